Context: an optimization exercise on an open-source flow, tuned for small area, a short achievable clock period and few clock cycles. The choices shown serve that exercise and are no tape-out recipe.
Only simulation tests tie the RTL to the original design; equivalence was not proved.
Runs are listed by start time; runs that overlapped did not see each other's results, and the first one shown may already differ from the original design.
The series may have gaps, and a smaller design here may also do less where the tests do not look.

### flow/constraint.sdc
create_clock -name core_clock -period 12.0 [get_ports {clk}]
set_input_delay 2.4000 -clock core_clock [delete_from_list [all_inputs] [get_ports {clk}]]
set_output_delay 2.4000 -clock core_clock [all_outputs]
set_load 0.01 [all_outputs]
### flow/config.mk
export PLATFORM = sky130hd
export DESIGN_NAME = bace
export DESIGN_NICKNAME = bace
export VERILOG_FILES = /design/flow/design.v
export SDC_FILE = /design/flow/constraint.sdc
export NUM_CORES = 4
export LEC_CHECK = 0
export CAP_MARGIN = 20
export CORE_MARGIN = 2
export CORE_UTILIZATION = 40
export SLEW_MARGIN = 20
### flow/design.v
module bace (
    input  wire        clk,
    input  wire        rst,
    input  wire        req_valid,
    input  wire        req_we,
    input  wire [4:0]  req_addr,
    input  wire [31:0] req_wdata,
    output reg         rsp_valid,
    output reg  [31:0] rsp_rdata,
    output wire        irq
);
    localparam integer W     = 32;
    localparam integer LW    = 5;
    localparam integer NMAX  = 1024;
    localparam integer NWMAX = NMAX / W;
    localparam [7:0] E_ILLEGAL      = 8'd1;
    localparam [7:0] E_FULL         = 8'd2;
    localparam [7:0] E_RANGE        = 8'd3;
    localparam [7:0] E_LAGMIN       = 8'd4;
    localparam [7:0] E_INSUFFICIENT = 8'd5;
    localparam [7:0] E_SHORT        = 8'd6;
    localparam [1:0] S_IDLE  = 2'd0;
    localparam [1:0] S_NEXT  = 2'd1;    
    localparam [1:0] S_DIST  = 2'd2;    
    localparam [1:0] S_TRACK = 2'd3;    
    reg         ie_err, ie_swept;
    reg  [7:0]  errcode;
    reg  [31:0] errcmd;
    reg  [15:0] lagmin;
    reg  [31:0] thresh;
    reg  [31:0] sdata;
    reg         zstate, nonfin;
    reg  [10:0] len;
    reg  [W-1:0] mem [0:NWMAX-1];
    reg         edge_f;
    reg  [W-1:0] win;
    reg  [15:0] pos;
    reg  [10:0] widx;
    reg  [LW-1:0] shift;
    reg  [15:0] dist_r, dlag_r;
    reg         dvalid;
    reg  [15:0] best_lag, best_dist;
    reg         found, swept;
    reg         last_bit;
    reg  [1:0]  state;
    reg         sweeping;
    reg  [9:0]  pair;        
    reg  [15:0] acc;         
    wire [5:0]  nwords = (len + W - 1) >> LW;            
    wire [4:0]  kpairs = (nwords >> 1) - 5'd1;           
    wire [10:0] half   = len >> 1;
    wire        done_f = (pos >= {5'd0, half});
    wire        full_f = (len == NMAX);
    wire        errf   = (errcode != 8'd0);
    wire [31:0] status = {23'd0, full_f, swept, found, dvalid, done_f,
                          nonfin, edge_f, zstate, errf};
    assign irq = (ie_err & errf) | (ie_swept & swept);
    function [W-1:0] memrd(input [15:0] j);
        begin
            if (j < NWMAX) memrd = mem[j[LW-1:0]];
            else           memrd = {W{1'b0}};
        end
    endfunction
    reg  [15:0] g_idx;
    reg  [LW-1:0] g_sh;
    wire [W-1:0] g_w0 = memrd(g_idx);
    wire [W-1:0] g_w1 = (g_sh == 0) ? {W{1'b0}} : memrd(g_idx + 16'd1);
    wire [2*W-1:0] g_pair = {g_w1, g_w0};
    wire [W-1:0] g_win = g_pair >> g_sh;
    wire [W-1:0] base_w = memrd({6'd0, pair});
    function [6:0] popcount(input [W-1:0] v);
        integer b;
        begin
            popcount = 7'd0;
            for (b = 0; b < W; b = b + 1)
                popcount = popcount + {6'd0, v[b]};
        end
    endfunction
    wire [6:0] pair_pop = popcount(base_w ^ g_win);
    function is_nan(input [31:0] x);
        is_nan = (x[30:23] == 8'hFF) && (x[22:0] != 23'd0);
    endfunction
    function signed [32:0] ord_key(input [31:0] x);
        ord_key = x[31] ? -$signed({2'b00, x[30:0]}) : $signed({2'b00, x[30:0]});
    endfunction
    function fgt(input [31:0] a, input [31:0] b);
        fgt = !is_nan(a) && !is_nan(b) && (ord_key(a) > ord_key(b));
    endfunction
    function flt(input [31:0] a, input [31:0] b);
        flt = !is_nan(a) && !is_nan(b) && (ord_key(a) < ord_key(b));
    endfunction
    wire enc_hi  = fgt(sdata, thresh);
    wire enc_lo  = flt(sdata, thresh ^ 32'h8000_0000);
    wire enc_bit = enc_hi ? 1'b1 : (enc_lo ? 1'b0 : zstate);
    wire sdata_nonfinite = (sdata[30:23] == 8'hFF);
    wire [31:0] c     = req_wdata;
    wire [7:0]  opc   = c[31:24];
    wire [23:0] arg   = c[23:0];
    wire [15:0] w_idx = arg[23:8];
    wire [7:0]  w_sh  = arg[7:0];
    wire is_nop    = (opc == 8'h00) && (arg == 24'd0);
    wire is_clear  = (opc == 8'h01) && (arg == 24'd0);
    wire is_push   = (opc == 8'h02) && (arg == 24'd0);
    wire is_pushb  = (opc == 8'h03) && (arg[23:1] == 23'd0);
    wire is_window = (opc == 8'h04) && (w_sh < W);
    wire is_seek   = (opc == 8'h05) && (arg[23:16] == 8'd0);
    wire is_step   = (opc == 8'h06) && (arg == 24'd0);
    wire is_sweep  = (opc == 8'h07) && (arg == 24'd0);
    wire cmd_write = req_valid && req_we && (req_addr == 5'd0);
    always @(*) begin
        if (state == S_IDLE) begin
            g_idx = w_idx;
            g_sh  = w_sh[LW-1:0];
        end else begin
            g_idx = {6'd0, pair} + {5'd0, widx};
            g_sh  = shift;
        end
    end
    reg [31:0] rd_val;
    always @(*) begin
        case (req_addr)
            5'd1:  rd_val = {30'd0, ie_swept, ie_err};
            5'd2:  rd_val = status;
            5'd3:  rd_val = {24'd0, errcode};
            5'd4:  rd_val = errcmd;
            5'd5:  rd_val = {16'd0, lagmin};
            5'd6:  rd_val = thresh;
            5'd8:  rd_val = sdata;
            5'd10: rd_val = {21'd0, len};
            5'd11: rd_val = {26'd0, nwords};
            5'd12: rd_val = {16'd0, pos};
            5'd13: rd_val = {21'd0, widx};
            5'd14: rd_val = {27'd0, shift};
            5'd15: rd_val = {16'd0, dist_r};
            5'd16: rd_val = {16'd0, dlag_r};
            5'd17: rd_val = {16'd0, best_lag};
            5'd18: rd_val = {16'd0, best_dist};
            5'd19: rd_val = win;
            5'd21: rd_val = {NMAX[15:0], 8'd0, W[7:0]};
            default: rd_val = 32'd0;
        endcase
    end
    task automatic do_seek(input [15:0] lag);
        begin
            pos       <= lag;
            widx      <= lag[15:LW];
            shift     <= lag[LW-1:0];
            best_lag  <= 16'd0;
            best_dist <= 16'hFFFF;
            found     <= 1'b0;
            dvalid    <= 1'b0;
            swept     <= 1'b0;
        end
    endtask
    task automatic fault(input [7:0] code);
        begin
            errcode <= code;
            errcmd  <= c;
        end
    endtask
    always @(posedge clk) begin
        if (rst) begin
            ie_err    <= 1'b0;
            ie_swept  <= 1'b0;
            errcode   <= 8'd0;
            errcmd    <= 32'd0;
            lagmin    <= 16'd0;
            thresh    <= 32'd0;
            sdata     <= 32'd0;
            zstate    <= 1'b0;
            nonfin    <= 1'b0;
            len       <= 11'd0;
            edge_f    <= 1'b0;
            win       <= {W{1'b0}};
            pos       <= 16'd0;
            widx      <= 11'd0;
            shift     <= {LW{1'b0}};
            dist_r      <= 16'd0;
            dlag_r      <= 16'd0;
            dvalid    <= 1'b0;
            best_lag  <= 16'd0;
            best_dist <= 16'hFFFF;
            found     <= 1'b0;
            swept     <= 1'b0;
            last_bit  <= 1'b0;
            state     <= S_IDLE;
            sweeping  <= 1'b0;
            pair      <= 10'd0;
            acc       <= 16'd0;
            rsp_valid <= 1'b0;
            rsp_rdata <= 32'd0;
        end else begin
            rsp_valid <= 1'b0;
            case (state)
            S_IDLE: begin
                if (req_valid) begin
                    rsp_rdata <= req_we ? 32'd0 : rd_val;
                    rsp_valid <= 1'b1;
                    if (req_we) begin
                        case (req_addr)
                            5'd0: ;   
                            5'd1: begin ie_err <= req_wdata[0]; ie_swept <= req_wdata[1]; end
                            5'd5: lagmin <= req_wdata[15:0];
                            5'd6: thresh <= req_wdata;
                            5'd8: sdata  <= req_wdata;
                            default: ;
                        endcase
                    end
                end
                if (cmd_write) begin
                    if (errf) begin
                        if (c == 32'h0100_0000) begin
                            errcode <= 8'd0; errcmd <= 32'd0;
                            zstate <= 1'b0; nonfin <= 1'b0;
                            len <= 11'd0; edge_f <= 1'b0; win <= {W{1'b0}};
                            pos <= 16'd0; widx <= 11'd0; shift <= {LW{1'b0}};
                            dist_r <= 16'd0; dlag_r <= 16'd0; dvalid <= 1'b0;
                            best_lag <= 16'd0; best_dist <= 16'hFFFF;
                            found <= 1'b0; swept <= 1'b0;
                        end
                    end else if (is_nop) begin
                    end else if (is_clear) begin
                        errcode <= 8'd0; errcmd <= 32'd0;
                        zstate <= 1'b0; nonfin <= 1'b0;
                        len <= 11'd0; edge_f <= 1'b0; win <= {W{1'b0}};
                        pos <= 16'd0; widx <= 11'd0; shift <= {LW{1'b0}};
                        dist_r <= 16'd0; dlag_r <= 16'd0; dvalid <= 1'b0;
                        best_lag <= 16'd0; best_dist <= 16'hFFFF;
                        found <= 1'b0; swept <= 1'b0;
                    end else if (is_push || is_pushb) begin
                        if (full_f) begin
                            fault(E_FULL);
                        end else begin : append
                            reg b;
                            b = is_push ? enc_bit : c[0];
                            if (is_push) begin
                                zstate <= enc_bit;
                                if (sdata_nonfinite) nonfin <= 1'b1;
                            end
                            if (len[LW-1:0] == 0)
                                mem[len[9:LW]] <= {{(W-1){1'b0}}, b};
                            else
                                mem[len[9:LW]] <= (mem[len[9:LW]] & ~(32'd1 << len[LW-1:0]))
                                                | ({31'd0, b} << len[LW-1:0]);
                            if (len != 0 && b != last_bit) edge_f <= 1'b1;
                            last_bit <= b;
                            len   <= len + 11'd1;
                            swept <= 1'b0;
                        end
                    end else if (is_window) begin
                        if ((w_idx >= {10'd0, nwords}) ||
                            (w_sh != 0 && (w_idx + 16'd1) >= {10'd0, nwords}))
                            fault(E_RANGE);
                        else
                            win <= g_win;
                    end else if (is_seek) begin
                        do_seek(arg[15:0]);
                    end else if (is_step) begin
                        if (done_f) begin
                            dvalid <= 1'b0;
                        end else if (nwords < 2) begin
                            fault(E_SHORT);
                        end else begin
                            rsp_valid <= 1'b0;
                            sweeping  <= 1'b0;
                            pair      <= 10'd0;
                            acc       <= 16'd0;
                            state     <= S_DIST;
                        end
                    end else if (is_sweep) begin
                        if (lagmin == 16'd0) begin
                            fault(E_LAGMIN);
                        end else if ({6'd0, len} <= {lagmin, 1'b0}) begin
                            fault(E_INSUFFICIENT);
                        end else if (nwords < 2) begin
                            fault(E_SHORT);
                        end else begin
                            do_seek(lagmin);
                            rsp_valid <= 1'b0;
                            sweeping  <= 1'b1;
                            state     <= S_NEXT;
                        end
                    end else begin
                        fault(E_ILLEGAL);
                    end
                end
            end
            S_NEXT: begin
                if (done_f) begin
                    swept     <= 1'b1;
                    sweeping  <= 1'b0;
                    rsp_valid <= 1'b1;
                    state     <= S_IDLE;
                end else begin
                    pair  <= 10'd0;
                    acc   <= 16'd0;
                    state <= S_DIST;
                end
            end
            S_DIST: begin
                if (pair == {5'd0, kpairs}) begin
                    state <= S_TRACK;
                end else begin
                    acc  <= acc + {9'd0, pair_pop};
                    pair <= pair + 10'd1;
                end
            end
            S_TRACK: begin
                dist_r   <= acc;
                dlag_r   <= pos;
                dvalid <= 1'b1;
                if (acc < best_dist) begin
                    best_dist <= acc;
                    best_lag  <= pos;
                    found     <= 1'b1;
                end
                pos <= pos + 16'd1;
                if (shift == W - 1) begin
                    shift <= {LW{1'b0}};
                    widx  <= widx + 11'd1;
                end else begin
                    shift <= shift + 1'b1;
                end
                if (sweeping) begin
                    state <= S_NEXT;
                end else begin
                    rsp_valid <= 1'b1;
                    state     <= S_IDLE;
                end
            end
            endcase
        end
    end
endmodule
### flow/run.sh
#!/bin/bash
# synth_recipe.tcl (not shown) runs the flow's synth.tcl, then flattens the netlist and writes it again
# the make line also repeats each setting of config.mk as NAME=value (left out here)
make -C /OpenROAD-flow-scripts/flow DESIGN_CONFIG=/design/flow/config.mk WORK_HOME=/design/flow/orfs CLKGATE_MAP_FILE= SYNTH_SCRIPT=/design/flow/synth_recipe.tcl finish
==> results of run 1 <==
==> critical path: cells and delay by family <==
family	cells	cell delay (ns)
AOI/OAI and AO/OA	9	1.45
xor gates and xnor gates	2	0.40
adders and majority gates	9	4.04
buffers and inverters	13	1.78
muxes	3	0.90
and+or+nand+nor	7	1.37
==> cell families after synthesis <==
logic type | Yosys count
muxes | 1491
adders and majority gates | 186
xor gates and xnor gates | 176
buffers and inverters | 780
AOI/OAI and AO/OA | 1361
and+or+nand+nor | 2315
DFF | 1364
==> flip-flops by register name (all words and copies together) (netlist names), 32 cells and up, named ones only <==
signal,count
mem,1024
errcmd,32
rsp_rdata,32
sdata,32
thresh,32
win,32
==> cell usage in the layout, fill, tap and decap left out, types with 44 or more instances in the layout <==
| master | n |
|---|---|
| clkdlybuf4s50_1 | 72 |
| nor2_1 | 433 |
| dfxtp_1 | 330 |
| inv_1 | 96 |
| mux4_2 | 949 |
| a21o_1 | 49 |
| a211oi_1 | 88 |
| buf_4 | 684 |
| buf_12 | 79 |
| xor2_1 | 71 |
| and2_1 | 50 |
| a21oi_1 | 317 |
| clkbuf_16 | 167 |
| o21ai_0 | 140 |
| a22oi_1 | 171 |
| a31oi_1 | 73 |
| nand2_1 | 954 |
| nand4_1 | 52 |
| ha_1 | 157 |
| a311oi_1 | 86 |
| xnor2_1 | 101 |
| mux2i_1 | 480 |
| edfxtp_1 | 1024 |
| nand2b_1 | 44 |
| nand3_1 | 332 |
| and3_1 | 117 |
| nor3_1 | 115 |
==> final cells by class <==
cell class                 instances  area [um^2]
clock buffer                     200         4224
tap                             3009         3765
fill                           20100       120900
clock inverter                    85         1184
timing repair buffer             862         7995
inverter                         101        402.9
multi-input combinational       5529        51670
antenna                            1        2.502
sequential                      1364        37590
==> layer usage <==
layer / wire length, um / global-route usage [%] / part of all wire (%)
met3: 51350 / 9.751 / 13
met2: 171100 / 48.58 / 43
met4: 31590 / 21.57 / 7.9
met1: 143900 / 42.41 / 36
met5: 250 / 0.3470 / 0.063
==> worst paths after layout <==
| check | startpoint | cells past startpoint | to |
|---|---|---|---|
| setup / recovery | req_wdata[8] | 43 | acc[10] |
| hold / removal | edge_f | 2 | edge_f |
| setup reg to reg | widx[1] | 42 | acc[10] |
| hold reg to reg | edge_f | 2 | edge_f |
==> timing repair <==
action,4_1_cts,5_1_grt
resized for setup,7,50
setup buffers,0,13
pin swaps,0,11
setup endpoints to repair,4,10
gates cloned,0,7
==> through the flow <==
| step | hold slack, ns | util, % | instances | setup slack [ns] |
|---|---|---|---|---|
| final | 0.4789 | 46.92 | 11150 | 0.3170 |
| after global routing | 0.4958 | 46.91 | 11150 | -0.002589 |
| after CTS | 0.4769 | 46.61 | 11130 | 0.01931 |
| after detailed placement | 0.4583 | 44.22 | 10840 | -1.179 |
| after global placement | 0.4587 | 44.16 | 10840 | -1.264 |
| after floorplan | 0.4249 | - | 7673 | 0.02632 |
==> run notes, run 1 <==
Compound-Gate Fraction of Synth Area 10.20%; H-tree depth 4; Tmin final 11.68 ns; Worst path slowest cell fa_1; Max FO, Critical Path 18; sequential share of the synthesized area 40.92%; Area contributors post-synth edfxtp_1 (34%), mux4_2 (23%), dfxtp_1 (7.4%), mux2i_1 (5.5%), nand2_1 (3.9%); initial antenna violation count 10; All-Layer GR Usage 33.05%; adder-cell share of the synthesized area 2.756%; total grt overflow 0; vias in the first global route 72910; Cells after Synth 7673; Total Wirelength 398100 um; Clock Sinks 1364; Worst-path clk slew 0.06 ns; TritonCTS clock tree built; CP Capture Type flop; combinational family with the most area after synthesis multiplexers; via count 77030; Synth Warn # 1; share of cells above drive strength 1 26.91%; Worst Skew 0.07455 ns; Die Span Y 483.0 um; Worst Path Arrival 12.42 ns; Synth top cells by count edfxtp_1 (1024), nand2_1 (957), mux4_2 (949); Top FF cell, synth edfxtp_1; fmax 85.59 MHz; die area 233300 um^2; Synth Register Bits 1364; CP max stage delay 0.57 ns; multiplexer share of the synthesized area 29.26%; R2R setup slack 0.86 ns; PortBufs 74; CTS Buf Count 158; maximum buffer depth of the clock tree 3; DRT antenna net count 0; critical path's most frequent cell fa_1; Netlist Area Pre-Place 91790 um^2; first-pass GRT wire length 556400 um; iteration count of the initial detailed-routing pass 8; Critical Path Start Type input port; area added between synthesis and finish 16.39%; largest net degree at the start of global routing 111; Final period util 97.36%; Simple-Gate Fraction of Synth Area 11.43%; Slew Limit Fails 0; cts hold-fix bufs 0; number of enable flip-flop cells after synthesis 1024; GPL Wtd Cong 1.034; Max Cap Violations 0; NumNets Final 8243; design area 106800 um^2; Placed Area 100700 um^2; vias per cell 6.908; WL per Instance 35.71 um; Post-Syn Nets 7900; die width 483.0 um; initial core utilization 40.31%; core area 227700 um^2; Setup Viol. Count Final 0; most common cell in the synthesized netlist edfxtp_1; status timing/DRC/antenna clean; CP Class in2reg; Async SR Flop Fraction 0%; Synth Area per Inst 11.96 um^2; slew at the pin with the worst max-slew slack 1.137 ns; Synth top area share 33.50%; number of hold violations in the final report 0; TNS Setup 0 ns; clk root buf clkbuf_16; Ports 75; Hold WC Path Type reg2reg; worst path required time 12.73 ns; area leader, netlist edfxtp_1; # DRC 0; initial DRC count 11390; FP Rows 175; number of library cell types mapped by synthesis 108; clock latency (worst-skew pair) 0.88 ns; HPWL after DPL 268000 um; xor and xnor area share after synthesis 1.688%; Slew headroom 22.02%
Testbench counts, summed over its fixed seeds: cycles 173,311.
Power of run 1 is not shown: the default activity estimate is doubtful for this run.
==> run 2: changes to the inputs <==
==> flow/design.v (replaced) <==
module bace (
    input  wire        clk,
    input  wire        rst,
    input  wire        req_valid,
    input  wire        req_we,
    input  wire [4:0]  req_addr,
    input  wire [31:0] req_wdata,
    output reg         rsp_valid,
    output reg  [31:0] rsp_rdata,
    output wire        irq
);
    localparam [2:0] E_ILLEGAL      = 3'd1;
    localparam [2:0] E_FULL         = 3'd2;
    localparam [2:0] E_RANGE        = 3'd3;
    localparam [2:0] E_LAGMIN       = 3'd4;
    localparam [2:0] E_INSUFFICIENT = 3'd5;
    localparam [2:0] E_SHORT        = 3'd6;
    localparam [2:0] Q_IDLE  = 3'd0;
    localparam [2:0] Q_WIN   = 3'd1;    
    localparam [2:0] Q_STEP  = 3'd2;    
    localparam [2:0] Q_SWEEP = 3'd3;    
    localparam [2:0] Q_DRAIN = 3'd4;    
    reg         op_v, op_fast, op_we;
    reg  [4:0]  op_addr;
    reg  [31:0] op_wd;
    reg         ie_err, ie_swept;
    reg  [2:0]  errcode;
    reg  [31:0] errcmd;
    reg  [15:0] lagmin;
    reg  [31:0] thresh;
    reg  [31:0] sdata;
    reg         zstate, nonfin;
    reg  [10:0] len;
    reg  [1023:0] memv;
    reg  [31:0] stage;       
    reg         edge_f;
    reg  [31:0] win;
    reg  [15:0] pos;
    reg  [8:0]  dist_r, dlag_r;
    reg         dvalid;
    reg  [8:0]  best_lag, best_dist;    
    reg         found, swept;
    reg         last_bit;
    reg         enc_hi, enc_lo;         
    reg         irq_r;
    reg  [2:0]  seq;
    reg         seq_sweep;
    reg  [9:0]  tgt;
    reg  [479:0] S;
    reg  [9:0]  p;
    reg  [10:0] q;           
    reg  [31:15] fb;         
    assign irq = irq_r;
    wire [5:0]  nwords = (len + 11'd31) >> 5;
    wire [9:0]  half   = len[10:1];
    wire        done_f = (pos >= {6'd0, half});
    wire        full_f = len[10];
    wire        errf   = (errcode != 3'd0);
    wire [4:0]  kpairs = (nwords >> 1) - 5'd1;
    wire [31:0] status = {23'd0, full_f, swept, found, dvalid, done_f,
                          nonfin, edge_f, zstate, errf};
    function is_nan(input [31:0] x);
        is_nan = (x[30:23] == 8'hFF) && (x[22:0] != 23'd0);
    endfunction
    function signed [32:0] ord_key(input [31:0] x);
        ord_key = x[31] ? -$signed({2'b00, x[30:0]}) : $signed({2'b00, x[30:0]});
    endfunction
    function fgt(input [31:0] a, input [31:0] b);
        fgt = !is_nan(a) && !is_nan(b) && (ord_key(a) > ord_key(b));
    endfunction
    function flt(input [31:0] a, input [31:0] b);
        flt = !is_nan(a) && !is_nan(b) && (ord_key(a) < ord_key(b));
    endfunction
    wire in_clear = (req_wdata == 32'h0100_0000);
    wire in_push  = (req_wdata == 32'h0200_0000);
    wire in_fast  = req_we && ((req_addr != 5'd0) || in_clear || in_push);
    wire [31:0] c     = op_wd;
    wire [7:0]  opc   = c[31:24];
    wire [23:0] arg   = c[23:0];
    wire [15:0] w_idx = arg[23:8];
    wire [7:0]  w_sh  = arg[7:0];
    wire is_nop    = (opc == 8'h00) && (arg == 24'd0);
    wire is_clear  = (opc == 8'h01) && (arg == 24'd0);
    wire is_push   = (opc == 8'h02) && (arg == 24'd0);
    wire is_pushb  = (opc == 8'h03) && (arg[23:1] == 23'd0);
    wire is_window = (opc == 8'h04) && (w_sh < 8'd32);
    wire is_seek   = (opc == 8'h05) && (arg[23:16] == 8'd0);
    wire is_step   = (opc == 8'h06) && (arg == 24'd0);
    wire is_sweep  = (opc == 8'h07) && (arg == 24'd0);
    wire ex      = op_v && (seq == Q_IDLE);
    wire ex_cmd  = ex && op_we && (op_addr == 5'd0);
    wire ex_reg  = ex && op_we && (op_addr != 5'd0);
    wire win_bad = (w_idx >= {10'd0, nwords}) ||
                   (w_sh != 8'd0 && (w_idx + 16'd1) >= {10'd0, nwords});
    wire enc_bit  = enc_hi ? 1'b1 : (enc_lo ? 1'b0 : zstate);
    wire push_b   = is_push ? enc_bit : c[0];
    wire push_ok  = ex_cmd && !errf && (is_push || is_pushb) && !full_f;
    wire [4:0] ls = len[4:0];
    reg  [31:0] stage_nx;
    integer k;
    always @(*) begin
        for (k = 0; k < 32; k = k + 1)
            stage_nx[k] = (k[4:0] == ls) ? push_b : ((k[4:0] < ls) ? stage[k] : 1'b0);
    end
    reg         vA;
    reg  [8:0]  lagA;
    reg  [4:0]  ga [0:29];
    reg         vB;
    reg  [8:0]  lagB;
    reg  [6:0]  pb [0:5];
    reg         vC;
    reg  [8:0]  lagC;
    reg  [8:0]  dC;
    wire [479:0] xa = memv[479:0] ^ S;
    function [4:0] pop16(input [15:0] v);
        integer b;
        begin
            pop16 = 5'd0;
            for (b = 0; b < 16; b = b + 1)
                pop16 = pop16 + {4'd0, v[b]};
        end
    endfunction
    reg [14:0] wact;
    integer g;
    always @(*) begin
        for (g = 0; g < 15; g = g + 1)
            wact[g] = (g < kpairs);
    end
    reg [4:0] gm [0:29];
    always @(*) begin
        for (g = 0; g < 30; g = g + 1)
            gm[g] = wact[g / 2] ? ga[g] : 5'd0;
    end
    wire inj = ((seq == Q_STEP) && (p == tgt)) ||
               ((seq == Q_SWEEP) && (p >= lagmin[9:0]) && (p != half));
    wire [8:0] dsum = {2'd0, pb[0]} + {2'd0, pb[1]} + {2'd0, pb[2]} +
                      {2'd0, pb[3]} + {2'd0, pb[4]} + {2'd0, pb[5]};
    always @(posedge clk) begin
        for (g = 0; g < 30; g = g + 1)
            ga[g] <= pop16(xa[16*g +: 16]);
        lagA <= p[8:0];
        for (g = 0; g < 6; g = g + 1)
            pb[g] <= {2'd0, gm[5*g]} + {2'd0, gm[5*g+1]} + {2'd0, gm[5*g+2]} +
                     {2'd0, gm[5*g+3]} + {2'd0, gm[5*g+4]};
        lagB <= lagA;
        dC   <= dsum;
        lagC <= lagB;
        if (rst) begin
            vA <= 1'b0; vB <= 1'b0; vC <= 1'b0;
        end else begin
            vA <= inj; vB <= vA; vC <= vB;
        end
    end
    wire s_load = (seq == Q_IDLE);
    wire feed   = q[10] ? 1'b0 : fb[q[9:5]];
    wire [4:0] fsel = s_load ? 5'd0 : (q[4:0] + 5'd1);
    integer w;
    always @(posedge clk) begin
        if (s_load) begin
            S <= memv[479:0];
            p <= 10'd0;
            q <= 11'd480;
        end else begin
            S <= {feed, S[479:1]};
            p <= p + 10'd1;
            q <= q + 11'd1;
        end
        for (w = 15; w < 32; w = w + 1)
            fb[w] <= memv[32*w + fsel];
    end
    reg [31:0] rd_val;
    always @(*) begin
        case (op_addr)
            5'd1:  rd_val = {30'd0, ie_swept, ie_err};
            5'd2:  rd_val = status;
            5'd3:  rd_val = {29'd0, errcode};
            5'd4:  rd_val = errcmd;
            5'd5:  rd_val = {16'd0, lagmin};
            5'd6:  rd_val = thresh;
            5'd8:  rd_val = sdata;
            5'd10: rd_val = {21'd0, len};
            5'd11: rd_val = {26'd0, nwords};
            5'd12: rd_val = {16'd0, pos};
            5'd13: rd_val = {21'd0, pos[15:5]};
            5'd14: rd_val = {27'd0, pos[4:0]};
            5'd15: rd_val = {23'd0, dist_r};
            5'd16: rd_val = {23'd0, dlag_r};
            5'd17: rd_val = {23'd0, best_lag};
            5'd18: rd_val = found ? {23'd0, best_dist} : 32'h0000_FFFF;
            5'd19: rd_val = win;
            5'd21: rd_val = 32'h0400_0020;
            default: rd_val = 32'd0;
        endcase
    end
    reg         n_ie_err, n_ie_swept;
    reg  [2:0]  n_errcode;
    reg  [31:0] n_errcmd;
    reg  [15:0] n_lagmin;
    reg  [31:0] n_thresh, n_sdata;
    reg         n_zstate, n_nonfin;
    reg  [10:0] n_len;
    reg         n_edge;
    reg  [31:0] n_win;
    reg  [15:0] n_pos;
    reg  [8:0]  n_dist, n_dlag, n_best_lag, n_best_dist;
    reg         n_dvalid, n_found, n_swept;
    reg  [2:0]  n_seq;
    reg         n_seq_sweep;
    reg  [9:0]  n_tgt;
    reg         slow_rsp;
    task automatic clear_all;
        begin
            n_errcode = 3'd0; n_errcmd = 32'd0;
            n_zstate = 1'b0; n_nonfin = 1'b0;
            n_len = 11'd0; n_edge = 1'b0; n_win = 32'd0;
            n_pos = 16'd0;
            n_dist = 9'd0; n_dlag = 9'd0; n_dvalid = 1'b0;
            n_best_lag = 9'd0; n_best_dist = 9'd0;
            n_found = 1'b0; n_swept = 1'b0;
        end
    endtask
    task automatic seek(input [15:0] lag);
        begin
            n_pos = lag;
            n_best_lag = 9'd0; n_best_dist = 9'd0;
            n_found = 1'b0; n_dvalid = 1'b0; n_swept = 1'b0;
        end
    endtask
    task automatic fault(input [2:0] code);
        begin
            n_errcode = code;
            n_errcmd  = c;
        end
    endtask
    always @(*) begin
        n_ie_err = ie_err; n_ie_swept = ie_swept;
        n_errcode = errcode; n_errcmd = errcmd;
        n_lagmin = lagmin; n_thresh = thresh; n_sdata = sdata;
        n_zstate = zstate; n_nonfin = nonfin;
        n_len = len; n_edge = edge_f; n_win = win; n_pos = pos;
        n_dist = dist_r; n_dlag = dlag_r; n_dvalid = dvalid;
        n_best_lag = best_lag; n_best_dist = best_dist;
        n_found = found; n_swept = swept;
        n_seq = seq; n_seq_sweep = seq_sweep; n_tgt = tgt;
        slow_rsp = 1'b0;
        if (vC) begin
            n_dist   = dC;
            n_dlag   = lagC;
            n_dvalid = 1'b1;
            if (!found || dC < best_dist) begin
                n_best_dist = dC;
                n_best_lag  = lagC;
                n_found     = 1'b1;
            end
            n_pos = {7'd0, lagC} + 16'd1;
        end
        case (seq)
        Q_WIN: begin
            if (p == tgt) begin
                n_win = S[31:0];
                n_seq = Q_IDLE;
                slow_rsp = 1'b1;
            end
        end
        Q_STEP: begin
            if (p == tgt) n_seq = Q_DRAIN;
        end
        Q_SWEEP: begin
            if (p == half) n_seq = Q_DRAIN;
        end
        Q_DRAIN: begin
            if (!vA && !vB) begin
                if (seq_sweep) n_swept = 1'b1;
                n_seq = Q_IDLE;
                slow_rsp = 1'b1;
            end
        end
        default: ;
        endcase
        if (ex) begin
            if (!op_fast) slow_rsp = 1'b1;
            if (op_we) begin
                case (op_addr)
                    5'd1: begin n_ie_err = op_wd[0]; n_ie_swept = op_wd[1]; end
                    5'd5: n_lagmin = op_wd[15:0];
                    5'd6: n_thresh = op_wd;
                    5'd8: n_sdata  = op_wd;
                    default: ;
                endcase
            end
            if (ex_cmd) begin
                if (errf) begin
                    if (c == 32'h0100_0000) clear_all;
                end else if (is_nop) begin
                end else if (is_clear) begin
                    clear_all;
                end else if (is_push || is_pushb) begin
                    if (full_f) begin
                        fault(E_FULL);
                    end else begin
                        if (is_push) begin
                            n_zstate = enc_bit;
                            if (sdata[30:23] == 8'hFF) n_nonfin = 1'b1;
                        end
                        if (len != 11'd0 && push_b != last_bit) n_edge = 1'b1;
                        n_len   = len + 11'd1;
                        n_swept = 1'b0;
                    end
                end else if (is_window) begin
                    if (win_bad) begin
                        fault(E_RANGE);
                    end else begin
                        n_tgt = {w_idx[4:0], w_sh[4:0]};
                        n_seq = Q_WIN;
                        slow_rsp = 1'b0;
                    end
                end else if (is_seek) begin
                    seek(arg[15:0]);
                end else if (is_step) begin
                    if (done_f) begin
                        n_dvalid = 1'b0;
                    end else if (nwords < 6'd2) begin
                        fault(E_SHORT);
                    end else begin
                        n_tgt = pos[9:0];
                        n_seq = Q_STEP;
                        n_seq_sweep = 1'b0;
                        slow_rsp = 1'b0;
                    end
                end else if (is_sweep) begin
                    if (lagmin == 16'd0) begin
                        fault(E_LAGMIN);
                    end else if ({5'd0, len} <= {lagmin, 1'b0}) begin
                        fault(E_INSUFFICIENT);
                    end else if (nwords < 6'd2) begin
                        fault(E_SHORT);
                    end else begin
                        seek(lagmin);
                        n_seq = Q_SWEEP;
                        n_seq_sweep = 1'b1;
                        slow_rsp = 1'b0;
                    end
                end else begin
                    fault(E_ILLEGAL);
                end
            end
        end
    end
    wire n_errf   = (n_errcode != 3'd0);
    wire n_irq    = (n_ie_err & n_errf) | (n_ie_swept & n_swept);
    wire n_full   = n_len[10];
    wire irq_push = n_errf ? n_irq : (n_full ? (n_ie_err | (n_ie_swept & n_swept)) : 1'b0);
    wire irq_pred = (req_addr == 5'd0) ? (req_wdata[25] & irq_push) :
                    (req_addr == 5'd1) ? ((req_wdata[0] & n_errf) | (req_wdata[1] & n_swept)) :
                    n_irq;
    always @(posedge clk) begin
        op_we   <= req_we;
        op_addr <= req_addr;
        op_wd   <= req_wdata;
        rsp_rdata <= rd_val;
        enc_hi <= fgt(n_sdata, n_thresh);
        enc_lo <= flt(n_sdata, n_thresh ^ 32'h8000_0000);
        if (push_ok) begin
            stage    <= stage_nx;
            last_bit <= push_b;
        end
        if (rst) begin
            op_v      <= 1'b0;
            op_fast   <= 1'b0;
            rsp_valid <= 1'b0;
            irq_r     <= 1'b0;
            ie_err    <= 1'b0;
            ie_swept  <= 1'b0;
            errcode   <= 3'd0;
            errcmd    <= 32'd0;
            lagmin    <= 16'd0;
            thresh    <= 32'd0;
            sdata     <= 32'd0;
            zstate    <= 1'b0;
            nonfin    <= 1'b0;
            len       <= 11'd0;
            edge_f    <= 1'b0;
            win       <= 32'd0;
            pos       <= 16'd0;
            dist_r    <= 9'd0;
            dlag_r    <= 9'd0;
            dvalid    <= 1'b0;
            best_lag  <= 9'd0;
            best_dist <= 9'd0;
            found     <= 1'b0;
            swept     <= 1'b0;
            seq       <= Q_IDLE;
            seq_sweep <= 1'b0;
            tgt       <= 10'd0;
        end else begin
            op_v      <= req_valid;
            op_fast   <= req_valid && in_fast;
            rsp_valid <= (req_valid && in_fast) || slow_rsp;
            irq_r     <= (req_valid && in_fast) ? irq_pred : n_irq;
            ie_err    <= n_ie_err;
            ie_swept  <= n_ie_swept;
            errcode   <= n_errcode;
            errcmd    <= n_errcmd;
            lagmin    <= n_lagmin;
            thresh    <= n_thresh;
            sdata     <= n_sdata;
            zstate    <= n_zstate;
            nonfin    <= n_nonfin;
            len       <= n_len;
            edge_f    <= n_edge;
            win       <= n_win;
            pos       <= n_pos;
            dist_r    <= n_dist;
            dlag_r    <= n_dlag;
            dvalid    <= n_dvalid;
            best_lag  <= n_best_lag;
            best_dist <= n_best_dist;
            found     <= n_found;
            swept     <= n_swept;
            seq       <= n_seq;
            seq_sweep <= n_seq_sweep;
            tgt       <= n_tgt;
        end
    end
    integer m;
    always @(posedge clk) begin
        for (m = 0; m < 32; m = m + 1)
            if (push_ok && len[9:5] == m[4:0])
                memv[32*m +: 32] <= stage_nx;
    end
endmodule
==> run notes, run 2 <==
worst setup path end pb[0][6]; HPWL after DPL 181400 um; biggest regs memv (1024), S (480), ga (150); final non-filler cell total 12090; RSZ-0062 raised after global routing no; clk root buf clkbuf_16; die width 495.5 um; GPL Wtd Cong 0.9331; TNS Setup 0 ns; fmax 139.5 MHz; Tmin final 7.168 ns; clock latency (worst-skew pair) 0.89 ns; DRT antenna net count 0; PortBufs 74; Synth Area per Inst 11.18 um^2; Placed Area 101400 um^2; CTS Buf Count 221; Async SR Flop Fraction 0%; largest net degree at the start of global routing 124; Synth top area share 32.82%; worst path required time 12.80 ns; reg2reg end pb[0][6]; Synth top cells by count nand2_1 (2038), dfxtp_1 (1057), edfxtp_1 (1056); Final period util 59.73%; R2R setup slack 4.83 ns; Post-Syn Nets 9425; most common cell in the synthesized netlist nand2_1; Synth Warn # 4; # DRC 0; share of cells above drive strength 1 7.307%; FP Rows 180; iteration count of the initial detailed-routing pass 15; maximum buffer depth of the clock tree 3; sequential share of the synthesized area 54.72%; slew at the pin with the worst max-slew slack 1.158 ns; Max FO, Critical Path 22; Clock Sinks 2113; WL per Instance 23.53 um; Total Wirelength 284500 um; first-pass GRT wire length 421400 um; CP Capture Type flop; Cells after Synth 8644; Die Span Y 495.5 um; max reg flops 1024; R2R depth 21; vias in the first global route 64190; total grt overflow 0; core area 240300 um^2; # Post-CTS Setup Buffers 0; cts hold-fix bufs 0; vias per cell 5.310; NumNets Final 9476; Worst Path Arrival 7.96 ns; status timing/DRC/antenna clean; initial core utilization 40.21%; Netlist Area Pre-Place 96620 um^2; most frequent cells in the layout nand2_1 (2035), edfxtp_1 (1056), dfxtp_1 (1055); most common cell after layout, fill and taps aside nand2_1; Critical Path Start Type flop; area added between synthesis and finish 12.86%; Synth Register Bits 2113; die area 245500 um^2; Top FF cell, synth dfxtp_1; H-tree depth 4; number of hold violations in the final report 0; CTS resizes 0; Ports 75; Worst Skew 0.06947 ns; Slew Limit Fails 0; Max Cap Violations 0; TritonCTS clock tree built; number of library cell types mapped by synthesis 95; Area contributors post-synth edfxtp_1 (33%), dfxtp_1 (22%), fa_1 (8.5%), nand2_1 (7.9%), xor2_1 (4.3%); via count 64180; fin util 45.38%; initial DRC count 6156; crit path launch len[1]; design area 109000 um^2; initial antenna violation count 28; worst reg2reg startpoint len[1]; area leader, netlist edfxtp_1; CP Class reg2reg; Hold WC Path Type reg2reg; Setup Viol. Count Final 0; number of enable flip-flop cells after synthesis 1056; All-Layer GR Usage 23.04%; placed cells 11660; Slew headroom 22.62%; Worst-path clk slew 0.06 ns
## run 2: changes by cell type in the layout (fill, tap and decap cells not counted), moves of 120 or more
cell | previous run | this run
a22oi_1 | 171 | 51
buf_4 | 684 | 139
dfxtp_1 | 330 | 1055
fa_1 | 25 | 412
ha_1 | 157 | 327
inv_1 | 96 | 408
mux2i_1 | 480 | 147
mux4_2 | 949 | 4
nand2_1 | 954 | 2035
nand3_1 | 332 | 154
xnor2_1 | 101 | 243
xor2_1 | 71 | 477
## run 2: logic make-up (layout without fill, tap and decap cells)
family / count (synthesis) / count (layout) / share of synthesized area, %
AOI/OAI and AO/OA: 1021 / 1021 / 7.385
xor gates and xnor gates: 723 / 723 / 6.562
adders and majority gates: 741 / 741 / 12.79
buffers and inverters: 802 / 1053 / 3.177
DFF: 2113 / 2113 / 54.72
muxes: 172 / 172 / 1.858
other: 0 / 7 / 0
and+or+nand+nor: 3072 / 3072 / 13.50
## run 2: area by class of cell
| type | count | area (um^2) |
|---|---|---|
| antenna | 7 | 17.52 |
| clock buffer | 307 | 6221 |
| tap | 3185 | 3985 |
| fill | 21880 | 131300 |
| clock inverter | 116 | 1389 |
| inverter | 415 | 1562 |
| timing repair buffer | 215 | 1842 |
| sequential | 2113 | 52880 |
| multi-input combinational | 5729 | 41150 |
## run 2: worst min path at each step
| stage | start | end | slack [ns] | depth (start not counted) |
|---|---|---|---|---|
| floorplan | lagA[0] | lagB[0] | 0.31 | 0 |
| global placement | lagA[0] | lagB[0] | 0.31 | 0 |
| detailed placement | lagA[1] | lagB[1] | 0.31 | 0 |
| CTS | lagA[1] | lagB[1] | 0.30 | 0 |
| global route | lagA[1] | lagB[1] | 0.31 | 0 |
| finish | lagA[1] | lagB[1] | 0.30 | 0 |
## run 2: routing by layer
layer	global-route usage (%)	share of wire [%]	vias up
li1	-	-	29520
met1	30.42	42	31870
met2	38.30	48	2284
met3	3.102	6.2	506
met4	9.085	4.1	8
met5	0	0.10	-
## run 2: worst max-delay path, stage by stage (launching register included)
cell,delay [ns]
dfxtp_1,0.87
inv_1,0.27
ha_1,0.28
nor4b_2,0.19
o211a_1,0.22
nor3_1,0.85
xnor2_1,0.22
and2_1,0.31
nand3_1,0.40
or2_2,0.51
and2_1,0.20
fa_1,0.54
inv_1,0.06
fa_1,0.44
fa_1,0.57
inv_1,0.06
ha_1,0.28
a21o_1,0.18
a21oi_1,0.23
o21bai_1,0.09
a21oi_1,0.18
xnor2_1,0.15
## run 2: metrics by stage
| step | hold WS, ns | worst slack (ns) |
|---|---|---|
| floorplan | 0.3096 | 6.287 |
| global placement | 0.3097 | 4.977 |
| detailed placement | 0.3121 | 4.917 |
| CTS | 0.3037 | 4.868 |
| global route | 0.3094 | 4.413 |
| finish | 0.3038 | 4.832 |
Testbench counts for the RTL of run 2, summed over its fixed seeds: cycles 42,713.
Power of run 2 is not shown: the default activity estimate is doubtful for this run.
==> run 3: changes to the inputs <==
==> flow/design.v (replaced) <==
module bace (
    input  wire        clk,
    input  wire        rst,
    input  wire        req_valid,
    input  wire        req_we,
    input  wire [4:0]  req_addr,
    input  wire [31:0] req_wdata,
    output reg         rsp_valid,
    output reg  [31:0] rsp_rdata,
    output wire        irq
);
    localparam [2:0] E_ILLEGAL      = 3'd1;
    localparam [2:0] E_FULL         = 3'd2;
    localparam [2:0] E_RANGE        = 3'd3;
    localparam [2:0] E_LAGMIN       = 3'd4;
    localparam [2:0] E_INSUFFICIENT = 3'd5;
    localparam [2:0] E_SHORT        = 3'd6;
    localparam [2:0] Q_IDLE  = 3'd0;
    localparam [2:0] Q_WIN   = 3'd1;    
    localparam [2:0] Q_STEP  = 3'd2;    
    localparam [2:0] Q_SWEEP = 3'd3;    
    localparam [2:0] Q_DRAIN = 3'd4;    
    reg         op_v, op_fast, op_rd, op_cmd;
    reg         op_wctrl, op_wlag, op_wthr, op_wsd;
    reg  [4:0]  op_addr;
    reg  [31:0] op_wd;
    reg         k_nop, k_clear, k_push, k_pushb, k_window, k_seek, k_step, k_sweep;
    reg         ie_err, ie_swept;
    reg  [2:0]  errcode;
    reg  [31:0] errcmd_l;    
    reg  [15:0] lagmin;
    reg  [31:0] thresh;
    reg  [31:0] sdata;
    reg         zstate, nonfin;
    reg  [10:0] len;
    reg  [5:0]  nwords;      
    reg  [1023:0] memv;
    reg  [31:0] stage;       
    reg         edge_f;
    reg  [31:0] win;
    reg  [15:0] pos;
    reg  [8:0]  dist_r, dlag_r;
    reg         dvalid;
    reg  [8:0]  best_lag, best_dist;    
    reg         found, swept;
    reg         last_bit;
    reg         enc_hi, enc_lo;         
    reg         irq_r;
    reg         rsp_pend;
    reg  [2:0]  seq;
    reg         seq_sweep;
    reg  [9:0]  tgt;
    reg  [479:0] S;
    reg  [9:0]  p;
    reg  [10:0] q;           
    reg  [4:0]  fr;          
    reg  [31:15] fb;         
    assign irq = irq_r;
    wire [9:0]  half   = len[10:1];
    wire        done_f = (pos >= {6'd0, half});
    wire        full_f = len[10];
    wire        errf   = (errcode != 3'd0);
    wire [4:0]  kpairs = (nwords[5:1]) - 5'd1;
    wire [31:0] status = {23'd0, full_f, swept, found, dvalid, done_f,
                          nonfin, edge_f, zstate, errf};
    wire [7:0]  i_opc   = req_wdata[31:24];
    wire [23:0] i_arg   = req_wdata[23:0];
    wire        i_arg0  = (i_arg == 24'd0);
    wire in_clear = (i_opc == 8'h01) && i_arg0;
    wire in_push  = (i_opc == 8'h02) && i_arg0;
    wire in_fast  = req_we && ((req_addr != 5'd0) || in_clear || in_push);
    always @(posedge clk) begin
        op_addr  <= req_addr;
        op_wd    <= req_wdata;
        op_rd    <= !req_we;
        op_cmd   <= req_we && (req_addr == 5'd0);
        op_wctrl <= req_we && (req_addr == 5'd1);
        op_wlag  <= req_we && (req_addr == 5'd5);
        op_wthr  <= req_we && (req_addr == 5'd6);
        op_wsd   <= req_we && (req_addr == 5'd8);
        k_nop    <= (i_opc == 8'h00) && i_arg0;
        k_clear  <= in_clear;
        k_push   <= in_push;
        k_pushb  <= (i_opc == 8'h03) && (i_arg[23:1] == 23'd0);
        k_window <= (i_opc == 8'h04) && (i_arg[7:0] < 8'd32);
        k_seek   <= (i_opc == 8'h05) && (i_arg[23:16] == 8'd0);
        k_step   <= (i_opc == 8'h06) && i_arg0;
        k_sweep  <= (i_opc == 8'h07) && i_arg0;
    end
    wire [31:0] c     = op_wd;
    wire [15:0] w_idx = c[23:8];
    wire [7:0]  w_sh  = c[7:0];
    wire ex_cmd = op_v && op_cmd;
    wire win_bad = (w_idx[15:5] != 11'd0) ||
                   ({1'b0, w_idx[4:0]} >= nwords) ||
                   (w_sh != 8'd0 && ({1'b0, w_idx[4:0]} + 6'd1) >= nwords);
    wire enc_bit  = enc_hi ? 1'b1 : (enc_lo ? 1'b0 : zstate);
    wire push_b   = k_push ? enc_bit : c[0];
    wire push_ok  = ex_cmd && !errf && (k_push || k_pushb) && !full_f;
    wire [4:0] ls = len[4:0];
    reg  [31:0] stage_nx;
    integer k;
    always @(*) begin
        for (k = 0; k < 32; k = k + 1)
            stage_nx[k] = (k[4:0] == ls) ? push_b : ((k[4:0] < ls) ? stage[k] : 1'b0);
    end
    wire [31:0] n_sd = (op_v && op_wsd) ? op_wd : sdata;
    wire [31:0] n_th = (op_v && op_wthr) ? op_wd : thresh;
    wire nan_s = (n_sd[30:23] == 8'hFF) && (n_sd[22:0] != 23'd0);
    wire nan_t = (n_th[30:23] == 8'hFF) && (n_th[22:0] != 23'd0);
    wire mag_gt = (n_sd[30:0] > n_th[30:0]);
    wire mag_lt = (n_sd[30:0] < n_th[30:0]);
    wire bz     = (n_sd[30:0] == 31'd0) && (n_th[30:0] == 31'd0);
    wire ss = n_sd[31], ts = n_th[31];
    wire n_enc_hi = !nan_s && !nan_t &&
                    ((!ss && !ts && mag_gt) || (!ss && ts && !bz) || (ss && ts && mag_lt));
    wire n_enc_lo = !nan_s && !nan_t &&
                    ((!ss && ts && mag_lt) || (ss && ts && !bz) || (ss && !ts && mag_gt));
    reg         vA;
    reg  [8:0]  lagA;
    reg  [4:0]  ga [0:29];
    reg         vB;
    reg  [8:0]  lagB;
    reg  [6:0]  pb [0:5];
    reg         vC;
    reg  [8:0]  lagC;
    reg  [8:0]  dC;
    wire [479:0] xa = memv[479:0] ^ S;
    function [4:0] pop16(input [15:0] v);
        integer b;
        begin
            pop16 = 5'd0;
            for (b = 0; b < 16; b = b + 1)
                pop16 = pop16 + {4'd0, v[b]};
        end
    endfunction
    reg [14:0] wact;
    integer g;
    always @(posedge clk) begin
        for (g = 0; g < 15; g = g + 1)
            wact[g] <= (g < kpairs);
    end
    reg [4:0] gm [0:29];
    always @(*) begin
        for (g = 0; g < 30; g = g + 1)
            gm[g] = wact[g / 2] ? ga[g] : 5'd0;
    end
    wire inj = ((seq == Q_STEP) && (p == tgt)) ||
               ((seq == Q_SWEEP) && (p >= lagmin[9:0]) && (p != half));
    wire [8:0] dsum = {2'd0, pb[0]} + {2'd0, pb[1]} + {2'd0, pb[2]} +
                      {2'd0, pb[3]} + {2'd0, pb[4]} + {2'd0, pb[5]};
    always @(posedge clk) begin
        for (g = 0; g < 30; g = g + 1)
            ga[g] <= pop16(xa[16*g +: 16]);
        lagA <= p[8:0];
        for (g = 0; g < 6; g = g + 1)
            pb[g] <= {2'd0, gm[5*g]} + {2'd0, gm[5*g+1]} + {2'd0, gm[5*g+2]} +
                     {2'd0, gm[5*g+3]} + {2'd0, gm[5*g+4]};
        lagB <= lagA;
        dC   <= dsum;
        lagC <= lagB;
        if (rst) begin
            vA <= 1'b0; vB <= 1'b0; vC <= 1'b0;
        end else begin
            vA <= inj; vB <= vA; vC <= vB;
        end
    end
    wire s_load = (seq == Q_IDLE);
    wire feed   = q[10] ? 1'b0 : fb[q[9:5]];
    wire [4:0] fsel = s_load ? 5'd0 : fr;
    integer w;
    always @(posedge clk) begin
        if (s_load) begin
            S  <= memv[479:0];
            p  <= 10'd0;
            q  <= 11'd480;
            fr <= 5'd1;
        end else begin
            S  <= {feed, S[479:1]};
            p  <= p + 10'd1;
            q  <= q + 11'd1;
            fr <= fr + 5'd1;
        end
        for (w = 15; w < 32; w = w + 1)
            fb[w] <= memv[32*w + fsel];
    end
    reg [31:0] rd_val;
    always @(*) begin
        case (op_addr)
            5'd1:  rd_val = {30'd0, ie_swept, ie_err};
            5'd2:  rd_val = status;
            5'd3:  rd_val = {29'd0, errcode};
            5'd4:  rd_val = errf ? errcmd_l : 32'd0;
            5'd5:  rd_val = {16'd0, lagmin};
            5'd6:  rd_val = thresh;
            5'd8:  rd_val = sdata;
            5'd10: rd_val = {21'd0, len};
            5'd11: rd_val = {26'd0, nwords};
            5'd12: rd_val = {16'd0, pos};
            5'd13: rd_val = {21'd0, pos[15:5]};
            5'd14: rd_val = {27'd0, pos[4:0]};
            5'd15: rd_val = {23'd0, dist_r};
            5'd16: rd_val = {23'd0, dlag_r};
            5'd17: rd_val = {23'd0, best_lag};
            5'd18: rd_val = found ? {23'd0, best_dist} : 32'h0000_FFFF;
            5'd19: rd_val = win;
            5'd21: rd_val = 32'h0400_0020;
            default: rd_val = 32'd0;
        endcase
    end
    reg         n_ie_err, n_ie_swept;
    reg  [2:0]  n_errcode;
    reg  [15:0] n_lagmin;
    reg  [31:0] n_thresh, n_sdata;
    reg         n_zstate, n_nonfin;
    reg  [10:0] n_len;
    reg  [5:0]  n_nwords;
    reg         n_edge;
    reg  [31:0] n_win;
    reg  [15:0] n_pos;
    reg  [8:0]  n_dist, n_dlag, n_best_lag, n_best_dist;
    reg         n_dvalid, n_found, n_swept;
    reg  [2:0]  n_seq;
    reg         n_seq_sweep;
    reg  [9:0]  n_tgt;
    reg         slow_rsp;        
    task automatic clear_all;
        begin
            n_errcode = 3'd0;
            n_zstate = 1'b0; n_nonfin = 1'b0;
            n_len = 11'd0; n_nwords = 6'd0; n_edge = 1'b0; n_win = 32'd0;
            n_pos = 16'd0;
            n_dist = 9'd0; n_dlag = 9'd0; n_dvalid = 1'b0;
            n_best_lag = 9'd0; n_best_dist = 9'd0;
            n_found = 1'b0; n_swept = 1'b0;
        end
    endtask
    task automatic seek(input [15:0] lag);
        begin
            n_pos = lag;
            n_best_lag = 9'd0; n_best_dist = 9'd0;
            n_found = 1'b0; n_dvalid = 1'b0; n_swept = 1'b0;
        end
    endtask
    always @(*) begin
        n_ie_err = ie_err; n_ie_swept = ie_swept;
        n_errcode = errcode;
        n_lagmin = lagmin; n_thresh = thresh; n_sdata = sdata;
        n_zstate = zstate; n_nonfin = nonfin;
        n_len = len; n_nwords = nwords; n_edge = edge_f; n_win = win; n_pos = pos;
        n_dist = dist_r; n_dlag = dlag_r; n_dvalid = dvalid;
        n_best_lag = best_lag; n_best_dist = best_dist;
        n_found = found; n_swept = swept;
        n_seq = seq; n_seq_sweep = seq_sweep; n_tgt = tgt;
        slow_rsp = 1'b0;
        if (vC) begin
            n_dist   = dC;
            n_dlag   = lagC;
            n_dvalid = 1'b1;
            if (!found || dC < best_dist) begin
                n_best_dist = dC;
                n_best_lag  = lagC;
                n_found     = 1'b1;
            end
            n_pos = {7'd0, lagC} + 16'd1;
        end
        case (seq)
        Q_WIN: begin
            if (p == tgt) begin
                n_win = S[31:0];
                n_seq = Q_IDLE;
                slow_rsp = 1'b1;
            end
        end
        Q_STEP: begin
            if (p == tgt) n_seq = Q_DRAIN;
        end
        Q_SWEEP: begin
            if (p == half) n_seq = Q_DRAIN;
        end
        Q_DRAIN: begin
            if (!vA && !vB) begin
                if (seq_sweep) n_swept = 1'b1;
                n_seq = Q_IDLE;
                slow_rsp = 1'b1;
            end
        end
        default: ;
        endcase
        if (op_v) begin
            if (op_wctrl) begin n_ie_err = op_wd[0]; n_ie_swept = op_wd[1]; end
            if (op_wlag) n_lagmin = op_wd[15:0];
            if (op_wthr) n_thresh = op_wd;
            if (op_wsd)  n_sdata  = op_wd;
        end
        if (ex_cmd) begin
            if (!op_fast) slow_rsp = 1'b1;
            if (errf) begin
                if (k_clear) clear_all;
            end else if (k_nop) begin
            end else if (k_clear) begin
                clear_all;
            end else if (k_push || k_pushb) begin
                if (full_f) begin
                    n_errcode = E_FULL;
                end else begin
                    if (k_push) begin
                        n_zstate = enc_bit;
                        if (sdata[30:23] == 8'hFF) n_nonfin = 1'b1;
                    end
                    if (len != 11'd0 && push_b != last_bit) n_edge = 1'b1;
                    n_len   = len + 11'd1;
                    if (ls == 5'd0) n_nwords = nwords + 6'd1;
                    n_swept = 1'b0;
                end
            end else if (k_window) begin
                if (win_bad) begin
                    n_errcode = E_RANGE;
                end else begin
                    n_tgt = {w_idx[4:0], w_sh[4:0]};
                    n_seq = Q_WIN;
                    slow_rsp = 1'b0;
                end
            end else if (k_seek) begin
                seek(c[15:0]);
            end else if (k_step) begin
                if (done_f) begin
                    n_dvalid = 1'b0;
                end else if (nwords < 6'd2) begin
                    n_errcode = E_SHORT;
                end else begin
                    n_tgt = pos[9:0];
                    n_seq = Q_STEP;
                    n_seq_sweep = 1'b0;
                    slow_rsp = 1'b0;
                end
            end else if (k_sweep) begin
                if (lagmin == 16'd0) begin
                    n_errcode = E_LAGMIN;
                end else if ({5'd0, len} <= {lagmin, 1'b0}) begin
                    n_errcode = E_INSUFFICIENT;
                end else if (nwords < 6'd2) begin
                    n_errcode = E_SHORT;
                end else begin
                    seek(lagmin);
                    n_seq = Q_SWEEP;
                    n_seq_sweep = 1'b1;
                    slow_rsp = 1'b0;
                end
            end else begin
                n_errcode = E_ILLEGAL;
            end
        end
    end
    wire f_ctrl  = op_fast && op_wctrl;
    wire f_clr   = op_fast && op_cmd && k_clear;
    wire f_psh   = op_fast && op_cmd && k_push && !errf;
    wire f_ie_err   = f_ctrl ? op_wd[0] : ie_err;
    wire f_ie_swept = f_ctrl ? op_wd[1] : ie_swept;
    wire f_errf  = f_clr ? 1'b0 : ((f_psh && full_f) ? 1'b1 : errf);
    wire f_swept = f_clr ? 1'b0 : ((f_psh && !full_f) ? 1'b0 : swept);
    wire f_full  = f_clr ? 1'b0 : ((f_psh && len == 11'd1023) ? 1'b1 : full_f);
    wire f_irq   = (f_ie_err & f_errf) | (f_ie_swept & f_swept);
    wire irq_push = f_errf ? f_irq : (f_full ? (f_ie_err | (f_ie_swept & f_swept)) : 1'b0);
    wire irq_pred = (req_addr == 5'd0) ? (req_wdata[25] & irq_push) :
                    (req_addr == 5'd1) ? ((req_wdata[0] & f_errf) | (req_wdata[1] & f_swept)) :
                    f_irq;
    wire irq_cur = (ie_err & errf) | (ie_swept & swept);
    always @(posedge clk) begin
        rsp_rdata <= rd_val;
        enc_hi <= n_enc_hi;
        enc_lo <= n_enc_lo;
        if (ex_cmd && !errf) errcmd_l <= c;
        if (push_ok) begin
            stage    <= stage_nx;
            last_bit <= push_b;
        end
        if (rst) begin
            op_v      <= 1'b0;
            op_fast   <= 1'b0;
            rsp_valid <= 1'b0;
            rsp_pend  <= 1'b0;
            irq_r     <= 1'b0;
            ie_err    <= 1'b0;
            ie_swept  <= 1'b0;
            errcode   <= 3'd0;
            lagmin    <= 16'd0;
            thresh    <= 32'd0;
            sdata     <= 32'd0;
            zstate    <= 1'b0;
            nonfin    <= 1'b0;
            len       <= 11'd0;
            nwords    <= 6'd0;
            edge_f    <= 1'b0;
            win       <= 32'd0;
            pos       <= 16'd0;
            dist_r    <= 9'd0;
            dlag_r    <= 9'd0;
            dvalid    <= 1'b0;
            best_lag  <= 9'd0;
            best_dist <= 9'd0;
            found     <= 1'b0;
            swept     <= 1'b0;
            seq       <= Q_IDLE;
            seq_sweep <= 1'b0;
            tgt       <= 10'd0;
        end else begin
            op_v      <= req_valid;
            op_fast   <= req_valid && in_fast;
            rsp_valid <= (req_valid && in_fast) || (op_v && op_rd) || rsp_pend;
            rsp_pend  <= slow_rsp;
            irq_r     <= (req_valid && in_fast) ? irq_pred : (op_fast ? irq_r : irq_cur);
            ie_err    <= n_ie_err;
            ie_swept  <= n_ie_swept;
            errcode   <= n_errcode;
            lagmin    <= n_lagmin;
            thresh    <= n_thresh;
            sdata     <= n_sdata;
            zstate    <= n_zstate;
            nonfin    <= n_nonfin;
            len       <= n_len;
            nwords    <= n_nwords;
            edge_f    <= n_edge;
            win       <= n_win;
            pos       <= n_pos;
            dist_r    <= n_dist;
            dlag_r    <= n_dlag;
            dvalid    <= n_dvalid;
            best_lag  <= n_best_lag;
            best_dist <= n_best_dist;
            found     <= n_found;
            swept     <= n_swept;
            seq       <= n_seq;
            seq_sweep <= n_seq_sweep;
            tgt       <= n_tgt;
        end
    end
    integer m;
    always @(posedge clk) begin
        for (m = 0; m < 32; m = m + 1)
            if (push_ok && len[9:5] == m[4:0])
                memv[32*m +: 32] <= stage_nx;
    end
endmodule
==> run notes, run 3 <==
R2R depth 7; Worst Hold Path Cells 0; reg2reg end S[388]; Total Wirelength 266600 um; number of library cell types mapped by synthesis 89; # Post-CTS Setup Buffers 0; Synth top cells by count nand2_1 (1984), edfxtp_1 (1088), dfxtp_1 (1065); TNS Setup 0 ns; hold path startpoint lagA[5]; area leader, netlist edfxtp_1; Slew Limit Fails 0; Cells after Synth 8327; cts hold-fix bufs 0; CP max stage delay 0.81 ns; Die Span Y 492.1 um; largest net degree at the start of global routing 207; clk root buf clkbuf_16; iteration count of the initial detailed-routing pass 6; Synth Warn # 4; RSZ-0062 raised after global routing no; Simple-Gate Fraction of Synth Area 12.79%; WL per Instance 22.66 um; fmax 233.0 MHz; Hold EP lagB[5]; max reg flops 1024; slew at the pin with the worst max-slew slack 1.112 ns; number of enable flip-flop cells after synthesis 1088; Area contributors post-synth edfxtp_1 (34%), dfxtp_1 (22%), fa_1 (8.7%), nand2_1 (7.8%), ha_1 (3.9%); most frequent cells in the layout nand2_1 (1981), edfxtp_1 (1088), dfxtp_1 (1062); most common cell in the synthesized netlist nand2_1; CTS resizes 0; GPL Wtd Cong 0.9591; total grt overflow 0; cells along the critical path nor3_2, buf_12, buf_4, buf_4, buf_4, nand2_1, nand2_1; critical path's most frequent cell buf_4; Worst-path clk slew 0.06 ns; Max Cap Violations 0; most common cell after layout, fill and taps aside nand2_1; die width 492.1 um; share of cells above drive strength 1 7.293%; worst reg2reg startpoint seq[2]; NumNets Final 9137; Compound-Gate Fraction of Synth Area 6.427%; die area 242100 um^2; Synth Area per Inst 11.44 um^2; sequential share of the synthesized area 56.67%; combinational family with the most area after synthesis simple AND/OR/NAND/NOR gates; Async SR Flop Fraction 0%; Netlist Area Pre-Place 95280 um^2; TritonCTS clock tree built; CP Class reg2reg; maximum buffer depth of the clock tree 3; PortBufs 74; Post-Syn Nets 9078; fillers 21550; Slew headroom 25.88%; Clock Sinks 2153; CTS Buf Count 223; Max FO, Critical Path 138; worst path required time 12.79 ns; initial antenna violation count 30; Synth Register Bits 2153; multi-input logic area 38480 um^2; Tmin final 4.291 ns; All-Layer GR Usage 21.78%; vias per cell 5.247; Worst Skew 0.04777 ns; FP Rows 179; Worst path slowest cell buf_4; area added between synthesis and finish 13.00%; HPWL after DPL 165000 um; WP buf/inv 4; via count 61720; Setup Viol. Count Final 0; status timing/DRC/antenna clean; first-pass GRT wire length 397100 um; number of hold violations in the final report 0; xor and xnor area share after synthesis 5.791%; initial DRC count 6387; Final period util 35.76%; Seq. cell area 54000 um^2; clock latency (worst-skew pair) 0.86 ns; # DRC 0; DRT antenna net count 0; Critical Path Start Type flop; H-tree depth 4; multiplexer share of the synthesized area 2.320%; biggest regs memv (1024), S (480), ga (150); Synth top area share 34.29%; CP Capture Type flop; vias in the first global route 61740; R2R setup slack 7.71 ns; initial core utilization 40.13%; Top FF cell, synth edfxtp_1; Hold WC Path Type reg2reg; Crit path max-delay family buffers and inverters; core area 237400 um^2; adder-cell share of the synthesized area 12.57%; Ports 75; Worst Path Arrival 5.08 ns
-- run 3: cell types whose count changed after synthesis, sizes merged, moves of 44 or more --
cell	delta
a311oi	-57
buf	+49
clkbuf	-77
inv	+63
nand2	-53
nor2	-82
xnor2	+44
xor2	-137
-- run 3: kinds of logic after synthesis --
kind of cell    count (synthesis)
flops                        2153
compound gates                896
simple gates                 2889
fa+ha+maj                     710
xor+xnor                      630
mux                           212
buf+inv                       837
-- run 3: area by class of cell --
cell class / count / area share, %
Inverter: 478 / 1.668
Antenna cell: 11 / 0.02557
Timing Repair Buffer: 193 / 1.569
Clock buffer: 304 / 5.789
Clock inverter: 119 / 1.373
Multi-Input combinational cell: 5337 / 35.74
Tap cell: 3167 / 3.681
Sequential cell: 2153 / 50.16
-- run 3: stage by stage --
| step | hold WS [ns] | cells | cell area (um^2) | worst slack, ns | util (%) |
|---|---|---|---|---|---|
| 2_1_floorplan | 0.3096 | 8327 | 95280 | 7.125 | - |
| 3_3_place_gp | 0.3116 | 11330 | 99880 | 7.282 | 42.07 |
| 3_5_place_dp | 0.3121 | 11330 | 99880 | 7.256 | 42.07 |
| 4_1_cts | 0.3244 | 11750 | 107600 | 7.692 | 45.32 |
| 5_1_grt | 0.3287 | 11750 | 107600 | 7.415 | 45.34 |
| 6_report | 0.3276 | 11760 | 107700 | 7.709 | 45.35 |
-- run 3: worst max path at each step --
stage            endpoint  depth (start not counted)  startpoint  slack, ns
4_1_cts            S[388]                          7      seq[2]       7.69
3_3_place_gp       len[8]                          5         rst       7.28
6_report           S[388]                          7      seq[2]       7.71
3_5_place_dp       len[8]                          5         rst       7.26
5_1_grt            S[390]                          7      seq[2]       7.42
2_1_floorplan  memv[1000]                          5  errcode[2]       7.12
-- run 3: routing by layer --
metal / wire [um] / GRT usage, % / share of wire [%]
met3: 18690 / 3.119 / 7.0
met4: 9235 / 7.450 / 3.5
met2: 125300 / 35.64 / 47
met5: 0 / 0 / 0
met1: 113300 / 29.61 / 43
Testbench counts for the RTL of run 3, summed over its fixed seeds: cycles 42,731.
Power of run 3 is not shown: the default activity estimate is doubtful for this run.
==> run 4: changes to the inputs <==
==> flow/flow/run.sh (new file) <==
#!/bin/bash
# The standard layout, with the timing repair steps aiming at a setup slack
# of 8 ns (the design's 12 ns clock and constraints are unchanged).
set -euo pipefail
bash standard.sh SETUP_SLACK_MARGIN=8 finish > make_finish.log 2>&1
==> flow/standard.sh (new file) <==
#!/bin/bash
# synth_recipe.tcl (not shown) runs the flow's synth.tcl, then flattens the netlist and writes it again
# the make line also repeats each setting of config.mk as NAME=value (left out here)
make -C /OpenROAD-flow-scripts/flow DESIGN_CONFIG=/design/flow/config.mk WORK_HOME=/design/flow/orfs CLKGATE_MAP_FILE= SYNTH_SCRIPT=/design/flow/synth_recipe.tcl "${@:-finish}"
removed: flow/run.sh
==> run notes, run 4 <==
All-Layer GR Usage 22.16%; TNS Setup 0 ns; via count 61910; Worst Skew 0.05996 ns; initial DRC count 6192; Max Cap Violations 0; Worst Path Arrival 4.57 ns; vias in the first global route 62040; Hold WC Path Type reg2reg; Post-Syn Nets 9078; WL per Instance 23.11 um; NumNets Final 9153; Slew headroom 6.895%; Top FF cell, synth edfxtp_1; slew at the pin with the worst max-slew slack 1.397 ns; Clock Sinks 2153; Ports 75; core area 237400 um^2; DRT antenna net count 0; CP Capture Type flop; FP Rows 179; number of hold violations in the final report 0; cts hold-fix bufs 0; Die Span Y 492.1 um; vias per cell 5.258; clock latency (worst-skew pair) 0.87 ns; initial core utilization 40.13%; number of library cell types mapped by synthesis 89; H-tree depth 4; Synth Area per Inst 11.44 um^2; sequential share of the synthesized area 56.67%; initial antenna violation count 31; Slew Limit Fails 0; number of enable flip-flop cells after synthesis 1088; Async SR Flop Fraction 0%; die area 242100 um^2; Tmin final 4.114 ns; most frequent cells in the layout nand2_1 (1981), edfxtp_1 (1088), dfxtp_1 (1061); status timing/DRC/antenna clean; TritonCTS clock tree built; most common cell in the synthesized netlist nand2_1; Critical Path Start Type flop; clk root buf clkbuf_16; GPL Wtd Cong 0.9533; Total Wirelength 272100 um; CTS Buf Count 222; Final period util 34.28%; die width 492.1 um; largest net degree at the start of global routing 194; most common cell after layout, fill and taps aside nand2_1; Cells after Synth 8327; Synth Warn # 4; Synth Register Bits 2153; total grt overflow 0; Max FO, Critical Path 16; Worst-path clk slew 0.06 ns; # DRC 0; share of cells above drive strength 1 7.373%; worst path required time 12.45 ns; area added between synthesis and finish 13.05%; max reg flops 1024; Area contributors post-synth edfxtp_1 (34%), dfxtp_1 (22%), fa_1 (8.7%), nand2_1 (7.8%), ha_1 (3.9%); Netlist Area Pre-Place 95280 um^2; area leader, netlist edfxtp_1; iteration count of the initial detailed-routing pass 9; RSZ-0062 raised after global routing yes; PortBufs 74; biggest regs memv (1024), S (480), ga (150); Synth top cells by count nand2_1 (1984), edfxtp_1 (1088), dfxtp_1 (1065); Setup Viol. Count Final 0; first-pass GRT wire length 402500 um; HPWL after DPL 168000 um; maximum buffer depth of the clock tree 3; Synth top area share 34.29%; CP Class reg2reg; fmax 243.1 MHz
## run 4: cell families (layout without fill, tap and decap cells)
| group | Yosys count | in the layout | synth area share (%) |
|---|---|---|---|
| AND/OR/NAND/NOR | 2889 | 2891 | 12.79 |
| buffers and inverters | 837 | 1107 | 3.433 |
| other | 0 | 9 | 0 |
| XOR/XNOR | 630 | 630 | 5.791 |
| AO/OA/AOI/OAI | 896 | 896 | 6.427 |
| multiplexers | 212 | 212 | 2.320 |
| flip-flops | 2153 | 2153 | 56.67 |
| adder cells (fa/ha/maj) | 710 | 710 | 12.57 |
## run 4: final timing paths
check                           startpoint         to  slack [ns]  cells after the start
worst max-delay path                  op_v  memv[934]        7.89                      5
worst min-delay path               lagA[8]    lagB[8]        0.33                      0
worst max register to register        op_v  memv[934]        7.89                      5
worst min register to register     lagA[8]    lagB[8]        0.33                      0
## run 4: routing by layer
| metal | vias up | share of wire (%) | track usage, % |
|---|---|---|---|
| met5 | - | 0.0092 | 0 |
| met4 | 4 | 4.2 | 8.598 |
| met3 | 521 | 7.2 | 3.479 |
| met2 | 2316 | 47 | 35.96 |
| met1 | 30720 | 42 | 29.78 |
| li1 | 28350 | - | - |
## run 4: worst max-delay path, stage by stage (launching register included)
cell and delay, ns:
dfxtp_1 0.84, nand2_1 0.21, buf_4 0.28, nor4_1 0.68
nand3_1 0.87, nor2_4 0.77
## run 4: stage by stage
| stage | util [%] | setup slack (ns) | cells | area, um^2 | hold slack, ns |
|---|---|---|---|---|---|
| 3_3_place_gp | 42.14 | 6.997 | 11340 | 100000 | 0.3136 |
| 5_1_grt | 45.36 | 7.843 | 11770 | 107700 | 0.3279 |
| 3_5_place_dp | 42.14 | 6.964 | 11340 | 100000 | 0.3121 |
| 6_report | 45.37 | 7.886 | 11780 | 107700 | 0.3256 |
| 4_1_cts | 45.30 | 8.009 | 11760 | 107500 | 0.3260 |
| 2_1_floorplan | - | 7.637 | 8327 | 95320 | 0.3096 |
## run 4: repair_timing
item | 4_1_cts | 5_1_grt
resized for setup | 38 | 7
setup buffers | 0 | 0
setup endpoints to repair | 115 | 154
pin swaps | 0 | 2
cloned | 0 | 2
## run 4: layout make-up
cell class | instances | area (um^2)
tap | 3167 | 3963
clock inverter | 85 | 1041
sequential | 2153 | 54000
timing repair buffer | 208 | 1827
inverter | 478 | 1797
clock buffer | 336 | 6479
antenna | 9 | 22.52
fill | 21640 | 129700
multi-input combinational | 5339 | 38580
Power of run 4 is not shown: the default activity estimate is doubtful for this run.
==> run 5: changes to the inputs <==
--- a/flow/design.v
+++ b/flow/design.v
@@ -117,14 +117,12 @@
     wire n_enc_lo = !nan_s && !nan_t &&
                     ((!ss && ts && mag_lt) || (ss && ts && !bz) || (ss && !ts && mag_gt));
     reg         vA;
-    reg  [8:0]  lagA;
     reg  [4:0]  ga [0:29];
     reg         vB;
-    reg  [8:0]  lagB;
     reg  [6:0]  pb [0:5];
     reg         vC;
-    reg  [8:0]  lagC;
     reg  [8:0]  dC;
+    wire [8:0]  lagC = p[8:0] - 9'd3;
     wire [479:0] xa = memv[479:0] ^ S;
     function [4:0] pop16(input [15:0] v);
         integer b;
@@ -152,13 +150,10 @@
     always @(posedge clk) begin
         for (g = 0; g < 30; g = g + 1)
             ga[g] <= pop16(xa[16*g +: 16]);
-        lagA <= p[8:0];
         for (g = 0; g < 6; g = g + 1)
             pb[g] <= {2'd0, gm[5*g]} + {2'd0, gm[5*g+1]} + {2'd0, gm[5*g+2]} +
                      {2'd0, gm[5*g+3]} + {2'd0, gm[5*g+4]};
-        lagB <= lagA;
         dC   <= dsum;
-        lagC <= lagB;
         if (rst) begin
             vA <= 1'b0; vB <= 1'b0; vC <= 1'b0;
         end else begin
--- a/flow/config.mk
+++ b/flow/config.mk
@@ -7,5 +7,5 @@
 export LEC_CHECK = 0
 export CAP_MARGIN = 20
 export CORE_MARGIN = 2
-export CORE_UTILIZATION = 40
+export CORE_UTILIZATION = 55
 export SLEW_MARGIN = 20
==> run notes, run 5 <==
Netlist Area Pre-Place 94320 um^2; Worst-path clk slew 0.06 ns; GPL Wtd Cong 0.9477; Max FO, Critical Path 1; Cells after Synth 8255; iteration count of the initial detailed-routing pass 8; Synth Register Bits 2126; Crit path max-delay family flip-flops; vias in the first global route 60110; max reg flops 1024; Slew Limit Fails 0; initial antenna violation count 21; total grt overflow 0; Worst path slowest cell dfxtp_1; TritonCTS clock tree built; number of enable flip-flop cells after synthesis 1088; Critical Path Start Type flop; fin util 62.06%; core area 169800 um^2; slew at the pin with the worst max-slew slack 1.185 ns; Ports 75; CP max stage delay 0.40 ns; biggest regs memv (1024), S (480), ga (150); CTS Buf Count 217; H-tree depth 4; DRT antenna net count 0; Post-Syn Nets 9006; most common cell after layout, fill and taps aside nand2_1; largest net degree at the start of global routing 185; initial DRC count 6016; die width 418.1 um; initial core utilization 55.53%; worst path required time 9.60 ns; Synth Warn # 4; All-Layer GR Usage 30.84%; status timing/DRC/antenna clean; Worst Path Arrival 1.55 ns; most common cell in the synthesized netlist nand2_1; HPWL after DPL 167100 um; number of hold violations in the final report 0; PortBufs 74; number of library cell types mapped by synthesis 86; Total Wirelength 268300 um; Setup WS pre-CTS 6.683 ns; maximum buffer depth of the clock tree 3; Tmin final 3.951 ns; Synth top cells by count nand2_1 (1987), edfxtp_1 (1088), dfxtp_1 (1038); Die Span Y 418.1 um; share of cells above drive strength 1 7.763%; Synth top area share 34.64%; fillers 13620; Clock Sinks 2126; final non-filler cell total 10750; CP Capture Type primary output; clock latency (worst-skew pair) 0.87 ns; via count 61010; most frequent cells in the layout nand2_1 (1983), edfxtp_1 (1088), dfxtp_1 (1031); cells along the critical path dlygate4sd2_1; TNS Setup 0 ns; Top FF cell, synth edfxtp_1; die area 174800 um^2; Final period util 32.93%; WP buf/inv 1; NumNets Final 9088; Max Cap Violations 0; # DRC 0; CP Class reg2out; clk root buf clkbuf_16; final worst setup slack 8.049 ns; Area contributors post-synth edfxtp_1 (35%), dfxtp_1 (22%), fa_1 (8.7%), nand2_1 (7.9%), ha_1 (4.0%); FP Rows 151; area added between synthesis and finish 11.76%; Synth Area per Inst 11.43 um^2; WL per Instance 24.95 um; Slew headroom 21.01%; fmax 253.1 MHz; Setup Viol. Count Final 0; first-pass GRT wire length 396500 um; placed cells 10330; vias per cell 5.674; area leader, netlist edfxtp_1; Async SR Flop Fraction 0%; sequential share of the synthesized area 56.67%; RSZ-0062 raised after global routing yes; Worst Skew 0.04314 ns; Hold WC Path Type reg2reg
## run 5: cell types whose count changed after synthesis, moves of 28 or more
cell,before,now
and3_1,75,47
xnor2_1,290,236
buf_2,70,34
xor2_1,340,406
inv_1,473,428
nor2_1,309,372
clkbuf_1,250,285
## run 5: timing repair
item	4_1_cts	5_1_grt
setup buffers	0	6
gates resized for setup	40	15
hold buffers	0	0
endpoints found under the setup margin	76	67
pin swaps	0	9
## run 5: kinds of logic after synthesis
group                    Yosys count  share of synthesized area, %
flip-flops                      2126                         56.67
buffers and inverters            780                         3.153
adder cells (fa/ha/maj)          710                         12.70
AO/OA/AOI/OAI                    856                         6.080
multiplexers                     217                         2.432
AND/OR/NAND/NOR                 2924                         13.01
XOR/XNOR                         642                         5.961
## run 5: cell type report
type                    count  area, um^2  share of cell area [%]
inverters                 429        1613                   1.530
well taps                2218        2775                   2.633
clock inverters           111        1027                  0.9745
diodes                      7       17.52                 0.01662
clock buffers             299        6183                   5.866
multi-input cells        5349       38440                   36.46
repair buffers            214        1896                   1.798
flip-flops and latches   2126       53460                   50.72
## run 5: per-layer routing
layer  GRT usage, %  up-vias  part of all wire (%)
met5              0        -                     0
met4          9.215        0                   3.0
met3          4.648      445                   7.2
met2          48.99     2140                    46
met1          44.00    30380                    44
li1               -    28050                     -
## run 5: worst paths after layout
check	startpoint	to	slack, ns	cells past startpoint
setup / recovery	rsp_valid	rsp_valid	8.05	1
hold reg to reg	errcmd_l[24]	rsp_rdata[24]	0.44	2
hold / removal	errcmd_l[24]	rsp_rdata[24]	0.44	2
setup reg to reg	fr[0]	fb[22]	8.19	10
## run 5: through the flow
stage / area, um^2 / hold WS, ns
floorplan: 94320 / 0.4029
global placement: 97980 / 0.4205
detailed placement: 98060 / 0.4349
CTS: 105200 / 0.4463
global route: 105400 / 0.4600
finish: 105400 / 0.4421
Testbench counts for the RTL of run 5, summed over its fixed seeds: cycles 42,731.
Power of run 5 is not shown: the default activity estimate is doubtful for this run.
==> run 6: changes to the inputs <==
--- a/flow/design.v
+++ b/flow/design.v
@@ -20,11 +20,13 @@
     localparam [2:0] Q_STEP  = 3'd2;    
     localparam [2:0] Q_SWEEP = 3'd3;    
     localparam [2:0] Q_DRAIN = 3'd4;    
+    localparam [2:0] Q_CHK   = 3'd5;    
     reg         op_v, op_fast, op_rd, op_cmd;
     reg         op_wctrl, op_wlag, op_wthr, op_wsd;
     reg  [4:0]  op_addr;
     reg  [31:0] op_wd;
     reg         k_nop, k_clear, k_push, k_pushb, k_window, k_seek, k_step, k_sweep;
+    reg         k_pp;        
     reg         ie_err, ie_swept;
     reg  [2:0]  errcode;
     reg  [31:0] errcmd_l;    
@@ -48,7 +50,10 @@
     reg         irq_r;
     reg         rsp_pend;
     reg  [2:0]  seq;
+    reg         busy;        
     reg         seq_sweep;
+    reg  [1:0]  kind;        
+    reg         c_winbad, c_done, c_short, c_lag0, c_insuf;
     reg  [9:0]  tgt;
     reg  [479:0] S;
     reg  [9:0]  p;
@@ -86,6 +91,8 @@
         k_seek   <= (i_opc == 8'h05) && (i_arg[23:16] == 8'd0);
         k_step   <= (i_opc == 8'h06) && i_arg0;
         k_sweep  <= (i_opc == 8'h07) && i_arg0;
+        k_pp     <= req_we && (req_addr == 5'd0) &&
+                    (in_push || ((i_opc == 8'h03) && (i_arg[23:1] == 23'd0)));
     end
     wire [31:0] c     = op_wd;
     wire [15:0] w_idx = c[23:8];
@@ -96,7 +103,7 @@
                    (w_sh != 8'd0 && ({1'b0, w_idx[4:0]} + 6'd1) >= nwords);
     wire enc_bit  = enc_hi ? 1'b1 : (enc_lo ? 1'b0 : zstate);
     wire push_b   = k_push ? enc_bit : c[0];
-    wire push_ok  = ex_cmd && !errf && (k_push || k_pushb) && !full_f;
+    wire push_ok  = op_v && k_pp && !errf && !full_f;
     wire [4:0] ls = len[4:0];
     reg  [31:0] stage_nx;
     integer k;
@@ -125,11 +132,39 @@
     wire [8:0]  lagC = p[8:0] - 9'd3;
     wire [479:0] xa = memv[479:0] ^ S;
     function [4:0] pop16(input [15:0] v);
-        integer b;
+        reg t1, t2, t3, t4, t5, t6, t7, t8, t9, t10, t11, t12, t13, t14, t15, t16, t17, t18, t19, t20, t21, t22, t23, t24, t25, t26, t27, t28, t29, t30;
         begin
-            pop16 = 5'd0;
-            for (b = 0; b < 16; b = b + 1)
-                pop16 = pop16 + {4'd0, v[b]};
+            t1 = v[0] ^ v[10] ^ v[11];
+            t2 = (v[0] & v[10]) | (v[0] & v[11]) | (v[10] & v[11]);
+            t3 = v[12] ^ v[13] ^ v[14];
+            t4 = (v[12] & v[13]) | (v[12] & v[14]) | (v[13] & v[14]);
+            t5 = v[15] ^ v[1] ^ v[2];
+            t6 = (v[15] & v[1]) | (v[15] & v[2]) | (v[1] & v[2]);
+            t7 = v[3] ^ v[4] ^ v[5];
+            t8 = (v[3] & v[4]) | (v[3] & v[5]) | (v[4] & v[5]);
+            t9 = v[6] ^ v[7] ^ v[8];
+            t10 = (v[6] & v[7]) | (v[6] & v[8]) | (v[7] & v[8]);
+            t11 = v[9] ^ t1 ^ t3;
+            t12 = (v[9] & t1) | (v[9] & t3) | (t1 & t3);
+            t13 = t5 ^ t7 ^ t9;
+            t14 = (t5 & t7) | (t5 & t9) | (t7 & t9);
+            t15 = t10 ^ t2 ^ t4;
+            t16 = (t10 & t2) | (t10 & t4) | (t2 & t4);
+            t17 = t6 ^ t8 ^ t12;
+            t18 = (t6 & t8) | (t6 & t12) | (t8 & t12);
+            t19 = t14 ^ t15 ^ t17;
+            t20 = (t14 & t15) | (t14 & t17) | (t15 & t17);
+            t21 = t16 ^ t18 ^ t20;
+            t22 = (t16 & t18) | (t16 & t20) | (t18 & t20);
+            t23 = t11 ^ t13;
+            t24 = t11 & t13;
+            t25 = t19 ^ t24;
+            t26 = t19 & t24;
+            t27 = t21 ^ t26;
+            t28 = t21 & t26;
+            t29 = t22 ^ t28;
+            t30 = t22 & t28;
+            pop16 = {t30, t29, t27, t25, t23};
         end
     endfunction
     reg [14:0] wact;
@@ -160,7 +195,7 @@
             vA <= inj; vB <= vA; vC <= vB;
         end
     end
-    wire s_load = (seq == Q_IDLE);
+    wire s_load = !busy;
     wire feed   = q[10] ? 1'b0 : fb[q[9:5]];
     wire [4:0] fsel = s_load ? 5'd0 : fr;
     integer w;
@@ -216,6 +251,7 @@
     reg  [8:0]  n_dist, n_dlag, n_best_lag, n_best_dist;
     reg         n_dvalid, n_found, n_swept;
     reg  [2:0]  n_seq;
+    reg  [1:0]  n_kind;
     reg         n_seq_sweep;
     reg  [9:0]  n_tgt;
     reg         slow_rsp;        
@@ -246,7 +282,7 @@
         n_dist = dist_r; n_dlag = dlag_r; n_dvalid = dvalid;
         n_best_lag = best_lag; n_best_dist = best_dist;
         n_found = found; n_swept = swept;
-        n_seq = seq; n_seq_sweep = seq_sweep; n_tgt = tgt;
+        n_seq = seq; n_seq_sweep = seq_sweep; n_tgt = tgt; n_kind = kind;
         slow_rsp = 1'b0;
         if (vC) begin
             n_dist   = dC;
@@ -280,6 +316,46 @@
                 slow_rsp = 1'b1;
             end
         end
+        Q_CHK: begin
+            n_seq = Q_IDLE;
+            slow_rsp = 1'b1;
+            case (kind)
+            2'd0: begin
+                if (c_winbad) begin
+                    n_errcode = E_RANGE;
+                end else begin
+                    n_seq = Q_WIN;
+                    slow_rsp = 1'b0;
+                end
+            end
+            2'd1: begin
+                if (c_done) begin
+                    n_dvalid = 1'b0;
+                end else if (c_short) begin
+                    n_errcode = E_SHORT;
+                end else begin
+                    n_tgt = pos[9:0];
+                    n_seq = Q_STEP;
+                    n_seq_sweep = 1'b0;
+                    slow_rsp = 1'b0;
+                end
+            end
+            default: begin
+                if (c_lag0) begin
+                    n_errcode = E_LAGMIN;
+                end else if (c_insuf) begin
+                    n_errcode = E_INSUFFICIENT;
+                end else if (c_short) begin
+                    n_errcode = E_SHORT;
+                end else begin
+                    seek(lagmin);
+                    n_seq = Q_SWEEP;
+                    n_seq_sweep = 1'b1;
+                    slow_rsp = 1'b0;
+                end
+            end
+            endcase
+        end
         default: ;
         endcase
         if (op_v) begin
@@ -308,40 +384,13 @@
                     if (ls == 5'd0) n_nwords = nwords + 6'd1;
                     n_swept = 1'b0;
                 end
-            end else if (k_window) begin
-                if (win_bad) begin
-                    n_errcode = E_RANGE;
-                end else begin
-                    n_tgt = {w_idx[4:0], w_sh[4:0]};
-                    n_seq = Q_WIN;
-                    slow_rsp = 1'b0;
-                end
+            end else if (k_window || k_step || k_sweep) begin
+                n_tgt  = {w_idx[4:0], w_sh[4:0]};
+                n_kind = k_window ? 2'd0 : (k_step ? 2'd1 : 2'd2);
+                n_seq  = Q_CHK;
+                slow_rsp = 1'b0;
             end else if (k_seek) begin
                 seek(c[15:0]);
-            end else if (k_step) begin
-                if (done_f) begin
-                    n_dvalid = 1'b0;
-                end else if (nwords < 6'd2) begin
-                    n_errcode = E_SHORT;
-                end else begin
-                    n_tgt = pos[9:0];
-                    n_seq = Q_STEP;
-                    n_seq_sweep = 1'b0;
-                    slow_rsp = 1'b0;
-                end
-            end else if (k_sweep) begin
-                if (lagmin == 16'd0) begin
-                    n_errcode = E_LAGMIN;
-                end else if ({5'd0, len} <= {lagmin, 1'b0}) begin
-                    n_errcode = E_INSUFFICIENT;
-                end else if (nwords < 6'd2) begin
-                    n_errcode = E_SHORT;
-                end else begin
-                    seek(lagmin);
-                    n_seq = Q_SWEEP;
-                    n_seq_sweep = 1'b1;
-                    slow_rsp = 1'b0;
-                end
             end else begin
                 n_errcode = E_ILLEGAL;
             end
@@ -366,6 +415,12 @@
         enc_hi <= n_enc_hi;
         enc_lo <= n_enc_lo;
         if (ex_cmd && !errf) errcmd_l <= c;
+        c_winbad <= win_bad;
+        c_done   <= done_f;
+        c_short  <= (nwords < 6'd2);
+        c_lag0   <= (lagmin == 16'd0);
+        c_insuf  <= ({5'd0, len} <= {lagmin, 1'b0});
+        kind     <= n_kind;
         if (push_ok) begin
             stage    <= stage_nx;
             last_bit <= push_b;
@@ -397,6 +452,7 @@
             found     <= 1'b0;
             swept     <= 1'b0;
             seq       <= Q_IDLE;
+            busy      <= 1'b0;
             seq_sweep <= 1'b0;
             tgt       <= 10'd0;
         end else begin
@@ -426,6 +482,7 @@
             found     <= n_found;
             swept     <= n_swept;
             seq       <= n_seq;
+            busy      <= (n_seq != Q_IDLE) && (n_seq != Q_CHK);
             seq_sweep <= n_seq_sweep;
             tgt       <= n_tgt;
         end
--- a/flow/config.mk
+++ b/flow/config.mk
@@ -7,5 +7,5 @@
 export LEC_CHECK = 0
 export CAP_MARGIN = 20
 export CORE_MARGIN = 2
-export CORE_UTILIZATION = 55
+export CORE_UTILIZATION = 40
 export SLEW_MARGIN = 20
==> run notes, run 6 <==
Synth top area share 35.31%; die width 485.4 um; share of cells above drive strength 1 16.84%; clock latency (worst-skew pair) 0.87 ns; # Post-CTS Setup Buffers 0; Hold WC Path Type reg2reg; CP Capture Type primary output; Area contributors post-synth edfxtp_1 (35%), dfxtp_1 (23%), fa_1 (9.5%), mux2_2 (6.1%), xnor2_1 (4.4%); TNS Setup 0 ns; Worst Path Arrival 1.52 ns; status timing/DRC/antenna clean; die area 235600 um^2; largest net degree at the start of global routing 73; worst path required time 9.60 ns; slew at the pin with the worst max-slew slack 1.109 ns; fmax 255.1 MHz; initial antenna violation count 25; initial DRC count 5071; CP Class reg2out; Async SR Flop Fraction 0%; Top FF cell, synth edfxtp_1; Max FO, Critical Path 2; Setup WS pre-CTS 7.215 ns; total grt overflow 0; Post-Syn Nets 7417; Final period util 32.67%; Tmin final 3.920 ns; Synth Register Bits 2135; initial core utilization 40.28%; Critical Path Start Type flop; All-Layer GR Usage 20.89%; Worst path slowest cell dfxtp_1; Ports 75; area leader, netlist edfxtp_1; GPL Wtd Cong 0.9369; biggest regs memv (1024), S (480), ga (150); number of enable flip-flop cells after synthesis 1090; Max Cap Violations 0; Critical Path Stages 1; Cells after Synth 6664; vias per cell 5.265; clk root buf clkbuf_16; final non-filler cell total 10070; Die Span Y 485.4 um; final worst setup slack 8.080 ns; iteration count of the initial detailed-routing pass 6; max reg flops 1024; via count 53020; WL per Instance 24.40 um; Crit path max-delay family flip-flops; vias in the first global route 54380; # DRC 0; Clock Sinks 2135; Synth Warn # 4; placed cells 9633; most common cell after layout, fill and taps aside edfxtp_1; Worst Hold Path Cells 2; DRT antenna net count 0; number of library cell types mapped by synthesis 81; PortBufs 74; cts hold-fix bufs 0; Synth Area per Inst 13.91 um^2; HPWL after DPL 152800 um; Setup Viol. Count Final 0; Slew headroom 25.64%; H-tree depth 4; NumNets Final 7585; FP Rows 176; Total Wirelength 245700 um; Synth top cells by count edfxtp_1 (1090), dfxtp_1 (1045), inv_1 (548); core area 230100 um^2; WP buf/inv 1; R2R depth 7; TritonCTS clock tree built; most common cell in the synthesized netlist edfxtp_1; CP max stage delay 0.37 ns; Slew Limit Fails 0; RSZ-0062 raised after global routing no; Worst Skew 0.05008 ns; Netlist Area Pre-Place 92700 um^2; first-pass GRT wire length 364700 um; sequential share of the synthesized area 57.88%; area added between synthesis and finish 13.60%; maximum buffer depth of the clock tree 3; most frequent cells in the layout edfxtp_1 (1090), dfxtp_1 (1042), inv_1 (548); Worst-path clk slew 0.06 ns; number of hold violations in the final report 0; cells along the critical path dlygate4sd2_1; CTS Buf Count 223
run 6: cell types whose count changed after synthesis, moves of 110 or more:
cell	change
nand2_1	-1635
mux2_2	+458
xor2_1	-291
xnor2_1	+231
inv_1	+120
mux4_2	+110
run 6: path summary, 6_finish.rpt:
kind	from	endpoint	slack, ns
max	irq_r	irq	8.08
min	errcmd_l[27]	rsp_rdata[27]	0.44
max reg2reg	errcode[0]	memv[981]	8.16
min reg2reg	errcmd_l[27]	rsp_rdata[27]	0.44
run 6: worst register-to-register path, delay by kind of cell (launching register included):
family / cells / cell delay [ns]
flops: 1 / 0.41
buf+inv: 3 / 0.90
simple gates: 4 / 2.19
run 6: through the flow:
stage	hold WS [ns]	instance area, um^2	utilization, %
2_1_floorplan	0.4064	92730	-
3_3_place_gp	0.4295	97600	42.41
3_5_place_dp	0.4294	97640	42.43
4_1_cts	0.4425	105300	45.74
5_1_grt	0.4726	105300	45.75
6_report	0.4369	105300	45.76
run 6: logic make-up after synthesis:
| logic type | count (synthesis) | share of synthesized area [%] |
|---|---|---|
| flip-flops | 2135 | 57.88 |
| AND/OR/NAND/NOR | 1127 | 5.745 |
| buffers and inverters | 796 | 3.280 |
| multiplexers | 747 | 10.30 |
| adder cells (fa/ha/maj) | 712 | 13.19 |
| XOR/XNOR | 582 | 5.499 |
| AO/OA/AOI/OAI | 565 | 4.110 |
run 6: area by class of cell:
| cell class | count | area, um^2 |
|---|---|---|
| antenna | 12 | 30.03 |
| clock buffer | 332 | 6656 |
| clock inverter | 92 | 996.0 |
| fill | 20330 | 124800 |
| inverter | 552 | 2074 |
| multi-input combinational | 3733 | 36520 |
| sequential | 2135 | 53660 |
| tap | 3026 | 3786 |
| timing repair buffer | 187 | 1579 |
run 6: per-layer routing:
layer  vias up  wire length (um)  GRT usage, %
met2      1862            117800         34.47
met3       410             16120         3.021
li1      23690                 -             -
met5         -                 0             0
met1     27050            103300         28.17
met4         0              8454         7.206
run 6: timing repair:
action                                  CTS  global route
endpoints found under the hold margin     0             0
resized for setup                        36             4
endpoints found under the setup margin  109            84
Testbench counts for the RTL of run 6, summed over its fixed seeds: cycles 42,749.
Power of run 6 is not shown: the default activity estimate is doubtful for this run.
==> run 7: changes to the inputs <==
--- a/flow/config.mk
+++ b/flow/config.mk
@@ -7,5 +7,5 @@
 export LEC_CHECK = 0
 export CAP_MARGIN = 20
 export CORE_MARGIN = 2
-export CORE_UTILIZATION = 40
+export CORE_UTILIZATION = 55
 export SLEW_MARGIN = 20
==> run notes, run 7 <==
PortBufs 74; Async SR Flop Fraction 0%; initial core utilization 55.43%; GPL Wtd Cong 0.9389; core area 167200 um^2; Post-Syn Nets 7417; Worst-path clk slew 0.06 ns; DRT antenna net count 0; clk root buf clkbuf_16; final worst setup slack 8.085 ns; area leader, netlist edfxtp_1; Cells after Synth 6664; busiest grt layer met2; Total Wirelength 243200 um; crit path launch irq_r; WL per Instance 26.35 um; Top FF cell, synth edfxtp_1; All-Layer GR Usage 28.60%; first-pass GRT wire length 360600 um; H-tree depth 4; # DRC 0; TNS Setup 0 ns; RSZ-0062 raised after global routing no; maximum buffer depth of the clock tree 3; Synth Area per Inst 13.91 um^2; final non-filler cell total 9230; Die Span Y 414.5 um; biggest regs memv (1024), S (480), ga (150); Setup Viol. Count Final 0; met3 GRT Util 4.124%; clock latency (worst-skew pair) 0.86 ns; number of hold violations in the final report 0; iteration count of the initial detailed-routing pass 10; sequential share of the synthesized area 57.88%; slew at the pin with the worst max-slew slack 1.139 ns; Worst Skew 0.03171 ns; die width 414.5 um; met2 Use GR 45.82%; fmax 255.4 MHz; Worst Path Arrival 1.52 ns; most common cell after layout, fill and taps aside edfxtp_1; CP max stage delay 0.38 ns; worst path required time 9.60 ns; area added between synthesis and finish 12.34%; # Post-CTS Setup Buffers 0; Setup WS pre-CTS 7.314 ns; Area contributors post-synth edfxtp_1 (35%), dfxtp_1 (23%), fa_1 (9.5%), mux2_2 (6.1%), xnor2_1 (4.4%); Crit path max-delay family flip-flops; via count 52760; initial DRC count 5396; number of library cell types mapped by synthesis 81; worst reg2reg startpoint len[1]; Slew headroom 23.46%; Synth top area share 35.31%; Hold WC Path Type reg2reg; max reg flops 1024; status timing/DRC/antenna clean; vias per cell 5.717; Ports 75; met1 usage 40.28%; CP Class reg2out; Synth Warn # 4; die area 171800 um^2; Netlist Area Pre-Place 92700 um^2; placed cells 8809; HPWL after DPL 154600 um; cells along the critical path dlygate4sd2_1; R2R depth 7; initial antenna violation count 27; WP buf/inv 1; largest net degree at the start of global routing 129; Worst Hold Path Cells 2; FP Rows 150; share of cells above drive strength 1 16.91%; Clock Sinks 2135; most frequent cells in the layout edfxtp_1 (1090), dfxtp_1 (1042), inv_1 (548); Synth top cells by count edfxtp_1 (1090), dfxtp_1 (1045), inv_1 (548); CP Capture Type primary output; NumNets Final 7579; Final period util 32.63%; Max Cap Violations 0; vias in the first global route 53840; Max FO, Critical Path 2; Slew Limit Fails 0; Worst path slowest cell dfxtp_1; number of enable flip-flop cells after synthesis 1090; Tmin final 3.915 ns; fillers 12790; Critical Path Start Type flop; total grt overflow 0; Critical Path Stages 1; Synth Register Bits 2135; hold path startpoint errcmd_l[20]; TritonCTS clock tree built; most common cell in the synthesized netlist edfxtp_1; CTS Buf Count 218
## run 7: cell counts after synthesis
Identical to the previous run, type by type.
## run 7: layer usage
metal	wire length (um)	part of all wire (%)
met4	8287	3.4
met3	15920	6.5
met1	104400	43
met5	26	0.011
met2	114500	47
## run 7: what timing repair did
| action | 4_1_cts | 5_1_grt |
|---|---|---|
| gates resized for setup | 34 | 2 |
| setup endpoints to repair | 34 | 134 |
| hold buffers | 0 | 0 |
| pin swaps | 0 | 0 |
## run 7: worst paths after layout
kind / endpoint / slack [ns]
max: irq / 8.08
min: rsp_rdata[20] / 0.44
max reg2reg: memv[74] / 8.28
min reg2reg: rsp_rdata[20] / 0.44
## run 7: metrics by stage
step	util (%)	cell area [um^2]	hold WS, ns
2_1_floorplan	-	92730	0.4064
3_3_place_gp	57.77	96600	0.4230
5_1_grt	62.27	104100	0.4538
6_report	62.27	104100	0.4388
4_1_cts	62.25	104100	0.4396
3_5_place_dp	57.77	96600	0.4250
## run 7: cell type report
cell class / count / area (um^2) / area share [%]
diodes: 6 / 15.01 / 0.01442
clock buffers: 324 / 6442 / 6.186
clock inverters: 90 / 1099 / 1.055
inverters: 552 / 2074 / 1.992
multi-input cells: 3733 / 36520 / 35.07
flip-flops and latches: 2135 / 53660 / 51.53
well taps: 2204 / 2758 / 2.648
repair buffers: 186 / 1569 / 1.507
## run 7: worst register-to-register path, cell delays in order (launching register included)
cell     delay (ns)
dfxtp_1        0.64
buf_4          0.35
nand2_1        0.16
nor2_1         0.53
o21ai_0        0.16
o31ai_1        0.09
a22o_2         0.87
buf_4          0.62
## run 7: cell families after synthesis
| group | synth area share [%] |
|---|---|
| AO/OA/AOI/OAI | 4.110 |
| XOR/XNOR | 5.499 |
| adder cells (fa/ha/maj) | 13.19 |
| buffers and inverters | 3.280 |
| flip-flops | 57.88 |
| multiplexers | 10.30 |
| AND/OR/NAND/NOR | 5.745 |
Power of run 7 is not shown: the default activity estimate is doubtful for this run.
==> run 8: changes to the inputs <==
==> flow/flow/run.sh (replaced) <==
#!/bin/bash
# The standard layout, with the timing repair steps aiming at a setup slack
# of 8.5 ns and the port buffers made of buf_4 cells (the design's 12 ns
# clock and constraints are unchanged).
set -euo pipefail
bash standard.sh SETUP_SLACK_MARGIN=8.5 "BUFFER_PORTS_ARGS=-buffer_cell sky130_fd_sc_hd__buf_4" finish > make_finish.log 2>&1
==> run notes, run 8 <==
number of library cell types mapped by synthesis 81; PortBufs 74; area added between synthesis and finish 13.70%; FP Rows 150; clk root buf clkbuf_16; met3 GRT Util 4.884%; Area contributors post-synth edfxtp_1 (35%), dfxtp_1 (23%), fa_1 (9.5%), mux2_2 (6.1%), xnor2_1 (4.4%); initial antenna violation count 34; number of hold violations in the final report 0; Synth top cells by count edfxtp_1 (1090), dfxtp_1 (1045), inv_1 (548); worst path required time 9.60 ns; Die Span Y 414.5 um; Worst path slowest cell dfxtp_4; via count 53300; DRT antenna net count 0; Critical Path Start Type flop; busiest grt layer met2; TNS Setup 0 ns; WP buf/inv 1; status timing/DRC/antenna clean; slew at the pin with the worst max-slew slack 1.101 ns; core area 167200 um^2; TritonCTS clock tree built; total grt overflow 0; Worst-path clk slew 0.07 ns; die width 414.5 um; met1 usage 40.75%; WL per Instance 27.32 um; sequential share of the synthesized area 57.88%; die area 171800 um^2; design area 105400 um^2; largest net degree at the start of global routing 75; Synth Area per Inst 13.91 um^2; Total Wirelength 253100 um; Worst Skew 0.05697 ns; Netlist Area Pre-Place 92700 um^2; Ports 75; met2 Use GR 47.75%; initial DRC count 5884; Worst Hold Path Cells 2; iteration count of the initial detailed-routing pass 9; Slew headroom 26.61%; CP Class reg2out; Tmin final 3.753 ns; cells along the critical path buf_6; Synth Warn # 4; max reg flops 1024; Async SR Flop Fraction 0%; area leader, netlist edfxtp_1; initial core utilization 55.43%; Top FF cell, synth edfxtp_1; NumNets Final 7603; CP max stage delay 0.39 ns; final non-filler cell total 9264; R2R depth 6; Synth top area share 35.31%; GPL Wtd Cong 0.9369; Post-Syn Nets 7417; # DRC 0; Final period util 31.27%; vias per cell 5.753; Cells after Synth 6664; most common cell in the synthesized netlist edfxtp_1; CTS Buf Count 216; RSZ-0062 raised after global routing yes; Slew Limit Fails 0; Worst Path Arrival 1.35 ns; share of cells above drive strength 1 21.91%; R2R setup slack 8.54 ns; Setup Viol. Count Final 0; All-Layer GR Usage 29.56%; Critical Path Stages 1; Placed Area 96500 um^2; CP Capture Type primary output; number of enable flip-flop cells after synthesis 1090; first-pass GRT wire length 368400 um; biggest regs memv (1024), S (480), ga (150); fmax 266.5 MHz; Clock Sinks 2135; clock latency (worst-skew pair) 0.87 ns; HPWL after DPL 157900 um; vias in the first global route 53840; Max Cap Violations 0; Max FO, Critical Path 2; most frequent cells in the layout edfxtp_1 (1090), dfxtp_1 (989), inv_1 (520); Synth Register Bits 2135; placed cells 8818; H-tree depth 4; most common cell after layout, fill and taps aside edfxtp_1; Crit path max-delay family flip-flops; maximum buffer depth of the clock tree 3; Hold WC Path Type reg2reg
run 8: changes by cell type in the layout (fill, tap and decap cells not counted), moves of 17 or more:
cell	previous run	this run
xnor2_1	467	351
xnor2_2	0	116
buf_4	109	163
dfxtp_1	1042	989
dfxtp_2	0	43
fa_1	442	399
fa_2	0	43
clkdlybuf4s50_1	39	0
buf_6	2	40
dlygate4sd2_1	34	0
inv_1	548	520
inv_2	1	29
clkbuf_8	44	27
run 8: cell families (layout without fill, tap and decap cells):
logic type      after synthesis  count (layout)  share of synthesized area (%)
simple gates               1127            1130                          5.745
other cells                   0              17                              0
buf+inv                     796            1172                          3.280
compound gates              565             565                          4.110
fa+ha+maj                   712             712                          13.19
mux                         747             747                          10.30
xor+xnor                    582             582                          5.499
flops                      2135            2135                          57.88
run 8: tightest hold or removal path, delay by kind of cell, from the launching register on:
family | cells | cell delay [ns]
flops | 1 | 0.32
simple gates | 2 | 0.10
run 8: metrics by stage:
stage	worst slack, ns	util [%]	hold slack [ns]
4_1_cts	8.202	62.26	0.4422
3_5_place_dp	7.482	57.71	0.4236
2_1_floorplan	7.620	-	0.4064
3_3_place_gp	7.430	57.68	0.4222
6_report	8.247	63.03	0.4440
5_1_grt	8.203	63.00	0.4631
run 8: final cells by class:
cell class / instances / area [um^2]
timing repair buffer: 209 / 1774
fill: 12740 / 61830
clock inverter: 103 / 1091
sequential: 2135 / 53750
multi-input combinational: 3736 / 37770
clock buffer: 308 / 6128
antenna: 17 / 42.54
tap: 2204 / 2758
inverter: 552 / 2077
run 8: repair_timing:
item | in CTS | in global routing
setup endpoints to repair | 905 | 371
gates resized for setup | 109 | 232
setup buffers | 2 | 13
gates cloned | 3 | 0
hold endpoints to repair | 0 | 0
pin swaps | 12 | 144
hold buffers | 0 | 0
run 8: final timing paths:
path / to / from
worst max-delay path: irq / irq_r
worst max register to register: memv[241] / op_wd[0]
worst min-delay path: rsp_rdata[16] / errcmd_l[16]
worst min register to register: rsp_rdata[16] / errcmd_l[16]
run 8: metal layers:
layer  wire [um]  up-vias
li1            -    23780
met1      105500    26940
met2      119300     2112
met3       19070      460
met4        9243        6
met5          42        -
Power of run 8 is not shown: the default activity estimate is doubtful for this run.
==> run 9: changes to the inputs <==
--- a/flow/design.v
+++ b/flow/design.v
@@ -68,6 +68,20 @@
     wire [4:0]  kpairs = (nwords[5:1]) - 5'd1;
     wire [31:0] status = {23'd0, full_f, swept, found, dvalid, done_f,
                           nonfin, edge_f, zstate, errf};
+    wire f_ctrl  = op_fast && op_wctrl;
+    wire f_clr   = op_fast && op_cmd && k_clear;
+    wire f_psh   = op_fast && op_cmd && k_push && !errf;
+    wire f_ie_err   = f_ctrl ? op_wd[0] : ie_err;
+    wire f_ie_swept = f_ctrl ? op_wd[1] : ie_swept;
+    wire f_errf  = f_clr ? 1'b0 : ((f_psh && full_f) ? 1'b1 : errf);
+    wire f_swept = f_clr ? 1'b0 : ((f_psh && !full_f) ? 1'b0 : swept);
+    wire f_full  = f_clr ? 1'b0 : ((f_psh && len == 11'd1023) ? 1'b1 : full_f);
+    wire f_irq   = (f_ie_err & f_errf) | (f_ie_swept & f_swept);
+    wire irq_push = f_errf ? f_irq : (f_full ? (f_ie_err | (f_ie_swept & f_swept)) : 1'b0);
+    wire irq_pred = (req_addr == 5'd0) ? (req_wdata[25] & irq_push) :
+                    (req_addr == 5'd1) ? ((req_wdata[0] & f_errf) | (req_wdata[1] & f_swept)) :
+                    f_irq;
+    wire irq_cur = (ie_err & errf) | (ie_swept & swept);
     wire [7:0]  i_opc   = req_wdata[31:24];
     wire [23:0] i_arg   = req_wdata[23:0];
     wire        i_arg0  = (i_arg == 24'd0);
@@ -91,7 +105,7 @@
         k_seek   <= (i_opc == 8'h05) && (i_arg[23:16] == 8'd0);
         k_step   <= (i_opc == 8'h06) && i_arg0;
         k_sweep  <= (i_opc == 8'h07) && i_arg0;
-        k_pp     <= req_we && (req_addr == 5'd0) &&
+        k_pp     <= req_we && (req_addr == 5'd0) && !f_errf && !f_full &&
                     (in_push || ((i_opc == 8'h03) && (i_arg[23:1] == 23'd0)));
     end
     wire [31:0] c     = op_wd;
@@ -103,7 +117,7 @@
                    (w_sh != 8'd0 && ({1'b0, w_idx[4:0]} + 6'd1) >= nwords);
     wire enc_bit  = enc_hi ? 1'b1 : (enc_lo ? 1'b0 : zstate);
     wire push_b   = k_push ? enc_bit : c[0];
-    wire push_ok  = op_v && k_pp && !errf && !full_f;
+    wire push_ok  = op_v && k_pp;
     wire [4:0] ls = len[4:0];
     reg  [31:0] stage_nx;
     integer k;
@@ -197,7 +211,6 @@
     end
     wire s_load = !busy;
     wire feed   = q[10] ? 1'b0 : fb[q[9:5]];
-    wire [4:0] fsel = s_load ? 5'd0 : fr;
     integer w;
     always @(posedge clk) begin
         if (s_load) begin
@@ -212,7 +225,7 @@
             fr <= fr + 5'd1;
         end
         for (w = 15; w < 32; w = w + 1)
-            fb[w] <= memv[32*w + fsel];
+            fb[w] <= s_load ? memv[32*w] : memv[32*w + fr];
     end
     reg [31:0] rd_val;
     always @(*) begin
@@ -396,20 +409,6 @@
             end
         end
     end
-    wire f_ctrl  = op_fast && op_wctrl;
-    wire f_clr   = op_fast && op_cmd && k_clear;
-    wire f_psh   = op_fast && op_cmd && k_push && !errf;
-    wire f_ie_err   = f_ctrl ? op_wd[0] : ie_err;
-    wire f_ie_swept = f_ctrl ? op_wd[1] : ie_swept;
-    wire f_errf  = f_clr ? 1'b0 : ((f_psh && full_f) ? 1'b1 : errf);
-    wire f_swept = f_clr ? 1'b0 : ((f_psh && !full_f) ? 1'b0 : swept);
-    wire f_full  = f_clr ? 1'b0 : ((f_psh && len == 11'd1023) ? 1'b1 : full_f);
-    wire f_irq   = (f_ie_err & f_errf) | (f_ie_swept & f_swept);
-    wire irq_push = f_errf ? f_irq : (f_full ? (f_ie_err | (f_ie_swept & f_swept)) : 1'b0);
-    wire irq_pred = (req_addr == 5'd0) ? (req_wdata[25] & irq_push) :
-                    (req_addr == 5'd1) ? ((req_wdata[0] & f_errf) | (req_wdata[1] & f_swept)) :
-                    f_irq;
-    wire irq_cur = (ie_err & errf) | (ie_swept & swept);
     always @(posedge clk) begin
         rsp_rdata <= rd_val;
         enc_hi <= n_enc_hi;
@@ -460,7 +459,7 @@
             op_fast   <= req_valid && in_fast;
             rsp_valid <= (req_valid && in_fast) || (op_v && op_rd) || rsp_pend;
             rsp_pend  <= slow_rsp;
-            irq_r     <= (req_valid && in_fast) ? irq_pred : (op_fast ? irq_r : irq_cur);
+            irq_r     <= (req_valid && req_we) ? irq_pred : (op_fast ? irq_r : irq_cur);
             ie_err    <= n_ie_err;
             ie_swept  <= n_ie_swept;
             errcode   <= n_errcode;
==> run notes, run 9 <==
status timing/DRC/antenna clean; slew at the pin with the worst max-slew slack 1.168 ns; Synth top cells by count edfxtp_1 (1090), dfxtp_1 (1045), inv_1 (547); first-pass GRT wire length 352000 um; vias in the first global route 52610; core area 167200 um^2; max reg flops 1024; Total Wirelength 239600 um; CP max stage delay 0.33 ns; All-Layer GR Usage 28.06%; initial antenna violation count 29; area added between synthesis and finish 13.88%; total grt overflow 0; Ports 75; busiest grt layer met2; Worst path slowest cell dfxtp_2; biggest regs memv (1024), S (480), ga (150); Synth Area per Inst 14.29 um^2; Max FO, Critical Path 2; initial DRC count 5294; met3 GRT Util 4.009%; Synth Register Bits 2135; NumNets Final 7403; Tmin final 3.712 ns; met2 Use GR 45.20%; Slew headroom 20.13%; FP Rows 150; Synth Warn # 4; DRT antenna net count 0; die area 171700 um^2; fillers 12620; Worst Skew 0.03170 ns; WP buf/inv 1; most common cell after layout, fill and taps aside edfxtp_1; Setup Viol. Count Final 0; CP Class reg2out; vias per cell 5.726; Async SR Flop Fraction 0%; most common cell in the synthesized netlist edfxtp_1; cells along the critical path buf_6; most frequent cells in the layout edfxtp_1 (1090), dfxtp_1 (990), inv_1 (507); share of cells above drive strength 1 23.15%; CTS Buf Count 215; HPWL after DPL 149900 um; area leader, netlist edfxtp_1; Top FF cell, synth edfxtp_1; PortBufs 74; CP Capture Type primary output; cts hold-fix bufs 0; Worst-path clk slew 0.06 ns; Synth top area share 35.34%; met1 usage 39.59%; Clock Sinks 2135; die width 414.3 um; via count 51840; Critical Path Start Type flop; clock latency (worst-skew pair) 0.88 ns; WL per Instance 26.46 um; clk root buf clkbuf_16; Area contributors post-synth edfxtp_1 (35%), dfxtp_1 (23%), fa_1 (9.6%), mux2_2 (6.1%), xnor2_1 (4.4%); number of hold violations in the final report 0; Final period util 30.94%; number of enable flip-flop cells after synthesis 1090; number of library cell types mapped by synthesis 69; GPL Wtd Cong 0.9532; TNS Setup 0 ns; Cells after Synth 6483; initial core utilization 55.38%; fmax 269.4 MHz; Slew Limit Fails 0; TritonCTS clock tree built; # DRC 0; sequential share of the synthesized area 57.93%; H-tree depth 4; Max Cap Violations 0; RSZ-0062 raised after global routing yes; Netlist Area Pre-Place 92610 um^2; Post-Syn Nets 7234; Die Span Y 414.3 um; largest net degree at the start of global routing 144; iteration count of the initial detailed-routing pass 8; Crit path max-delay family flip-flops; Hold WC Path Type reg2reg; worst path required time 9.60 ns; maximum buffer depth of the clock tree 3; Worst Path Arrival 1.31 ns
run 9: cell count changes in the layout (fill, tap and decap cells not counted), sizes merged, moves of 21 or more:
cell	change
mux4	+59
nand2	-83
clkbuf	-25
a21oi	+46
a211oi	-41
nand3	-50
o21ai	-21
run 9: cells by family after synthesis:
group | Yosys count | synth area share [%]
xor+xnor | 580 | 5.485
compound gates | 500 | 3.487
fa+ha+maj | 710 | 13.18
flops | 2135 | 57.93
mux | 799 | 11.66
simple gates | 971 | 5.006
buf+inv | 788 | 3.249
run 9: layout make-up:
class	count	area, um^2	share of cell area, %
clock inverters	128	1530	1.451
clock buffers	284	6041	5.728
flip-flops and latches	2135	53750	50.96
repair buffers	191	1709	1.621
diodes	3	7.507	0.007118
well taps	2204	2758	2.615
inverters	549	2061	1.954
multi-input cells	3560	37610	35.66
run 9: worst paths after layout:
check	from	end	slack, ns	cells past startpoint
hold reg to reg	errcmd_l[25]	rsp_rdata[25]	0.43	2
hold / removal	errcmd_l[25]	rsp_rdata[25]	0.43	2
setup / recovery	irq_r	irq	8.29	1
setup reg to reg	op_v	enc_lo	8.51	12
run 9: through the flow:
stage	std cells	area [um^2]	hold WS, ns	util (%)	worst slack (ns)
floorplan	6483	92670	0.4153	-	7.941
detailed placement	8621	96310	0.4237	57.60	7.377
global route	9051	105500	0.4732	63.06	8.251
global placement	8619	96260	0.4248	57.56	7.397
CTS	9038	104300	0.4371	62.38	8.232
finish	9054	105500	0.4342	63.07	8.288
run 9: metal layers:
layer | part of all wire, % | vias up | wire length [um]
li1 | - | 23110 | -
met1 | 42 | 26560 | 101300
met2 | 47 | 1792 | 113700
met3 | 7.1 | 382 | 16900
met4 | 3.2 | 0 | 7629
met5 | 0 | - | 0
run 9: repair_timing:
item | CTS | global route
pin swaps | 11 | 133
setup buffers | 5 | 10
setup endpoints to repair | 350 | 280
resized for setup | 104 | 237
Testbench counts for the RTL of run 9, summed over its fixed seeds: cycles 42,749.
Power of run 9 is not shown: the default activity estimate is doubtful for this run.
==> run 10: changes to the inputs <==
--- a/flow/config.mk
+++ b/flow/config.mk
@@ -8,4 +8,6 @@
 export CAP_MARGIN = 20
 export CORE_MARGIN = 2
 export CORE_UTILIZATION = 55
+export CTS_CLUSTER_DIAMETER = 80
+export CTS_CLUSTER_SIZE = 30
 export SLEW_MARGIN = 20
==> run notes, run 10 <==
placed cells 8621; area leader, netlist edfxtp_1; clk root buf clkbuf_16; FP Rows 150; die area 171700 um^2; multi-input logic area 37730 um^2; largest net degree at the start of global routing 144; Hold WC Path Type reg2reg; Max FO, Critical Path 2; # DRC 0; Placed Area 96310 um^2; max reg flops 1024; Worst path slowest cell dfxtp_2; first-pass GRT wire length 347800 um; CTS Buf Count 118; slew at the pin with the worst max-slew slack 1.107 ns; TritonCTS clock tree built; number of hold violations in the final report 0; HPWL after DPL 149900 um; Worst Hold Path Cells 2; CP max stage delay 0.35 ns; WL per Instance 26.59 um; Total Wirelength 236200 um; Critical Path Start Type flop; cts hold-fix bufs 0; Synth Warn # 4; WP buf/inv 1; status timing/DRC/antenna clean; Crit path max-delay family flip-flops; xor and xnor area share after synthesis 5.485%; via count 51170; most common cell after layout, fill and taps aside edfxtp_1; Ports 75; R2R depth 11; core area 167200 um^2; Clock Sinks 2135; Worst-path clk slew 0.11 ns; Simple-Gate Fraction of Synth Area 5.006%; design area 102500 um^2; die width 414.3 um; most common cell in the synthesized netlist edfxtp_1; Setup WS pre-CTS 7.377 ns; initial core utilization 55.38%; vias per cell 5.763; initial antenna violation count 30; total grt overflow 0; DRT antenna net count 0; vias in the first global route 51470; fillers 12840; H-tree depth 3; combinational family with the most area after synthesis adder cells; Tmin final 3.657 ns; Synth Area per Inst 14.29 um^2; GPL Wtd Cong 0.9532; number of enable flip-flop cells after synthesis 1090; Slew headroom 24.26%; Worst Path Arrival 1.26 ns; initial DRC count 5208; All-Layer GR Usage 27.64%; biggest regs memv (1024), S (480), ga (150); Setup Viol. Count Final 0; CP Capture Type primary output; Cells after Synth 6483; most frequent cells in the layout edfxtp_1 (1090), dfxtp_1 (989), inv_1 (505); Area contributors post-synth edfxtp_1 (35%), dfxtp_1 (23%), fa_1 (9.6%), mux2_2 (6.1%), xnor2_1 (4.4%); sequential share of the synthesized area 57.93%; Netlist Area Pre-Place 92610 um^2; Synth top cells by count edfxtp_1 (1090), dfxtp_1 (1045), inv_1 (547); Seq. cell area 53750 um^2; cells along the critical path buf_6; multiplexer share of the synthesized area 11.66%; Max Cap Violations 0; area added between synthesis and finish 10.68%; adder-cell share of the synthesized area 13.18%; maximum buffer depth of the clock tree 3; PortBufs 74; Slew Limit Fails 0; final non-filler cell total 8880; CP Class reg2out; final worst setup slack 8.343 ns; Async SR Flop Fraction 0%; worst path required time 9.60 ns; NumNets Final 7310; Final period util 30.48%; clock latency (worst-skew pair) 0.80 ns; Compound-Gate Fraction of Synth Area 3.487%; share of cells above drive strength 1 22.07%; RSZ-0062 raised after global routing yes; Post-Syn Nets 7234; Synth Register Bits 2135; Worst Skew 0.04224 ns; Synth top area share 35.34%; Die Span Y 414.3 um; fmax 273.4 MHz; Critical Path Stages 1; iteration count of the initial detailed-routing pass 9; number of library cell types mapped by synthesis 69; TNS Setup 0 ns; Top FF cell, synth edfxtp_1; R2R setup slack 8.52 ns
run 10: cell counts after synthesis:
No cell type changed its count.
run 10: cells by family after synthesis:
logic type	count (synthesis)
adders and majority gates	710
buffers and inverters	788
xor gates and xnor gates	580
and+or+nand+nor	971
muxes	799
DFF	2135
AOI/OAI and AO/OA	500
run 10: metal layers:
metal,wire (um),global-route usage (%)
met1,101300,39.44
met2,112700,45.08
met3,14640,3.148
met4,7560,7.792
met5,0,0
run 10: layout make-up:
type	instances	share of cell area, %
Antenna cell	11	0.02685
Clock buffer	132	3.035
Clock inverter	94	1.274
Inverter	549	2.010
Multi-Input combinational cell	3560	36.81
Sequential cell	2135	52.44
Tap cell	2204	2.690
Timing Repair Buffer	195	1.714
run 10: through the flow:
step                utilization [%]  hold slack (ns)
floorplan                         -           0.4153
global placement              57.56           0.4248
detailed placement            57.60           0.4237
CTS                           60.51           0.4511
global route                  61.28           0.4841
finish                        61.30           0.4533
run 10: final timing paths:
path | to | from
setup / recovery | irq | irq_r
hold / removal | rsp_rdata[30] | errcmd_l[30]
setup reg to reg | enc_lo | op_v
hold reg to reg | rsp_rdata[30] | errcmd_l[30]
run 10: tightest hold or removal path: stages, from the launching register on:
cell	delay, ns
edfxtp_1	0.33
nand2_1	0.04
nand2_1	0.05
run 10: repair_timing:
action / in CTS / in global routing
resized for setup: 108 / 263
pin swaps: 14 / 153
endpoints found under the setup margin: 390 / 250
setup buffers: 7 / 12
Power of run 10 is not shown: the default activity estimate is doubtful for this run.
==> run 11: changes to the inputs <==
--- a/flow/config.mk
+++ b/flow/config.mk
@@ -7,7 +7,7 @@
 export LEC_CHECK = 0
 export CAP_MARGIN = 20
 export CORE_MARGIN = 2
-export CORE_UTILIZATION = 55
+export CORE_UTILIZATION = 65
 export CTS_CLUSTER_DIAMETER = 80
 export CTS_CLUSTER_SIZE = 30
 export SLEW_MARGIN = 20
==> run notes, run 11 <==
FP Rows 138; clk root buf clkbuf_16; Setup WS pre-CTS 7.260 ns; H-tree depth 3; initial DRC count 6107; Tmin final 3.684 ns; most common cell after layout, fill and taps aside edfxtp_1; All-Layer GR Usage 31.32%; vias per cell 6.067; die area 145500 um^2; TritonCTS clock tree built; Slew Limit Fails 0; die width 381.5 um; Critical Path Start Type flop; max reg flops 1024; worst reg2reg startpoint memv[110]; Worst-path clk slew 0.11 ns; CP Class reg2out; Die Span Y 381.5 um; core area 141400 um^2; WP buf/inv 1; number of enable flip-flop cells after synthesis 1090; initial antenna violation count 25; GPL Wtd Cong 0.9911; final worst setup slack 8.316 ns; CP Capture Type primary output; first-pass GRT wire length 336200 um; share of cells above drive strength 1 21.18%; Top FF cell, synth edfxtp_1; NumNets Final 7296; Max Cap Violations 0; via count 51750; total grt overflow 0; area added between synthesis and finish 9.191%; most common cell in the synthesized netlist edfxtp_1; Max FO, Critical Path 2; Worst Skew 0.03430 ns; status timing/DRC/antenna clean; worst path required time 9.60 ns; Post-Syn Nets 7234; area leader, netlist edfxtp_1; largest net degree at the start of global routing 174; WL per Instance 26.43 um; DRT antenna net count 0; fillers 9458; HPWL after DPL 140500 um; Synth top area share 35.34%; TNS Setup 0 ns; slew at the pin with the worst max-slew slack 1.226 ns; fmax 271.5 MHz; Crit path max-delay family flip-flops; Synth Register Bits 2135; Ports 75; Hold WC Path Type reg2reg; Synth Warn # 4; Synth top cells by count edfxtp_1 (1090), dfxtp_1 (1045), inv_1 (547); sequential share of the synthesized area 57.93%; RSZ-0062 raised after global routing yes; number of library cell types mapped by synthesis 69; Slew headroom 18.17%; Setup Viol. Count Final 0; # DRC 0; Area contributors post-synth edfxtp_1 (35%), dfxtp_1 (23%), fa_1 (9.6%), mux2_2 (6.1%), xnor2_1 (4.4%); most frequent cells in the layout edfxtp_1 (1090), dfxtp_1 (992), inv_1 (520); hold path startpoint errcmd_l[16]; Clock Sinks 2135; clock latency (worst-skew pair) 0.78 ns; Netlist Area Pre-Place 92610 um^2; Worst Path Arrival 1.28 ns; maximum buffer depth of the clock tree 3; CTS Buf Count 100; Final period util 30.70%; Cells after Synth 6483; initial core utilization 65.49%; cts hold-fix bufs 0; biggest regs memv (1024), S (480), ga (150); iteration count of the initial detailed-routing pass 8; vias in the first global route 52200; crit path launch irq_r; number of hold violations in the final report 0; PortBufs 74; CP max stage delay 0.39 ns; Synth Area per Inst 14.29 um^2; Worst path slowest cell dfxtp_4; fin util 71.51%; Async SR Flop Fraction 0%; cells along the critical path buf_6; Total Wirelength 225400 um
## run 11: worst paths after layout
path,end,cells after the start,slack [ns]
max,irq,1,8.32
min,rsp_rdata[16],2,0.45
max reg2reg,ga[6][3],11,8.54
min reg2reg,rsp_rdata[16],2,0.45
## run 11: what timing repair did
item | CTS | global route
cloned | 1 | 0
resized for setup | 100 | 231
endpoints found under the hold margin | 0 | 0
setup endpoints to repair | 513 | 155
setup buffers | 11 | 10
pin swaps | 16 | 125
## run 11: through the flow
stage,instance area (um^2),hold slack (ns),std cells
after floorplan,92670,0.4153,6483
final,101100,0.4504,8530
after global placement,95860,0.4227,8310
after CTS,99880,0.4523,8512
after detailed placement,95870,0.4272,8310
after global routing,101100,0.4744,8523
## run 11: layout make-up
cell class	count	area (um^2)	share of cell area [%]
diodes	7	17.52	0.01732
clock buffers	128	2693	2.663
clock inverters	62	868.3	0.8587
inverters	549	2064	2.042
multi-input cells	3560	37640	37.23
flip-flops and latches	2135	53740	53.14
well taps	1890	2365	2.339
repair buffers	198	1724	1.705
repair inverters	1	5.005	0.004949
## run 11: per-layer routing
layer  share of wire, %  vias up  GRT usage (%)
li1                   -    22760              -
met5                  0        -              0
met2                 47     2303          49.31
met1                 41    26290          46.14
met3                8.9      405          4.124
met4                3.3        0          9.149
## run 11: logic make-up (layout without fill, tap and decap cells)
group	count (synthesis)	in the layout	synth area share, %
flops	2135	2135	57.93
simple gates	971	971	5.006
mux	799	799	11.66
buf+inv	788	938	3.249
fa+ha+maj	710	710	13.18
xor+xnor	580	580	5.485
compound gates	500	500	3.487
other cells	0	7	0
Power of run 11 is not shown: the default activity estimate is doubtful for this run.
==> run 12: changes to the inputs <==
--- a/flow/config.mk
+++ b/flow/config.mk
@@ -7,7 +7,8 @@
 export LEC_CHECK = 0
 export CAP_MARGIN = 20
 export CORE_MARGIN = 2
-export CORE_UTILIZATION = 65
+export CORE_UTILIZATION = 55
 export CTS_CLUSTER_DIAMETER = 80
 export CTS_CLUSTER_SIZE = 30
+export PLACE_DENSITY = 0.8
 export SLEW_MARGIN = 20
==> run notes, run 12 <==
status timing/DRC/antenna clean; fmax 275.6 MHz; largest net degree at the start of global routing 119; Synth Area per Inst 14.29 um^2; Tmin final 3.629 ns; biggest regs memv (1024), S (480), ga (150); number of enable flip-flop cells after synthesis 1090; Worst-path clk slew 0.12 ns; Final period util 30.24%; most frequent cells in the layout edfxtp_1 (1090), dfxtp_1 (989), inv_1 (511); Seq. cell area 53750 um^2; Worst path slowest cell dfxtp_2; Worst Hold Path Cells 2; via count 52040; H-tree depth 3; R2R depth 7; Critical Path Start Type flop; multi-input logic area 37690 um^2; number of library cell types mapped by synthesis 69; reg2reg end memv[405]; number of hold violations in the final report 0; Async SR Flop Fraction 0%; Synth Warn # 4; CP Class reg2out; Hold EP rsp_rdata[28]; CP Capture Type primary output; Total Wirelength 224300 um; worst reg2reg startpoint k_push; RSZ-0062 raised after global routing yes; Clock Sinks 2135; # DRC 0; total grt overflow 0; die area 171700 um^2; vias per cell 5.887; hold path startpoint errcmd_l[28]; initial DRC count 6170; Netlist Area Pre-Place 92610 um^2; Top FF cell, synth edfxtp_1; clock latency (worst-skew pair) 0.79 ns; Cells after Synth 6483; fillers 12050; NumNets Final 7292; max reg flops 1024; All-Layer GR Usage 25.88%; PortBufs 74; cts hold-fix bufs 0; GPL Wtd Cong 0.9713; initial core utilization 55.38%; Max FO, Critical Path 2; FP Rows 150; maximum buffer depth of the clock tree 3; Ports 75; Slew headroom 20.23%; die width 414.3 um; Post-Syn Nets 7234; TNS Setup 0 ns; CTS Buf Count 96; area added between synthesis and finish 9.380%; Setup Viol. Count Final 0; Hold WC Path Type reg2reg; initial antenna violation count 17; share of cells above drive strength 1 21.40%; Area contributors post-synth edfxtp_1 (35%), dfxtp_1 (23%), fa_1 (9.6%), mux2_2 (6.1%), xnor2_1 (4.4%); Max Cap Violations 0; Crit path max-delay family flip-flops; Worst Path Arrival 1.23 ns; most common cell in the synthesized netlist edfxtp_1; first-pass GRT wire length 332900 um; CP max stage delay 0.34 ns; Die Span Y 414.3 um; Worst Skew 0.06465 ns; WP buf/inv 1; R2R setup slack 8.53 ns; most common cell after layout, fill and taps aside edfxtp_1; HPWL after DPL 139800 um; area leader, netlist edfxtp_1; core area 167200 um^2; WL per Instance 25.38 um; sequential share of the synthesized area 57.93%; Synth Register Bits 2135; worst path required time 9.60 ns; cells along the critical path buf_6; Synth top area share 35.34%; TritonCTS clock tree built; Synth top cells by count edfxtp_1 (1090), dfxtp_1 (1045), inv_1 (547); vias in the first global route 52810; Slew Limit Fails 0; clk root buf clkbuf_16; slew at the pin with the worst max-slew slack 1.184 ns; DRT antenna net count 0; iteration count of the initial detailed-routing pass 7
-- run 12: kinds of logic (layout without fill, tap and decap cells) --
group	count (synthesis)	after routing	share of synthesized area [%]
flip-flops	2135	2135	57.93
AND/OR/NAND/NOR	971	971	5.006
multiplexers	799	799	11.66
buffers and inverters	788	930	3.249
adder cells (fa/ha/maj)	710	710	13.18
XOR/XNOR	580	580	5.485
AO/OA/AOI/OAI	500	500	3.487
other	0	11	0
-- run 12: worst max path at each step --
| stage | cells after the start | slack, ns | endpoint | start |
|---|---|---|---|---|
| floorplan | 7 | 7.94 | rsp_valid | req_wdata[29] |
| global placement | 8 | 7.20 | rsp_valid | req_wdata[20] |
| detailed placement | 8 | 7.24 | rsp_valid | req_wdata[20] |
| CTS | 1 | 8.32 | rsp_rdata[28] | rsp_rdata[28] |
| global route | 1 | 8.33 | rsp_rdata[31] | rsp_rdata[31] |
| finish | 1 | 8.37 | irq | irq_r |
-- run 12: stage by stage --
stage | utilization, % | worst slack, ns | area (um^2) | std cells | hold slack, ns
floorplan | - | 7.941 | 92670 | 6483 | 0.4153
CTS | 59.76 | 8.323 | 99930 | 8810 | 0.4417
global placement | 57.54 | 7.203 | 96210 | 8620 | 0.4262
global route | 60.56 | 8.331 | 101300 | 8829 | 0.4650
finish | 60.58 | 8.372 | 101300 | 8840 | 0.4347
detailed placement | 57.54 | 7.241 | 96210 | 8620 | 0.4315
-- run 12: what timing repair did --
| action | in CTS | in global routing |
|---|---|---|
| pin swaps | 8 | 144 |
| setup buffers | 7 | 18 |
| gates resized for setup | 96 | 254 |
| setup endpoints to repair | 819 | 315 |
| cloned | 1 | 0 |
-- run 12: metal layers --
metal	part of all wire (%)	GRT usage [%]	wire length [um]
met1	39	34.56	87820
met2	48	42.90	108400
met3	8.4	3.856	18750
met4	4.2	10.10	9314
met5	0.022	0	49
-- run 12: final cells by class --
cell class	instances	share of cell area [%]
flip-flops and latches	2135	53.06
multi-input cells	3560	37.21
well taps	2204	2.722
clock buffers	131	2.619
inverters	549	2.038
repair buffers	198	1.674
clock inverters	51	0.6472
diodes	11	0.02717
repair inverters	1	0.004941
Power of run 12 is not shown: the default activity estimate is doubtful for this run.
==> run 13: changes to the inputs <==
==> flow/flow/run.sh (replaced) <==
#!/bin/bash
# The standard layout, with the timing repair steps aiming at a setup slack
# of 9 ns and the port buffers made of buf_4 cells (the design's 12 ns
# clock and constraints are unchanged).
set -euo pipefail
bash standard.sh SETUP_SLACK_MARGIN=9 "BUFFER_PORTS_ARGS=-buffer_cell sky130_fd_sc_hd__buf_4" finish > make_finish.log 2>&1
--- a/flow/config.mk
+++ b/flow/config.mk
@@ -10,5 +10,4 @@
 export CORE_UTILIZATION = 55
 export CTS_CLUSTER_DIAMETER = 80
 export CTS_CLUSTER_SIZE = 30
-export PLACE_DENSITY = 0.8
 export SLEW_MARGIN = 20
==> run notes, run 13 <==
status timing/DRC/antenna clean; number of enable flip-flop cells after synthesis 1090; TNS Setup 0 ns; most frequent cells in the layout edfxtp_1 (1090), dfxtp_1 (970), mux2_2 (500); CP max stage delay 0.38 ns; DRT antenna net count 0; Tmin final 3.722 ns; Total Wirelength 241800 um; via count 51810; Final period util 31.02%; worst path required time 9.60 ns; Synth Register Bits 2135; placed cells 8619; vias per cell 5.775; CP Capture Type primary output; biggest regs memv (1024), S (480), ga (150); reg2reg end ga[19][3]; GPL Wtd Cong 0.9647; fmax 268.7 MHz; Critical Path Start Type flop; Max Cap Violations 0; CP Class reg2out; Synth top area share 35.34%; Netlist Area Pre-Place 92610 um^2; WP buf/inv 1; Hold WC Path Type reg2reg; Worst Skew 0.06215 ns; Async SR Flop Fraction 0%; initial core utilization 55.38%; cts hold-fix bufs 0; cells along the critical path buf_6; Crit path max-delay family flip-flops; CTS Buf Count 118; R2R setup slack 8.61 ns; share of cells above drive strength 1 27.38%; most common cell after layout, fill and taps aside edfxtp_1; clk root buf clkbuf_16; sequential share of the synthesized area 57.93%; Worst Hold Path Cells 2; All-Layer GR Usage 28.08%; total grt overflow 0; Max FO, Critical Path 1; RSZ-0062 raised after global routing yes; R2R depth 11; max reg flops 1024; # DRC 0; slew at the pin with the worst max-slew slack 1.202 ns; first-pass GRT wire length 352800 um; Clock Sinks 2135; Ports 75; PortBufs 74; Synth Warn # 4; Post-Syn Nets 7234; Worst-path clk slew 0.12 ns; Synth Area per Inst 14.29 um^2; Worst Path Arrival 1.32 ns; Area contributors post-synth edfxtp_1 (35%), dfxtp_1 (23%), fa_1 (9.6%), mux2_2 (6.1%), xnor2_1 (4.4%); worst reg2reg startpoint memv[318]; area leader, netlist edfxtp_1; final non-filler cell total 8971; maximum buffer depth of the clock tree 3; H-tree depth 3; Hold EP rsp_rdata[27]; number of hold violations in the final report 0; hold path startpoint errcmd_l[27]; core area 167200 um^2; initial antenna violation count 24; iteration count of the initial detailed-routing pass 6; initial DRC count 5258; largest net degree at the start of global routing 157; most common cell in the synthesized netlist edfxtp_1; Synth top cells by count edfxtp_1 (1090), dfxtp_1 (1045), inv_1 (547); clock latency (worst-skew pair) 0.83 ns; Worst path slowest cell dfxtp_2; vias in the first global route 52020; HPWL after DPL 150600 um; Critical Path Stages 1; area added between synthesis and finish 13.46%; TritonCTS clock tree built; Slew headroom 19.44%; FP Rows 150; Die Span Y 414.3 um; Setup Viol. Count Final 0; NumNets Final 7398; Cells after Synth 6483; Top FF cell, synth edfxtp_1; Slew Limit Fails 0; die area 171700 um^2; WL per Instance 26.95 um; die width 414.3 um; number of library cell types mapped by synthesis 69
[run 13: cell count changes in the layout (fill, tap and decap cells not counted), moves of 23 or more]
cell and delta:
clkbuf_16 +23, nand2_1 -26, fa_1 -28, ha_4 +28, ha_1 -29, fa_2 +28, inv_1 -74, xnor2_2 +54
inv_2 +73, xnor2_1 -60
[run 13: logic make-up after synthesis]
kind of cell    Yosys count  synth area share, %
xor+xnor                580                5.485
compound gates          500                3.487
fa+ha+maj               710                13.18
flops                  2135                57.93
simple gates            971                5.006
mux                     799                11.66
buf+inv                 788                3.249
[run 13: stage by stage]
| stage | cell area (um^2) | utilization, % | setup WS [ns] | hold slack [ns] |
|---|---|---|---|---|
| final | 105100 | 62.84 | 8.278 | 0.4483 |
| after floorplan | 94080 | - | 7.942 | 0.4153 |
| after global routing | 105000 | 62.81 | 8.255 | 0.4802 |
| after CTS | 103500 | 61.89 | 8.249 | 0.4590 |
| after global placement | 97390 | 58.24 | 7.109 | 0.4220 |
| after detailed placement | 97390 | 58.24 | 7.137 | 0.4314 |
[run 13: layout make-up]
cell class | instances | area [um^2]
clock inverters | 95 | 1251
repair buffers | 271 | 2615
inverters | 549 | 2074
flip-flops and latches | 2135 | 53800
fillers | 12550 | 62150
clock buffers | 131 | 3118
well taps | 2204 | 2758
diodes | 14 | 35.03
multi-input cells | 3572 | 39430
[run 13: layer usage]
metal / share of wire, % / GRT usage [%] / vias up
met1: 43 / 40.64 / 26560
met4: 3.1 / 8.021 / 4
met5: 0.011 / 0 / -
li1: - / - / 23050
met2: 47 / 44.61 / 1835
met3: 7.2 / 3.901 / 362
[run 13: what timing repair did]
item | 4_1_cts | 5_1_grt
gates cloned | 8 | 4
endpoints found under the setup margin | 1906 | 677
pin swaps | 174 | 131
setup buffers | 57 | 42
gates resized for setup | 298 | 225
[run 13: how the worst max path moves through the flow]
stage / startpoint / to
detailed placement: req_wdata[1] / rsp_valid
global placement: req_wdata[1] / rsp_valid
global route: rsp_rdata[10] / rsp_rdata[10]
floorplan: req_wdata[29] / rsp_valid
CTS: rsp_rdata[10] / rsp_rdata[10]
finish: rsp_rdata[10] / rsp_rdata[10]
[run 13: tightest hold or removal path: stages, from the launching register on]
cell and delay [ns]:
edfxtp_1 0.34, nand2_1 0.04, nand2_1 0.06
Power of run 13 is not shown: the default activity estimate is doubtful for this run.
==> run 14: changes to the inputs <==
--- a/flow/design.v
+++ b/flow/design.v
@@ -81,7 +81,6 @@
     wire irq_pred = (req_addr == 5'd0) ? (req_wdata[25] & irq_push) :
                     (req_addr == 5'd1) ? ((req_wdata[0] & f_errf) | (req_wdata[1] & f_swept)) :
                     f_irq;
-    wire irq_cur = (ie_err & errf) | (ie_swept & swept);
     wire [7:0]  i_opc   = req_wdata[31:24];
     wire [23:0] i_arg   = req_wdata[23:0];
     wire        i_arg0  = (i_arg == 24'd0);
@@ -459,7 +458,7 @@
             op_fast   <= req_valid && in_fast;
             rsp_valid <= (req_valid && in_fast) || (op_v && op_rd) || rsp_pend;
             rsp_pend  <= slow_rsp;
-            irq_r     <= (req_valid && req_we) ? irq_pred : (op_fast ? irq_r : irq_cur);
+            irq_r     <= (req_valid && req_we) ? irq_pred : f_irq;
             ie_err    <= n_ie_err;
             ie_swept  <= n_ie_swept;
             errcode   <= n_errcode;
==> flow/flow/run.sh (replaced) <==
#!/bin/bash
# The standard layout, with the timing repair steps aiming at a setup slack
# of 8.5 ns and the port buffers made of buf_4 cells (the design's 12 ns
# clock and constraints are unchanged).
set -euo pipefail
bash standard.sh SETUP_SLACK_MARGIN=8.5 "BUFFER_PORTS_ARGS=-buffer_cell sky130_fd_sc_hd__buf_4" finish > make_finish.log 2>&1
--- a/flow/config.mk
+++ b/flow/config.mk
@@ -10,4 +10,5 @@
 export CORE_UTILIZATION = 55
 export CTS_CLUSTER_DIAMETER = 80
 export CTS_CLUSTER_SIZE = 30
+export PLACE_DENSITY = 0.8
 export SLEW_MARGIN = 20
==> run notes, run 14 <==
cts hold-fix bufs 0; H-tree depth 3; Critical Path Start Type flop; All-Layer GR Usage 26.05%; adder-cell share of the synthesized area 13.19%; Netlist Area Pre-Place 92670 um^2; Compound-Gate Fraction of Synth Area 3.343%; Tmin final 3.642 ns; Synth top area share 35.32%; xor and xnor area share after synthesis 5.518%; initial core utilization 55.41%; Synth Register Bits 2135; iteration count of the initial detailed-routing pass 7; initial DRC count 6261; Setup Viol. Count Final 0; HPWL after DPL 140700 um; Worst path slowest cell dfxtp_2; Simple-Gate Fraction of Synth Area 4.989%; TritonCTS clock tree built; most common cell in the synthesized netlist edfxtp_1; RSZ-0062 raised after global routing yes; DR WL met2 108600 um; Total Wirelength 225400 um; Synth top cells by count edfxtp_1 (1090), dfxtp_1 (1045), inv_1 (547); Top FF cell, synth edfxtp_1; sequential share of the synthesized area 57.90%; DRT antenna net count 0; NumNets Final 7293; Ports 75; Async SR Flop Fraction 0%; clock latency (worst-skew pair) 0.80 ns; vias per cell 5.851; clk root buf clkbuf_16; Synth Area per Inst 14.32 um^2; number of enable flip-flop cells after synthesis 1090; slew at the pin with the worst max-slew slack 1.190 ns; total grt overflow 0; Clock Sinks 2135; Area contributors post-synth edfxtp_1 (35%), dfxtp_1 (23%), fa_1 (9.5%), mux2_2 (6.1%), xnor2_1 (4.4%); WL per Instance 25.51 um; status timing/DRC/antenna clean; length of routed met3 wiring 19800 um; worst reg2reg startpoint pb[1][2]; Max FO, Critical Path 1; R2R setup slack 8.50 ns; Synth Warn # 4; Die Span Y 414.5 um; initial antenna violation count 22; fillers 12000; Worst Path Arrival 1.24 ns; CP Class reg2out; combinational family with the most area after synthesis adder cells; Worst Skew 0.05170 ns; most frequent cells in the layout edfxtp_1 (1090), dfxtp_1 (989), inv_1 (515); first-pass GRT wire length 332500 um; WP buf/inv 1; vias in the first global route 52750; biggest regs memv (1024), S (480), ga (150); Post-Syn Nets 7226; worst path required time 9.60 ns; cells along the critical path buf_6; via count 51700; Worst-path clk slew 0.11 ns; Worst Hold Path Cells 2; GPL Wtd Cong 0.9678; die area 171800 um^2; Crit path max-delay family flip-flops; core area 167200 um^2; CTS Buf Count 100; number of library cell types mapped by synthesis 80; CP max stage delay 0.34 ns; most common cell after layout, fill and taps aside edfxtp_1; CP Capture Type primary output; max reg flops 1024; Max Cap Violations 0; Post-Route M1 WL 86660 um; # DRC 0; Hold EP rsp_rdata[27]; number of hold violations in the final report 0; area added between synthesis and finish 9.771%; Slew Limit Fails 0; share of cells above drive strength 1 21.65%; final hold slack 0.4401 ns; Cells after Synth 6473; FP Rows 150; PortBufs 74; largest net degree at the start of global routing 140; multiplexer share of the synthesized area 11.86%; reg2reg end dC[8]; die width 414.5 um; maximum buffer depth of the clock tree 3; TNS Setup 0 ns; DR top layer met5; R2R depth 14; Final period util 30.35%; hold path startpoint errcmd_l[27]; fmax 274.6 MHz; Slew headroom 20.05%; Hold WC Path Type reg2reg; area leader, netlist edfxtp_1
run 14: routing by layer:
metal	track usage [%]	vias to the layer above
met2	42.72	2277
met1	34.19	26230
li1	-	22690
met5	0	-
met3	4.836	493
met4	11.00	2
run 14: cell families (layout without fill, tap and decap cells):
kind of cell / count (synthesis) / count (layout)
compound gates: 472 / 472
fa+ha+maj: 712 / 712
buf+inv: 779 / 934
other cells: 0 / 4
flops: 2135 / 2135
simple gates: 975 / 975
xor+xnor: 583 / 583
mux: 817 / 817
run 14: worst max-delay path by stage:
stage / cells past startpoint / to / from
2_1_floorplan: 7 / k_pp / req_wdata[27]
3_3_place_gp: 5 / best_dist[0] / rst
3_5_place_dp: 6 / best_lag[0] / rst
4_1_cts: 1 / rsp_rdata[20] / rsp_rdata[20]
5_1_grt: 1 / rsp_rdata[15] / rsp_rdata[15]
6_report: 1 / rsp_rdata[22] / rsp_rdata[22]
run 14: what timing repair did:
item                       CTS  global route
pin swaps                   16           155
setup buffers                4            11
gates resized for setup    106           254
setup endpoints to repair  269           176
run 14: final cells by class:
type                    instances  area, um^2  share of cell area, %
flip-flops and latches       2135       53750                  52.84
multi-input cells            3559       37840                  37.20
well taps                    2204        2758                  2.711
clock buffers                 127        2635                  2.590
inverters                     549        2061                  2.026
repair buffers                195        1675                  1.647
clock inverters                63       989.7                 0.9730
diodes                          4       10.01               0.009840
run 14: metrics by stage:
step / cell area (um^2) / setup WS [ns] / util (%) / instances
3_5_place_dp: 96340 / 7.417 / 57.61 / 8626
3_3_place_gp: 96320 / 7.224 / 57.60 / 8625
2_1_floorplan: 92700 / 8.366 / - / 6473
6_report: 101700 / 8.358 / 60.83 / 8836
5_1_grt: 101700 / 8.336 / 60.82 / 8832
4_1_cts: 100400 / 8.320 / 60.04 / 8820
Testbench counts for the RTL of run 14, summed over its fixed seeds: cycles 42,749.
Power of run 14 is not shown: the default activity estimate is doubtful for this run.
==> run 15: changes to the inputs <==
--- a/flow/config.mk
+++ b/flow/config.mk
@@ -7,7 +7,7 @@
 export LEC_CHECK = 0
 export CAP_MARGIN = 20
 export CORE_MARGIN = 2
-export CORE_UTILIZATION = 55
+export CORE_UTILIZATION = 65
 export CTS_CLUSTER_DIAMETER = 80
 export CTS_CLUSTER_SIZE = 30
 export PLACE_DENSITY = 0.8
==> run notes, run 15 <==
status timing/DRC/antenna clean; Synth Register Bits 2135; Final period util 30.29%; CP Class reg2out; WL per Instance 26.35 um; vias in the first global route 52350; initial DRC count 6308; first-pass GRT wire length 332600 um; Total Wirelength 224300 um; area leader, netlist edfxtp_1; multi-input logic area 37870 um^2; number of library cell types mapped by synthesis 80; PortBufs 74; clk root buf clkbuf_16; via count 51790; Synth top area share 35.32%; biggest regs memv (1024), S (480), ga (150); Setup Viol. Count Final 0; Async SR Flop Fraction 0%; Slew Limit Fails 0; Synth Warn # 4; area added between synthesis and finish 9.013%; number of hold violations in the final report 0; Area contributors post-synth edfxtp_1 (35%), dfxtp_1 (23%), fa_1 (9.5%), mux2_2 (6.1%), xnor2_1 (4.4%); Ports 75; Max FO, Critical Path 1; Crit path max-delay family flip-flops; clock latency (worst-skew pair) 0.78 ns; most common cell in the synthesized netlist edfxtp_1; fmax 275.1 MHz; cells along the critical path buf_6; slew at the pin with the worst max-slew slack 1.078 ns; Worst Path Arrival 1.23 ns; WP buf/inv 1; Tmin final 3.634 ns; Post-Syn Nets 7226; max reg flops 1024; RSZ-0062 raised after global routing yes; Die Span Y 381.6 um; Worst path slowest cell dfxtp_2; Hold WC Path Type reg2reg; HPWL after DPL 138500 um; number of enable flip-flop cells after synthesis 1090; Critical Path Start Type flop; DRT antenna net count 0; initial antenna violation count 24; die width 381.6 um; Netlist Area Pre-Place 92670 um^2; Slew headroom 27.55%; Max Cap Violations 0; TNS Setup 0 ns; All-Layer GR Usage 30.92%; sequential share of the synthesized area 57.90%; most frequent cells in the layout edfxtp_1 (1090), dfxtp_1 (987), inv_1 (507); Top FF cell, synth edfxtp_1; core area 141600 um^2; CP max stage delay 0.37 ns; vias per cell 6.086; largest net degree at the start of global routing 151; final hold slack 0.4531 ns; initial core utilization 65.45%; H-tree depth 3; # DRC 0; iteration count of the initial detailed-routing pass 9; die area 145600 um^2; CP Capture Type primary output; fillers 9168; most common cell after layout, fill and taps aside edfxtp_1; Clock Sinks 2135; NumNets Final 7283; Seq. cell area 53760 um^2; total grt overflow 0; FP Rows 138; Cells after Synth 6473; TritonCTS clock tree built; Synth Area per Inst 14.32 um^2; maximum buffer depth of the clock tree 3; Worst Skew 0.04745 ns; GPL Wtd Cong 0.9598; share of cells above drive strength 1 21.61%; Worst-path clk slew 0.11 ns; Synth top cells by count edfxtp_1 (1090), dfxtp_1 (1045), inv_1 (547); worst path required time 9.60 ns; CTS Buf Count 96
==> run 15: cell counts after synthesis <==
No cell type changed its count.
==> run 15: final cells by class <==
cell class,instances,area share [%]
Multi-Input combinational cell,3559,37.49
Inverter,549,2.040
Timing Repair Buffer,189,1.637
Sequential cell,2135,53.21
Antenna cell,7,0.01734
Tap cell,1890,2.341
Clock buffer,128,2.612
Clock inverter,53,0.6503
==> run 15: cell families after synthesis <==
kind of cell	count (synthesis)	share of synthesized area, %
flip-flops	2135	57.90
AND/OR/NAND/NOR	975	4.989
multiplexers	817	11.86
buffers and inverters	779	3.201
adder cells (fa/ha/maj)	712	13.19
XOR/XNOR	583	5.518
AO/OA/AOI/OAI	472	3.343
==> run 15: metal layers <==
| metal | wire [um] | share of wire, % | global-route usage, % |
|---|---|---|---|
| met5 | 0 | 0 | 0 |
| met4 | 8555 | 3.8 | 10.27 |
| met3 | 20620 | 9.2 | 4.637 |
| met2 | 107300 | 48 | 49.83 |
| met1 | 87740 | 39 | 43.62 |
==> run 15: worst paths after layout <==
path / startpoint / endpoint / slack, ns / depth (start not counted)
worst max-delay path: irq_r / irq / 8.37 / 1
worst min-delay path: errcmd_l[24] / rsp_rdata[24] / 0.45 / 2
worst max register to register: memv[172] / ga[10][3] / 8.53 / 11
worst min register to register: errcmd_l[24] / rsp_rdata[24] / 0.45 / 2
==> run 15: what timing repair did <==
item | 4_1_cts | 5_1_grt
pin swaps | 25 | 174
endpoints found under the hold margin | 0 | 0
hold buffers | 0 | 0
setup buffers | 5 | 8
setup endpoints to repair | 302 | 212
resized for setup | 116 | 257
==> run 15: stage by stage <==
| stage | instance area [um^2] | setup slack [ns] | cells | util, % |
|---|---|---|---|---|
| 4_1_cts | 99730 | 8.344 | 8494 | 70.44 |
| 5_1_grt | 101000 | 8.350 | 8503 | 71.34 |
| 6_report | 101000 | 8.366 | 8510 | 71.35 |
| 3_5_place_dp | 95900 | 7.519 | 8308 | 67.73 |
| 3_3_place_gp | 95900 | 7.539 | 8308 | 67.73 |
| 2_1_floorplan | 92700 | 8.366 | 6473 | - |
Power of run 15 is not shown: the default activity estimate is doubtful for this run.
==> run 16: changes to the inputs <==
--- a/flow/config.mk
+++ b/flow/config.mk
@@ -7,8 +7,8 @@
 export LEC_CHECK = 0
 export CAP_MARGIN = 20
 export CORE_MARGIN = 2
-export CORE_UTILIZATION = 65
+export CORE_UTILIZATION = 60
 export CTS_CLUSTER_DIAMETER = 80
 export CTS_CLUSTER_SIZE = 30
-export PLACE_DENSITY = 0.8
+export PLACE_DENSITY = 0.7
 export SLEW_MARGIN = 20
==> run notes, run 16 <==
worst path required time 9.60 ns; Worst-path clk slew 0.11 ns; Max Cap Violations 0; # DRC 0; CTS Buf Count 104; Synth top cells by count edfxtp_1 (1090), dfxtp_1 (1045), inv_1 (547); biggest regs memv (1024), S (480), ga (150); share of cells above drive strength 1 21.91%; crit path launch rsp_rdata[7]; sequential share of the synthesized area 57.90%; Synth top area share 35.32%; Hold WC Path Type reg2reg; Ports 75; most common cell in the synthesized netlist edfxtp_1; max reg flops 1024; iteration count of the initial detailed-routing pass 6; Total Wirelength 226200 um; Post-Syn Nets 7226; Worst path slowest cell dfxtp_2; Netlist Area Pre-Place 92670 um^2; FP Rows 144; Clock Sinks 2135; die area 157600 um^2; TNS Setup 0 ns; most common cell after layout, fill and taps aside edfxtp_1; Setup Viol. Count Final 0; total grt overflow 0; DRT antenna net count 0; Final period util 30.25%; number of enable flip-flop cells after synthesis 1090; vias in the first global route 51140; Slew headroom 27.44%; WP buf/inv 1; Max FO, Critical Path 1; TritonCTS clock tree built; fmax 275.5 MHz; clock latency (worst-skew pair) 0.79 ns; Critical Path Start Type flop; cells along the critical path buf_6; R2R setup slack 8.59 ns; WL per Instance 26.02 um; Worst Skew 0.04760 ns; Top FF cell, synth edfxtp_1; worst setup path end rsp_rdata[7]; area added between synthesis and finish 9.685%; Area contributors post-synth edfxtp_1 (35%), dfxtp_1 (23%), fa_1 (9.5%), mux2_2 (6.1%), xnor2_1 (4.4%); GPL Wtd Cong 0.9487; Synth Warn # 4; Die Span Y 397.0 um; PortBufs 74; RSZ-0062 raised after global routing yes; Slew Limit Fails 0; initial antenna violation count 17; number of hold violations in the final report 0; die width 397.0 um; core area 153700 um^2; number of library cell types mapped by synthesis 80; NumNets Final 7299; initial core utilization 60.30%; first-pass GRT wire length 335900 um; slew at the pin with the worst max-slew slack 1.080 ns; worst reg2reg startpoint memv[382]; fillers 11070; Async SR Flop Fraction 0%; HPWL after DPL 141900 um; Critical Path Stages 1; clk root buf clkbuf_16; Tmin final 3.630 ns; area leader, netlist edfxtp_1; Crit path max-delay family flip-flops; most frequent cells in the layout edfxtp_1 (1090), dfxtp_1 (986), inv_1 (510); CP Capture Type primary output; cts hold-fix bufs 0; maximum buffer depth of the clock tree 3; H-tree depth 3; R2R depth 11; All-Layer GR Usage 29.09%; vias per cell 5.839; initial DRC count 4928; via count 50760; Cells after Synth 6473; multi-input logic area 37800 um^2; status timing/DRC/antenna clean; CP Class reg2out; reg2reg end ga[23][3]; Synth Register Bits 2135; Worst Path Arrival 1.23 ns; Synth Area per Inst 14.32 um^2; CP max stage delay 0.34 ns; largest net degree at the start of global routing 147; Seq. cell area 53750 um^2
run 16: cell counts after synthesis:
No cell type changed its count.
run 16: how the worst min path moves through the flow:
stage / from / end / slack (ns) / depth (start not counted)
detailed placement: errcmd_l[29] / rsp_rdata[29] / 0.43 / 2
CTS: errcmd_l[27] / rsp_rdata[27] / 0.45 / 2
global placement: errcmd_l[19] / rsp_rdata[19] / 0.42 / 2
finish: errcmd_l[27] / rsp_rdata[27] / 0.45 / 2
floorplan: op_wd[0] / errcmd_l[0] / 0.41 / 0
global route: errcmd_l[29] / rsp_rdata[29] / 0.47 / 2
run 16: cells by family after synthesis:
kind of cell             after synthesis  share of synthesized area [%]
adder cells (fa/ha/maj)              712                          13.19
AO/OA/AOI/OAI                        472                          3.343
AND/OR/NAND/NOR                      975                          4.989
multiplexers                         817                          11.86
flip-flops                          2135                          57.90
buffers and inverters                779                          3.201
XOR/XNOR                             583                          5.518
run 16: repair_timing:
action,in CTS,in global routing
resized for setup,98,256
pin swaps,7,157
endpoints found under the setup margin,75,138
setup buffers,1,16
hold endpoints to repair,0,0
run 16: cell type report:
class	count	area share (%)
Antenna cell	13	0.03201
Clock inverter	72	0.9553
Sequential cell	2135	52.88
Inverter	549	2.027
Timing Repair Buffer	197	1.677
Clock buffer	125	2.721
Multi-Input combinational cell	3559	37.19
Tap cell	2044	2.516
run 16: worst min-delay path, delay by kind of cell, from the launching register on:
family	cells	cell delay, ns
DFF	1	0.34
and+or+nand+nor	2	0.10
run 16: per-stage QoR:
| stage | std cells | util (%) | cell area, um^2 | setup slack, ns | hold WS (ns) |
|---|---|---|---|---|---|
| finish | 8694 | 66.14 | 101600 | 8.370 | 0.4502 |
| global route | 8681 | 66.11 | 101600 | 8.316 | 0.4681 |
| CTS | 8664 | 65.23 | 100300 | 8.306 | 0.4515 |
| detailed placement | 8466 | 62.58 | 96170 | 7.314 | 0.4319 |
| global placement | 8465 | 62.56 | 96150 | 7.409 | 0.4223 |
| floorplan | 6473 | - | 92700 | 8.366 | 0.4064 |
run 16: metal layers:
metal | global-route usage, % | routed length [um] | vias to the layer above | share of wire, %
met1 | 41.00 | 94210 | 25850 | 42
li1 | - | - | 22780 | -
met2 | 47.31 | 108000 | 1773 | 48
met3 | 3.670 | 15250 | 358 | 6.7
met4 | 9.621 | 8811 | 0 | 3.9
met5 | 0 | 0 | - | 0
Power of run 16 is not shown: the default activity estimate is doubtful for this run.

==> re-timing with driven ports <==
No port has a modelled driver above. Below, the same layouts with a new extraction and two added sets of constraints.
Step 1: set_driving_cell puts a clkbuf_16 on clk and a buf_2 on each other input, an assumption about the parent block.
Step 2 moves the port delays by t, midway between the first and last clock arrival at a register: inputs arrive t later, outputs are due t later. That takes back most of the time a late clock gives input paths.
Slacks: no drivers / after step 1 / after step 2; pairs: no drivers / after step 1.
| run | t, ns | slack for setup (ns) | worst setup path at the end | worst slew at a driven data input, ns | cell pins on the clock port's net |
|---|---|---|---|---|---|
| run 1 | 0.939 | 0.317 / 0.388 / -0.550 | input to register | 0.12 | 1 |
| run 2 | 0.946 | 4.832 / 4.832 / 4.832 | register to register | 0.05 | 1 |
| run 3 | 0.928 | 7.709 / 7.709 / 7.191 | input to register | 0.05 | 1 |
| run 4 | 0.930 | 7.886 / 7.886 / 7.349 | input to register | 0.04 | 1 |
| run 5 | 0.945 | 8.049 / 7.957 / 7.185 | input to register | 0.05 | 1 |
| run 6 | 0.933 | 8.080 / 7.993 / 7.221 | input to register | 0.05 | 1 |
| run 7 | 0.925 | 8.085 / 8.002 / 7.283 | input to register | 0.04 | 1 |
| run 8 | 0.930 | 8.247 / 8.162 / 7.632 | input to register | 0.04 | 1 |
| run 9 | 0.949 | 8.288 / 8.198 / 7.581 | input to register | 0.04 | 1 |
| run 10 | 0.867 | 8.343 / 8.256 / 7.599 | input to register | 0.04 | 1 |
| run 11 | 0.843 | 8.316 / 8.234 / 7.618 | input to register | 0.05 | 1 |
| run 12 | 0.846 | 8.371 / 8.285 / 7.620 | input to register | 0.05 | 1 |
| run 13 | 0.893 | 8.278 / 8.186 / 7.578 | input to register | 0.05 | 1 |
| run 14 | 0.858 | 8.358 / 8.270 / 7.770 | input to register | 0.04 | 1 |
| run 15 | 0.829 | 8.366 / 8.291 / 7.816 | input to register | 0.11 | 1 |
| run 16 | 0.848 | 8.370 / 8.288 / 7.829 | input to register | 0.04 | 1 |
With both steps, setup timing fails in run 1, where it was met with ideal ports. For run 1, which loses most, drivers alone change the setup slack by +0.071 ns; drivers and shift together by -0.867 ns.
